Context: an optimization exercise on an open-source flow, tuned for a short achievable clock period, few clock cycles and low power. The choices shown serve that exercise and are no tape-out recipe. Function was checked by simulation only, so behaviour that the tests miss may differ from the original. The runs stand in the order in which they began. Some may have run side by side, so a run need not build on the results above it, and the first need not be the original design. Not every run is shown, and edits may drop behaviour that the tests do not exercise. Power and IR drop assume default switching activity.

$ cat flow/design.v
module rast1 (
    input             clk,
    input             rst,
    input             host_valid,
    input             host_we,
    input      [2:0]  host_addr,       
    input      [31:0] host_wdata,
    output reg        host_ready,
    output reg [31:0] host_rdata,
    output reg        mem_valid,
    output reg        mem_we,
    output reg [31:0] mem_addr,
    output reg [7:0]  mem_wdata,
    input             mem_ready,
    input      [7:0]  mem_rdata,
    input             mem_err
);
    localparam SW  = 640;
    localparam SH  = 400;
    localparam R_FB   = 3'd0;
    localparam R_BM   = 3'd1;
    localparam R_ARG0 = 3'd2;
    localparam R_ARG1 = 3'd3;
    localparam R_CMD  = 3'd4;
    localparam R_STAT = 3'd5;
    localparam R_GEOM = 3'd6;
    localparam S_IDLE    = 4'd0;
    localparam S_DECODE  = 4'd1;
    localparam S_SP_ROW  = 4'd2;
    localparam S_SP_BYTE = 4'd3;
    localparam S_SP_RD   = 4'd4;
    localparam S_SP_WR   = 4'd5;
    localparam S_BL_ROW  = 4'd6;
    localparam S_BL_BMRD = 4'd7;
    localparam S_BL_TGT  = 4'd8;
    localparam S_BL_FBRD = 4'd9;
    localparam S_BL_MRG  = 4'd10;
    localparam S_BL_FBWR = 4'd11;
    localparam S_DONE    = 4'd12;
    reg [31:0] fb_base, bm_base, arg0, arg1, cmd, status;
    reg [3:0]  state;
    reg        bus_err;
    reg        span_set;        
    reg [8:0]  row, last_row;
    reg [6:0]  j, lo_j, hi_j;   
    reg [2:0]  lo_b, hi_b;      
    reg [31:0] row_addr;        
    reg [7:0]  rmw_val;         
    reg [2:0]  nbytes;          
    reg [1:0]  regime;          
    reg [4:0]  m;
    reg [6:0]  tgt_off;         
    reg        two_tgts;
    reg        tgt;             
    reg [2:0]  cnt;             
    reg [31:0] bm_addr;         
    reg [31:0] sw;              
    reg [31:0] fbw;             
    reg [31:0] wbuf;            
    wire [3:0] c_op    = host_wdata[3:0];
    wire [1:0] c_wsel  = host_wdata[5:4];
    wire       c_legal = (host_wdata[31:8] == 24'd0) &&
                         ((c_op <= 4'd4 && host_wdata[7:4] == 4'd0) ||
                          (c_op == 4'd5 && c_wsel != 2'd3) ||
                          (c_op == 4'd6 && c_wsel != 2'd3 && host_wdata[7:6] == 2'd0));
    wire [3:0] op    = cmd[3:0];
    wire [1:0] wsel  = cmd[5:4];
    wire       destr = cmd[6];
    wire       inv   = cmd[7];
    wire signed [17:0] ox  = {{2{arg0[15]}}, arg0[15:0]};
    wire signed [17:0] ox2 = {{2{arg0[31]}}, arg0[31:16]};
    wire signed [17:0] oy  = {{2{arg1[15]}}, arg1[15:0]};
    wire signed [17:0] oh  = {{2{arg1[31]}}, arg1[31:16]};
    wire x_on = (ox >= 0) && (ox < SW);
    wire y_on = (oy >= 0) && (oy < SH);
    wire signed [17:0] hl_lo0 = (ox < ox2) ? ox : ox2;
    wire signed [17:0] hl_hi0 = (ox < ox2) ? ox2 : ox;
    wire               hl_ok  = y_on && !(hl_hi0 < 0) && !(hl_lo0 >= SW);
    wire signed [17:0] hl_lo  = (hl_lo0 < 0) ? 18'sd0 : hl_lo0;
    wire signed [17:0] hl_hi  = (hl_hi0 > SW - 1) ? SW - 1 : hl_hi0;
    wire               rc_ok   = x_on && y_on && (ox2 >= 1) && (oh >= 1);
    wire signed [17:0] rc_xe   = ox + ox2 - 18'sd1;
    wire signed [17:0] rc_hi   = (rc_xe > SW - 1) ? SW - 1 : rc_xe;
    wire signed [17:0] y_end   = oy + oh - 18'sd1;
    wire signed [17:0] y_last  = (y_end > SH - 1) ? SH - 1 : y_end;
    wire [5:0]         w_bits  = (wsel == 2'd0) ? 6'd8 : (wsel == 2'd1) ? 6'd16 : 6'd32;
    wire [2:0]         w_bytes = (wsel == 2'd0) ? 3'd1 : (wsel == 2'd1) ? 3'd2 : 3'd4;
    wire signed [17:0] w_s     = {12'd0, w_bits};
    wire signed [17:0] y_first = (oy < 0) ? 18'sd0 : oy;
    wire               bl_ok   = (oh > 0) && (y_first <= y_last) &&
                                 (ox > -w_s) && (ox < SW);
    wire               bl_left  = (ox < 0);
    wire               bl_right = !bl_left && (ox > SW - w_s);
    wire [4:0]         x_mod    = ox[4:0] & (w_bits[4:0] - 5'd1);
    wire [4:0]         bl_m     = bl_left ? (5'd0 - ox[4:0]) : x_mod;
    wire [6:0]         x_byte   = ox[9:3] & ~({4'd0, w_bytes} - 7'd1);
    wire [6:0]         bl_off   = bl_left ? 7'd0 :
                                  bl_right ? (7'd80 - {4'd0, w_bytes}) : x_byte;
    wire [17:0]        bm_skip  = y_first - oy;
    wire [31:0]        bm_first = bm_base + ({14'd0, bm_skip} << wsel);
    wire [2:0] sp_a  = (j == lo_j) ? lo_b : 3'd0;
    wire [2:0] sp_b  = (j == hi_j) ? hi_b : 3'd7;
    wire [7:0] sp_mk = (8'hFF >> sp_a) & (8'hFF << (3'd7 - sp_b));
    wire [31:0] ones  = (nbytes == 3'd1) ? 32'h000000FF :
                        (nbytes == 3'd2) ? 32'h0000FFFF : 32'hFFFFFFFF;
    wire [5:0]  wb    = {nbytes, 3'b000};
    wire        use_shl = (regime == 2'd1) || tgt;
    wire [5:0]  shl     = (regime == 2'd1) ? {1'b0, m} : (wb - {1'b0, m});
    wire [31:0] pos_s = use_shl ? ((sw << shl) & ones)   : (sw >> m);
    wire [31:0] pos_f = use_shl ? ((ones << shl) & ones) : (ones >> m);
    reg  [31:0] merged;
    always @(*) begin
        if (op == 4'd6)
            merged = fbw & ~pos_s;
        else case ({destr, inv})
            2'b00: merged = fbw | pos_s;
            2'b01: merged = fbw ^ pos_s;
            2'b10: merged = (fbw & ~pos_f) | pos_s;
            default: merged = (fbw & ~pos_f) | (pos_s ^ pos_f);
        endcase
    end
    wire [31:0] sp_byte_addr = row_addr + {25'd0, j};
    wire [31:0] fb_word_addr = row_addr + {25'd0, tgt_off} +
                               (tgt ? {29'd0, nbytes} : 32'd0);
    always @(*) begin
        mem_valid = 1'b0;
        mem_we    = 1'b0;
        mem_addr  = 32'd0;
        mem_wdata = 8'd0;
        case (state)
            S_SP_RD: begin
                mem_valid = 1'b1;
                mem_addr  = sp_byte_addr;
            end
            S_SP_WR: begin
                mem_valid = 1'b1;
                mem_we    = 1'b1;
                mem_addr  = sp_byte_addr;
                if (sp_mk == 8'hFF)
                    mem_wdata = span_set ? 8'hFF : 8'h00;
                else
                    mem_wdata = span_set ? (rmw_val | sp_mk) : (rmw_val & ~sp_mk);
            end
            S_BL_BMRD: begin
                mem_valid = 1'b1;
                mem_addr  = bm_addr + {29'd0, cnt};
            end
            S_BL_FBRD: begin
                mem_valid = 1'b1;
                mem_addr  = fb_word_addr + {29'd0, cnt};
            end
            S_BL_FBWR: begin
                mem_valid = 1'b1;
                mem_we    = 1'b1;
                mem_addr  = fb_word_addr + {29'd0, cnt};
                mem_wdata = wbuf[31:24];
            end
            default: ;
        endcase
    end
    wire xfer     = mem_valid && mem_ready;
    wire last_cnt = (cnt == nbytes - 3'd1);
    always @(*) begin
        case (host_addr)
            R_FB:    host_rdata = fb_base;
            R_BM:    host_rdata = bm_base;
            R_ARG0:  host_rdata = arg0;
            R_ARG1:  host_rdata = arg1;
            R_CMD:   host_rdata = cmd;
            R_STAT:  host_rdata = status;
            R_GEOM:  host_rdata = {16'd400, 16'd640};
            default: host_rdata = 32'd0;
        endcase
    end
    always @(posedge clk) begin
        if (rst) begin
            fb_base    <= 32'd0;
            bm_base    <= 32'd0;
            arg0       <= 32'd0;
            arg1       <= 32'd0;
            cmd        <= 32'd0;
            status     <= 32'd0;
            state      <= S_IDLE;
            host_ready <= 1'b0;
            bus_err    <= 1'b0;
        end else begin
            host_ready <= 1'b0;
            case (state)
                S_IDLE: begin
                    if (host_valid && !host_ready) begin
                        if (host_we && host_addr == R_CMD) begin
                            cmd <= host_wdata;
                            if (!c_legal) begin
                                status     <= 32'h00000011;
                                host_ready <= 1'b1;
                            end else begin
                                bus_err <= 1'b0;
                                state   <= S_DECODE;
                            end
                        end else begin
                            if (host_we) begin
                                case (host_addr)
                                    R_FB:   fb_base <= host_wdata;
                                    R_BM:   bm_base <= host_wdata;
                                    R_ARG0: arg0    <= host_wdata;
                                    R_ARG1: arg1    <= host_wdata;
                                    default: ;
                                endcase
                            end
                            host_ready <= 1'b1;
                        end
                    end
                end
                S_DECODE: begin
                    state <= S_DONE;
                    case (op)
                        4'd1: if (x_on && y_on) begin            
                            span_set <= 1'b1;
                            lo_j <= ox[9:3];  lo_b <= ox[2:0];
                            hi_j <= ox[9:3];  hi_b <= ox[2:0];
                            row  <= oy[8:0];  last_row <= oy[8:0];
                            state <= S_SP_ROW;
                        end
                        4'd2: if (hl_ok) begin                   
                            span_set <= 1'b1;
                            lo_j <= hl_lo[9:3];  lo_b <= hl_lo[2:0];
                            hi_j <= hl_hi[9:3];  hi_b <= hl_hi[2:0];
                            row  <= oy[8:0];  last_row <= oy[8:0];
                            state <= S_SP_ROW;
                        end
                        4'd3, 4'd4: if (rc_ok) begin             
                            span_set <= (op == 4'd3);
                            lo_j <= ox[9:3];     lo_b <= ox[2:0];
                            hi_j <= rc_hi[9:3];  hi_b <= rc_hi[2:0];
                            row  <= oy[8:0];  last_row <= y_last[8:0];
                            state <= S_SP_ROW;
                        end
                        4'd5, 4'd6: if (bl_ok) begin             
                            nbytes   <= w_bytes;
                            regime   <= bl_left ? 2'd1 : bl_right ? 2'd2 : 2'd0;
                            m        <= bl_m;
                            tgt_off  <= bl_off;
                            two_tgts <= !bl_left && !bl_right && (x_mod != 5'd0);
                            row      <= y_first[8:0];
                            last_row <= y_last[8:0];
                            bm_addr  <= bm_first;
                            state    <= S_BL_ROW;
                        end
                        default: ;                               
                    endcase
                end
                S_SP_ROW: begin
                    row_addr <= fb_base + {17'd0, row, 6'd0} + {19'd0, row, 4'd0};
                    j        <= lo_j;
                    state    <= S_SP_BYTE;
                end
                S_SP_BYTE: begin
                    state <= (sp_mk == 8'hFF) ? S_SP_WR : S_SP_RD;
                end
                S_SP_RD: begin
                    if (xfer) begin
                        if (mem_err) begin
                            bus_err <= 1'b1;
                            state   <= S_DONE;
                        end else begin
                            rmw_val <= mem_rdata;
                            state   <= S_SP_WR;
                        end
                    end
                end
                S_SP_WR: begin
                    if (xfer) begin
                        if (mem_err) begin
                            bus_err <= 1'b1;
                            state   <= S_DONE;
                        end else if (j != hi_j) begin
                            j     <= j + 7'd1;
                            state <= S_SP_BYTE;
                        end else if (row != last_row) begin
                            row   <= row + 9'd1;
                            state <= S_SP_ROW;
                        end else begin
                            state <= S_DONE;
                        end
                    end
                end
                S_BL_ROW: begin
                    row_addr <= fb_base + {17'd0, row, 6'd0} + {19'd0, row, 4'd0};
                    cnt      <= 3'd0;
                    sw       <= 32'd0;
                    state    <= S_BL_BMRD;
                end
                S_BL_BMRD: begin
                    if (xfer) begin
                        if (mem_err) begin
                            bus_err <= 1'b1;
                            state   <= S_DONE;
                        end else begin
                            sw <= {sw[23:0], mem_rdata};
                            if (last_cnt) begin
                                tgt   <= 1'b0;
                                state <= S_BL_TGT;
                            end else begin
                                cnt <= cnt + 3'd1;
                            end
                        end
                    end
                end
                S_BL_TGT: begin
                    cnt   <= 3'd0;
                    fbw   <= 32'd0;
                    state <= S_BL_FBRD;
                end
                S_BL_FBRD: begin
                    if (xfer) begin
                        if (mem_err) begin
                            bus_err <= 1'b1;
                            state   <= S_DONE;
                        end else begin
                            fbw <= {fbw[23:0], mem_rdata};
                            if (last_cnt)
                                state <= S_BL_MRG;
                            else
                                cnt <= cnt + 3'd1;
                        end
                    end
                end
                S_BL_MRG: begin
                    wbuf  <= merged << (6'd32 - wb);
                    cnt   <= 3'd0;
                    state <= S_BL_FBWR;
                end
                S_BL_FBWR: begin
                    if (xfer) begin
                        if (mem_err) begin
                            bus_err <= 1'b1;
                            state   <= S_DONE;
                        end else begin
                            wbuf <= {wbuf[23:0], 8'd0};
                            if (!last_cnt) begin
                                cnt <= cnt + 3'd1;
                            end else if (two_tgts && !tgt) begin
                                tgt   <= 1'b1;
                                state <= S_BL_TGT;
                            end else if (row != last_row) begin
                                row     <= row + 9'd1;
                                bm_addr <= bm_addr + {29'd0, nbytes};
                                state   <= S_BL_ROW;
                            end else begin
                                state <= S_DONE;
                            end
                        end
                    end
                end
                S_DONE: begin
                    status     <= bus_err ? 32'h00000021 : 32'h00000000;
                    host_ready <= 1'b1;
                    state      <= S_IDLE;
                end
                default: state <= S_IDLE;
            endcase
        end
    end
endmodule
$ cat flow/run.sh
#!/bin/bash
# synth_recipe.tcl (not shown) runs the flow's synth.tcl, then flattens the netlist and writes it again
# the make line also repeats each setting of config.mk as NAME=value (left out here)
make -C /OpenROAD-flow-scripts/flow DESIGN_CONFIG=/design/flow/config.mk WORK_HOME=/design/flow/orfs CLKGATE_MAP_FILE= SYNTH_SCRIPT=/design/flow/synth_recipe.tcl finish
$ cat flow/config.mk
export PLATFORM = sky130hd
export DESIGN_NAME = rast1
export DESIGN_NICKNAME = rast1
export VERILOG_FILES = /design/flow/design.v
export SDC_FILE = /design/flow/constraint.sdc
export NUM_CORES = 4
export LEC_CHECK = 0
export CAP_MARGIN = 20
export CORE_MARGIN = 2
export CORE_UTILIZATION = 40
export PLACE_DENSITY = 0.6
export SLEW_MARGIN = 20
$ cat flow/constraint.sdc
create_clock -name core_clock -period 10.0 [get_ports {clk}]
set_input_delay 2.0000 -clock core_clock [delete_from_list [all_inputs] [get_ports {clk}]]
set_output_delay 2.0000 -clock core_clock [all_outputs]
set_load 0.01 [all_outputs]
==> notes.md, run 1 <==
CP startpoint -> nbytes[2]$_DFFE_PP_
Vias in the first global route -> 31633
Measured slew at the worst slew-check pin -> 1250 ps
WL final -> 141000 um
Worst R2R End -> row[3]$_DFFE_PP_
Root buffer cell -> clkbuf_16
Period minus WS final -> 8500 ps
Wire per inst -> 25.5 um
Die footprint -> 92100 sq um
Post-synth EDFFs -> 236
Die Y -> 304 um
Synthesized instance count -> 4364
Core footprint -> 88600 sq um
Routability cong. -> 1.04
GRT Util Overall -> 30.0%
Worst VDD drop -> 0.134 mV
Largest cells by area after synthesis -> edfxtp_1, dfxtp_1, ha_1
Final setup viols -> 0
IO Count -> 124
Final net count -> 4654
TNS Setup -> 0 ps
Most frequent cell after synthesis -> nand2_1
Total CTS buffers -> 50
Max Cap Viol -> 0
Crit-path max FO -> 20
Reg-to-Reg Start -> arg1[1]$_SDFFE_PP0P_
Port Buffers -> 123
Max-slew violations -> 0
Hold Buf Count CTS -> 0
Grt ovf -> 0
Critical path class -> flop to primary output
Netlist cell types -> 109
Pwr per Cell Area -> 114 nW/um^2
Finished Cell Area -> 39700 sq um
CP endpoint kind -> primary output
Synthesis warning total -> 1
P&R area growth vs syn -> 10.7%
Setup crit end -> mem_addr[19]
Initial antenna violation count -> 2
Predominant post-synthesis flop cell -> edfxtp_1
Synth top cells by count -> nand2_1, a21oi_1, nor2_1
Num rows -> 109
H-tree levels -> 2
Vias/cell -> 6.17
Postcts setup bufs -> 0
Status -> complete, no violations
Clock Path Buffers -> 3
Mean Syn Cell Area -> 8.22 sq um
HP Class -> flop to flop
Die width -> 304 um
DP Area -> 38000 sq um
Share of cells above drive strength 1 -> 7.82%
Fin Hold WS -> 457 ps
Final hold vios -> 0
Antenna viol nets, final -> 0
CP arrival -> 6500 ps
Worst clock skew -> 83.6 ps
Reg clk slew, reported paths -> 60 ps
P_leak -> 14.8 nW
Seq/Total Area, Yosys -> 29.2%
Synthesized area -> 35900 sq um
Largest net degree at the start of global routing -> 105
CTS sink count -> 405
R2R Setup Slk -> 2130 ps
Max frequency -> 118 MHz
Residual DRC -> 0
CTS tree -> built
Worst Setup Start Kind -> flop
Yosys top cell area share -> 19.7%
Synth Register Bits -> 405
Final HPWL DP -> 106000 um
Cell taking the most area after synthesis -> edfxtp_1
Part of the cycle the worst path needs -> 85.0%
Quantity of gates resized following cts -> 0
Worst r2r path cells -> 25
Worst skew pair latency -> 660 ps
Worst Path Required -> 8000 ps
Initial DRC count -> 3827
Initial Util -> 40.5%
RSZ-0062 raised after global routing -> false
First-pass GRT wire length -> 209000 um
Vias -> 34183
Relative slew slack -> 14.7%
Ys async rst share -> 0%
DR pass1 iterations -> 10
-- layer usage --
| metal | global-route usage, % | vias to the layer above | share of wire (%) |
|---|---|---|---|
| met5 | 0 | - | 0.0092 |
| met4 | 17.2 | 2 | 6.7 |
| met3 | 4.58 | 326 | 8.1 |
| met2 | 47.5 | 1663 | 45 |
| met1 | 38.9 | 16361 | 40 |
| li1 | - | 15831 | - |
-- flip-flops by register name, indices dropped and copies added, names as in the netlist, 8 cells and up --
name	count
fbw	32
arg0	32
bm_addr	32
cmd	32
last_row	9
row_addr	32
fb_base	32
row	9
bm_base	32
sw	32
arg1	32
rmw_val	8
wbuf	32
-- per-stage QoR --
stage	instances	power, W	utilization [%]	worst slack, ps
2_1_floorplan	4370	0.00239	-	1900
3_5_place_dp	5449	0.00270	42.9	2170
4_1_cts	5540	0.00455	44.8	1560
3_3_place_gp	5449	0.00270	42.9	2280
6_report	5542	0.00455	44.8	1500
5_1_grt	5541	0.00470	44.8	1060
-- placed cells by master, fill, tap and decap left out, drive strengths merged, types with 41 or more instances in the layout --
cell type and instances:
mux2i 97, clkbuf 66, a211oi 50, buf 79, ha 248, nand2b 45
nor2 311, nand2 660, inv 246, and2 62, nand3 92, edfxtp 236
a21o 41, nor3 131, dfxtp 169, clkdlybuf4s50 120, xnor2 120, nand4 41
mux4 75, a22o 42, xor2 98, o21ai 234, a21oi 407, and3 49
-- power breakdown --
group	total, W	leakage, nW	internal, W	switching (W)
clock	0.00186	0.778	0.00106	0.000806
sequential	0.00185	3.64	0.00179	0.0000614
combinational	0.000832	10.4	0.000309	0.000523
-- final cells by class --
type	count	area (sq um)
repair buffers	199	1790
inverters	246	923
multi-input cells	3435	23400
well taps	1165	1460
clock inverters	25	324
diodes	1	2.50
clock buffers	66	1330
fillers	8833	48900
flip-flops and latches	405	10500
-- worst min-delay path by stage --
stage	startpoint	endpoint	slack (ps)	depth (start not counted)
2_1_floorplan	fb_base[0]$_SDFFE_PP0P_	row_addr[0]$_DFFE_PP_	430	0
3_3_place_gp	cmd[27]$_SDFFE_PP0P_	cmd[27]$_SDFFE_PP0P_	440	2
3_5_place_dp	cmd[25]$_SDFFE_PP0P_	cmd[25]$_SDFFE_PP0P_	450	2
4_1_cts	cmd[25]$_SDFFE_PP0P_	cmd[25]$_SDFFE_PP0P_	460	2
5_1_grt	cmd[22]$_SDFFE_PP0P_	cmd[22]$_SDFFE_PP0P_	470	2
6_report	cmd[25]$_SDFFE_PP0P_	cmd[25]$_SDFFE_PP0P_	460	2
-- critical path, stage by stage (launching register included) --
cell and delay [ps]:
edfxtp_1 760, nand2_1 170, inv_1 140, fa_1 450, fa_1 540, inv_1 70, fa_1 450, nor2b_1 120
o21ai_0 120, a21oi_1 210, o21ai_0 140, a21boi_0 250, o21ai_0 150, a21oi_1 850, a22oi_1 380, o311ai_0 440
clkdlybuf4s50_1 610
-- logic make-up after synthesis --
family	synth area share, %
AO/OA/AOI/OAI	22.1
AND/OR/NAND/NOR	19.5
XOR/XNOR	5.32
other	0.0209
adder cells (fa/ha/maj)	9.82
buffers and inverters	5.90
flip-flops	29.2
multiplexers	8.16
Testbench counts, summed over its fixed seeds: cycles 273,565.
==> inputs of run 2 (changes only) <==
==> flow/design.v (replaced) <==
module rast1 (
    input             clk,
    input             rst,
    input             host_valid,
    input             host_we,
    input      [2:0]  host_addr,       
    input      [31:0] host_wdata,
    output reg        host_ready,
    output reg [31:0] host_rdata,
    output reg        mem_valid,
    output reg        mem_we,
    output     [31:0] mem_addr,
    output reg [7:0]  mem_wdata,
    input             mem_ready,
    input      [7:0]  mem_rdata,
    input             mem_err
);
    localparam S_IDLE  = 2'd0;
    localparam S_SETUP = 2'd1;
    localparam S_RUN   = 2'd2;
    localparam P_BM  = 3'd0;
    localparam P_T1R = 3'd1;
    localparam P_T1W = 3'd2;
    localparam P_T2R = 3'd3;
    localparam P_T2W = 3'd4;
    reg [31:0] fb_base, bm_base, arg0, arg1, cmd;
    reg        st_ill, st_err;
    reg [1:0]  state;
    reg [31:0] fp;              
    reg [31:0] bp;              
    reg        bsel;            
    reg [6:0]  j0;              
    reg [6:0]  hj;              
    reg [2:0]  lo_b;            
    reg [2:0]  hi_b;            
    reg [8:0]  rows_left;
    reg [6:0]  bcnt;            
    reg        first;           
    reg        t1, t2;          
    reg [2:0]  phase;
    reg [3:0]  p;               
    reg [31:0] sreg;            
    reg [23:0] fbq;             
    assign mem_addr = bsel ? bp : fp;
    wire [3:0] w_op    = host_wdata[3:0];
    wire [1:0] w_wsel  = host_wdata[5:4];
    wire       w_legal = (host_wdata[31:8] == 24'd0) &&
                         ((w_op <= 4'd4 && host_wdata[7:4] == 4'd0) ||
                          (w_op == 4'd5 && w_wsel != 2'd3) ||
                          (w_op == 4'd6 && w_wsel != 2'd3 && host_wdata[7:6] == 2'd0));
    wire [1:0] wsel  = cmd[5:4];
    wire       blit  = cmd[2] & (cmd[0] | cmd[1]);         
    wire       andn  = cmd[2] & ~cmd[0];                   
    wire       span_clr = cmd[2] & ~cmd[1] & ~cmd[0];      
    wire [1:0] nm1   = (wsel == 2'd0) ? 2'd0 : (wsel == 2'd1) ? 2'd1 : 2'd3;   
    wire signed [17:0] x  = {{2{arg0[15]}}, arg0[15:0]};
    wire signed [17:0] x2 = {{2{arg0[31]}}, arg0[31:16]};
    wire signed [17:0] y  = {{2{arg1[15]}}, arg1[15:0]};
    wire signed [17:0] h  = {{2{arg1[31]}}, arg1[31:16]};
    wire x_on = !x[17] && (x < 18'sd640);
    wire y_on = !y[17] && (y < 18'sd400);
    wire               hl_sw  = (x2 < x);
    wire signed [17:0] hl_lo0 = hl_sw ? x2 : x;
    wire signed [17:0] hl_hi0 = hl_sw ? x : x2;
    wire               hl_ok  = y_on && !hl_hi0[17] && (hl_lo0 < 18'sd640);
    wire [9:0]         hl_lo  = hl_lo0[17] ? 10'd0 : hl_lo0[9:0];
    wire [9:0]         hl_hi  = (hl_hi0 > 18'sd639) ? 10'd639 : hl_hi0[9:0];
    wire               rc_ok  = x_on && y_on && (x2 > 18'sd0) && (h > 18'sd0);
    wire signed [17:0] rc_xe  = x + x2 - 18'sd1;
    wire [9:0]         rc_hi  = (rc_xe > 18'sd639) ? 10'd639 : rc_xe[9:0];
    wire signed [17:0] yh1    = y + h - 18'sd1;
    wire signed [17:0] rl_a   = y[17] ? yh1 : (h - 18'sd1);
    wire signed [17:0] rl_b   = y[17] ? 18'sd399 : (18'sd399 - y);
    wire [8:0]         rl     = (rl_a < rl_b) ? rl_a[8:0] : rl_b[8:0];
    wire               bl_yok = (h > 18'sd0) && (y < 18'sd400) && !yh1[17];
    wire               bl_xok = (w_wsel == 2'd0) ? (x > -18'sd8) :
                                (w_wsel == 2'd1) ? (x > -18'sd16) : (x > -18'sd32);
    wire               bl_ok  = bl_yok && bl_xok && (x < 18'sd640);
    wire               bl_in  = (w_wsel == 2'd0) ? (x < 18'sd632) :
                                (w_wsel == 2'd1) ? (x < 18'sd624) : (x < 18'sd608);
    wire [4:0]         bl_m   = {(w_wsel[1] ? x[4] : 1'b0), (w_wsel != 2'd0 ? x[3] : 1'b0), x[2:0]};
    wire [6:0]         bl_j0  = x[17] ? 7'd0 :
                                {x[9:5], (w_wsel[1] ? 1'b0 : x[4]), (w_wsel != 2'd0 ? 1'b0 : x[3])};
    wire [7:0] mk_lo = first ? (8'hFF >> lo_b) : 8'hFF;
    wire [7:0] mk_hi = (bcnt == 7'd0) ? (8'hFF << (3'd7 - hi_b)) : 8'hFF;
    wire [7:0] sp_mk = mk_lo & mk_hi;
    wire [3:0] pm1    = p - 4'd1;
    wire       vcur   = !p[3]   && (p[2:0]   <= {1'b0, nm1});
    wire       vprev  = !pm1[3] && (pm1[2:0] <= {1'b0, nm1});
    wire [7:0] scur   = vcur  ? sreg[8'd31 - {p[1:0],   3'd0} -: 8] : 8'd0;
    wire [7:0] sprev  = vprev ? sreg[8'd31 - {pm1[1:0], 3'd0} -: 8] : 8'd0;
    wire [15:0] sfun  = {sprev, scur} >> lo_b;
    wire [7:0] mr     = 8'hFF >> lo_b;
    wire [7:0] s_bl   = sfun[7:0];
    wire [7:0] f_bl   = (vcur ? mr : 8'd0) | (vprev ? ~mr : 8'd0);
    wire [7:0] fbb = (wsel == 2'd0) ? mem_rdata : (wsel == 2'd1) ? fbq[7:0] : fbq[23:16];
    wire [7:0] s_b = blit ? s_bl : (mem_we ? 8'hFF : sp_mk);
    reg  [7:0] merged;
    always @(*) begin
        if (andn)
            merged = fbb & ~s_b;
        else case ({cmd[6], cmd[7]})
            2'b00: merged = fbb | s_b;
            2'b01: merged = fbb ^ s_b;
            2'b10: merged = (fbb & ~f_bl) | s_b;
            default: merged = (fbb & ~f_bl) | (s_b ^ f_bl);
        endcase
    end
    wire [8:0]  r0     = arg1[15] ? 9'd0 : arg1[8:0];
    wire [14:0] r80    = {r0, 6'd0} + {2'd0, r0, 4'd0};
    wire [6:0]  sp_inc = 7'd80 - hj;                           
    wire [1:0]  ntg    = {1'b0, t1} + {1'b0, t2};
    wire [3:0]  tot    = (ntg == 2'd2) ? ({2'd0, nm1} + 4'd1) << 1 : ({2'd0, nm1} + 4'd1);
    wire [6:0]  bl_inc = 7'd81 - {3'd0, tot};                  
    reg  [31:0] fp_a, fp_b;
    always @(*) begin
        fp_a = fp;
        fp_b = 32'd1;
        if (state == S_IDLE) begin
            fp_a = fb_base;
            fp_b = {17'd0, r80};
        end else if (state == S_SETUP) begin
            fp_b = {25'd0, j0};
        end else if (blit) begin
            if ((phase == P_T1R || phase == P_T2R) && bcnt[1:0] == nm1)
                fp_b = -{30'd0, nm1};
            else if ((phase == P_T1W || phase == P_T2W) && bcnt[1:0] == nm1 &&
                     !(phase == P_T1W && t2))
                fp_b = {25'd0, bl_inc};
        end else begin
            if (bcnt == 7'd0)
                fp_b = {25'd0, sp_inc};
        end
    end
    wire [31:0] fp_sum = fp_a + fp_b;
    wire [16:0] skip   = arg1[15] ? (17'd0 - {1'b1, arg1[15:0]}) : 17'd0;
    wire [31:0] bp_sum = (state == S_SETUP) ? bm_base + (bp << wsel) : bp + 32'd1;
    wire xfer = mem_valid && mem_ready;
    wire [3:0] p_init = t1 ? (4'd0 - {2'd0, hi_b[1:0]}) : ({2'd0, nm1} + 4'd1 - {2'd0, hi_b[1:0]});
    always @(posedge clk) begin
        if (rst) begin
            fb_base    <= 32'd0;
            bm_base    <= 32'd0;
            arg0       <= 32'd0;
            arg1       <= 32'd0;
            cmd        <= 32'd0;
            st_ill     <= 1'b0;
            st_err     <= 1'b0;
            state      <= S_IDLE;
            host_ready <= 1'b0;
            mem_valid  <= 1'b0;
        end else begin
            host_ready <= 1'b0;
            case (state)
            S_IDLE: begin
                fp <= fp_sum;
                bp <= {15'd0, skip};
                if (host_valid && !host_ready) begin
                    case (host_addr)
                        3'd0: host_rdata <= fb_base;
                        3'd1: host_rdata <= bm_base;
                        3'd2: host_rdata <= arg0;
                        3'd3: host_rdata <= arg1;
                        3'd4: host_rdata <= cmd;
                        3'd5: host_rdata <= {26'd0, st_err, st_ill, 3'd0, st_err | st_ill};
                        3'd6: host_rdata <= {16'd400, 16'd640};
                        default: host_rdata <= 32'd0;
                    endcase
                    if (host_we && host_addr == 3'd4) begin
                        cmd    <= host_wdata;
                        st_ill <= !w_legal;
                        st_err <= 1'b0;
                        host_ready <= 1'b1;
                        case (w_op)
                            4'd1: begin
                                j0 <= x[9:3];  lo_b <= x[2:0];
                                hj <= x[9:3];  hi_b <= x[2:0];
                                rows_left <= 9'd0;
                                if (w_legal && x_on && y_on) begin
                                    host_ready <= 1'b0;
                                    state <= S_SETUP;
                                end
                            end
                            4'd2: begin
                                j0 <= hl_lo[9:3];  lo_b <= hl_lo[2:0];
                                hj <= hl_hi[9:3];  hi_b <= hl_hi[2:0];
                                rows_left <= 9'd0;
                                if (w_legal && hl_ok) begin
                                    host_ready <= 1'b0;
                                    state <= S_SETUP;
                                end
                            end
                            4'd3, 4'd4: begin
                                j0 <= x[9:3];      lo_b <= x[2:0];
                                hj <= rc_hi[9:3];  hi_b <= rc_hi[2:0];
                                rows_left <= rl;
                                if (w_legal && rc_ok) begin
                                    host_ready <= 1'b0;
                                    state <= S_SETUP;
                                end
                            end
                            4'd5, 4'd6: begin
                                j0   <= bl_j0;
                                lo_b <= x[2:0];
                                hi_b <= {1'b0, bl_m[4:3]};
                                t1   <= !x[17];
                                t2   <= (bl_m != 5'd0) && bl_in;
                                rows_left <= rl;
                                if (w_legal && bl_ok) begin
                                    host_ready <= 1'b0;
                                    state <= S_SETUP;
                                end
                            end
                            default: ;
                        endcase
                    end else begin
                        if (host_we) begin
                            case (host_addr)
                                3'd0: fb_base <= host_wdata;
                                3'd1: bm_base <= host_wdata;
                                3'd2: arg0    <= host_wdata;
                                3'd3: arg1    <= host_wdata;
                                default: ;
                            endcase
                        end
                        host_ready <= 1'b1;
                    end
                end
            end
            S_SETUP: begin
                fp        <= fp_sum;
                bp        <= bp_sum;
                mem_valid <= 1'b1;
                state     <= S_RUN;
                if (blit) begin
                    bcnt  <= 7'd0;
                    phase <= P_BM;
                    bsel  <= 1'b1;
                    mem_we <= 1'b0;
                    p     <= p_init;
                end else begin
                    bcnt  <= hj - j0;
                    hj    <= hj - j0;
                    first <= 1'b1;
                    bsel  <= 1'b0;
                    mem_we <= (lo_b == 3'd0) && (hj != j0 || hi_b == 3'd7);
                    mem_wdata <= span_clr ? 8'h00 : 8'hFF;
                end
            end
            default: begin     
                if (xfer) begin
                    if (mem_err) begin
                        mem_valid  <= 1'b0;
                        st_err     <= 1'b1;
                        host_ready <= 1'b1;
                        state      <= S_IDLE;
                    end else if (!blit) begin
                        mem_wdata <= merged;
                        if (!mem_we) begin
                            mem_we <= 1'b1;
                        end else if (bcnt != 7'd0) begin
                            fp     <= fp_sum;
                            bcnt   <= bcnt - 7'd1;
                            first  <= 1'b0;
                            mem_we <= !(bcnt == 7'd1 && hi_b != 3'd7);
                        end else if (rows_left != 9'd0) begin
                            fp        <= fp_sum;
                            bcnt      <= hj;
                            first     <= 1'b1;
                            rows_left <= rows_left - 9'd1;
                            mem_we    <= (lo_b == 3'd0) && (hj != 7'd0 || hi_b == 3'd7);
                        end else begin
                            mem_valid  <= 1'b0;
                            host_ready <= 1'b1;
                            state      <= S_IDLE;
                        end
                    end else begin
                        if (phase != P_BM)
                            fbq <= {fbq[15:0], mem_rdata};
                        case (phase)
                        P_BM: begin
                            case (bcnt[1:0])
                                2'd0: sreg[31:24] <= mem_rdata;
                                2'd1: sreg[23:16] <= mem_rdata;
                                2'd2: sreg[15:8]  <= mem_rdata;
                                default: sreg[7:0] <= mem_rdata;
                            endcase
                            bp <= bp_sum;
                            if (bcnt[1:0] == nm1) begin
                                bcnt  <= 7'd0;
                                phase <= t1 ? P_T1R : P_T2R;
                                bsel  <= 1'b0;
                            end else begin
                                bcnt  <= bcnt + 7'd1;
                            end
                        end
                        P_T1R, P_T2R: begin
                            fp <= fp_sum;
                            if (bcnt[1:0] == nm1) begin
                                bcnt      <= 7'd0;
                                phase     <= phase + 3'd1;
                                mem_we    <= 1'b1;
                                mem_wdata <= merged;
                                p         <= p + 4'd1;
                            end else begin
                                bcnt  <= bcnt + 7'd1;
                            end
                        end
                        default: begin    
                            if (bcnt[1:0] != nm1) begin
                                fp        <= fp_sum;
                                bcnt      <= bcnt + 7'd1;
                                mem_wdata <= merged;
                                p         <= p + 4'd1;
                            end else begin
                                bcnt <= 7'd0;
                                if (phase == P_T1W && t2) begin
                                    fp     <= fp_sum;
                                    phase  <= P_T2R;
                                    mem_we <= 1'b0;
                                end else if (rows_left != 9'd0) begin
                                    fp        <= fp_sum;
                                    rows_left <= rows_left - 9'd1;
                                    phase     <= P_BM;
                                    bsel      <= 1'b1;
                                    mem_we    <= 1'b0;
                                    p         <= p_init;
                                end else begin
                                    mem_valid  <= 1'b0;
                                    host_ready <= 1'b1;
                                    state      <= S_IDLE;
                                end
                            end
                        end
                        endcase
                    end
                end
            end
            endcase
        end
    end
endmodule
==> run 2 against run 1 <==
Net effect:
- fmax grew 32%
- total power shrank 17%
- critical path type is now flop to flop
- global-route usage shrank 3.8 points
- largest cell class unchanged
- synthesized cell count shrank 24%
- combinational power shrank 46%
- register-to-register slack gained 1400 ps
- highest routed layer is now met4
==> notes.md, run 2 <==
Status -> complete, no violations
Initial DRC count -> 2615
Synth Register Bits -> 374
Worst Hold Endpoint -> fbq[18]$_DFFE_PP_
Synthesized instance count -> 3336
Reg-to-Reg Start -> arg1[15]$_SDFFE_PP0P_
Commonest non-fill, non-tap cell in the layout -> nand2_1
Largest net degree at the start of global routing -> 74
HP Class -> flop to flop
RSZ-0062 raised after global routing -> false
Max-slew violations -> 0
Ys async rst share -> 0%
Synthesized area -> 28400 sq um
Max incr delay on CP -> 550 ps
P&R area growth vs syn -> 12.4%
CP arrival -> 6780 ps
Predominant post-synthesis flop cell -> edfxtp_1
P_leak -> 12.2 nW
Worst VDD drop -> 0.128 mV
Measured slew at the worst slew-check pin -> 996 ps
Wire per inst -> 22.6 um
WL final -> 98000 um
Sw Share -> 27.0%
Relative slew slack -> 33.1%
Port Buffers -> 123
TNS Setup -> 0 ps
CTS sink count -> 374
Hold Buf Count CTS -> 0
Post-synth EDFFs -> 208
Mean Syn Cell Area -> 8.51 sq um
Worst Path Required -> 10340 ps
Hold path startpoint -> fbq[10]$_DFFE_PP_
Combinational group share of total power -> 11.9%
Quantity of gates resized following cts -> 0
Place WS -> 3670 ps
Register share of total power -> 44.4%
Internal power -> 0.00276 W
Final WS setup -> 3560 ps
Core footprint -> 70100 sq um
Share of cells above drive strength 1 -> 7.77%
Grt ovf -> 0
Vias/cell -> 5.84
Fillers -> 7052
CP endpoint kind -> flop
Critical path class -> flop to flop
CP delay by family, top -> compound AO/OA/AOI/OAI gates
Most frequent cell after synthesis -> nand2_1
Worst r2r path cells -> 26
Worst skew pair latency -> 630 ps
Routability cong. -> 0.951
Die footprint -> 73200 sq um
Seq/Total Area, Yosys -> 33.7%
Period minus WS final -> 6440 ps
First-pass GRT wire length -> 148000 um
Worst clock skew -> 54.6 ps
Netlist cell types -> 81
Crit-path max FO -> 43
Pwr per Cell Area -> 118 nW/um^2
Worst Setup Start Kind -> flop
CTS tree -> built
Yosys top cell area share -> 22.0%
Part of the cycle the worst path needs -> 64.4%
Clock Path Buffers -> 3
Commonest non-fill, non-tap cells in the layout -> nand2_1, a21oi_1, inv_1
Largest cells by area after synthesis -> edfxtp_1, dfxtp_1, ha_1
Slowest CP cell -> inv_1
Num rows -> 97
Reg clk slew, reported paths -> 60 ps
GRT Util Overall -> 26.2%
Initial antenna violation count -> 1
H-tree levels -> 2
Sw Pwr -> 0.00102 W
Final setup viols -> 0
Final net count -> 3638
Residual DRC -> 0
Initial Util -> 40.5%
Final hold vios -> 0
Util after Layout -> 45.5%
Diodes inserted -> 0
Cell taking the most area after synthesis -> edfxtp_1
Max frequency -> 155 MHz
Max Cap Viol -> 0
Worst R2R End -> fp[31]$_DFFE_PP_
Die width -> 270 um
Die Y -> 270 um
Synthesis warning total -> 1
Root buffer cell -> clkbuf_16
Synth top cells by count -> nand2_1, a21oi_1, inv_1
CP bufs+invs -> 3
Vias -> 25348
Postcts setup bufs -> 0
Vias in the first global route -> 23732
Hold Path Stages -> 0
IO Count -> 124
Antenna viol nets, final -> 0
Total CTS buffers -> 46
Proportion of power drawn by the clock network -> 43.8%
Most numerous cell on the critical path -> nor2_1
R2R Setup Slk -> 3560 ps
DR pass1 iterations -> 6
Final HPWL DP -> 73400 um
[run 2: layer usage]
| metal | track usage [%] | share of wire [%] | vias to the layer above |
|---|---|---|---|
| met1 | 34.6 | 42 | 12219 |
| met3 | 3.48 | 6.8 | 179 |
| met2 | 41.1 | 45 | 956 |
| met4 | 15.4 | 6.4 | 0 |
| met5 | 0 | 0 | - |
| li1 | - | - | 11994 |
[run 2: cells by family after synthesis]
| group | Yosys count | share of synthesized area [%] |
|---|---|---|
| AND/OR/NAND/NOR | 1098 | 17.0 |
| AO/OA/AOI/OAI | 880 | 19.3 |
| buffers and inverters | 425 | 5.72 |
| flip-flops | 374 | 33.7 |
| adder cells (fa/ha/maj) | 224 | 10.1 |
| XOR/XNOR | 173 | 5.33 |
| multiplexers | 162 | 8.95 |
[run 2: worst register-to-register path, cell delays in order, from the launching register on]
cell       delay (ps)
dfxtp_1           300
buf_4             400
inv_1             570
nand2_1           340
inv_1              70
ha_1              210
fa_1              400
a21o_1            190
a21o_1            190
a21oi_1           160
nor2_1             60
nor2_1            160
nor2b_1            70
o21ai_0           200
xnor2_1           140
o31ai_1           100
ha_1              390
nand4_1           210
nor2_1            140
nand4_1           150
a31oi_1           470
o221ai_1          290
o2111ai_1         260
o211ai_1          190
xnor2_1           220
mux2i_1           190
o21ai_0            90
[run 2: area by class of cell]
cell class | instances | area (sq um) | area share [%]
Clock buffer | 67 | 1300 | 4.08
Clock inverter | 14 | 156 | 0.490
Inverter | 245 | 920 | 2.88
Multi-Input combinational cell | 2537 | 17300 | 54.2
Sequential cell | 374 | 9570 | 30.0
Tap cell | 940 | 1180 | 3.68
Timing Repair Buffer | 161 | 1500 | 4.71
[run 2: metrics by stage]
stage	std cells	hold slack [ps]	total power, W	area, sq um
4_1_cts	4338	421	0.00380	31900
2_1_floorplan	3336	400	0.00199	28400
3_3_place_gp	4257	406	0.00215	30500
6_report	4338	419	0.00378	31900
3_5_place_dp	4257	406	0.00215	30500
5_1_grt	4338	424	0.00390	31900
[run 2: power by group through the flow]
stage	Sequential, W	Combinational (W)	Clock (W)
finish	0.00168	0.000448	0.00166
floorplan	0.00169	0.000293	0
global placement	0.00171	0.000439	0
detailed placement	0.00171	0.000441	0
global route	0.00168	0.000488	0.00174
CTS	0.00168	0.000443	0.00168
[run 2: how the worst max path moves through the flow]
stage / endpoint / cells after the start / start
2_1_floorplan: j0[0]$_DFFE_PP_ / 3 / rst
3_3_place_gp: fp[31]$_DFFE_PP_ / 26 / arg1[15]$_SDFFE_PP0P_
3_5_place_dp: fp[31]$_DFFE_PP_ / 26 / arg1[15]$_SDFFE_PP0P_
4_1_cts: fp[31]$_DFFE_PP_ / 26 / arg1[15]$_SDFFE_PP0P_
5_1_grt: fp[31]$_DFFE_PP_ / 26 / arg1[15]$_SDFFE_PP0P_
6_report: fp[31]$_DFFE_PP_ / 26 / arg1[15]$_SDFFE_PP0P_
Testbench counts for the RTL of run 2, summed over its fixed seeds: cycles 175,694.
==> inputs of run 3 (changes only) <==
--- a/flow/design.v
+++ b/flow/design.v
@@ -6,7 +6,7 @@
     input      [2:0]  host_addr,       
     input      [31:0] host_wdata,
     output reg        host_ready,
-    output reg [31:0] host_rdata,
+    output     [31:0] host_rdata,
     output reg        mem_valid,
     output reg        mem_we,
     output     [31:0] mem_addr,
@@ -18,41 +18,47 @@
     localparam S_IDLE  = 2'd0;
     localparam S_SETUP = 2'd1;
     localparam S_RUN   = 2'd2;
-    localparam P_BM  = 3'd0;
-    localparam P_T1R = 3'd1;
-    localparam P_T1W = 3'd2;
-    localparam P_T2R = 3'd3;
-    localparam P_T2W = 3'd4;
+    localparam P_BM  = 3'b000;
+    localparam P_T1R = 3'b001;
+    localparam P_T1W = 3'b011;
+    localparam P_T2R = 3'b101;
+    localparam P_T2W = 3'b111;
     reg [31:0] fb_base, bm_base, arg0, arg1, cmd;
-    reg        st_ill, st_err;
+    reg        st_err;
     reg [1:0]  state;
     reg [31:0] fp;              
     reg [31:0] bp;              
     reg        bsel;            
-    reg [6:0]  j0;              
     reg [6:0]  hj;              
     reg [2:0]  lo_b;            
     reg [2:0]  hi_b;            
     reg [8:0]  rows_left;
     reg [6:0]  bcnt;            
-    reg        first;           
-    reg        t1, t2;          
-    reg [2:0]  phase;
-    reg [3:0]  p;               
+    reg [2:0]  phase;           
     reg [31:0] sreg;            
     reg [23:0] fbq;             
-    assign mem_addr = bsel ? bp : fp;
+    assign mem_addr   = bsel ? bp : fp;
+    assign host_rdata = sreg;
+    wire first = phase[0];
+    wire t1    = hj[0];
+    wire t2    = hj[1];
+    function legal;
+        input [31:0] c;
+        legal = (c[31:8] == 24'd0) &&
+                ((c[3:0] <= 4'd4 && c[7:4] == 4'd0) ||
+                 (c[3:0] == 4'd5 && c[5:4] != 2'd3) ||
+                 (c[3:0] == 4'd6 && c[5:4] != 2'd3 && c[7:6] == 2'd0));
+    endfunction
     wire [3:0] w_op    = host_wdata[3:0];
     wire [1:0] w_wsel  = host_wdata[5:4];
-    wire       w_legal = (host_wdata[31:8] == 24'd0) &&
-                         ((w_op <= 4'd4 && host_wdata[7:4] == 4'd0) ||
-                          (w_op == 4'd5 && w_wsel != 2'd3) ||
-                          (w_op == 4'd6 && w_wsel != 2'd3 && host_wdata[7:6] == 2'd0));
+    wire       w_legal = legal(host_wdata);
+    wire       st_ill  = !legal(cmd);
     wire [1:0] wsel  = cmd[5:4];
     wire       blit  = cmd[2] & (cmd[0] | cmd[1]);         
     wire       andn  = cmd[2] & ~cmd[0];                   
     wire       span_clr = cmd[2] & ~cmd[1] & ~cmd[0];      
     wire [1:0] nm1   = (wsel == 2'd0) ? 2'd0 : (wsel == 2'd1) ? 2'd1 : 2'd3;   
+    wire [3:0] nb4   = {2'd0, nm1} + 4'd1;                                     
     wire signed [17:0] x  = {{2{arg0[15]}}, arg0[15:0]};
     wire signed [17:0] x2 = {{2{arg0[31]}}, arg0[31:16]};
     wire signed [17:0] y  = {{2{arg1[15]}}, arg1[15:0]};
@@ -84,11 +90,28 @@
     wire [7:0] mk_lo = first ? (8'hFF >> lo_b) : 8'hFF;
     wire [7:0] mk_hi = (bcnt == 7'd0) ? (8'hFF << (3'd7 - hi_b)) : 8'hFF;
     wire [7:0] sp_mk = mk_lo & mk_hi;
+    wire [3:0] g      = (phase[2] ? nb4 : 4'd0) + (phase[1] ? {2'd0, bcnt[1:0]} + 4'd1 : 4'd0);
+    wire [3:0] p      = g - {2'd0, hi_b[1:0]};
     wire [3:0] pm1    = p - 4'd1;
     wire       vcur   = !p[3]   && (p[2:0]   <= {1'b0, nm1});
     wire       vprev  = !pm1[3] && (pm1[2:0] <= {1'b0, nm1});
-    wire [7:0] scur   = vcur  ? sreg[8'd31 - {p[1:0],   3'd0} -: 8] : 8'd0;
-    wire [7:0] sprev  = vprev ? sreg[8'd31 - {pm1[1:0], 3'd0} -: 8] : 8'd0;
+    reg  [7:0] scur, sprev;
+    always @(*) begin
+        case (p[1:0])
+            2'd0: scur = sreg[31:24];
+            2'd1: scur = sreg[23:16];
+            2'd2: scur = sreg[15:8];
+            default: scur = sreg[7:0];
+        endcase
+        case (pm1[1:0])
+            2'd0: sprev = sreg[31:24];
+            2'd1: sprev = sreg[23:16];
+            2'd2: sprev = sreg[15:8];
+            default: sprev = sreg[7:0];
+        endcase
+        if (!vcur)  scur  = 8'd0;
+        if (!vprev) sprev = 8'd0;
+    end
     wire [15:0] sfun  = {sprev, scur} >> lo_b;
     wire [7:0] mr     = 8'hFF >> lo_b;
     wire [7:0] s_bl   = sfun[7:0];
@@ -109,9 +132,9 @@
     wire [8:0]  r0     = arg1[15] ? 9'd0 : arg1[8:0];
     wire [14:0] r80    = {r0, 6'd0} + {2'd0, r0, 4'd0};
     wire [6:0]  sp_inc = 7'd80 - hj;                           
-    wire [1:0]  ntg    = {1'b0, t1} + {1'b0, t2};
-    wire [3:0]  tot    = (ntg == 2'd2) ? ({2'd0, nm1} + 4'd1) << 1 : ({2'd0, nm1} + 4'd1);
+    wire [3:0]  tot    = (t1 & t2) ? {nb4[2:0], 1'b0} : nb4;
     wire [6:0]  bl_inc = 7'd81 - {3'd0, tot};                  
+    wire        c_last = (bcnt[1:0] == nm1);
     reg  [31:0] fp_a, fp_b;
     always @(*) begin
         fp_a = fp;
@@ -120,12 +143,11 @@
             fp_a = fb_base;
             fp_b = {17'd0, r80};
         end else if (state == S_SETUP) begin
-            fp_b = {25'd0, j0};
+            fp_b = {25'd0, bcnt};
         end else if (blit) begin
-            if ((phase == P_T1R || phase == P_T2R) && bcnt[1:0] == nm1)
+            if (!phase[1] && c_last)
                 fp_b = -{30'd0, nm1};
-            else if ((phase == P_T1W || phase == P_T2W) && bcnt[1:0] == nm1 &&
-                     !(phase == P_T1W && t2))
+            else if (phase[1] && c_last && !(phase == P_T1W && t2))
                 fp_b = {25'd0, bl_inc};
         end else begin
             if (bcnt == 7'd0)
@@ -136,7 +158,6 @@
     wire [16:0] skip   = arg1[15] ? (17'd0 - {1'b1, arg1[15:0]}) : 17'd0;
     wire [31:0] bp_sum = (state == S_SETUP) ? bm_base + (bp << wsel) : bp + 32'd1;
     wire xfer = mem_valid && mem_ready;
-    wire [3:0] p_init = t1 ? (4'd0 - {2'd0, hi_b[1:0]}) : ({2'd0, nm1} + 4'd1 - {2'd0, hi_b[1:0]});
     always @(posedge clk) begin
         if (rst) begin
             fb_base    <= 32'd0;
@@ -144,7 +165,6 @@
             arg0       <= 32'd0;
             arg1       <= 32'd0;
             cmd        <= 32'd0;
-            st_ill     <= 1'b0;
             st_err     <= 1'b0;
             state      <= S_IDLE;
             host_ready <= 1'b0;
@@ -157,24 +177,23 @@
                 bp <= {15'd0, skip};
                 if (host_valid && !host_ready) begin
                     case (host_addr)
-                        3'd0: host_rdata <= fb_base;
-                        3'd1: host_rdata <= bm_base;
-                        3'd2: host_rdata <= arg0;
-                        3'd3: host_rdata <= arg1;
-                        3'd4: host_rdata <= cmd;
-                        3'd5: host_rdata <= {26'd0, st_err, st_ill, 3'd0, st_err | st_ill};
-                        3'd6: host_rdata <= {16'd400, 16'd640};
-                        default: host_rdata <= 32'd0;
+                        3'd0: sreg <= fb_base;
+                        3'd1: sreg <= bm_base;
+                        3'd2: sreg <= arg0;
+                        3'd3: sreg <= arg1;
+                        3'd4: sreg <= cmd;
+                        3'd5: sreg <= {26'd0, st_err, st_ill, 3'd0, st_err | st_ill};
+                        3'd6: sreg <= {16'd400, 16'd640};
+                        default: sreg <= 32'd0;
                     endcase
                     if (host_we && host_addr == 3'd4) begin
                         cmd    <= host_wdata;
-                        st_ill <= !w_legal;
                         st_err <= 1'b0;
                         host_ready <= 1'b1;
                         case (w_op)
                             4'd1: begin
-                                j0 <= x[9:3];  lo_b <= x[2:0];
-                                hj <= x[9:3];  hi_b <= x[2:0];
+                                bcnt <= x[9:3];  lo_b <= x[2:0];
+                                hj   <= x[9:3];  hi_b <= x[2:0];
                                 rows_left <= 9'd0;
                                 if (w_legal && x_on && y_on) begin
                                     host_ready <= 1'b0;
@@ -182,8 +201,8 @@
                                 end
                             end
                             4'd2: begin
-                                j0 <= hl_lo[9:3];  lo_b <= hl_lo[2:0];
-                                hj <= hl_hi[9:3];  hi_b <= hl_hi[2:0];
+                                bcnt <= hl_lo[9:3];  lo_b <= hl_lo[2:0];
+                                hj   <= hl_hi[9:3];  hi_b <= hl_hi[2:0];
                                 rows_left <= 9'd0;
                                 if (w_legal && hl_ok) begin
                                     host_ready <= 1'b0;
@@ -191,8 +210,8 @@
                                 end
                             end
                             4'd3, 4'd4: begin
-                                j0 <= x[9:3];      lo_b <= x[2:0];
-                                hj <= rc_hi[9:3];  hi_b <= rc_hi[2:0];
+                                bcnt <= x[9:3];      lo_b <= x[2:0];
+                                hj   <= rc_hi[9:3];  hi_b <= rc_hi[2:0];
                                 rows_left <= rl;
                                 if (w_legal && rc_ok) begin
                                     host_ready <= 1'b0;
@@ -200,11 +219,10 @@
                                 end
                             end
                             4'd5, 4'd6: begin
-                                j0   <= bl_j0;
+                                bcnt <= bl_j0;
                                 lo_b <= x[2:0];
                                 hi_b <= {1'b0, bl_m[4:3]};
-                                t1   <= !x[17];
-                                t2   <= (bl_m != 5'd0) && bl_in;
+                                hj   <= {5'd0, (bl_m != 5'd0) && bl_in, !x[17]};
                                 rows_left <= rl;
                                 if (w_legal && bl_ok) begin
                                     host_ready <= 1'b0;
@@ -233,17 +251,16 @@
                 mem_valid <= 1'b1;
                 state     <= S_RUN;
                 if (blit) begin
-                    bcnt  <= 7'd0;
-                    phase <= P_BM;
-                    bsel  <= 1'b1;
+                    bcnt   <= 7'd0;
+                    phase  <= P_BM;
+                    bsel   <= 1'b1;
                     mem_we <= 1'b0;
-                    p     <= p_init;
                 end else begin
-                    bcnt  <= hj - j0;
-                    hj    <= hj - j0;
-                    first <= 1'b1;
-                    bsel  <= 1'b0;
-                    mem_we <= (lo_b == 3'd0) && (hj != j0 || hi_b == 3'd7);
+                    bcnt   <= hj - bcnt;
+                    hj     <= hj - bcnt;
+                    phase  <= 3'd1;                   
+                    bsel   <= 1'b0;
+                    mem_we <= (lo_b == 3'd0) && (hj != bcnt || hi_b == 3'd7);
                     mem_wdata <= span_clr ? 8'h00 : 8'hFF;
                 end
             end
@@ -261,12 +278,12 @@
                         end else if (bcnt != 7'd0) begin
                             fp     <= fp_sum;
                             bcnt   <= bcnt - 7'd1;
-                            first  <= 1'b0;
+                            phase  <= 3'd0;
                             mem_we <= !(bcnt == 7'd1 && hi_b != 3'd7);
                         end else if (rows_left != 9'd0) begin
                             fp        <= fp_sum;
                             bcnt      <= hj;
-                            first     <= 1'b1;
+                            phase     <= 3'd1;
                             rows_left <= rows_left - 9'd1;
                             mem_we    <= (lo_b == 3'd0) && (hj != 7'd0 || hi_b == 3'd7);
                         end else begin
@@ -275,10 +292,9 @@
                             state      <= S_IDLE;
                         end
                     end else begin
-                        if (phase != P_BM)
+                        if (phase[0])
                             fbq <= {fbq[15:0], mem_rdata};
-                        case (phase)
-                        P_BM: begin
+                        if (!phase[0]) begin
                             case (bcnt[1:0])
                                 2'd0: sreg[31:24] <= mem_rdata;
                                 2'd1: sreg[23:16] <= mem_rdata;
@@ -286,32 +302,28 @@
                                 default: sreg[7:0] <= mem_rdata;
                             endcase
                             bp <= bp_sum;
-                            if (bcnt[1:0] == nm1) begin
+                            if (c_last) begin
                                 bcnt  <= 7'd0;
                                 phase <= t1 ? P_T1R : P_T2R;
                                 bsel  <= 1'b0;
                             end else begin
                                 bcnt  <= bcnt + 7'd1;
                             end
-                        end
-                        P_T1R, P_T2R: begin
+                        end else if (!phase[1]) begin
                             fp <= fp_sum;
-                            if (bcnt[1:0] == nm1) begin
+                            if (c_last) begin
                                 bcnt      <= 7'd0;
-                                phase     <= phase + 3'd1;
+                                phase[1]  <= 1'b1;
                                 mem_we    <= 1'b1;
                                 mem_wdata <= merged;
-                                p         <= p + 4'd1;
                             end else begin
                                 bcnt  <= bcnt + 7'd1;
                             end
-                        end
-                        default: begin    
-                            if (bcnt[1:0] != nm1) begin
+                        end else begin
+                            if (!c_last) begin
                                 fp        <= fp_sum;
                                 bcnt      <= bcnt + 7'd1;
                                 mem_wdata <= merged;
-                                p         <= p + 4'd1;
                             end else begin
                                 bcnt <= 7'd0;
                                 if (phase == P_T1W && t2) begin
@@ -324,7 +336,6 @@
                                     phase     <= P_BM;
                                     bsel      <= 1'b1;
                                     mem_we    <= 1'b0;
-                                    p         <= p_init;
                                 end else begin
                                     mem_valid  <= 1'b0;
                                     host_ready <= 1'b1;
@@ -332,7 +343,6 @@
                                 end
                             end
                         end
-                        endcase
                     end
                 end
             end
==> run 3 against run 2 <==
Net effect:
- fmax rose by 4.0%
- non-clock buffer count up 1
- routed wire length increased by 9.0%
- register-to-register slack better by 250 ps
- combinational power grew 28%
- worst hold slack worse by 8.7 ps
- via count up 6.1%
- clock-buffer cell count fell by 13
- first-iteration DRC count rose by 15%
- final area down 2.3%
==> notes.md, run 3 <==
CP endpoint kind -> flop
Initial antenna violation count -> 3
Hold Buf Count CTS -> 0
Initial DRC count -> 3018
IO Count -> 124
Synthesized instance count -> 3513
Vias/cell -> 6.02
Final HPWL DP -> 79600 um
Worst r2r path cells -> 21
Post-synth EDFFs -> 162
R2R Setup Slk -> 3810 ps
Worst R2R End -> mem_wdata[4]$_DFFE_PP_
Grt ovf -> 0
Netlist cell types -> 95
Total CTS buffers -> 41
Worst Path Required -> 10440 ps
GRT Util Overall -> 29.3%
Ys async rst share -> 0%
Most frequent cell after synthesis -> nand2_1
Final hold vios -> 0
TNS Setup -> 0 ps
Combinational group share of total power -> 15.8%
Clock Path Buffers -> 3
Max-slew violations -> 0
P&R area growth vs syn -> 11.7%
Reg-to-Reg Start -> bcnt[1]$_DFFE_PP_
CTS tree -> built
Seq/Total Area, Yosys -> 29.2%
Final net count -> 3781
Fillers -> 6862
Worst Setup Start Kind -> flop
Worst VDD drop -> 0.114 mV
Die width -> 268 um
Port Buffers -> 123
Initial Util -> 40.6%
Vias in the first global route -> 24914
Synth top cells by count -> nand2_1, a21oi_1, o21ai_0
WL final -> 107000 um
HP Class -> flop to flop
CTS sink count -> 327
Largest cells by area after synthesis -> edfxtp_1, dfxtp_1, ha_1
DR pass1 iterations -> 7
DP Area -> 29800 sq um
Proportion of power drawn by the clock network -> 42.8%
CP arrival -> 6630 ps
Max frequency -> 162 MHz
Status -> complete, no violations
Synthesized area -> 27900 sq um
Predominant post-synthesis flop cell -> dfxtp_1
P_leak -> 11.9 nW
Commonest non-fill, non-tap cell in the layout -> nand2_1
Largest net degree at the start of global routing -> 75
Final setup viols -> 0
Core footprint -> 68800 sq um
Pwr per Cell Area -> 116 nW/um^2
Worst clock skew -> 13.5 ps
Antenna viol nets, final -> 0
Quantity of gates resized following cts -> 0
Hold Path Stages -> 0
RSZ-0062 raised after global routing -> false
Internal power -> 0.00258 W
Sw Share -> 28.7%
Wire per inst -> 23.9 um
Diodes inserted -> 0
Worst skew pair latency -> 600 ps
Yosys top cell area share -> 17.4%
H-tree levels -> 2
Crit-path max FO -> 15
Commonest non-fill, non-tap cells in the layout -> nand2_1, a21oi_1, o21ai_0, ha_1, inv_1
Register share of total power -> 41.4%
Root buffer cell -> clkbuf_16
Finished Cell Area -> 31200 sq um
Num rows -> 96
Part of the cycle the worst path needs -> 61.9%
First-pass GRT wire length -> 159000 um
Critical path class -> flop to flop
Cell taking the most area after synthesis -> edfxtp_1
Postcts setup bufs -> 0
Period minus WS final -> 6190 ps
Synthesis warning total -> 1
Die Y -> 268 um
Vias -> 26897
Routability cong. -> 0.981
Sw Pwr -> 0.00104 W
Max Cap Viol -> 0
Residual DRC -> 0
Die footprint -> 71900 sq um
Worst Hold Endpoint -> fbq[17]$_DFFE_PP_
Mean Syn Cell Area -> 7.95 sq um
Synth Register Bits -> 327
Hold path startpoint -> fbq[9]$_DFFE_PP_
Measured slew at the worst slew-check pin -> 996 ps
Reg clk slew, reported paths -> 60 ps
Share of cells above drive strength 1 -> 6.79%
Relative slew slack -> 32.9%
[run 3: worst max-delay path, stage by stage (launching register included)]
cell and delay [ps]:
edfxtp_1 640, inv_1 230, ha_1 370, nand2_1 80
fa_1 520, inv_1 80, fa_1 660, ha_1 550
a222oi_1 230, a21oi_1 370, mux2i_1 130, nor3_1 420
mux2i_1 150, a211oi_1 520, inv_1 140, ha_1 310
nor2_1 40, a21oi_1 130, o22ai_1 80, a21oi_1 150
o21ai_0 90, nor3_1 140
[run 3: cells by family after synthesis]
group / Yosys count / share of synthesized area, %
flops: 327 / 29.2
xor+xnor: 147 / 4.66
buf+inv: 429 / 6.01
fa+ha+maj: 225 / 10.3
compound gates: 963 / 21.5
simple gates: 1251 / 19.9
mux: 171 / 8.43
[run 3: how the worst max path moves through the flow]
stage / startpoint / to / slack, ps
after floorplan: bcnt[1]$_DFFE_PP_ / mem_wdata[5]$_DFFE_PP_ / 4560
after global placement: bcnt[1]$_DFFE_PP_ / mem_wdata[4]$_DFFE_PP_ / 4110
after detailed placement: bcnt[1]$_DFFE_PP_ / mem_wdata[4]$_DFFE_PP_ / 4000
after CTS: bcnt[1]$_DFFE_PP_ / fp[31]$_DFFE_PP_ / 3990
after global routing: bcnt[1]$_DFFE_PP_ / mem_wdata[5]$_DFFE_PP_ / 3490
final: bcnt[1]$_DFFE_PP_ / mem_wdata[4]$_DFFE_PP_ / 3810
[run 3: layout make-up]
class                   count  area [sq um]  area share (%)
clock buffers              54          1150            3.68
inverters                 219           822            2.64
flip-flops and latches    327          8170            26.2
clock inverters            16           201           0.646
repair buffers            162          1520            4.86
well taps                 931          1160            3.74
multi-input cells        2757         18200            58.2
[run 3: layer usage]
metal | part of all wire [%] | wire [um] | GRT usage [%] | up-vias
met5 | 0.022 | 23 | 0 | -
met4 | 6.0 | 6380 | 15.7 | 4
met3 | 7.9 | 8460 | 4.43 | 248
met2 | 44 | 47500 | 46.3 | 1214
met1 | 42 | 44400 | 38.5 | 12823
li1 | - | - | - | 12608
[run 3: power groups by stage]
stage	combinational (W)	clock (W)	sequential, W
after detailed placement	0.000561	0	0.00153
after global routing	0.000623	0.00161	0.00150
after CTS	0.000564	0.00156	0.00150
after floorplan	0.000367	0	0.00150
final	0.000573	0.00155	0.00150
after global placement	0.000561	0	0.00153
[run 3: through the flow]
step	util (%)	hold WS, ps	std cells	setup slack (ps)	total power, W
2_1_floorplan	-	400	3513	4560	0.00187
3_3_place_gp	43.3	401	4396	4110	0.00209
3_5_place_dp	43.3	405	4396	4000	0.00209
4_1_cts	45.3	412	4466	3990	0.00362
5_1_grt	45.3	422	4466	3490	0.00373
6_report	45.3	410	4466	3810	0.00362
Testbench counts for the RTL of run 3, summed over its fixed seeds: cycles 175,694.
==> inputs of run 4 (changes only) <==
--- a/flow/config.mk
+++ b/flow/config.mk
@@ -8,5 +8,6 @@
 export CAP_MARGIN = 20
 export CORE_MARGIN = 2
 export CORE_UTILIZATION = 40
+export CTS_BUF_LIST = sky130_fd_sc_hd__clkbuf_4 sky130_fd_sc_hd__clkbuf_8
 export PLACE_DENSITY = 0.6
 export SLEW_MARGIN = 20
==> run 4 against run 3 <==
Net effect:
- via count is 0.62% higher
- sequential share of layout area fell by 0.095 points
- routed wire length increased by 0.33%
- synthesized cell count unchanged
- synthesized area unchanged
- total power is 0.43% higher
- still clean
==> notes.md, run 4 <==
Seq/Total Area, Yosys -> 29.2%
Die footprint -> 71900 sq um
Measured slew at the worst slew-check pin -> 1000 ps
Pwr per Cell Area -> 116 nW/um^2
Synthesis warning total -> 1
Postcts setup bufs -> 0
Hold Path Stages -> 0
Post-synth EDFFs -> 162
Netlist cell types -> 95
Worst Hold Endpoint -> fbq[17]$_DFFE_PP_
R2R Setup Slk -> 3800 ps
Residual DRC -> 0
RSZ-0062 raised after global routing -> false
Core footprint -> 68800 sq um
Fin Hold WS -> 416 ps
P_leak -> 12.0 nW
Final setup viols -> 0
Initial DRC count -> 3086
Commonest non-fill, non-tap cell in the layout -> nand2_1
Final net count -> 3808
Final WS setup -> 3800 ps
Yosys top cell area share -> 17.4%
Vias/cell -> 5.99
Routability cong. -> 0.981
WL final -> 107000 um
DP Area -> 29800 sq um
Synthesized area -> 27900 sq um
Commonest non-fill, non-tap cells in the layout -> nand2_1, a21oi_1, o21ai_0, ha_1, inv_1
Synth top cells by count -> nand2_1, a21oi_1, o21ai_0
Finished Cell Area -> 31300 sq um
Max Cap Viol -> 0
Place WS -> 4000 ps
Root buffer cell -> clkbuf_8
Reg clk slew, reported paths -> 70 ps
Worst Setup Start Kind -> flop
Max frequency -> 161 MHz
IO Count -> 124
Part of the cycle the worst path needs -> 62.0%
Relative slew slack -> 33.1%
Period minus WS final -> 6200 ps
Vias -> 27064
Worst r2r path cells -> 21
Hold path startpoint -> fbq[9]$_DFFE_PP_
Share of cells above drive strength 1 -> 8.23%
Crit-path max FO -> 15
Final HPWL DP -> 79600 um
Initial Util -> 40.6%
Clock Path Buffers -> 3
Largest net degree at the start of global routing -> 75
Worst Path Required -> 10500 ps
Antenna viol nets, final -> 0
CP endpoint kind -> flop
Vias in the first global route -> 25213
TNS Setup -> 0 ps
CP arrival -> 6700 ps
Initial antenna violation count -> 3
Synthesized instance count -> 3513
Worst skew pair latency -> 690 ps
Wire per inst -> 23.7 um
DR pass1 iterations -> 8
GRT Util Overall -> 29.5%
CTS sink count -> 327
Largest cells by area after synthesis -> edfxtp_1, dfxtp_1, ha_1
Quantity of gates resized following cts -> 0
Die width -> 268 um
Total CTS buffers -> 67
Hold Buf Count CTS -> 0
Ys async rst share -> 0%
CTS tree -> built
Synth Register Bits -> 327
Critical path class -> flop to flop
Max-slew violations -> 0
Num rows -> 96
Worst R2R End -> mem_wdata[4]$_DFFE_PP_
Mean Syn Cell Area -> 7.95 sq um
Final hold vios -> 0
Grt ovf -> 0
Most frequent cell after synthesis -> nand2_1
Cell taking the most area after synthesis -> edfxtp_1
Die Y -> 268 um
Util after Layout -> 45.5%
Port Buffers -> 123
P&R area growth vs syn -> 12.1%
Predominant post-synthesis flop cell -> dfxtp_1
H-tree levels -> 3
First-pass GRT wire length -> 160000 um
Worst VDD drop -> 0.0956 mV
Reg-to-Reg Start -> bcnt[1]$_DFFE_PP_
Worst clock skew -> 59.7 ps
HP Class -> flop to flop
Status -> complete, no violations
## run 4: worst max path at each step
stage                           start                      to  slack [ps]  cells past startpoint
CTS                 bcnt[1]$_DFFE_PP_        fp[31]$_DFFE_PP_        3960                     18
global placement    bcnt[1]$_DFFE_PP_  mem_wdata[4]$_DFFE_PP_        4110                     21
floorplan           bcnt[1]$_DFFE_PP_  mem_wdata[5]$_DFFE_PP_        4560                     21
finish              bcnt[1]$_DFFE_PP_  mem_wdata[4]$_DFFE_PP_        3800                     21
global route        bcnt[1]$_DFFE_PP_        fp[31]$_DFFE_PP_        3500                     18
detailed placement  bcnt[1]$_DFFE_PP_  mem_wdata[4]$_DFFE_PP_        4000                     21
## run 4: kinds of logic after synthesis
| group | count (synthesis) | share of synthesized area (%) |
|---|---|---|
| xor gates and xnor gates | 147 | 4.66 |
| muxes | 171 | 8.43 |
| DFF | 327 | 29.2 |
| buffers and inverters | 429 | 6.01 |
| AOI/OAI and AO/OA | 963 | 21.5 |
| and+or+nand+nor | 1251 | 19.9 |
| adders and majority gates | 225 | 10.3 |
## run 4: power by group
group	leakage [nW]	internal (W)	switching [W]
logic	8.30	0.000223	0.000349
registers	2.90	0.00145	0.0000534
clock network	0.760	0.000889	0.000675
## run 4: area by class of cell
| cell class | instances | area, sq um |
|---|---|---|
| tap | 931 | 1160 |
| clock buffer | 96 | 1210 |
| multi-input combinational | 2757 | 18200 |
| fill | 6889 | 37500 |
| clock inverter | 23 | 249 |
| timing repair buffer | 163 | 1520 |
| sequential | 327 | 8170 |
| antenna | 2 | 5.00 |
| inverter | 219 | 822 |
## run 4: metrics by stage
stage               power, W  instances
floorplan            0.00187       3513
global placement     0.00209       4396
detailed placement   0.00209       4396
CTS                  0.00364       4515
global route         0.00376       4517
finish               0.00364       4518
## run 4: critical path, cell delays in order (launching register included)
cell,delay [ps]
edfxtp_1,640
inv_1,230
ha_1,370
nand2_1,80
fa_1,510
inv_1,70
fa_1,660
ha_1,550
a222oi_1,240
a21oi_1,360
mux2i_1,130
nor3_1,400
mux2i_1,140
a211oi_1,530
inv_1,140
ha_1,310
nor2_1,40
a21oi_1,130
o22ai_1,80
a21oi_1,150
o21ai_0,100
nor3_1,150
## run 4: per-layer routing
layer  routed length, um  GRT usage [%]  part of all wire (%)
met5                  18              0                 0.017
met4                6910           16.4                   6.4
met3                8140           4.93                   7.6
met2               47300           46.2                    44
met1               44700           38.6                    42
==> inputs of run 5 (changes only) <==
==> flow/config.mk (replaced) <==
export PLATFORM = sky130hd
export DESIGN_NAME = rast1
export DESIGN_NICKNAME = rast1
export VERILOG_FILES = /design/flow/design.v
export SDC_FILE = /design/flow/constraint.sdc
export NUM_CORES = 4
export LEC_CHECK = 0
export CAP_MARGIN = 20
export CORE_MARGIN = 2
export CORE_UTILIZATION = 60
export CTS_BUF_LIST = sky130_fd_sc_hd__clkbuf_2 sky130_fd_sc_hd__clkbuf_4
export CTS_CLUSTER_SIZE = 20
export PLACE_DENSITY = 0.7
export SETUP_SLACK_MARGIN = 5
export SLEW_MARGIN = 20
==> run 5 against run 4 <==
Net effect:
- still clean
- register-to-register slack better by 1200 ps
- clock skew increased by 20 ps
- flip-flop and latch count did not move
- sequential power barely moved
- largest power group is now registers
==> notes.md, run 5 <==
Status -> complete, no violations
Largest family of logic cells by synthesized area -> compound AO/OA/AOI/OAI gates
Initial antenna violation count -> 4
Worst VDD drop -> 0.132 mV
Num rows -> 79
Final HPWL DP -> 79800 um
Simple-gate area share of the yosys netlist -> 19.9%
Measured slew at the worst slew-check pin -> 1080 ps
GRT Util Overall -> 44.4%
Synthesized instance count -> 3513
CTS tree -> built
TNS Setup -> 0 ps
Final setup viols -> 0
Port Buffers -> 123
Die width -> 220 um
Netlist cell types -> 95
Slowest CP cell -> fa_2
Metal3 WL -> 13700 um
Yosys top cell area share -> 17.4%
Wire per inst -> 25.7 um
Vias in the first global route -> 27114
Die footprint -> 48300 sq um
Largest net degree at the start of global routing -> 96
Internal power -> 0.00232 W
Compound-Gate Fraction of Synth Area -> 21.5%
Final WS setup -> 4980 ps
Worst clock skew -> 79.9 ps
CP endpoint kind -> flop
Vias -> 29191
Synth top cells by count -> nand2_1, a21oi_1, o21ai_0
Part of the cycle the worst path needs -> 50.2%
Critical path class -> flop to flop
Predominant post-synthesis flop cell -> dfxtp_1
Worst Hold Endpoint -> fbq[18]$_DFFE_PP_
Period minus WS final -> 5020 ps
Mean Syn Cell Area -> 7.95 sq um
First-pass GRT wire length -> 162000 um
Synthesized area -> 27900 sq um
Grt ovf -> 0
Initial Util -> 60.4%
Relative slew slack -> 27.9%
Cell taking the most area after synthesis -> edfxtp_1
Sw Share -> 31.8%
Synth Register Bits -> 327
Worst skew pair latency -> 900 ps
CP arrival -> 5580 ps
Core footprint -> 46300 sq um
H-tree levels -> 3
Die Y -> 220 um
WL met2 -> 47500 um
Share of cells above drive strength 1 -> 13.5%
HP Class -> flop to flop
WL final -> 111000 um
R2R Setup Slk -> 4980 ps
Most numerous cell on the critical path -> ha_4
Seq/Total Area, Yosys -> 29.2%
P_leak -> 12.3 nW
Crit-path max FO -> 14
Max incr delay on CP -> 570 ps
Place WS -> 3900 ps
Total CTS buffers -> 92
Hold path startpoint -> fbq[10]$_DFFE_PP_
Final net count -> 3894
Most frequent cell after synthesis -> nand2_1
Pwr per Cell Area -> 106 nW/um^2
Register share of total power -> 44.0%
Worst R2R End -> mem_wdata[0]$_DFFE_PP_
Multiplexer share of the synthesized area -> 8.43%
CTS sink count -> 327
Residual DRC -> 0
Post-synth EDFFs -> 162
DR pass1 iterations -> 7
RSZ-0062 raised after global routing -> true
Worst Path Required -> 10560 ps
Worst Setup Start Kind -> flop
Max frequency -> 199 MHz
Proportion of power drawn by the clock network -> 37.9%
Finished Cell Area -> 31900 sq um
Post-synthesis xor/xnor area fraction -> 4.66%
Root buffer cell -> clkbuf_4
Initial DRC count -> 4216
Sw Pwr -> 0.00108 W
Ys async rst share -> 0%
Clock Path Buffers -> 3
Max Cap Viol -> 0
Hold Buf Count CTS -> 0
Reg-to-Reg Start -> bcnt[0]$_DFFE_PP_
Final hold vios -> 0
Largest cells by area after synthesis -> edfxtp_1, dfxtp_1, ha_1
Antenna viol nets, final -> 0
P&R area growth vs syn -> 14.3%
Top Metal Used -> met5
Post-synthesis adder-cell area fraction -> 10.3%
Combinational group share of total power -> 18.1%
Crit path cell chain -> inv_2 > ha_4 > nand2_2 > fa_1 > inv_2 > fa_2 > buf_6 > inv_6 > ha_4 > buf_4 > a222oi_1 > mux2i_2 > mux2i_1 > nor3_2 > mux4_2 > o22ai_4 > ha_4 > a21oi_2 > nor2_1 > a211oi_2 > o21ai_1
Metal-1 WL -> 40300 um
DP Area -> 29400 sq um
Fillers -> 3747
Commonest non-fill, non-tap cells in the layout -> nand2_1, a21oi_1, inv_1
Synthesis warning total -> 1
Max-slew violations -> 0
Commonest non-fill, non-tap cell in the layout -> nand2_1
Worst r2r path cells -> 21
Reg clk slew, reported paths -> 70 ps
IO Count -> 124
Routability cong. -> 1.02
Vias/cell -> 6.79
Hold Path Stages -> 0
[run 5: how the worst max path moves through the flow]
stage / startpoint / to / slack, ps / cells past startpoint
finish: bcnt[0]$_DFFE_PP_ / mem_wdata[0]$_DFFE_PP_ / 4980 / 21
global route: arg1[15]$_SDFFE_PP0P_ / fp[31]$_DFFE_PP_ / 4780 / 25
CTS: hj[0]$_DFFE_PP_ / fp[31]$_DFFE_PP_ / 5000 / 18
detailed placement: arg1[15]$_SDFFE_PP0P_ / fp[31]$_DFFE_PP_ / 3900 / 25
global placement: arg1[15]$_SDFFE_PP0P_ / fp[31]$_DFFE_PP_ / 4080 / 25
floorplan: bcnt[1]$_DFFE_PP_ / mem_wdata[5]$_DFFE_PP_ / 4870 / 22
[run 5: layout make-up]
class | count | area (sq um) | area share (%)
Sequential cell | 327 | 8210 | 25.7
Multi-Input combinational cell | 2757 | 18800 | 58.9
Clock inverter | 35 | 194 | 0.607
Antenna cell | 3 | 7.51 | 0.0235
Timing Repair Buffer | 223 | 2120 | 6.65
Timing Repair inverter | 1 | 5.00 | 0.0157
Tap cell | 607 | 759 | 2.38
Inverter | 219 | 850 | 2.66
Clock buffer | 130 | 976 | 3.06
[run 5: timing repair]
action	4_1_cts	5_1_grt
cloned	2	1
gates resized for setup	77	113
setup buffers	14	50
pin swaps	13	54
endpoints found under the setup margin	37	31
[run 5: per-stage QoR]
| step | power [W] | std cells | hold WS, ps | utilization [%] |
|---|---|---|---|---|
| after floorplan | 0.00187 | 3513 | 400 | - |
| after global routing | 0.00350 | 4301 | 432 | 69.0 |
| after detailed placement | 0.00208 | 4065 | 405 | 63.5 |
| after CTS | 0.00335 | 4246 | 415 | 67.1 |
| after global placement | 0.00207 | 4064 | 401 | 63.5 |
| final | 0.00340 | 4302 | 409 | 69.0 |
[run 5: critical path: cells and delay by family, from the launching register on]
kind	cells	cell delay, ps
AOI/OAI and AO/OA	5	940
adders and majority gates	5	1770
buffers and inverters	5	470
DFF	1	370
muxes	3	930
and+or+nand+nor	3	240
[run 5: logic make-up (layout without fill, tap and decap cells)]
kind of cell | after synthesis | count (layout)
mux | 171 | 171
compound gates | 963 | 963
simple gates | 1251 | 1251
buf+inv | 429 | 608
other cells | 0 | 3
xor+xnor | 147 | 147
fa+ha+maj | 225 | 225
flops | 327 | 327
[run 5: power groups by stage]
stage / combinational, W / sequential, W / clock [W]
floorplan: 0.000367 / 0.00150 / 0
global placement: 0.000544 / 0.00152 / 0
detailed placement: 0.000558 / 0.00152 / 0
CTS: 0.000571 / 0.00149 / 0.00128
global route: 0.000650 / 0.00150 / 0.00135
finish: 0.000615 / 0.00150 / 0.00129
[run 5: per-layer routing]
layer,track usage (%),vias to the layer above
met2,67.1,2099
met1,56.0,13741
li1,-,12904
met3,10.9,445
met4,30.6,2
met5,0,-
==> inputs of run 6 (changes only) <==
--- a/flow/design.v
+++ b/flow/design.v
@@ -15,9 +15,9 @@
     input      [7:0]  mem_rdata,
     input             mem_err
 );
-    localparam S_IDLE  = 2'd0;
-    localparam S_SETUP = 2'd1;
-    localparam S_RUN   = 2'd2;
+    localparam S_IDLE  = 3'b001;
+    localparam S_SETUP = 3'b010;
+    localparam S_RUN   = 3'b100;
     localparam P_BM  = 3'b000;
     localparam P_T1R = 3'b001;
     localparam P_T1W = 3'b011;
@@ -25,7 +25,9 @@
     localparam P_T2W = 3'b111;
     reg [31:0] fb_base, bm_base, arg0, arg1, cmd;
     reg        st_err;
-    reg [1:0]  state;
+    reg [2:0]  state;           
+    wire       st_idle  = state[0];
+    wire       st_setup = state[1];
     reg [31:0] fp;              
     reg [31:0] bp;              
     reg        bsel;            
@@ -35,6 +37,8 @@
     reg [8:0]  rows_left;
     reg [6:0]  bcnt;            
     reg [2:0]  phase;           
+    reg [3:0]  p;               
+    reg        go;              
     reg [31:0] sreg;            
     reg [23:0] fbq;             
     assign mem_addr   = bsel ? bp : fp;
@@ -75,9 +79,10 @@
     wire signed [17:0] rc_xe  = x + x2 - 18'sd1;
     wire [9:0]         rc_hi  = (rc_xe > 18'sd639) ? 10'd639 : rc_xe[9:0];
     wire signed [17:0] yh1    = y + h - 18'sd1;
-    wire signed [17:0] rl_a   = y[17] ? yh1 : (h - 18'sd1);
-    wire signed [17:0] rl_b   = y[17] ? 18'sd399 : (18'sd399 - y);
-    wire [8:0]         rl     = (rl_a < rl_b) ? rl_a[8:0] : rl_b[8:0];
+    wire               rl_in  = (yh1 < 18'sd399);
+    wire [8:0]         rl_a   = y[17] ? yh1[8:0] : (arg1[24:16] - 9'd1);
+    wire [8:0]         rl_b   = y[17] ? 9'd399 : (9'd399 - arg1[8:0]);
+    wire [8:0]         rl     = rl_in ? rl_a : rl_b;
     wire               bl_yok = (h > 18'sd0) && (y < 18'sd400) && !yh1[17];
     wire               bl_xok = (w_wsel == 2'd0) ? (x > -18'sd8) :
                                 (w_wsel == 2'd1) ? (x > -18'sd16) : (x > -18'sd32);
@@ -90,8 +95,7 @@
     wire [7:0] mk_lo = first ? (8'hFF >> lo_b) : 8'hFF;
     wire [7:0] mk_hi = (bcnt == 7'd0) ? (8'hFF << (3'd7 - hi_b)) : 8'hFF;
     wire [7:0] sp_mk = mk_lo & mk_hi;
-    wire [3:0] g      = (phase[2] ? nb4 : 4'd0) + (phase[1] ? {2'd0, bcnt[1:0]} + 4'd1 : 4'd0);
-    wire [3:0] p      = g - {2'd0, hi_b[1:0]};
+    wire [3:0] p_init = t1 ? (4'd0 - {2'd0, hi_b[1:0]}) : (nb4 - {2'd0, hi_b[1:0]});
     wire [3:0] pm1    = p - 4'd1;
     wire       vcur   = !p[3]   && (p[2:0]   <= {1'b0, nm1});
     wire       vprev  = !pm1[3] && (pm1[2:0] <= {1'b0, nm1});
@@ -129,34 +133,41 @@
             default: merged = (fbb & ~f_bl) | (s_b ^ f_bl);
         endcase
     end
-    wire [8:0]  r0     = arg1[15] ? 9'd0 : arg1[8:0];
-    wire [14:0] r80    = {r0, 6'd0} + {2'd0, r0, 4'd0};
+    wire [11:0] y5     = {1'b0, arg1[8:0], 2'd0} + {3'd0, arg1[8:0]};
+    wire [12:0] fr_lo  = {1'b0, fb_base[15:4]} + {1'b0, y5};
+    wire [15:0] fb_up1 = fb_base[31:16] + 16'd1;
+    wire [31:0] fp_row = {fr_lo[12] ? fb_up1 : fb_base[31:16], fr_lo[11:0], fb_base[3:0]};
+    wire [31:0] fp_pre = arg1[15] ? fb_base : fp_row;
     wire [6:0]  sp_inc = 7'd80 - hj;                           
     wire [3:0]  tot    = (t1 & t2) ? {nb4[2:0], 1'b0} : nb4;
     wire [6:0]  bl_inc = 7'd81 - {3'd0, tot};                  
     wire        c_last = (bcnt[1:0] == nm1);
-    reg  [31:0] fp_a, fp_b;
+    reg  [7:0]  fp_inc;
     always @(*) begin
-        fp_a = fp;
-        fp_b = 32'd1;
-        if (state == S_IDLE) begin
-            fp_a = fb_base;
-            fp_b = {17'd0, r80};
-        end else if (state == S_SETUP) begin
-            fp_b = {25'd0, bcnt};
-        end else if (blit) begin
+        fp_inc = 8'd1;
+        if (st_setup)
+            fp_inc = {1'b0, bcnt};
+        else if (blit) begin
             if (!phase[1] && c_last)
-                fp_b = -{30'd0, nm1};
+                fp_inc = -{6'd0, nm1};
             else if (phase[1] && c_last && !(phase == P_T1W && t2))
-                fp_b = {25'd0, bl_inc};
+                fp_inc = {1'b0, bl_inc};
         end else begin
             if (bcnt == 7'd0)
-                fp_b = {25'd0, sp_inc};
+                fp_inc = {1'b0, sp_inc};
         end
     end
-    wire [31:0] fp_sum = fp_a + fp_b;
+    wire [8:0]  fp_lo  = {1'b0, fp[7:0]} + {1'b0, fp_inc};
+    wire [23:0] fp_up1 = fp[31:8] + 24'd1;
+    wire [23:0] fp_dn1 = fp[31:8] - 24'd1;
+    wire [31:0] fp_sum = {(fp_lo[8] & ~fp_inc[7]) ? fp_up1 :
+                          (~fp_lo[8] & fp_inc[7]) ? fp_dn1 : fp[31:8], fp_lo[7:0]};
     wire [16:0] skip   = arg1[15] ? (17'd0 - {1'b1, arg1[15:0]}) : 17'd0;
-    wire [31:0] bp_sum = (state == S_SETUP) ? bm_base + (bp << wsel) : bp + 32'd1;
+    wire [19:0] bs_lo  = {1'b0, bm_base[18:0]} + {1'b0, bp[18:0]};
+    wire [12:0] bm_up1 = bm_base[31:19] + 13'd1;
+    wire [31:0] bp_sum = st_setup ? {bs_lo[19] ? bm_up1 : bm_base[31:19], bs_lo[18:0]} : bp + 32'd1;
+    wire [18:0] skip_w = (w_wsel == 2'd0) ? {2'd0, skip} :
+                         (w_wsel == 2'd1) ? {1'd0, skip, 1'd0} : {skip, 2'd0};
     wire xfer = mem_valid && mem_ready;
     always @(posedge clk) begin
         if (rst) begin
@@ -169,12 +180,27 @@
             state      <= S_IDLE;
             host_ready <= 1'b0;
             mem_valid  <= 1'b0;
+            mem_we     <= 1'b0;
+            mem_wdata  <= 8'd0;
+            fp         <= 32'd0;
+            bp         <= 32'd0;
+            bsel       <= 1'b0;
+            hj         <= 7'd0;
+            lo_b       <= 3'd0;
+            hi_b       <= 3'd0;
+            rows_left  <= 9'd0;
+            bcnt       <= 7'd0;
+            phase      <= 3'd0;
+            p          <= 4'd0;
+            go         <= 1'b0;
+            sreg       <= 32'd0;
+            fbq        <= 24'd0;
         end else begin
             host_ready <= 1'b0;
-            case (state)
-            S_IDLE: begin
-                fp <= fp_sum;
-                bp <= {15'd0, skip};
+            if (st_idle) begin
+                fp <= fp_pre;
+                rows_left <= rl;
+                bp <= {13'd0, skip_w};
                 if (host_valid && !host_ready) begin
                     case (host_addr)
                         3'd0: sreg <= fb_base;
@@ -189,45 +215,37 @@
                     if (host_we && host_addr == 3'd4) begin
                         cmd    <= host_wdata;
                         st_err <= 1'b0;
-                        host_ready <= 1'b1;
+                        go     <= 1'b0;
+                        if (w_legal)
+                            state <= S_SETUP;
+                        else
+                            host_ready <= 1'b1;
                         case (w_op)
                             4'd1: begin
                                 bcnt <= x[9:3];  lo_b <= x[2:0];
                                 hj   <= x[9:3];  hi_b <= x[2:0];
                                 rows_left <= 9'd0;
-                                if (w_legal && x_on && y_on) begin
-                                    host_ready <= 1'b0;
-                                    state <= S_SETUP;
-                                end
+                                go <= x_on && y_on;
                             end
                             4'd2: begin
                                 bcnt <= hl_lo[9:3];  lo_b <= hl_lo[2:0];
                                 hj   <= hl_hi[9:3];  hi_b <= hl_hi[2:0];
                                 rows_left <= 9'd0;
-                                if (w_legal && hl_ok) begin
-                                    host_ready <= 1'b0;
-                                    state <= S_SETUP;
-                                end
+                                go <= hl_ok;
                             end
                             4'd3, 4'd4: begin
                                 bcnt <= x[9:3];      lo_b <= x[2:0];
                                 hj   <= rc_hi[9:3];  hi_b <= rc_hi[2:0];
-                                rows_left <= rl;
-                                if (w_legal && rc_ok) begin
-                                    host_ready <= 1'b0;
-                                    state <= S_SETUP;
-                                end
+                                rows_left <= rows_left;
+                                go <= rc_ok;
                             end
                             4'd5, 4'd6: begin
                                 bcnt <= bl_j0;
                                 lo_b <= x[2:0];
                                 hi_b <= {1'b0, bl_m[4:3]};
                                 hj   <= {5'd0, (bl_m != 5'd0) && bl_in, !x[17]};
-                                rows_left <= rl;
-                                if (w_legal && bl_ok) begin
-                                    host_ready <= 1'b0;
-                                    state <= S_SETUP;
-                                end
+                                rows_left <= rows_left;
+                                go <= bl_ok;
                             end
                             default: ;
                         endcase
@@ -244,12 +262,13 @@
                         host_ready <= 1'b1;
                     end
                 end
-            end
-            S_SETUP: begin
+            end else if (st_setup) begin
                 fp        <= fp_sum;
                 bp        <= bp_sum;
-                mem_valid <= 1'b1;
-                state     <= S_RUN;
+                p         <= p_init;
+                mem_valid <= go;
+                state     <= go ? S_RUN : S_IDLE;
+                host_ready <= !go;
                 if (blit) begin
                     bcnt   <= 7'd0;
                     phase  <= P_BM;
@@ -263,8 +282,7 @@
                     mem_we <= (lo_b == 3'd0) && (hj != bcnt || hi_b == 3'd7);
                     mem_wdata <= span_clr ? 8'h00 : 8'hFF;
                 end
-            end
-            default: begin     
+            end else begin     
                 if (xfer) begin
                     if (mem_err) begin
                         mem_valid  <= 1'b0;
@@ -316,6 +334,7 @@
                                 phase[1]  <= 1'b1;
                                 mem_we    <= 1'b1;
                                 mem_wdata <= merged;
+                                p         <= p + 4'd1;
                             end else begin
                                 bcnt  <= bcnt + 7'd1;
                             end
@@ -324,6 +343,7 @@
                                 fp        <= fp_sum;
                                 bcnt      <= bcnt + 7'd1;
                                 mem_wdata <= merged;
+                                p         <= p + 4'd1;
                             end else begin
                                 bcnt <= 7'd0;
                                 if (phase == P_T1W && t2) begin
@@ -336,6 +356,7 @@
                                     phase     <= P_BM;
                                     bsel      <= 1'b1;
                                     mem_we    <= 1'b0;
+                                    p         <= p_init;
                                 end else begin
                                     mem_valid  <= 1'b0;
                                     host_ready <= 1'b1;
@@ -346,7 +367,6 @@
                     end
                 end
             end
-            endcase
         end
     end
 endmodule
==> flow/flow/run.sh (new file) <==
#!/bin/bash
# The standard layout with two changes to how it is made:
# - clock tree synthesis adds no dummy loads (cells hung on clock nets only to
#   balance them) and clusters the flip-flops under clkbuf_16 leaf buffers;
# - timing repair aims for 6.5 ns of setup slack instead of 0.
# The SDC, the die and every other step are the standard flow's.
# Each tool's output goes to the ORFS logs and to standard.log here.
set -euo pipefail
export CTS_ARGS="-sink_clustering_enable -repair_clock_nets -dont_use_dummy_load -buf_list {sky130_fd_sc_hd__clkbuf_16} -sink_clustering_size 15 -sink_clustering_max_diameter 80"
bash standard.sh SETUP_SLACK_MARGIN=6.5 finish > standard.log 2>&1
==> flow/standard.sh (new file) <==
#!/bin/bash
# synth_recipe.tcl (not shown) runs the flow's synth.tcl, then flattens the netlist and writes it again
# the make line also repeats each setting of config.mk as NAME=value (left out here)
make -C /OpenROAD-flow-scripts/flow DESIGN_CONFIG=/design/flow/config.mk WORK_HOME=/design/flow/orfs CLKGATE_MAP_FILE= SYNTH_SCRIPT=/design/flow/synth_recipe.tcl "${@:-finish}"
==> flow/config.mk (replaced) <==
export PLATFORM = sky130hd
export DESIGN_NAME = rast1
export DESIGN_NICKNAME = rast1
export VERILOG_FILES = /design/flow/design.v
export SDC_FILE = /design/flow/constraint.sdc
export NUM_CORES = 4
export LEC_CHECK = 0
export CAP_MARGIN = 20
export CORE_MARGIN = 2
export CORE_UTILIZATION = 40
export PLACE_DENSITY = 0.6
export SLEW_MARGIN = 20
removed: flow/run.sh
==> run 6 against run 5 <==
Net effect:
- sequential share of layout area decreased by 5.5 points
- combinational power shrank 3%
- sequential power shrank 9%
- largest cell class unchanged
- fmax grew 27%
- critical path type unchanged
- synthesized cell count is 3.6% higher
- first-iteration DRC count is 5.2% lower
==> notes.md, run 6 <==
Max-slew violations -> 0
Worst clock skew -> 70.6 ps
Final setup viols -> 0
Netlist cell types -> 87
Largest cells by area after synthesis -> dfxtp_1, nand2_1, ha_1
Seq/Total Area, Yosys -> 25.0%
Num rows -> 94
First-pass GRT wire length -> 173000 um
P&R area growth vs syn -> 28.0%
Initial DRC count -> 3996
Worst VDD drop -> 0.151 mV
Final WS setup -> 6040 ps
Total CTS buffers -> 29
Predominant post-synthesis flop cell -> dfxtp_1
Critical path class -> flop to flop
RSZ-0062 raised after global routing -> true
Reg-to-Reg Start -> cmd[5]$_SDFFE_PP0P_
Reg clk slew, reported paths -> 70 ps
Hold path startpoint -> fbq[9]$_SDFFE_PP0P_
Post-synth EDFFs -> 0
Die width -> 262 um
Commonest non-fill, non-tap cells in the layout -> nand2_1, a21oi_1, dfxtp_1
Largest net degree at the start of global routing -> 166
Wire per inst -> 25.5 um
Worst Path Required -> 10500 ps
Worst R2R End -> fp[28]$_SDFFE_PP0P_
WL final -> 120000 um
Max Cap Viol -> 0
Max incr delay on CP -> 480 ps
Die Y -> 262 um
Mean Syn Cell Area -> 7.30 sq um
Share of cells above drive strength 1 -> 22.4%
Root buffer cell -> clkbuf_16
Grt ovf -> 0
Slowest CP cell -> or4_1
GRT Util Overall -> 33.2%
Synth top cells by count -> nand2_1, a21oi_1, dfxtp_1
Synth Register Bits -> 332
Worst r2r path cells -> 18
Die footprint -> 68500 sq um
Hold Path Stages -> 2
Final hold vios -> 0
Synthesis warning total -> 1
Commonest non-fill, non-tap cell in the layout -> nand2_1
Period minus WS final -> 3960 ps
CP endpoint kind -> flop
Max frequency -> 252 MHz
Routability cong. -> 1.01
Vias/cell -> 6.36
H-tree levels -> 1
Final net count -> 4080
P_leak -> 12.8 nW
Clock Path Buffers -> 3
Antenna viol nets, final -> 0
Worst skew pair latency -> 630 ps
R2R Setup Slk -> 6040 ps
Relative slew slack -> 35.4%
Ys async rst share -> 0%
Measured slew at the worst slew-check pin -> 965 ps
CP startpoint -> cmd[5]$_SDFFE_PP0P_
Vias in the first global route -> 26479
IO Count -> 124
CTS sink count -> 332
Most frequent cell after synthesis -> nand2_1
Vias -> 29893
Crit-path max FO -> 6
Worst Setup Start Kind -> flop
Initial Util -> 40.4%
Yosys top cell area share -> 25.0%
Part of the cycle the worst path needs -> 39.6%
CTS tree -> built
Status -> complete, no violations
Pwr per Cell Area -> 88.5 nW/um^2
Initial antenna violation count -> 4
Most numerous cell on the critical path -> o21ai_4
Synthesized area -> 26600 sq um
DR pass1 iterations -> 9
Fillers -> 6316
TNS Setup -> 0 ps
Worst Hold Endpoint -> fbq[17]$_SDFFE_PP0P_
Fin Hold WS -> 455 ps
Crit path cell chain -> buf_12 > nor3b_4 > o21ai_4 > nand2_2 > nand2_2 > o21ai_4 > a21oi_1 > o31ai_2 > ha_1 > o21ai_2 > a21boi_2 > o21ai_4 > a21o_4 > nand4_1 > or4_1 > a21oi_2 > xnor2_1 > o22ai_1
Synthesized instance count -> 3641
Residual DRC -> 0
GRT busiest layer -> met2
CP arrival -> 4460 ps
Core footprint -> 65700 sq um
Met3 Use GR -> 5.83%
Place WS -> 4070 ps
HP Class -> flop to flop
Final HPWL DP -> 82500 um
Cell taking the most area after synthesis -> dfxtp_1
Met2 Usage GRT -> 50.2%
Port Buffers -> 123
Met1 Use GR -> 46.2%
run 6: changes by cell type in the layout (fill, tap and decap cells not counted), sizes merged, moves of 23 or more:
| cell | previous run | this run |
|---|---|---|
| buf | 100 | 305 |
| dfxtp | 165 | 332 |
| edfxtp | 162 | 0 |
| clkbuf | 132 | 34 |
| clkdlybuf4s50 | 120 | 28 |
| a21oi | 350 | 424 |
| nand2 | 677 | 605 |
| dlygate4sd2 | 0 | 40 |
| ha | 216 | 179 |
| nor2 | 203 | 239 |
| clkinv | 34 | 1 |
| o211ai | 22 | 50 |
| nand4 | 23 | 49 |
| mux4 | 47 | 24 |
run 6: final cells by class:
cell class	instances	area (sq um)	area share [%]
flip-flops and latches	332	6870	20.2
diodes	1	2.50	0.00735
repair buffers	395	3920	11.5
well taps	864	1080	3.18
inverters	221	882	2.59
multi-input cells	2859	20500	60.4
clock buffers	29	726	2.13
run 6: how the worst max path moves through the flow:
stage / to / slack (ps) / cells after the start
floorplan: fp[31]$_SDFFE_PP0P_ / 6220 / 23
global placement: phase[1]$_SDFFE_PP0P_ / 4120 / 12
detailed placement: phase[1]$_SDFFE_PP0P_ / 4070 / 12
CTS: mem_addr[2] / 6150 / 5
global route: fp[24]$_SDFFE_PP0P_ / 5960 / 21
finish: fp[28]$_SDFFE_PP0P_ / 6040 / 18
run 6: worst max-delay path, delay by kind of cell (launching register included):
| family | cells | cell delay [ps] |
|---|---|---|
| fa+ha+maj | 1 | 350 |
| buf+inv | 1 | 140 |
| simple gates | 5 | 1120 |
| compound gates | 10 | 1770 |
| flops | 1 | 360 |
| xor+xnor | 1 | 130 |
run 6: through the flow:
| stage | power, W | cell area, sq um | cells | utilization [%] |
|---|---|---|---|---|
| 6_report | 0.00301 | 34000 | 4701 | 51.8 |
| 5_1_grt | 0.00308 | 34000 | 4701 | 51.8 |
| 4_1_cts | 0.00295 | 32800 | 4645 | 49.9 |
| 3_5_place_dp | 0.00186 | 28800 | 4443 | 43.8 |
| 3_3_place_gp | 0.00186 | 28800 | 4442 | 43.8 |
| 2_1_floorplan | 0.00169 | 27100 | 3641 | - |
run 6: power breakdown:
part           switching, W  internal, W  total (W)
logic              0.000358     0.000238   0.000596
clock network      0.000541     0.000506    0.00105
registers         0.0000353      0.00133    0.00137
total              0.000934      0.00208    0.00301
run 6: logic make-up after synthesis:
family / share of synthesized area, %
multiplexers: 6.67
AND/OR/NAND/NOR: 21.3
flip-flops: 25.0
XOR/XNOR: 4.65
buffers and inverters: 6.47
adder cells (fa/ha/maj): 9.48
AO/OA/AOI/OAI: 26.4
run 6: timing repair:
action	in CTS	in global routing
setup endpoints to repair	363	184
resized for setup	705	168
pin swaps	136	87
gates cloned	14	1
setup buffers	159	54
endpoints found under the hold margin	0	0
hold buffers	0	0
run 6: layer usage:
metal  vias to the layer above  wire [um]
met5                         -         65
met2                      1794      50900
met1                     14258      49200
met4                         6       6330
met3                       331      13300
li1                      13504          -
Testbench counts for the RTL of run 6, summed over its fixed seeds: cycles 175,830.
==> inputs of run 7 (changes only) <==
==> flow/run.sh (new file) <==
#!/bin/bash
# synth_recipe.tcl (not shown) runs the flow's synth.tcl, then flattens the netlist and writes it again
# the make line also repeats each setting of config.mk as NAME=value (left out here)
make -C /OpenROAD-flow-scripts/flow DESIGN_CONFIG=/design/flow/config.mk WORK_HOME=/design/flow/orfs CLKGATE_MAP_FILE= SYNTH_SCRIPT=/design/flow/synth_recipe.tcl finish
--- a/flow/config.mk
+++ b/flow/config.mk
@@ -8,5 +8,9 @@
 export CAP_MARGIN = 20
 export CORE_MARGIN = 2
 export CORE_UTILIZATION = 40
+export CTS_BUF_LIST = sky130_fd_sc_hd__clkbuf_16
+export CTS_CLUSTER_DIAMETER = 80
+export CTS_CLUSTER_SIZE = 15
 export PLACE_DENSITY = 0.6
+export SETUP_SLACK_MARGIN = 5
 export SLEW_MARGIN = 20
removed: flow/flow/run.sh
removed: flow/standard.sh
==> run 7 against run 6 <==
Net effect:
- non-clock buffer count fell by 219
- sequential power is essentially flat
- die area did not move
- clock-buffer cell count grew 2
- first-iteration DRC count decreased by 2.3%
- total power increased by 0.85%
- global-route usage is 2.2 points lower
- via count decreased by 6.1%
- final area down 13%
- final cell count decreased by 4.2%
- synthesized area unchanged
- critical path depth down 6
- critical path type unchanged
==> notes.md, run 7 <==
Status -> complete, no violations
Worst Path Required -> 10570 ps
CTS tree -> built
CP arrival -> 5370 ps
H-tree levels -> 1
Synth top cells by count -> nand2_1, a21oi_1, dfxtp_1
Worst clock skew -> 18.5 ps
Worst skew pair latency -> 620 ps
First-pass GRT wire length -> 163000 um
Mean Syn Cell Area -> 7.30 sq um
Routability cong. -> 1.03
Relative slew slack -> 22.2%
Hold Buf Count CTS -> 0
Synthesis warning total -> 1
Synthesized area -> 26600 sq um
Final net count -> 3860
RSZ-0062 raised after global routing -> true
Max incr delay on CP -> 770 ps
Clock Path Buffers -> 3
Vias in the first global route -> 24985
Measured slew at the worst slew-check pin -> 1150 ps
Reg clk slew, reported paths -> 70 ps
IO Count -> 124
Part of the cycle the worst path needs -> 48.0%
TNS Setup -> 0 ps
Port Buffers -> 123
CTS sink count -> 332
Worst r2r path cells -> 12
Worst VDD drop -> 0.153 mV
Max frequency -> 208 MHz
Worst Setup Start Kind -> flop
Root buffer cell -> clkbuf_16
Slowest CP cell -> dfxtp_4
Crit-path max FO -> 58
Max Cap Viol -> 0
P&R area growth vs syn -> 10.9%
Residual DRC -> 0
Final HPWL DP -> 83300 um
Yosys top cell area share -> 25.0%
Finished Cell Area -> 29500 sq um
CP bufs+invs -> 2
Die width -> 262 um
Cell taking the most area after synthesis -> dfxtp_1
Most frequent cell after synthesis -> nand2_1
DP Area -> 28400 sq um
Initial DRC count -> 3904
Num rows -> 94
Wire per inst -> 24.4 um
Critical path class -> flop to flop
Vias -> 28074
Final hold vios -> 0
Total CTS buffers -> 31
Initial Util -> 40.4%
Predominant post-synthesis flop cell -> dfxtp_1
Max-slew violations -> 0
Largest cells by area after synthesis -> dfxtp_1, nand2_1, ha_1
Fillers -> 6809
Die Y -> 262 um
CP endpoint kind -> flop
Commonest non-fill, non-tap cells in the layout -> nand2_1, a21oi_1, dfxtp_1
Post-synth EDFFs -> 0
DR pass1 iterations -> 8
Core footprint -> 65700 sq um
Final setup viols -> 0
GRT Util Overall -> 30.9%
P_leak -> 10.7 nW
Die footprint -> 68500 sq um
HP Class -> flop to flop
Grt ovf -> 0
Netlist cell types -> 87
Initial antenna violation count -> 4
Seq/Total Area, Yosys -> 25.0%
Vias/cell -> 6.24
Synthesized instance count -> 3641
Antenna viol nets, final -> 0
Pwr per Cell Area -> 103 nW/um^2
Ys async rst share -> 0%
WL final -> 110000 um
Final Power -> 0.00304 W
Critical Path Stages -> 12
Period minus WS final -> 4800 ps
Largest net degree at the start of global routing -> 96
Synth Register Bits -> 332
Share of cells above drive strength 1 -> 6.19%
Hold Path Stages -> 2
Crit path cell chain -> buf_4 > nor2_1 > nand4_1 > inv_1 > ha_1 > nor3_1 > a21o_4 > nand3_1 > or3_1 > a2111o_1 > o21ai_0 > a211o_1
CP delay by family, top -> simple AND/OR/NAND/NOR gates
Commonest non-fill, non-tap cell in the layout -> nand2_1
## run 7: cell counts after synthesis
No cell type changed its count.
## run 7: final cells by class
cell class / count / area [sq um] / share of cell area [%]
clock buffer: 31 / 776 / 2.63
tap: 864 / 1080 / 3.67
clock inverter: 19 / 164 / 0.556
multi-input combinational: 2856 / 18300 / 62.2
timing repair buffer: 176 / 1630 / 5.51
inverter: 221 / 830 / 2.81
sequential: 332 / 6660 / 22.6
antenna: 3 / 7.51 / 0.0255
## run 7: worst paths after layout
path / from / end / slack, ps
max: state[1]$_SDFFE_PP0P_ / fp[26]$_SDFFE_PP0P_ / 5200
min: fbq[13]$_SDFFE_PP0P_ / fbq[13]$_SDFFE_PP0P_ / 460
max reg2reg: state[1]$_SDFFE_PP0P_ / fp[26]$_SDFFE_PP0P_ / 5200
min reg2reg: fbq[13]$_SDFFE_PP0P_ / fbq[13]$_SDFFE_PP0P_ / 460
## run 7: kinds of logic after synthesis
family	count (synthesis)	synth area share [%]
multiplexers	142	6.67
flip-flops	332	25.0
AND/OR/NAND/NOR	1260	21.3
buffers and inverters	453	6.47
XOR/XNOR	141	4.65
AO/OA/AOI/OAI	1120	26.4
adder cells (fa/ha/maj)	193	9.48
## run 7: layer usage
layer  track usage (%)  share of wire (%)  wire, um  vias to the layer above
met5                 0                  0         0                        -
met4              11.1                4.0      4410                        0
met3              4.02                9.3     10200                      222
met2              47.4                 43     47700                     1493
met1              44.3                 43     47500                    13311
li1                  -                  -         -                    13048
## run 7: metrics by stage
stage                     utilization (%)  hold WS (ps)  instances  setup slack (ps)
after CTS                            44.8           458       4499              5010
after floorplan                         -           432       3641              5600
after detailed placement             43.3           448       4449              4460
final                                44.9           455       4502              5200
after global placement               43.2           442       4448              4290
after global routing                 44.9           480       4502              4970
## run 7: power breakdown
group	switching (W)	internal (W)	total (W)
registers	0.0000364	0.00134	0.00138
clock network	0.000600	0.000594	0.00119
logic	0.000298	0.000165	0.000463
## run 7: worst reg2reg max path, cell delays in order (launching register included)
cell	delay (ps)
dfxtp_4	770
buf_4	590
nor2_1	270
nand4_1	530
inv_1	320
ha_1	280
nor3_1	430
a21o_4	290
nand3_1	260
or3_1	440
a2111o_1	400
o21ai_0	80
a211o_1	110
## run 7: repair_timing
| item | in CTS | in global routing |
|---|---|---|
| setup buffers | 0 | 0 |
| resized for setup | 12 | 17 |
| gates cloned | 0 | 0 |
| endpoints found under the setup margin | 24 | 28 |
==> inputs of run 8 (changes only) <==
--- a/flow/design.v
+++ b/flow/design.v
@@ -7,7 +7,7 @@
     input      [31:0] host_wdata,
     output reg        host_ready,
     output     [31:0] host_rdata,
-    output reg        mem_valid,
+    output            mem_valid,
     output reg        mem_we,
     output     [31:0] mem_addr,
     output reg [7:0]  mem_wdata,
@@ -28,6 +28,7 @@
     reg [2:0]  state;           
     wire       st_idle  = state[0];
     wire       st_setup = state[1];
+    assign     mem_valid = state[2];    
     reg [31:0] fp;              
     reg [31:0] bp;              
     reg        bsel;            
@@ -38,7 +39,6 @@
     reg [6:0]  bcnt;            
     reg [2:0]  phase;           
     reg [3:0]  p;               
-    reg        go;              
     reg [31:0] sreg;            
     reg [23:0] fbq;             
     assign mem_addr   = bsel ? bp : fp;
@@ -87,6 +87,18 @@
     wire               bl_xok = (w_wsel == 2'd0) ? (x > -18'sd8) :
                                 (w_wsel == 2'd1) ? (x > -18'sd16) : (x > -18'sd32);
     wire               bl_ok  = bl_yok && bl_xok && (x < 18'sd640);
+    wire               c_xok  = (wsel == 2'd0) ? (x > -18'sd8) :
+                                (wsel == 2'd1) ? (x > -18'sd16) : (x > -18'sd32);
+    reg                go;      
+    always @(*) begin
+        case (cmd[3:0])
+            4'd1:       go = x_on && y_on;
+            4'd2:       go = hl_ok;
+            4'd3, 4'd4: go = rc_ok;
+            4'd5, 4'd6: go = bl_yok && c_xok && (x < 18'sd640);
+            default:    go = 1'b0;
+        endcase
+    end
     wire               bl_in  = (w_wsel == 2'd0) ? (x < 18'sd632) :
                                 (w_wsel == 2'd1) ? (x < 18'sd624) : (x < 18'sd608);
     wire [4:0]         bl_m   = {(w_wsel[1] ? x[4] : 1'b0), (w_wsel != 2'd0 ? x[3] : 1'b0), x[2:0]};
@@ -138,37 +150,29 @@
     wire [15:0] fb_up1 = fb_base[31:16] + 16'd1;
     wire [31:0] fp_row = {fr_lo[12] ? fb_up1 : fb_base[31:16], fr_lo[11:0], fb_base[3:0]};
     wire [31:0] fp_pre = arg1[15] ? fb_base : fp_row;
-    wire [6:0]  sp_inc = 7'd80 - hj;                           
-    wire [3:0]  tot    = (t1 & t2) ? {nb4[2:0], 1'b0} : nb4;
-    wire [6:0]  bl_inc = 7'd81 - {3'd0, tot};                  
+    wire [6:0]  sp_inc = hj;                                   
+    wire [6:0]  bl_inc = (t1 & t2) ? ((wsel == 2'd0) ? 7'd79 : (wsel == 2'd1) ? 7'd77 : 7'd73)
+                                   : ((wsel == 2'd0) ? 7'd80 : (wsel == 2'd1) ? 7'd79 : 7'd77);
     wire        c_last = (bcnt[1:0] == nm1);
-    reg  [7:0]  fp_inc;
-    always @(*) begin
-        fp_inc = 8'd1;
-        if (st_setup)
-            fp_inc = {1'b0, bcnt};
-        else if (blit) begin
-            if (!phase[1] && c_last)
-                fp_inc = -{6'd0, nm1};
-            else if (phase[1] && c_last && !(phase == P_T1W && t2))
-                fp_inc = {1'b0, bl_inc};
-        end else begin
-            if (bcnt == 7'd0)
-                fp_inc = {1'b0, sp_inc};
-        end
-    end
-    wire [8:0]  fp_lo  = {1'b0, fp[7:0]} + {1'b0, fp_inc};
+    wire [7:0]  fp_jmp = st_setup ? {1'b0, bcnt} :
+                         !blit    ? {1'b0, sp_inc} :
+                         phase[1] ? {1'b0, bl_inc} : -{6'd0, nm1};
+    wire        use_jmp = st_setup ||
+                          (blit ? (c_last && !(phase == P_T1W && t2)) : (bcnt == 7'd0));
+    wire [8:0]  fj_lo  = {1'b0, fp[7:0]} + {1'b0, fp_jmp};
     wire [23:0] fp_up1 = fp[31:8] + 24'd1;
     wire [23:0] fp_dn1 = fp[31:8] - 24'd1;
-    wire [31:0] fp_sum = {(fp_lo[8] & ~fp_inc[7]) ? fp_up1 :
-                          (~fp_lo[8] & fp_inc[7]) ? fp_dn1 : fp[31:8], fp_lo[7:0]};
+    wire [31:0] fp_j   = {(fj_lo[8] & ~fp_jmp[7]) ? fp_up1 :
+                          (~fj_lo[8] & fp_jmp[7]) ? fp_dn1 : fp[31:8], fj_lo[7:0]};
+    wire [31:0] fp_1   = fp + 32'd1;
+    wire [31:0] fp_sum = use_jmp ? fp_j : fp_1;
     wire [16:0] skip   = arg1[15] ? (17'd0 - {1'b1, arg1[15:0]}) : 17'd0;
     wire [19:0] bs_lo  = {1'b0, bm_base[18:0]} + {1'b0, bp[18:0]};
     wire [12:0] bm_up1 = bm_base[31:19] + 13'd1;
     wire [31:0] bp_sum = st_setup ? {bs_lo[19] ? bm_up1 : bm_base[31:19], bs_lo[18:0]} : bp + 32'd1;
     wire [18:0] skip_w = (w_wsel == 2'd0) ? {2'd0, skip} :
                          (w_wsel == 2'd1) ? {1'd0, skip, 1'd0} : {skip, 2'd0};
-    wire xfer = mem_valid && mem_ready;
+    wire xfer = mem_ready;     
     always @(posedge clk) begin
         if (rst) begin
             fb_base    <= 32'd0;
@@ -179,7 +183,6 @@
             st_err     <= 1'b0;
             state      <= S_IDLE;
             host_ready <= 1'b0;
-            mem_valid  <= 1'b0;
             mem_we     <= 1'b0;
             mem_wdata  <= 8'd0;
             fp         <= 32'd0;
@@ -192,7 +195,6 @@
             bcnt       <= 7'd0;
             phase      <= 3'd0;
             p          <= 4'd0;
-            go         <= 1'b0;
             sreg       <= 32'd0;
             fbq        <= 24'd0;
         end else begin
@@ -215,7 +217,6 @@
                     if (host_we && host_addr == 3'd4) begin
                         cmd    <= host_wdata;
                         st_err <= 1'b0;
-                        go     <= 1'b0;
                         if (w_legal)
                             state <= S_SETUP;
                         else
@@ -225,19 +226,16 @@
                                 bcnt <= x[9:3];  lo_b <= x[2:0];
                                 hj   <= x[9:3];  hi_b <= x[2:0];
                                 rows_left <= 9'd0;
-                                go <= x_on && y_on;
                             end
                             4'd2: begin
                                 bcnt <= hl_lo[9:3];  lo_b <= hl_lo[2:0];
                                 hj   <= hl_hi[9:3];  hi_b <= hl_hi[2:0];
                                 rows_left <= 9'd0;
-                                go <= hl_ok;
                             end
                             4'd3, 4'd4: begin
                                 bcnt <= x[9:3];      lo_b <= x[2:0];
                                 hj   <= rc_hi[9:3];  hi_b <= rc_hi[2:0];
                                 rows_left <= rows_left;
-                                go <= rc_ok;
                             end
                             4'd5, 4'd6: begin
                                 bcnt <= bl_j0;
@@ -245,7 +243,6 @@
                                 hi_b <= {1'b0, bl_m[4:3]};
                                 hj   <= {5'd0, (bl_m != 5'd0) && bl_in, !x[17]};
                                 rows_left <= rows_left;
-                                go <= bl_ok;
                             end
                             default: ;
                         endcase
@@ -266,7 +263,6 @@
                 fp        <= fp_sum;
                 bp        <= bp_sum;
                 p         <= p_init;
-                mem_valid <= go;
                 state     <= go ? S_RUN : S_IDLE;
                 host_ready <= !go;
                 if (blit) begin
@@ -276,7 +272,7 @@
                     mem_we <= 1'b0;
                 end else begin
                     bcnt   <= hj - bcnt;
-                    hj     <= hj - bcnt;
+                    hj     <= 7'd80 - hj + bcnt;      
                     phase  <= 3'd1;                   
                     bsel   <= 1'b0;
                     mem_we <= (lo_b == 3'd0) && (hj != bcnt || hi_b == 3'd7);
@@ -285,8 +281,7 @@
             end else begin     
                 if (xfer) begin
                     if (mem_err) begin
-                        mem_valid  <= 1'b0;
-                        st_err     <= 1'b1;
+                                    st_err     <= 1'b1;
                         host_ready <= 1'b1;
                         state      <= S_IDLE;
                     end else if (!blit) begin
@@ -300,13 +295,12 @@
                             mem_we <= !(bcnt == 7'd1 && hi_b != 3'd7);
                         end else if (rows_left != 9'd0) begin
                             fp        <= fp_sum;
-                            bcnt      <= hj;
+                            bcnt      <= 7'd80 - hj;
                             phase     <= 3'd1;
                             rows_left <= rows_left - 9'd1;
-                            mem_we    <= (lo_b == 3'd0) && (hj != 7'd0 || hi_b == 3'd7);
+                            mem_we    <= (lo_b == 3'd0) && (hj != 7'd80 || hi_b == 3'd7);
                         end else begin
-                            mem_valid  <= 1'b0;
-                            host_ready <= 1'b1;
+                                            host_ready <= 1'b1;
                             state      <= S_IDLE;
                         end
                     end else begin
@@ -358,8 +352,7 @@
                                     mem_we    <= 1'b0;
                                     p         <= p_init;
                                 end else begin
-                                    mem_valid  <= 1'b0;
-                                    host_ready <= 1'b1;
+                                                            host_ready <= 1'b1;
                                     state      <= S_IDLE;
                                 end
                             end
==> flow/flow/run.sh (new file) <==
#!/bin/bash
# The standard layout with two changes to how it is made:
# - clock tree synthesis adds no dummy loads (cells hung on clock nets only to
#   balance them) and clusters the flip-flops under clkbuf_16 leaf buffers, at most 18 each;
# - timing repair aims for 6.5 ns of setup slack instead of 0.
# The SDC, the die and every other step are the standard flow's.
# Each tool's output goes to the ORFS logs and to standard.log here.
set -euo pipefail
export CTS_ARGS="-sink_clustering_enable -repair_clock_nets -dont_use_dummy_load -buf_list {sky130_fd_sc_hd__clkbuf_16} -sink_clustering_size 18 -sink_clustering_max_diameter 80"
bash standard.sh SETUP_SLACK_MARGIN=6.5 finish > standard.log 2>&1
==> flow/standard.sh (new file) <==
#!/bin/bash
# synth_recipe.tcl (not shown) runs the flow's synth.tcl, then flattens the netlist and writes it again
# the make line also repeats each setting of config.mk as NAME=value (left out here)
make -C /OpenROAD-flow-scripts/flow DESIGN_CONFIG=/design/flow/config.mk WORK_HOME=/design/flow/orfs CLKGATE_MAP_FILE= SYNTH_SCRIPT=/design/flow/synth_recipe.tcl "${@:-finish}"
==> flow/config.mk (replaced) <==
export PLATFORM = sky130hd
export DESIGN_NAME = rast1
export DESIGN_NICKNAME = rast1
export VERILOG_FILES = /design/flow/design.v
export SDC_FILE = /design/flow/constraint.sdc
export NUM_CORES = 4
export LEC_CHECK = 0
export CAP_MARGIN = 20
export CORE_MARGIN = 2
export CORE_UTILIZATION = 45
export PLACE_DENSITY = 0.62
export SLEW_MARGIN = 20
removed: flow/run.sh
==> run 8 against run 7 <==
Net effect:
- first-iteration DRC count is 3.3% higher
- register-to-register slack better by 1100 ps
- final area grew 13%
- non-clock buffer count grew 179
- clock power shrank 13%
- sequential share of layout area down 2.1 points
- clock-buffer cell count down 2
- clock skew up 27 ps
- routed wire length up 9.8%
==> notes.md, run 8 <==
Relative slew slack -> 22.2%
Synth top cells by count -> nand2_1, a21oi_1, dfxtp_1
Critical path class -> flop to primary output
Commonest non-fill, non-tap cell in the layout -> nand2_1
Synthesized area -> 27000 sq um
Place WS -> 4910 ps
RSZ-0062 raised after global routing -> true
Cell taking the most area after synthesis -> dfxtp_1
Worst Path Required -> 8000 ps
Wire per inst -> 25.7 um
Post-synth EDFFs -> 0
Grt ovf -> 0
WL final -> 120000 um
Reg area -> 6840 sq um
IO Count -> 124
Hold Buf Count CTS -> 0
Num rows -> 89
Pwr per Cell Area -> 89.3 nW/um^2
Die footprint -> 61900 sq um
Vias in the first global route -> 26930
Netlist cell types -> 90
Worst clock skew -> 45.8 ps
Max Cap Viol -> 0
Final net count -> 4159
P&R area growth vs syn -> 23.9%
H-tree levels -> 1
Fillers -> 5630
CP endpoint kind -> primary output
Antenna viol nets, final -> 0
Die width -> 249 um
Ys async rst share -> 0%
Post-synthesis adder-cell area fraction -> 9.66%
Routability cong. -> 1.01
Worst VDD drop -> 0.126 mV
CTS sink count -> 331
GRT Util Overall -> 36.8%
Clock Path Buffers -> 3
Synth Register Bits -> 331
Residual DRC -> 0
Largest cells by area after synthesis -> dfxtp_1, nand2_1, ha_1
Worst skew pair latency -> 620 ps
Finished Cell Area -> 33400 sq um
Total CTS buffers -> 29
Reg clk slew, reported paths -> 70 ps
Compound-Gate Fraction of Synth Area -> 24.6%
First-pass GRT wire length -> 176000 um
DP Area -> 28800 sq um
Share of cells above drive strength 1 -> 19.2%
Multiplexer share of the synthesized area -> 5.33%
Commonest non-fill, non-tap cells in the layout -> nand2_1, a21oi_1, nor2_1
Diodes inserted -> 0
P_leak -> 12.8 nW
Largest family of logic cells by synthesized area -> compound AO/OA/AOI/OAI gates
Period minus WS final -> 3750 ps
CTS tree -> built
Post-synthesis xor/xnor area fraction -> 5.36%
Final setup viols -> 0
Most frequent cell after synthesis -> nand2_1
Root buffer cell -> clkbuf_16
Initial Util -> 45.6%
Largest net degree at the start of global routing -> 219
DR pass1 iterations -> 9
Core footprint -> 59100 sq um
Max-slew violations -> 0
Die Y -> 249 um
Part of the cycle the worst path needs -> 37.5%
Final WS setup -> 6250 ps
Predominant post-synthesis flop cell -> dfxtp_1
Measured slew at the worst slew-check pin -> 1170 ps
Worst Setup Start Kind -> flop
Crit-path max FO -> 7
Initial DRC count -> 4031
Synthesized instance count -> 3759
Yosys top cell area share -> 24.6%
Seq/Total Area, Yosys -> 24.6%
Final HPWL DP -> 85500 um
Port Buffers -> 123
CP arrival -> 1750 ps
Final hold vios -> 0
TNS Setup -> 0 ps
Vias/cell -> 6.44
Mean Syn Cell Area -> 7.17 sq um
HP Class -> flop to flop
Simple-gate area share of the yosys netlist -> 24.2%
Status -> complete, no violations
Max frequency -> 266 MHz
Synthesis warning total -> 1
Area occupied by multi-input gates -> 20500 sq um
Initial antenna violation count -> 0
Vias -> 30131
==> run 8: changes by cell type in the layout (fill, tap and decap cells not counted), moves of 34 or more <==
cell	before	now
clkdlybuf4s50_1	119	17
buf_6	2	68
buf_4	51	157
inv_1	220	186
dfxtp_2	4	46
a21oi_1	423	383
dlygate4sd2_1	0	57
o21ai_0	219	148
dfxtp_1	326	244
nand2_1	603	665
dfxtp_4	2	41
==> run 8: per-stage QoR <==
step	hold WS [ps]	util (%)	instances	power [W]
2_1_floorplan	432	-	3759	0.00169
3_3_place_gp	439	48.7	4456	0.00186
3_5_place_dp	444	48.7	4456	0.00186
4_1_cts	454	54.6	4615	0.00292
5_1_grt	472	56.5	4682	0.00307
6_report	455	56.5	4682	0.00298
==> run 8: repair_timing <==
item,CTS,global route
resized for setup,678,163
endpoints found under the setup margin,291,217
cloned,9,4
setup buffers,121,63
pin swaps,110,94
==> run 8: area by class of cell <==
class,count,area share [%]
clock buffers,29,2.17
inverters,207,2.39
flip-flops and latches,331,20.5
well taps,773,2.90
repair buffers,355,10.6
multi-input cells,2987,61.4
==> run 8: cell families (layout without fill, tap and decap cells) <==
| kind of cell | Yosys count | count (layout) |
|---|---|---|
| muxes | 121 | 121 |
| adders and majority gates | 200 | 200 |
| DFF | 331 | 331 |
| and+or+nand+nor | 1448 | 1449 |
| AOI/OAI and AO/OA | 1051 | 1053 |
| buffers and inverters | 444 | 591 |
| xor gates and xnor gates | 164 | 164 |
==> run 8: per-layer routing <==
metal | GRT usage [%] | wire length (um)
met5 | 0 | 0
met4 | 19.1 | 8040
met3 | 7.20 | 12700
met2 | 54.5 | 50200
met1 | 50.6 | 49400
==> run 8: worst max-delay path, cell delays in order (launching register included) <==
cell,delay [ps]
dfxtp_4,440
buf_12,160
buf_8,120
mux2_4,320
buf_6,130
==> run 8: report_power, final <==
part	total [W]	switching, W	internal, W
logic	0.000573	0.000342	0.000230
registers	0.00138	0.0000457	0.00133
clock network	0.00103	0.000524	0.000506
==> run 8: worst paths after layout <==
check	from	endpoint	slack [ps]	cells past startpoint
setup / recovery	bsel$_SDFFE_PP0P_	mem_addr[5]	6250	4
setup reg to reg	hj[0]$_SDFFE_PP0P_	fp[14]$_SDFFE_PP0P_	6270	21
hold reg to reg	fbq[12]$_SDFFE_PP0P_	fbq[20]$_SDFFE_PP0P_	460	2
hold / removal	fbq[12]$_SDFFE_PP0P_	fbq[20]$_SDFFE_PP0P_	460	2
Testbench counts for the RTL of run 8, summed over its fixed seeds: cycles 175,830.
==> inputs of run 9 (changes only) <==
==> flow/flow/run.sh (replaced) <==
#!/bin/bash
# The standard layout with two changes to how it is made:
# - clock tree synthesis adds no dummy loads (cells hung on clock nets only to
#   balance them) and clusters the flip-flops under clkbuf_16 leaf buffers, at most 15 each;
# - timing repair aims for 7 ns of setup slack instead of 0.
# The SDC, the die and every other step are the standard flow's.
# Each tool's output goes to the ORFS logs and to standard.log here.
set -euo pipefail
export CTS_ARGS="-sink_clustering_enable -repair_clock_nets -dont_use_dummy_load -buf_list {sky130_fd_sc_hd__clkbuf_16} -sink_clustering_size 15 -sink_clustering_max_diameter 80"
bash standard.sh SETUP_SLACK_MARGIN=7 finish > standard.log 2>&1
==> run 9 against run 8 <==
Net effect:
- clock-buffer cell count increased by 1
- die area did not move
- sequential share of layout area decreased by 1.9 points
- clock skew is essentially flat
- synthesized cell count stayed put
- combinational power grew 23%
- via count is 4.1% higher
- sequential power about the same
- synthesized area stayed put
- routed wire length grew 6.0%
- critical path depth is 1 higher
==> notes.md, run 9 <==
Status -> complete, no violations
Synth top cells by count -> nand2_1, a21oi_1, dfxtp_1
Die footprint -> 61900 sq um
DR pass1 iterations -> 9
Share of cells above drive strength 1 -> 32.3%
Period minus WS final -> 3830 ps
Core footprint -> 59100 sq um
P&R area growth vs syn -> 38.3%
Wire per inst -> 26.4 um
Grt ovf -> 0
Max frequency -> 261 MHz
Vias/cell -> 6.48
Synthesized instance count -> 3759
Final WS setup -> 6170 ps
WL final -> 128000 um
IO Count -> 124
Final net count -> 4315
CTS sink count -> 331
Antenna viol nets, final -> 0
Post-synth EDFFs -> 0
Worst Path Required -> 8000 ps
Mean Syn Cell Area -> 7.17 sq um
TNS Setup -> 0 ps
Crit-path max FO -> 4
Synthesized area -> 27000 sq um
RSZ-0062 raised after global routing -> true
First-pass GRT wire length -> 180000 um
Largest net degree at the start of global routing -> 194
Relative slew slack -> 29.4%
Fillers -> 5113
Num rows -> 89
Worst Setup Start Kind -> flop
CP endpoint kind -> primary output
Final setup viols -> 0
Die width -> 249 um
CTS tree -> built
P_leak -> 14.3 nW
Max-slew violations -> 0
H-tree levels -> 1
Final hold vios -> 0
Initial antenna violation count -> 2
Initial Util -> 45.6%
Worst VDD drop -> 0.126 mV
Vias -> 31367
Worst clock skew -> 45.5 ps
Root buffer cell -> clkbuf_16
Predominant post-synthesis flop cell -> dfxtp_1
Cell taking the most area after synthesis -> dfxtp_1
Netlist cell types -> 90
Place WS -> 4930 ps
Max Cap Viol -> 0
Reg area -> 6910 sq um
Commonest non-fill, non-tap cells in the layout -> nand2_1, a21oi_1, nor2_1
Total CTS buffers -> 30
Seq/Total Area, Yosys -> 24.6%
Die Y -> 249 um
Commonest non-fill, non-tap cell in the layout -> nand2_1
Clock Path Buffers -> 3
Routability cong. -> 1.01
Reg clk slew, reported paths -> 70 ps
Worst skew pair latency -> 610 ps
Yosys top cell area share -> 24.6%
Ys async rst share -> 0%
Synthesis warning total -> 1
Most frequent cell after synthesis -> nand2_1
Area occupied by multi-input gates -> 22500 sq um
Vias in the first global route -> 28061
Part of the cycle the worst path needs -> 38.3%
Final HPWL DP -> 81800 um
Hold Buf Count CTS -> 0
Pwr per Cell Area -> 84.1 nW/um^2
Critical path class -> flop to primary output
Synth Register Bits -> 331
Util after Layout -> 63.1%
Largest cells by area after synthesis -> dfxtp_1, nand2_1, ha_1
Residual DRC -> 0
GRT Util Overall -> 37.6%
Final Power -> 0.00314 W
Port Buffers -> 123
HP Class -> flop to flop
Initial DRC count -> 4146
CP arrival -> 1830 ps
Measured slew at the worst slew-check pin -> 1060 ps
==> run 9: cell counts after synthesis <==
No cell type changed its count.
==> run 9: final cells by class <==
type,instances,area share (%)
inverter,207,2.31
tap,773,2.59
multi-input combinational,2997,60.3
antenna,3,0.0201
sequential,331,18.5
clock buffer,30,2.01
timing repair buffer,500,14.2
==> run 9: metal layers <==
layer	vias up	track usage, %	part of all wire [%]
met5	-	0	0.11
met3	544	6.48	11
met2	1955	58.6	43
li1	14043	-	-
met1	14821	48.5	38
met4	4	23.3	7.9
==> run 9: final timing paths <==
check,from,end,slack (ps),depth (start not counted)
setup / recovery,bsel$_SDFFE_PP0P_,mem_addr[3],6170,5
hold / removal,fbq[15]$_SDFFE_PP0P_,fbq[23]$_SDFFE_PP0P_,450,2
setup reg to reg,arg1[18]$_SDFFE_PP0P_,rows_left[0]$_SDFFE_PP0P_,6250,16
hold reg to reg,fbq[15]$_SDFFE_PP0P_,fbq[23]$_SDFFE_PP0P_,450,2
==> run 9: cells by family (layout without fill, tap and decap cells) <==
family	count (synthesis)	in the layout	synth area share [%]
and+or+nand+nor	1448	1456	24.2
xor gates and xnor gates	164	164	5.36
other	0	3	0
buffers and inverters	444	737	6.29
muxes	121	121	5.33
adders and majority gates	200	200	9.66
DFF	331	331	24.6
AOI/OAI and AO/OA	1051	1056	24.6
==> run 9: where the power goes <==
| group | leakage (nW) | internal [W] | switching, W |
|---|---|---|---|
| sequential | 2.75 | 0.00133 | 0.0000387 |
| clock | 0.370 | 0.000523 | 0.000540 |
| combinational | 11.2 | 0.000300 | 0.000403 |
==> run 9: repair_timing <==
| item | in CTS | in global routing |
|---|---|---|
| gates resized for setup | 1084 | 548 |
| setup endpoints to repair | 406 | 335 |
| pin swaps | 172 | 331 |
| cloned | 22 | 16 |
| setup buffers | 213 | 100 |
==> run 9: metrics by stage <==
step | cell area, sq um | hold slack (ps) | cells
5_1_grt | 37300 | 470 | 4839
3_3_place_gp | 29200 | 438 | 4457
4_1_cts | 34100 | 455 | 4722
3_5_place_dp | 29200 | 446 | 4457
2_1_floorplan | 28400 | 432 | 3759
6_report | 37300 | 453 | 4841
==> run 9: critical path, cell delays in order, from the launching register on <==
cell,delay [ps]
dfxtp_4,360
buf_12,140
buf_12,130
clkbuf_16,160
mux2_4,320
buf_6,120
==> inputs of run 10 (changes only) <==
--- a/flow/design.v
+++ b/flow/design.v
@@ -31,21 +31,20 @@
     assign     mem_valid = state[2];    
     reg [31:0] fp;              
     reg [31:0] bp;              
-    reg        bsel;            
     reg [6:0]  hj;              
     reg [2:0]  lo_b;            
     reg [2:0]  hi_b;            
     reg [8:0]  rows_left;
     reg [6:0]  bcnt;            
     reg [2:0]  phase;           
-    reg [3:0]  p;               
     reg [31:0] sreg;            
     reg [23:0] fbq;             
-    assign mem_addr   = bsel ? bp : fp;
+    assign mem_addr   = fp;
     assign host_rdata = sreg;
     wire first = phase[0];
     wire t1    = hj[0];
     wire t2    = hj[1];
+    wire [3:0] p = hj[5:2];    
     function legal;
         input [31:0] c;
         legal = (c[31:8] == 24'd0) &&
@@ -78,15 +77,15 @@
     wire               rc_ok  = x_on && y_on && (x2 > 18'sd0) && (h > 18'sd0);
     wire signed [17:0] rc_xe  = x + x2 - 18'sd1;
     wire [9:0]         rc_hi  = (rc_xe > 18'sd639) ? 10'd639 : rc_xe[9:0];
-    wire signed [17:0] yh1    = y + h - 18'sd1;
-    wire               rl_in  = (yh1 < 18'sd399);
-    wire [8:0]         rl_a   = y[17] ? yh1[8:0] : (arg1[24:16] - 9'd1);
+    wire signed [17:0] yh_n   = y + h;
+    wire signed [17:0] yh     = fbq[17:0];
+    wire               rl_in  = (yh < 18'sd400);
+    wire [8:0]         rl_a   = y[17] ? (yh[8:0] - 9'd1) : (arg1[24:16] - 9'd1);
     wire [8:0]         rl_b   = y[17] ? 9'd399 : (9'd399 - arg1[8:0]);
     wire [8:0]         rl     = rl_in ? rl_a : rl_b;
-    wire               bl_yok = (h > 18'sd0) && (y < 18'sd400) && !yh1[17];
+    wire               bl_yok = (h > 18'sd0) && (y < 18'sd400) && !yh[17] && (yh != 18'sd0);
     wire               bl_xok = (w_wsel == 2'd0) ? (x > -18'sd8) :
                                 (w_wsel == 2'd1) ? (x > -18'sd16) : (x > -18'sd32);
-    wire               bl_ok  = bl_yok && bl_xok && (x < 18'sd640);
     wire               c_xok  = (wsel == 2'd0) ? (x > -18'sd8) :
                                 (wsel == 2'd1) ? (x > -18'sd16) : (x > -18'sd32);
     reg                go;      
@@ -169,7 +168,7 @@
     wire [16:0] skip   = arg1[15] ? (17'd0 - {1'b1, arg1[15:0]}) : 17'd0;
     wire [19:0] bs_lo  = {1'b0, bm_base[18:0]} + {1'b0, bp[18:0]};
     wire [12:0] bm_up1 = bm_base[31:19] + 13'd1;
-    wire [31:0] bp_sum = st_setup ? {bs_lo[19] ? bm_up1 : bm_base[31:19], bs_lo[18:0]} : bp + 32'd1;
+    wire [31:0] bm_1st = {bs_lo[19] ? bm_up1 : bm_base[31:19], bs_lo[18:0]};
     wire [18:0] skip_w = (w_wsel == 2'd0) ? {2'd0, skip} :
                          (w_wsel == 2'd1) ? {1'd0, skip, 1'd0} : {skip, 2'd0};
     wire xfer = mem_ready;     
@@ -187,14 +186,12 @@
             mem_wdata  <= 8'd0;
             fp         <= 32'd0;
             bp         <= 32'd0;
-            bsel       <= 1'b0;
             hj         <= 7'd0;
             lo_b       <= 3'd0;
             hi_b       <= 3'd0;
             rows_left  <= 9'd0;
             bcnt       <= 7'd0;
             phase      <= 3'd0;
-            p          <= 4'd0;
             sreg       <= 32'd0;
             fbq        <= 24'd0;
         end else begin
@@ -202,6 +199,7 @@
             if (st_idle) begin
                 fp <= fp_pre;
                 rows_left <= rl;
+                fbq[17:0] <= yh_n;
                 bp <= {13'd0, skip_w};
                 if (host_valid && !host_ready) begin
                     case (host_addr)
@@ -235,14 +233,12 @@
                             4'd3, 4'd4: begin
                                 bcnt <= x[9:3];      lo_b <= x[2:0];
                                 hj   <= rc_hi[9:3];  hi_b <= rc_hi[2:0];
-                                rows_left <= rows_left;
                             end
                             4'd5, 4'd6: begin
                                 bcnt <= bl_j0;
                                 lo_b <= x[2:0];
                                 hi_b <= {1'b0, bl_m[4:3]};
                                 hj   <= {5'd0, (bl_m != 5'd0) && bl_in, !x[17]};
-                                rows_left <= rows_left;
                             end
                             default: ;
                         endcase
@@ -260,21 +256,20 @@
                     end
                 end
             end else if (st_setup) begin
-                fp        <= fp_sum;
-                bp        <= bp_sum;
-                p         <= p_init;
                 state     <= go ? S_RUN : S_IDLE;
                 host_ready <= !go;
                 if (blit) begin
                     bcnt   <= 7'd0;
                     phase  <= P_BM;
-                    bsel   <= 1'b1;
+                    hj[5:2] <= p_init;
+                    fp     <= bm_1st;                 
+                    bp     <= fp_j;                   
                     mem_we <= 1'b0;
                 end else begin
                     bcnt   <= hj - bcnt;
                     hj     <= 7'd80 - hj + bcnt;      
                     phase  <= 3'd1;                   
-                    bsel   <= 1'b0;
+                    fp     <= fp_j;                   
                     mem_we <= (lo_b == 3'd0) && (hj != bcnt || hi_b == 3'd7);
                     mem_wdata <= span_clr ? 8'h00 : 8'hFF;
                 end
@@ -313,13 +308,14 @@
                                 2'd2: sreg[15:8]  <= mem_rdata;
                                 default: sreg[7:0] <= mem_rdata;
                             endcase
-                            bp <= bp_sum;
                             if (c_last) begin
                                 bcnt  <= 7'd0;
                                 phase <= t1 ? P_T1R : P_T2R;
-                                bsel  <= 1'b0;
+                                fp    <= bp;              
+                                bp    <= fp_1;            
                             end else begin
                                 bcnt  <= bcnt + 7'd1;
+                                fp    <= fp_1;
                             end
                         end else if (!phase[1]) begin
                             fp <= fp_sum;
@@ -328,7 +324,7 @@
                                 phase[1]  <= 1'b1;
                                 mem_we    <= 1'b1;
                                 mem_wdata <= merged;
-                                p         <= p + 4'd1;
+                                hj[5:2]   <= p + 4'd1;
                             end else begin
                                 bcnt  <= bcnt + 7'd1;
                             end
@@ -337,7 +333,7 @@
                                 fp        <= fp_sum;
                                 bcnt      <= bcnt + 7'd1;
                                 mem_wdata <= merged;
-                                p         <= p + 4'd1;
+                                hj[5:2]   <= p + 4'd1;
                             end else begin
                                 bcnt <= 7'd0;
                                 if (phase == P_T1W && t2) begin
@@ -345,12 +341,12 @@
                                     phase  <= P_T2R;
                                     mem_we <= 1'b0;
                                 end else if (rows_left != 9'd0) begin
-                                    fp        <= fp_sum;
+                                    fp        <= bp;          
+                                    bp        <= fp_j;        
                                     rows_left <= rows_left - 9'd1;
                                     phase     <= P_BM;
-                                    bsel      <= 1'b1;
                                     mem_we    <= 1'b0;
-                                    p         <= p_init;
+                                    hj[5:2]   <= p_init;
                                 end else begin
                                                             host_ready <= 1'b1;
                                     state      <= S_IDLE;
--- a/flow/config.mk
+++ b/flow/config.mk
@@ -7,6 +7,6 @@
 export LEC_CHECK = 0
 export CAP_MARGIN = 20
 export CORE_MARGIN = 2
-export CORE_UTILIZATION = 45
-export PLACE_DENSITY = 0.62
+export CORE_UTILIZATION = 40
+export PLACE_DENSITY = 0.6
 export SLEW_MARGIN = 20
==> run 10 against run 9 <==
Net effect:
- still clean on timing, DRC and antenna
- total power is 0.54% higher
- routed wire length grew 9.4%
- clock power is 9% higher
- fmax down 1.8%
- clock-buffer cell count up 4
- core utilization is 7.5 points lower
- combinational power shrank 8.0%
- critical path depth up 14
- synthesized area up 1.0%
- largest cell class unchanged
- largest power group unchanged
==> notes.md, run 10 <==
Status -> complete, no violations
Part of the cycle the worst path needs -> 39.0%
Predominant post-synthesis flop cell -> dfxtp_1
Final WS setup -> 6100 ps
Final hold vios -> 0
H-tree levels -> 2
Root buffer cell -> clkbuf_16
Mean Syn Cell Area -> 7.29 sq um
Initial antenna violation count -> 2
Vias in the first global route -> 29027
P&R area growth vs syn -> 37.4%
Reg clk slew, reported paths -> 60 ps
Worst Path Required -> 10450 ps
HP Class -> flop to flop
Port Buffers -> 123
Grt ovf -> 0
Vias -> 32728
Crit path cell chain -> o21ai_4 > buf_12 > nor3b_4 > o31ai_4 > ha_2 > inv_2 > fa_2 > nor2b_4 > o2111ai_2 > buf_4 > buf_6 > nand3_4 > nand3_4 > nor2_4 > buf_4 > a21oi_2 > xnor2_1 > a221oi_1 > a211oi_1
Wire per inst -> 28.4 um
Worst Setup Start Kind -> flop
Largest net degree at the start of global routing -> 187
TNS Setup -> 0 ps
DR pass1 iterations -> 10
Share of cells above drive strength 1 -> 30.0%
Place WS -> 4590 ps
Measured slew at the worst slew-check pin -> 1120 ps
Die footprint -> 70200 sq um
Largest cells by area after synthesis -> dfxtp_1, nand2_1, ha_1
Period minus WS final -> 3900 ps
Final HPWL DP -> 88900 um
Vias/cell -> 6.65
Core footprint -> 67300 sq um
Synthesized instance count -> 3735
Finished Cell Area -> 37400 sq um
Routability cong. -> 0.996
IO Count -> 124
Synthesized area -> 27200 sq um
DP Area -> 29500 sq um
Post-synth EDFFs -> 0
Fillers -> 6050
Commonest non-fill, non-tap cells in the layout -> nand2_1, a21oi_1, nor2_1
Final net count -> 4280
Initial Util -> 40.5%
Most frequent cell after synthesis -> nand2_1
P_leak -> 13.9 nW
Area occupied by multi-input gates -> 22300 sq um
CTS sink count -> 326
Crit-path max FO -> 7
Antenna viol nets, final -> 0
Residual DRC -> 0
First-pass GRT wire length -> 197000 um
Clock Path Buffers -> 3
Total CTS buffers -> 34
Final setup viols -> 0
RSZ-0062 raised after global routing -> true
Num rows -> 95
Synth Register Bits -> 326
Synth top cells by count -> nand2_1, a21oi_1, dfxtp_1
Slowest CP cell -> fa_2
Die Y -> 265 um
Worst VDD drop -> 0.106 mV
Util after Layout -> 55.6%
Worst skew pair latency -> 600 ps
Reg area -> 6920 sq um
CP arrival -> 4350 ps
Worst clock skew -> 68.7 ps
CTS tree -> built
Max Cap Viol -> 0
Die width -> 265 um
Max frequency -> 257 MHz
Pwr per Cell Area -> 84.3 nW/um^2
Ys async rst share -> 0%
WL final -> 140000 um
GRT Util Overall -> 37.0%
Initial DRC count -> 4968
Commonest non-fill, non-tap cell in the layout -> nand2_1
Synthesis warning total -> 1
Max-slew violations -> 0
Yosys top cell area share -> 24.0%
CP endpoint kind -> flop
Max incr delay on CP -> 390 ps
Critical path class -> flop to flop
Seq/Total Area, Yosys -> 24.0%
Relative slew slack -> 25.4%
Netlist cell types -> 102
Cell taking the most area after synthesis -> dfxtp_1
## run 10: worst max-delay path, delay by kind of cell (launching register included)
| family | cells | cell delay [ps] |
|---|---|---|
| buffers and inverters | 5 | 630 |
| and+or+nand+nor | 5 | 770 |
| adders and majority gates | 2 | 650 |
| xor gates and xnor gates | 1 | 160 |
| DFF | 1 | 360 |
| AOI/OAI and AO/OA | 6 | 1200 |
## run 10: cells by family (layout without fill, tap and decap cells)
logic type,after synthesis,after routing,synth area share [%]
AND/OR/NAND/NOR,1324,1332,21.7
multiplexers,138,138,5.89
AO/OA/AOI/OAI,1159,1165,27.6
other,0,1,0
flip-flops,326,326,24.0
XOR/XNOR,176,176,5.69
adder cells (fa/ha/maj),182,182,8.74
buffers and inverters,430,729,6.42
## run 10: final cells by class
cell class / count / area share (%)
clock buffers: 34 / 2.27
well taps: 873 / 2.92
flip-flops and latches: 326 / 18.5
multi-input cells: 2993 / 59.5
diodes: 1 / 0.00669
inverters: 157 / 1.68
repair inverters: 1 / 0.0234
repair buffers: 537 / 15.1
## run 10: per-stage QoR
step / hold slack, ps / power (W) / cells
floorplan: 432 / 0.00165 / 3735
global placement: 443 / 0.00180 / 4507
detailed placement: 447 / 0.00180 / 4507
CTS: 458 / 0.00306 / 4826
global route: 495 / 0.00322 / 4921
finish: 475 / 0.00315 / 4922
## run 10: path summary, 6_finish.rpt
| kind | slack (ps) | startpoint | depth (start not counted) | to |
|---|---|---|---|---|
| worst max-delay path | 6100 | cmd[1]$_SDFFE_PP0P_ | 19 | fp[23]$_SDFFE_PP0P_ |
| worst min-delay path | 470 | cmd[16]$_SDFFE_PP0P_ | 2 | cmd[16]$_SDFFE_PP0P_ |
| worst max register to register | 6100 | cmd[1]$_SDFFE_PP0P_ | 19 | fp[23]$_SDFFE_PP0P_ |
| worst min register to register | 470 | cmd[16]$_SDFFE_PP0P_ | 2 | cmd[16]$_SDFFE_PP0P_ |
## run 10: timing repair
action                     in CTS  in global routing
setup endpoints to repair     401                291
hold buffers                    0                  0
gates cloned                   28                  9
hold endpoints to repair        0                  0
pin swaps                     167                210
setup buffers                 257                 86
gates resized for setup      1103                312
## run 10: where the power goes
| group | internal (W) | switching [W] |
|---|---|---|
| sequential | 0.00130 | 0.0000399 |
| combinational | 0.000278 | 0.000369 |
| clock | 0.000598 | 0.000565 |
| total | 0.00218 | 0.000974 |
## run 10: routing by layer
metal  vias up  share of wire [%]  GRT usage [%]
met3       584                 13           8.80
met1     15501                 39           50.6
met5         -              0.019              0
met2      2435                 41           53.8
met4         4                6.9           19.2
li1      14204                  -              -
Testbench counts for the RTL of run 10, summed over its fixed seeds: cycles 175,830.
==> inputs of run 11 (changes only) <==
--- a/flow/design.v
+++ b/flow/design.v
@@ -153,18 +153,16 @@
     wire [6:0]  bl_inc = (t1 & t2) ? ((wsel == 2'd0) ? 7'd79 : (wsel == 2'd1) ? 7'd77 : 7'd73)
                                    : ((wsel == 2'd0) ? 7'd80 : (wsel == 2'd1) ? 7'd79 : 7'd77);
     wire        c_last = (bcnt[1:0] == nm1);
-    wire [7:0]  fp_jmp = st_setup ? {1'b0, bcnt} :
-                         !blit    ? {1'b0, sp_inc} :
-                         phase[1] ? {1'b0, bl_inc} : -{6'd0, nm1};
-    wire        use_jmp = st_setup ||
-                          (blit ? (c_last && !(phase == P_T1W && t2)) : (bcnt == 7'd0));
-    wire [8:0]  fj_lo  = {1'b0, fp[7:0]} + {1'b0, fp_jmp};
     wire [23:0] fp_up1 = fp[31:8] + 24'd1;
     wire [23:0] fp_dn1 = fp[31:8] - 24'd1;
-    wire [31:0] fp_j   = {(fj_lo[8] & ~fp_jmp[7]) ? fp_up1 :
-                          (~fj_lo[8] & fp_jmp[7]) ? fp_dn1 : fp[31:8], fj_lo[7:0]};
+    wire [6:0]  fa_k   = st_setup ? bcnt : hj;                 
+    wire [8:0]  fa_lo  = {1'b0, fp[7:0]} + {2'd0, fa_k};
+    wire [31:0] fp_a   = {fa_lo[8] ? fp_up1 : fp[31:8], fa_lo[7:0]};
+    wire [8:0]  fb_lo  = {1'b0, fp[7:0]} - {7'd0, nm1};        
+    wire [31:0] fp_b   = {fb_lo[8] ? fp_dn1 : fp[31:8], fb_lo[7:0]};
+    wire [8:0]  fr_lo2 = {1'b0, fp[7:0]} + {2'd0, bl_inc};     
+    wire [31:0] fp_r   = {fr_lo2[8] ? fp_up1 : fp[31:8], fr_lo2[7:0]};
     wire [31:0] fp_1   = fp + 32'd1;
-    wire [31:0] fp_sum = use_jmp ? fp_j : fp_1;
     wire [16:0] skip   = arg1[15] ? (17'd0 - {1'b1, arg1[15:0]}) : 17'd0;
     wire [19:0] bs_lo  = {1'b0, bm_base[18:0]} + {1'b0, bp[18:0]};
     wire [12:0] bm_up1 = bm_base[31:19] + 13'd1;
@@ -223,12 +221,10 @@
                             4'd1: begin
                                 bcnt <= x[9:3];  lo_b <= x[2:0];
                                 hj   <= x[9:3];  hi_b <= x[2:0];
-                                rows_left <= 9'd0;
                             end
                             4'd2: begin
                                 bcnt <= hl_lo[9:3];  lo_b <= hl_lo[2:0];
                                 hj   <= hl_hi[9:3];  hi_b <= hl_hi[2:0];
-                                rows_left <= 9'd0;
                             end
                             4'd3, 4'd4: begin
                                 bcnt <= x[9:3];      lo_b <= x[2:0];
@@ -263,39 +259,37 @@
                     phase  <= P_BM;
                     hj[5:2] <= p_init;
                     fp     <= bm_1st;                 
-                    bp     <= fp_j;                   
+                    bp     <= fp_a;                   
                     mem_we <= 1'b0;
                 end else begin
+                    if (!cmd[2] && (cmd[1] ^ cmd[0]))  
+                        rows_left <= 9'd0;
                     bcnt   <= hj - bcnt;
                     hj     <= 7'd80 - hj + bcnt;      
                     phase  <= 3'd1;                   
-                    fp     <= fp_j;                   
+                    fp     <= fp_a;                   
                     mem_we <= (lo_b == 3'd0) && (hj != bcnt || hi_b == 3'd7);
                     mem_wdata <= span_clr ? 8'h00 : 8'hFF;
                 end
             end else begin     
                 if (xfer) begin
-                    if (mem_err) begin
-                                    st_err     <= 1'b1;
-                        host_ready <= 1'b1;
-                        state      <= S_IDLE;
-                    end else if (!blit) begin
+                    if (!blit) begin
                         mem_wdata <= merged;
                         if (!mem_we) begin
                             mem_we <= 1'b1;
                         end else if (bcnt != 7'd0) begin
-                            fp     <= fp_sum;
+                            fp     <= fp_1;
                             bcnt   <= bcnt - 7'd1;
                             phase  <= 3'd0;
                             mem_we <= !(bcnt == 7'd1 && hi_b != 3'd7);
                         end else if (rows_left != 9'd0) begin
-                            fp        <= fp_sum;
+                            fp        <= fp_a;
                             bcnt      <= 7'd80 - hj;
                             phase     <= 3'd1;
                             rows_left <= rows_left - 9'd1;
                             mem_we    <= (lo_b == 3'd0) && (hj != 7'd80 || hi_b == 3'd7);
                         end else begin
-                                            host_ready <= 1'b1;
+                            host_ready <= 1'b1;
                             state      <= S_IDLE;
                         end
                     end else begin
@@ -318,7 +312,7 @@
                                 fp    <= fp_1;
                             end
                         end else if (!phase[1]) begin
-                            fp <= fp_sum;
+                            fp <= c_last ? fp_b : fp_1;
                             if (c_last) begin
                                 bcnt      <= 7'd0;
                                 phase[1]  <= 1'b1;
@@ -330,30 +324,35 @@
                             end
                         end else begin
                             if (!c_last) begin
-                                fp        <= fp_sum;
+                                fp        <= fp_1;
                                 bcnt      <= bcnt + 7'd1;
                                 mem_wdata <= merged;
                                 hj[5:2]   <= p + 4'd1;
                             end else begin
                                 bcnt <= 7'd0;
                                 if (phase == P_T1W && t2) begin
-                                    fp     <= fp_sum;
+                                    fp     <= fp_1;
                                     phase  <= P_T2R;
                                     mem_we <= 1'b0;
                                 end else if (rows_left != 9'd0) begin
                                     fp        <= bp;          
-                                    bp        <= fp_j;        
+                                    bp        <= fp_r;        
                                     rows_left <= rows_left - 9'd1;
                                     phase     <= P_BM;
                                     mem_we    <= 1'b0;
                                     hj[5:2]   <= p_init;
                                 end else begin
-                                                            host_ready <= 1'b1;
+                                    host_ready <= 1'b1;
                                     state      <= S_IDLE;
                                 end
                             end
                         end
                     end
+                    if (mem_err) begin
+                        st_err     <= 1'b1;
+                        host_ready <= 1'b1;
+                        state      <= S_IDLE;
+                    end
                 end
             end
         end
==> flow/flow/run.sh (replaced) <==
#!/bin/bash
# The standard layout with two changes to how it is made:
# - clock tree synthesis adds no dummy loads (cells hung on clock nets only to
#   balance them) and clusters the flip-flops under clkbuf_16 leaf buffers, at most 20 each;
# - timing repair aims for 7 ns of setup slack instead of 0.
# The SDC, the die and every other step are the standard flow's.
# Each tool's output goes to the ORFS logs and to standard.log here.
set -euo pipefail
export CTS_ARGS="-sink_clustering_enable -repair_clock_nets -dont_use_dummy_load -buf_list {sky130_fd_sc_hd__clkbuf_16} -sink_clustering_size 20 -sink_clustering_max_diameter 80"
bash standard.sh SETUP_SLACK_MARGIN=7 finish > standard.log 2>&1
==> run 11 against run 10 <==
Net effect:
- die area increased by 5.4%
- flip-flop and latch count did not move
- highest routed layer unchanged
- clock-buffer cell count is 5 lower
==> notes.md, run 11 <==
First-pass GRT wire length -> 220000 um
Slowest CP cell -> dfxtp_4
Largest net degree at the start of global routing -> 201
Port Buffers -> 123
Antenna viol nets, final -> 0
Final net count -> 4516
Initial Util -> 40.3%
Max-slew violations -> 0
Largest cells by area after synthesis -> dfxtp_1, nand2_1, ha_1
Die width -> 272 um
Synth top cells by count -> nand2_1, a21oi_1, nor2_1
Predominant post-synthesis flop cell -> dfxtp_1
Synthesized instance count -> 3995
P_leak -> 14.3 nW
Residual DRC -> 0
Status -> complete, no violations
P&R area growth vs syn -> 33.8%
Crit path cell chain -> buf_8 > buf_4 > or2_2 > o21ai_1 > nand4_1 > buf_4 > buf_4 > buf_4 > buf_4 > buf_4 > buf_4 > buf_4 > o21ai_1 > nand2_1 > xor2_1 > a211oi_2 > o21ai_1
Most numerous cell on the critical path -> buf_4
Commonest non-fill, non-tap cells in the layout -> nand2_1, a21oi_1, buf_4
Worst skew pair latency -> 650 ps
Yosys top cell area share -> 22.7%
CP endpoint kind -> flop
Mean Syn Cell Area -> 7.19 sq um
Cell taking the most area after synthesis -> dfxtp_1
Worst Setup Start Kind -> flop
Fin Hold WS -> 475 ps
Worst clock skew -> 83.6 ps
Grt ovf -> 0
Final HPWL DP -> 102000 um
Netlist cell types -> 98
Die Y -> 272 um
Initial antenna violation count -> 2
Clock Path Buffers -> 3
Die footprint -> 74000 sq um
Vias/cell -> 6.67
Wire per inst -> 30.0 um
CTS tree -> built
Crit-path max FO -> 6
Commonest non-fill, non-tap cell in the layout -> nand2_1
Post-synth EDFFs -> 0
Final Power -> 0.00303 W
Synth Register Bits -> 326
Max incr delay on CP -> 400 ps
Core footprint -> 71400 sq um
Num rows -> 98
Period minus WS final -> 3650 ps
Hold Buf Count CTS -> 0
GRT Util Overall -> 39.9%
TNS Setup -> 0 ps
Final WS setup -> 6350 ps
WL final -> 157000 um
CTS sink count -> 326
DP Area -> 31300 sq um
Relative slew slack -> 18.9%
Synthesized area -> 28700 sq um
Vias -> 34845
Routability cong. -> 1.06
Vias in the first global route -> 31353
Final setup viols -> 0
Root buffer cell -> clkbuf_16
Synthesis warning total -> 1
RSZ-0062 raised after global routing -> true
Most frequent cell after synthesis -> nand2_1
Area occupied by multi-input gates -> 23400 sq um
Seq/Total Area, Yosys -> 22.7%
CP bufs+invs -> 9
Max Cap Viol -> 0
DR pass1 iterations -> 13
H-tree levels -> 1
Share of cells above drive strength 1 -> 29.1%
IO Count -> 124
Place WS -> 5110 ps
Ys async rst share -> 0%
Critical path class -> flop to flop
Total CTS buffers -> 29
Measured slew at the worst slew-check pin -> 1210 ps
Worst Path Required -> 10450 ps
Worst VDD drop -> 0.117 mV
HP Class -> flop to flop
Final hold vios -> 0
Fillers -> 6762
CP delay by family, top -> buffers and inverters
Diodes inserted -> 0
Initial DRC count -> 5570
CP arrival -> 4100 ps
Reg clk slew, reported paths -> 90 ps
Max frequency -> 274 MHz
Reg area -> 6920 sq um
Finished Cell Area -> 38500 sq um
Pwr per Cell Area -> 78.7 nW/um^2
Part of the cycle the worst path needs -> 36.5%
[run 11: cell count changes after synthesis, sizes merged, moves of 17 or more]
cell / delta
nand3: +17
nor2: +37
nand2: +79
o21ai: +23
clkbuf: +36
xnor2: +25
mux2i: -25
[run 11: logic make-up (layout without fill, tap and decap cells)]
| logic type | count (synthesis) | after routing | synth area share, % |
|---|---|---|---|
| AO/OA/AOI/OAI | 1192 | 1194 | 27.2 |
| XOR/XNOR | 203 | 203 | 6.19 |
| adder cells (fa/ha/maj) | 194 | 194 | 8.86 |
| buffers and inverters | 462 | 735 | 6.23 |
| flip-flops | 326 | 326 | 22.7 |
| multiplexers | 124 | 124 | 5.58 |
| AND/OR/NAND/NOR | 1494 | 1496 | 23.3 |
[run 11: tightest hold or removal path: cells and delay by family, from the launching register on]
family | cells | cell delay, ps
flip-flops | 1 | 300
AO/OA/AOI/OAI | 2 | 120
[run 11: per-stage QoR]
| stage | util (%) | instances |
|---|---|---|
| floorplan | - | 3995 |
| detailed placement | 43.9 | 4841 |
| CTS | 51.8 | 5164 |
| global placement | 43.8 | 4841 |
| global route | 53.9 | 5222 |
| finish | 53.9 | 5222 |
[run 11: cell type report]
class | instances | share of cell area, %
Timing Repair Buffer | 540 | 14.3
Clock buffer | 29 | 1.89
Inverter | 166 | 1.79
Multi-Input combinational cell | 3211 | 60.9
Tap cell | 950 | 3.09
Sequential cell | 326 | 18.0
[run 11: timing repair]
| action | 4_1_cts | 5_1_grt |
|---|---|---|
| setup endpoints to repair | 401 | 371 |
| gates cloned | 16 | 6 |
| setup buffers | 278 | 52 |
| gates resized for setup | 1195 | 205 |
| pin swaps | 201 | 147 |
[run 11: per-layer routing]
layer / routed length, um / global-route usage [%] / up-vias / part of all wire (%)
met3: 21600 / 12.5 / 685 / 14
met2: 63000 / 57.7 / 2678 / 40
met4: 14500 / 28.6 / 2 / 9.3
met5: 37 / 0 / - / 0.024
met1: 57400 / 50.0 / 16488 / 37
li1: - / - / 14992 / -
[run 11: report_power, final]
part | leakage (nW) | total, W | internal (W) | switching, W
combinational | 11.2 | 0.000631 | 0.000257 | 0.000374
sequential | 2.73 | 0.00134 | 0.00130 | 0.0000403
clock | 0.357 | 0.00105 | 0.000506 | 0.000547
total | 14.3 | 0.00303 | 0.00207 | 0.000961
[run 11: path summary, 6_finish.rpt]
| kind | endpoint | cells past startpoint | startpoint | slack (ps) |
|---|---|---|---|---|
| worst min-delay path | phase[2]$_SDFFE_PP0P_ | 2 | phase[2]$_SDFFE_PP0P_ | 480 |
| worst max-delay path | mem_wdata[4]$_SDFFE_PP0P_ | 17 | hj[3]$_SDFFE_PP0P_ | 6350 |
| worst max register to register | mem_wdata[4]$_SDFFE_PP0P_ | 17 | hj[3]$_SDFFE_PP0P_ | 6350 |
| worst min register to register | phase[2]$_SDFFE_PP0P_ | 2 | phase[2]$_SDFFE_PP0P_ | 480 |
Testbench counts for the RTL of run 11, summed over its fixed seeds: cycles 175,830.
==> inputs of run 12 (changes only) <==
--- a/flow/design.v
+++ b/flow/design.v
@@ -38,6 +38,7 @@
     reg [6:0]  bcnt;            
     reg [2:0]  phase;           
     reg [31:0] sreg;            
+    reg [7:0]  tail;            
     reg [23:0] fbq;             
     assign mem_addr   = fp;
     assign host_rdata = sreg;
@@ -57,7 +58,7 @@
     wire       w_legal = legal(host_wdata);
     wire       st_ill  = !legal(cmd);
     wire [1:0] wsel  = cmd[5:4];
-    wire       blit  = cmd[2] & (cmd[0] | cmd[1]);         
+    reg        blit;                                        
     wire       andn  = cmd[2] & ~cmd[0];                   
     wire       span_clr = cmd[2] & ~cmd[1] & ~cmd[0];      
     wire [1:0] nm1   = (wsel == 2'd0) ? 2'd0 : (wsel == 2'd1) ? 2'd1 : 2'd3;   
@@ -98,6 +99,7 @@
             default:    go = 1'b0;
         endcase
     end
+    wire               go_l   = !st_ill && go;    
     wire               bl_in  = (w_wsel == 2'd0) ? (x < 18'sd632) :
                                 (w_wsel == 2'd1) ? (x < 18'sd624) : (x < 18'sd608);
     wire [4:0]         bl_m   = {(w_wsel[1] ? x[4] : 1'b0), (w_wsel != 2'd0 ? x[3] : 1'b0), x[2:0]};
@@ -107,10 +109,9 @@
     wire [7:0] mk_hi = (bcnt == 7'd0) ? (8'hFF << (3'd7 - hi_b)) : 8'hFF;
     wire [7:0] sp_mk = mk_lo & mk_hi;
     wire [3:0] p_init = t1 ? (4'd0 - {2'd0, hi_b[1:0]}) : (nb4 - {2'd0, hi_b[1:0]});
-    wire [3:0] pm1    = p - 4'd1;
-    wire       vcur   = !p[3]   && (p[2:0]   <= {1'b0, nm1});
-    wire       vprev  = !pm1[3] && (pm1[2:0] <= {1'b0, nm1});
-    reg  [7:0] scur, sprev;
+    wire       vcur   = !p[3] && (p[2:0] <= {1'b0, nm1});       
+    wire       vend   = (p == nb4);                             
+    reg  [7:0] scur;
     always @(*) begin
         case (p[1:0])
             2'd0: scur = sreg[31:24];
@@ -118,19 +119,14 @@
             2'd2: scur = sreg[15:8];
             default: scur = sreg[7:0];
         endcase
-        case (pm1[1:0])
-            2'd0: sprev = sreg[31:24];
-            2'd1: sprev = sreg[23:16];
-            2'd2: sprev = sreg[15:8];
-            default: sprev = sreg[7:0];
-        endcase
-        if (!vcur)  scur  = 8'd0;
-        if (!vprev) sprev = 8'd0;
     end
-    wire [15:0] sfun  = {sprev, scur} >> lo_b;
     wire [7:0] mr     = 8'hFF >> lo_b;
-    wire [7:0] s_bl   = sfun[7:0];
-    wire [7:0] f_bl   = (vcur ? mr : 8'd0) | (vprev ? ~mr : 8'd0);
+    wire [7:0] s_bl   = vcur ? scur : vend ? tail : 8'd0;
+    wire [7:0] f_bl   = vcur ? ((p == 4'd0) ? mr : 8'hFF) : vend ? ~mr : 8'd0;
+    wire [7:0] bm_u   = mem_rdata >> lo_b;
+    wire [15:0] bm_w  = {mem_rdata, 8'd0} >> lo_b;
+    wire [7:0] bm_v   = bm_w[7:0];
+    wire [7:0] bm_t   = bm_u | ((bcnt[1:0] == 2'd0) ? 8'd0 : tail);
     wire [7:0] fbb = (wsel == 2'd0) ? mem_rdata : (wsel == 2'd1) ? fbq[7:0] : fbq[23:16];
     wire [7:0] s_b = blit ? s_bl : (mem_we ? 8'hFF : sp_mk);
     reg  [7:0] merged;
@@ -192,6 +188,8 @@
             phase      <= 3'd0;
             sreg       <= 32'd0;
             fbq        <= 24'd0;
+            tail       <= 8'd0;
+            blit       <= 1'b0;
         end else begin
             host_ready <= 1'b0;
             if (st_idle) begin
@@ -199,6 +197,10 @@
                 rows_left <= rl;
                 fbq[17:0] <= yh_n;
                 bp <= {13'd0, skip_w};
+                bcnt <= hl_lo[9:3];  lo_b <= hl_lo[2:0];
+                hj   <= hl_hi[9:3];  hi_b <= hl_hi[2:0];
+                tail[6:0]   <= rc_hi[9:3];
+                fbq[20:18]  <= rc_hi[2:0];
                 if (host_valid && !host_ready) begin
                     case (host_addr)
                         3'd0: sreg <= fb_base;
@@ -213,22 +215,20 @@
                     if (host_we && host_addr == 3'd4) begin
                         cmd    <= host_wdata;
                         st_err <= 1'b0;
-                        if (w_legal)
-                            state <= S_SETUP;
-                        else
-                            host_ready <= 1'b1;
+                        blit   <= host_wdata[2] & (host_wdata[1] | host_wdata[0]);
+                        state  <= S_SETUP;              
                         case (w_op)
                             4'd1: begin
                                 bcnt <= x[9:3];  lo_b <= x[2:0];
                                 hj   <= x[9:3];  hi_b <= x[2:0];
                             end
                             4'd2: begin
-                                bcnt <= hl_lo[9:3];  lo_b <= hl_lo[2:0];
-                                hj   <= hl_hi[9:3];  hi_b <= hl_hi[2:0];
+                                bcnt <= bcnt;  lo_b <= lo_b;
+                                hj   <= hj;    hi_b <= hi_b;
                             end
                             4'd3, 4'd4: begin
-                                bcnt <= x[9:3];      lo_b <= x[2:0];
-                                hj   <= rc_hi[9:3];  hi_b <= rc_hi[2:0];
+                                bcnt <= x[9:3];     lo_b <= x[2:0];
+                                hj   <= tail[6:0];  hi_b <= fbq[20:18];
                             end
                             4'd5, 4'd6: begin
                                 bcnt <= bl_j0;
@@ -252,8 +252,8 @@
                     end
                 end
             end else if (st_setup) begin
-                state     <= go ? S_RUN : S_IDLE;
-                host_ready <= !go;
+                state     <= go_l ? S_RUN : S_IDLE;
+                host_ready <= !go_l;
                 if (blit) begin
                     bcnt   <= 7'd0;
                     phase  <= P_BM;
@@ -297,11 +297,12 @@
                             fbq <= {fbq[15:0], mem_rdata};
                         if (!phase[0]) begin
                             case (bcnt[1:0])
-                                2'd0: sreg[31:24] <= mem_rdata;
-                                2'd1: sreg[23:16] <= mem_rdata;
-                                2'd2: sreg[15:8]  <= mem_rdata;
-                                default: sreg[7:0] <= mem_rdata;
+                                2'd0: sreg[31:24] <= bm_t;
+                                2'd1: sreg[23:16] <= bm_t;
+                                2'd2: sreg[15:8]  <= bm_t;
+                                default: sreg[7:0] <= bm_t;
                             endcase
+                            tail <= bm_v;
                             if (c_last) begin
                                 bcnt  <= 7'd0;
                                 phase <= t1 ? P_T1R : P_T2R;
==> run 12 against run 11 <==
Net effect:
- still clean on timing, DRC and antenna
- first-iteration DRC count is 4.2% higher
- register-to-register slack better by 300 ps
- clock power is 4% higher
- global-route usage is 0.17 points lower
- non-clock buffer count is 27 higher
- clock skew is 20 ps lower
- final area is 2.5% higher
- largest power group unchanged
==> notes.md, run 12 <==
Residual DRC -> 0
Measured slew at the worst slew-check pin -> 1110 ps
Proportion of power drawn by the clock network -> 28.9%
Wire per inst -> 29.8 um
Grt ovf -> 0
Worst skew pair latency -> 660 ps
Reg clk slew, reported paths -> 70 ps
Predominant post-synthesis flop cell -> dfxtp_1
Synth Register Bits -> 335
Part of the cycle the worst path needs -> 34.6%
Synth top cells by count -> nand2_1, a21oi_1, dfxtp_1
Initial Util -> 40.4%
Critical path class -> primary input to flop
Compound-Gate Fraction of Synth Area -> 28.4%
Fillers -> 6876
Vias in the first global route -> 31529
Placed Instances -> 4920
Num rows -> 99
Worst Setup Start Kind -> primary input
Final hold vios -> 0
Cell taking the most area after synthesis -> dfxtp_1
P&R area growth vs syn -> 34.0%
Post-synth EDFFs -> 0
Pwr per Cell Area -> 96.0 nW/um^2
Synthesized area -> 29400 sq um
DP Area -> 31700 sq um
Worst VDD drop -> 0.136 mV
H-tree levels -> 1
Reg area -> 7070 sq um
Relative slew slack -> 25.9%
Max-slew violations -> 0
Internal power -> 0.00240 W
Initial DRC count -> 5805
Largest net degree at the start of global routing -> 82
Max frequency -> 289 MHz
Root buffer cell -> clkbuf_16
Seq/Total Area, Yosys -> 22.8%
Sw Share -> 36.6%
P_leak -> 14.7 nW
Final setup viols -> 0
R2R Setup Slk -> 6650 ps
Finished Cell Area -> 39400 sq um
TNS Setup -> 0 ps
Total CTS buffers -> 30
Crit-path max FO -> 7
Post-synthesis adder-cell area fraction -> 8.51%
Core footprint -> 72800 sq um
Commonest non-fill, non-tap cells in the layout -> nand2_1, a21oi_1, buf_4
Hold Buf Count CTS -> 0
Synthesis warning total -> 1
Die Y -> 275 um
Place WS -> 4720 ps
Mean Syn Cell Area -> 7.22 sq um
Post-synthesis xor/xnor area fraction -> 5.60%
Reg-to-Reg Start -> fp[10]$_SDFFE_PP0P_
Largest family of logic cells by synthesized area -> compound AO/OA/AOI/OAI gates
Setup crit end -> hi_b[2]$_SDFFE_PP0P_
Port Buffers -> 123
Yosys top cell area share -> 22.8%
Synthesized instance count -> 4070
Final WS setup -> 6540 ps
CP endpoint kind -> flop
Final HPWL DP -> 104000 um
CP startpoint -> host_addr[2]
Largest cells by area after synthesis -> dfxtp_1, nand2_1, ha_1
Clock Path Buffers -> 3
Worst r2r path cells -> 11
Die footprint -> 75700 sq um
CTS tree -> built
Vias/cell -> 6.73
Final net count -> 4614
Combinational group share of total power -> 32.7%
Commonest non-fill, non-tap cell in the layout -> nand2_1
CP arrival -> 4000 ps
Vias -> 35891
Ys async rst share -> 0%
Max Cap Viol -> 0
GRT Util Overall -> 39.7%
IO Count -> 124
Multiplexer share of the synthesized area -> 4.89%
Worst clock skew -> 63.2 ps
Share of cells above drive strength 1 -> 28.4%
First-pass GRT wire length -> 224000 um
RSZ-0062 raised after global routing -> true
CTS sink count -> 335
Worst Path Required -> 10540 ps
Netlist cell types -> 110
DR pass1 iterations -> 10
Initial antenna violation count -> 3
HP Class -> flop to flop
Antenna viol nets, final -> 0
Most frequent cell after synthesis -> nand2_1
Fin cells -> 5335
Routability cong. -> 0.998
Simple-gate area share of the yosys netlist -> 23.8%
Worst R2R End -> fp[25]$_SDFFE_PP0P_
Area occupied by multi-input gates -> 24000 sq um
Period minus WS final -> 3460 ps
Status -> complete, no violations
WL final -> 159000 um
Register share of total power -> 38.4%
Sw Pwr -> 0.00138 W
Die width -> 275 um
==> run 12: through the flow <==
step           util (%)  hold WS [ps]  total power (W)
6_report           54.1           460          0.00378
5_1_grt            54.1           500          0.00387
4_1_cts            50.6           460          0.00360
3_5_place_dp       43.5           457          0.00238
3_3_place_gp       43.5           456          0.00238
2_1_floorplan         -           436          0.00207
==> run 12: worst min-delay path by stage <==
stage,slack [ps],depth (start not counted),to,from
global placement,460,2,fbq[22]$_SDFFE_PP0P_,fbq[22]$_SDFFE_PP0P_
CTS,460,2,fbq[22]$_SDFFE_PP0P_,fbq[14]$_SDFFE_PP0P_
floorplan,440,2,fbq[21]$_SDFFE_PP0P_,fbq[21]$_SDFFE_PP0P_
global route,500,2,cmd[20]$_SDFFE_PP0P_,cmd[20]$_SDFFE_PP0P_
detailed placement,460,2,fbq[22]$_SDFFE_PP0P_,fbq[22]$_SDFFE_PP0P_
finish,460,2,fbq[22]$_SDFFE_PP0P_,fbq[14]$_SDFFE_PP0P_
==> run 12: repair_timing <==
| action | CTS | global route |
|---|---|---|
| setup endpoints to repair | 410 | 363 |
| gates resized for setup | 1018 | 337 |
| setup buffers | 243 | 117 |
| hold endpoints to repair | 0 | 0 |
| gates cloned | 16 | 7 |
| pin swaps | 134 | 197 |
==> run 12: critical path, cell delays in order <==
cell	delay [ps]
buf_6	100
buf_12	120
nor3b_4	290
and2_4	250
buf_6	100
buf_6	80
nand4_1	100
buf_6	170
nand2_4	80
nor3_1	50
or4_1	490
a21oi_1	130
==> run 12: kinds of logic after synthesis <==
group,count (synthesis)
DFF,335
AOI/OAI and AO/OA,1272
adders and majority gates,190
buffers and inverters,453
muxes,116
xor gates and xnor gates,188
and+or+nand+nor,1516
==> run 12: layout make-up <==
class,count,area share (%)
Antenna cell,2,0.0127
Multi-Input combinational cell,3288,60.9
Timing Repair Buffer,567,14.6
Tap cell,959,3.05
Clock buffer,30,1.91
Inverter,154,1.62
Sequential cell,335,18.0
==> run 12: power by group through the flow <==
stage | sequential, W | combinational [W] | clock, W
final | 0.00145 | 0.00124 | 0.00109
after global routing | 0.00145 | 0.00130 | 0.00112
after detailed placement | 0.00150 | 0.000882 | 0
after global placement | 0.00150 | 0.000879 | 0
after floorplan | 0.00145 | 0.000623 | 0
after CTS | 0.00145 | 0.00108 | 0.00108
==> run 12: routing by layer <==
metal | part of all wire [%] | track usage, % | wire length (um)
met4 | 7.4 | 22.5 | 11800
met3 | 15 | 11.9 | 23600
met1 | 38 | 54.2 | 61000
met2 | 39 | 55.1 | 62400
met5 | 0.0088 | 0 | 14
Testbench counts for the RTL of run 12, summed over its fixed seeds: cycles 175,830.
==> inputs of run 13 (changes only) <==
==> flow/flow/run.sh (replaced) <==
#!/bin/bash
# The standard layout with two changes to how it is made:
# - clock tree synthesis adds no dummy loads (cells hung on clock nets only to
#   balance them) and clusters the flip-flops under clkbuf_16 leaf buffers, at most 20 each;
# - timing repair aims for 6.5 ns of setup slack instead of 0.
# The SDC, the die and every other step are the standard flow's.
# Each tool's output goes to the ORFS logs and to standard.log here.
set -euo pipefail
export CTS_ARGS="-sink_clustering_enable -repair_clock_nets -dont_use_dummy_load -buf_list {sky130_fd_sc_hd__clkbuf_16} -sink_clustering_size 20 -sink_clustering_max_diameter 80"
bash standard.sh SETUP_SLACK_MARGIN=6.5 finish > standard.log 2>&1
==> run 13 against run 12 <==
Net effect:
- clock power barely moved
- core utilization decreased by 6.6 points
- die area did not move
- register-to-register slack got worse by 150 ps
- critical endpoint is now lo_b[1]$_SDFFE_PP0P_
==> notes.md, run 13 <==
Largest cells by area after synthesis -> dfxtp_1, nand2_1, ha_1
Max frequency -> 279 MHz
Residual DRC -> 0
Commonest non-fill, non-tap cell in the layout -> nand2_1
CTS sink count -> 335
Synth Register Bits -> 335
CTS tree -> built
Slowest CP cell -> clkdlybuf4s50_1
First-pass GRT wire length -> 212000 um
Status -> complete, no violations
Initial Util -> 40.4%
Final HPWL DP -> 107000 um
Wire per inst -> 29.4 um
CP bufs+invs -> 5
Port Buffers -> 123
Synthesized instance count -> 4070
Largest net degree at the start of global routing -> 107
Worst skew pair latency -> 620 ps
Pwr per Cell Area -> 103 nW/um^2
Ys async rst share -> 0%
Cell taking the most area after synthesis -> dfxtp_1
Reg clk slew, reported paths -> 80 ps
Final WS setup -> 6410 ps
CP endpoint kind -> flop
Measured slew at the worst slew-check pin -> 972 ps
Hold Buf Count CTS -> 0
Part of the cycle the worst path needs -> 35.9%
Worst Setup Start Kind -> primary input
Total CTS buffers -> 30
Fillers -> 7387
IO Count -> 124
Num rows -> 99
Core footprint -> 72800 sq um
Worst VDD drop -> 0.131 mV
Clock Path Buffers -> 3
Crit path cell chain -> clkdlybuf4s50_1 > nor2b_4 > buf_6 > nand2_4 > o41a_1 > buf_4 > buf_4 > buf_4 > a31oi_1 > a21oi_1
Max-slew violations -> 0
Final hold vios -> 0
Initial DRC count -> 4985
Vias -> 34184
Worst clock skew -> 37.7 ps
HP Class -> flop to flop
WL final -> 150000 um
Vias/cell -> 6.69
Root buffer cell -> clkbuf_16
Most frequent cell after synthesis -> nand2_1
Vias in the first global route -> 29894
Util after Layout -> 47.5%
Commonest non-fill, non-tap cells in the layout -> nand2_1, a21oi_1, nor2_1
Netlist cell types -> 110
Die width -> 275 um
Max incr delay on CP -> 460 ps
Worst Path Required -> 10470 ps
Die Y -> 275 um
Synth top cells by count -> nand2_1, a21oi_1, dfxtp_1
Max Cap Viol -> 0
Yosys top cell area share -> 22.8%
Mean Syn Cell Area -> 7.22 sq um
CP delay by family, top -> buffers and inverters
Post-synth EDFFs -> 0
Predominant post-synthesis flop cell -> dfxtp_1
Final setup viols -> 0
Final Power -> 0.00356 W
RSZ-0062 raised after global routing -> true
Seq/Total Area, Yosys -> 22.8%
TNS Setup -> 0 ps
Synthesis warning total -> 1
Grt ovf -> 0
Routability cong. -> 1.05
CP arrival -> 4050 ps
Share of cells above drive strength 1 -> 14.0%
Antenna viol nets, final -> 0
GRT Util Overall -> 37.7%
Synthesized area -> 29400 sq um
P_leak -> 13.0 nW
P&R area growth vs syn -> 17.6%
Initial antenna violation count -> 3
Relative slew slack -> 35.1%
Place WS -> 4680 ps
Die footprint -> 75700 sq um
DR pass1 iterations -> 10
Final net count -> 4387
Period minus WS final -> 3590 ps
H-tree levels -> 1
Critical path class -> primary input to flop
Crit-path max FO -> 6
Most numerous cell on the critical path -> buf_4
[run 13: worst min-delay path, cell delays in order, from the launching register on]
cell	delay [ps]
dfxtp_1	330
nand2_1	60
a21oi_1	50
[run 13: report_power, final]
group          switching, W  total [W]  internal [W]
registers         0.0000937    0.00146       0.00137
logic              0.000637    0.00101      0.000373
clock network      0.000562    0.00109      0.000524
total               0.00129    0.00356       0.00226
[run 13: metal layers]
layer	share of wire, %	wire (um)	track usage [%]
met2	41	60900	54.2
met3	13	20000	9.62
met5	0.015	23	0
met1	40	60100	52.0
met4	6.0	8950	18.5
[run 13: cell families after synthesis]
kind of cell               after synthesis  synth area share [%]
AOI/OAI and AO/OA                     1272                  28.4
xor gates and xnor gates               188                  5.60
DFF                                    335                  22.8
muxes                                  116                  4.89
adders and majority gates              190                  8.51
and+or+nand+nor                       1516                  23.8
buffers and inverters                  453                  5.97
[run 13: cell type report]
| class | instances | area, sq um | share of cell area (%) |
|---|---|---|---|
| diodes | 2 | 5.00 | 0.0145 |
| clock buffers | 30 | 751 | 2.17 |
| inverters | 154 | 598 | 1.73 |
| multi-input cells | 3284 | 21900 | 63.3 |
| flip-flops and latches | 335 | 6960 | 20.1 |
| well taps | 959 | 1200 | 3.47 |
| repair buffers | 344 | 3180 | 9.20 |
[run 13: timing repair]
action / 4_1_cts / 5_1_grt
gates resized for setup: 312 / 159
setup endpoints to repair: 395 / 206
pin swaps: 23 / 46
setup buffers: 69 / 69
gates cloned: 3 / 4
[run 13: path summary, 6_finish.rpt]
kind / from / endpoint / slack [ps] / cells after the start
max: host_valid / lo_b[1]$_SDFFE_PP0P_ / 6410 / 10
min: cmd[23]$_SDFFE_PP0P_ / cmd[23]$_SDFFE_PP0P_ / 480 / 2
max reg2reg: hj[1]$_SDFFE_PP0P_ / bp[13]$_SDFFE_PP0P_ / 6500 / 11
min reg2reg: cmd[23]$_SDFFE_PP0P_ / cmd[23]$_SDFFE_PP0P_ / 480 / 2
[run 13: metrics by stage]
step / cell area (sq um) / cells / hold WS (ps)
after floorplan: 29600 / 4070 / 436
after global placement: 31400 / 4931 / 447
after detailed placement: 31400 / 4931 / 449
after CTS: 33300 / 5033 / 475
after global routing: 34600 / 5106 / 497
final: 34600 / 5108 / 481
==> inputs of run 14 (changes only) <==
--- a/flow/design.v
+++ b/flow/design.v
@@ -58,7 +58,7 @@
     wire       w_legal = legal(host_wdata);
     wire       st_ill  = !legal(cmd);
     wire [1:0] wsel  = cmd[5:4];
-    reg        blit;                                        
+    wire       blit  = cmd[2] & (cmd[0] | cmd[1]);         
     wire       andn  = cmd[2] & ~cmd[0];                   
     wire       span_clr = cmd[2] & ~cmd[1] & ~cmd[0];      
     wire [1:0] nm1   = (wsel == 2'd0) ? 2'd0 : (wsel == 2'd1) ? 2'd1 : 2'd3;   
@@ -73,8 +73,12 @@
     wire signed [17:0] hl_lo0 = hl_sw ? x2 : x;
     wire signed [17:0] hl_hi0 = hl_sw ? x : x2;
     wire               hl_ok  = y_on && !hl_hi0[17] && (hl_lo0 < 18'sd640);
-    wire [9:0]         hl_lo  = hl_lo0[17] ? 10'd0 : hl_lo0[9:0];
-    wire [9:0]         hl_hi  = (hl_hi0 > 18'sd639) ? 10'd639 : hl_hi0[9:0];
+    wire [9:0]         x_c0   = x[17]  ? 10'd0 : x[9:0];
+    wire [9:0]         x2_c0  = x2[17] ? 10'd0 : x2[9:0];
+    wire [9:0]         x_c1   = (x  > 18'sd639) ? 10'd639 : x[9:0];
+    wire [9:0]         x2_c1  = (x2 > 18'sd639) ? 10'd639 : x2[9:0];
+    wire [9:0]         hl_lo  = hl_sw ? x2_c0 : x_c0;
+    wire [9:0]         hl_hi  = hl_sw ? x_c1 : x2_c1;
     wire               rc_ok  = x_on && y_on && (x2 > 18'sd0) && (h > 18'sd0);
     wire signed [17:0] rc_xe  = x + x2 - 18'sd1;
     wire [9:0]         rc_hi  = (rc_xe > 18'sd639) ? 10'd639 : rc_xe[9:0];
@@ -99,7 +103,6 @@
             default:    go = 1'b0;
         endcase
     end
-    wire               go_l   = !st_ill && go;    
     wire               bl_in  = (w_wsel == 2'd0) ? (x < 18'sd632) :
                                 (w_wsel == 2'd1) ? (x < 18'sd624) : (x < 18'sd608);
     wire [4:0]         bl_m   = {(w_wsel[1] ? x[4] : 1'b0), (w_wsel != 2'd0 ? x[3] : 1'b0), x[2:0]};
@@ -189,7 +192,6 @@
             sreg       <= 32'd0;
             fbq        <= 24'd0;
             tail       <= 8'd0;
-            blit       <= 1'b0;
         end else begin
             host_ready <= 1'b0;
             if (st_idle) begin
@@ -197,10 +199,6 @@
                 rows_left <= rl;
                 fbq[17:0] <= yh_n;
                 bp <= {13'd0, skip_w};
-                bcnt <= hl_lo[9:3];  lo_b <= hl_lo[2:0];
-                hj   <= hl_hi[9:3];  hi_b <= hl_hi[2:0];
-                tail[6:0]   <= rc_hi[9:3];
-                fbq[20:18]  <= rc_hi[2:0];
                 if (host_valid && !host_ready) begin
                     case (host_addr)
                         3'd0: sreg <= fb_base;
@@ -215,20 +213,22 @@
                     if (host_we && host_addr == 3'd4) begin
                         cmd    <= host_wdata;
                         st_err <= 1'b0;
-                        blit   <= host_wdata[2] & (host_wdata[1] | host_wdata[0]);
-                        state  <= S_SETUP;              
+                        if (w_legal)
+                            state <= S_SETUP;
+                        else
+                            host_ready <= 1'b1;
                         case (w_op)
                             4'd1: begin
                                 bcnt <= x[9:3];  lo_b <= x[2:0];
                                 hj   <= x[9:3];  hi_b <= x[2:0];
                             end
                             4'd2: begin
-                                bcnt <= bcnt;  lo_b <= lo_b;
-                                hj   <= hj;    hi_b <= hi_b;
+                                bcnt <= hl_lo[9:3];  lo_b <= hl_lo[2:0];
+                                hj   <= hl_hi[9:3];  hi_b <= hl_hi[2:0];
                             end
                             4'd3, 4'd4: begin
-                                bcnt <= x[9:3];     lo_b <= x[2:0];
-                                hj   <= tail[6:0];  hi_b <= fbq[20:18];
+                                bcnt <= x[9:3];      lo_b <= x[2:0];
+                                hj   <= rc_hi[9:3];  hi_b <= rc_hi[2:0];
                             end
                             4'd5, 4'd6: begin
                                 bcnt <= bl_j0;
@@ -252,8 +252,8 @@
                     end
                 end
             end else if (st_setup) begin
-                state     <= go_l ? S_RUN : S_IDLE;
-                host_ready <= !go_l;
+                state     <= go ? S_RUN : S_IDLE;
+                host_ready <= !go;
                 if (blit) begin
                     bcnt   <= 7'd0;
                     phase  <= P_BM;
==> flow/flow/run.sh (replaced) <==
#!/bin/bash
# The standard layout with two changes to how it is made:
# - clock tree synthesis adds no dummy loads (cells hung on clock nets only to
#   balance them); the flip-flops are clustered under clkbuf_8 leaf buffers, at
#   most 14 each within 80 um, below a clkbuf_16 root;
# - timing repair aims for 7 ns of setup slack instead of 0.
# The SDC, the die and every other step are the standard flow's.
# Each tool's output goes to the ORFS logs and to standard.log here.
set -euo pipefail
export CTS_ARGS="-sink_clustering_enable -repair_clock_nets -dont_use_dummy_load -buf_list {sky130_fd_sc_hd__clkbuf_8 sky130_fd_sc_hd__clkbuf_16} -root_buf sky130_fd_sc_hd__clkbuf_16 -sink_clustering_buffer sky130_fd_sc_hd__clkbuf_8 -sink_clustering_size 14 -sink_clustering_max_diameter 80"
bash standard.sh SETUP_SLACK_MARGIN=7 finish > standard.log 2>&1
==> run 14 against run 13 <==
Net effect:
- still clean
- register-to-register slack got worse by 60 ps
- clock-buffer cell count rose by 5
- setup slack improved by 33 ps
- sequential share of layout area fell by 2.1 points
- fmax rose by 0.92%
- synthesized area fell by 3.2%
- worst hold slack got worse by 31 ps
- critical path type is now flop to flop
- critical endpoint is now hj[5]$_SDFFE_PP0P_
- largest power group unchanged
==> notes.md, run 14 <==
Status -> complete, no violations
Finished Cell Area -> 39000 sq um
Final HPWL DP -> 97900 um
CP delay by family, top -> compound AO/OA/AOI/OAI gates
Synth Register Bits -> 333
Final hold vios -> 0
Initial Util -> 40.5%
Total CTS buffers -> 35
Residual DRC -> 0
Largest cells by area after synthesis -> dfxtp_1, nand2_1, ha_1
Final WS setup -> 6440 ps
Synthesized instance count -> 3959
First-pass GRT wire length -> 212000 um
CP bufs+invs -> 3
Netlist cell types -> 94
Measured slew at the worst slew-check pin -> 1240 ps
Grt ovf -> 0
Seq/Total Area, Yosys -> 23.4%
Num rows -> 97
H-tree levels -> 2
Reg clk slew, reported paths -> 110 ps
Worst Setup Start Kind -> flop
Die footprint -> 73300 sq um
Vias -> 34701
DR pass1 iterations -> 7
Final setup viols -> 0
Commonest non-fill, non-tap cells in the layout -> nand2_1, a21oi_1, buf_4
Worst clock skew -> 53.9 ps
Synth top cells by count -> nand2_1, a21oi_1, dfxtp_1
RSZ-0062 raised after global routing -> true
Crit-path max FO -> 7
CP startpoint -> arg0[2]$_SDFFE_PP0P_
Post-synth EDFFs -> 0
Pwr per Cell Area -> 76.8 nW/um^2
WL final -> 151000 um
Place WS -> 4530 ps
Hold Buf Count CTS -> 0
Worst R2R End -> hj[5]$_SDFFE_PP0P_
Period minus WS final -> 3560 ps
R2R Setup Slk -> 6440 ps
Largest net degree at the start of global routing -> 97
HP Class -> flop to flop
Final net count -> 4541
IO Count -> 124
Most numerous cell on the critical path -> ha_4
Critical Path Stages -> 14
Worst Path Required -> 10450 ps
Setup crit end -> hj[5]$_SDFFE_PP0P_
Commonest non-fill, non-tap cell in the layout -> nand2_1
Predominant post-synthesis flop cell -> dfxtp_1
TNS Setup -> 0 ps
Reg-to-Reg Start -> arg0[2]$_SDFFE_PP0P_
Critical path class -> flop to flop
Worst skew pair latency -> 580 ps
Wire per inst -> 28.7 um
Synthesis warning total -> 1
GRT Util Overall -> 38.4%
Max incr delay on CP -> 430 ps
P_leak -> 14.6 nW
Final Power -> 0.00300 W
Synthesized area -> 28500 sq um
CTS tree -> built
Fin Hold WS -> 449 ps
Vias in the first global route -> 31025
CP arrival -> 4010 ps
Initial DRC count -> 5465
Antenna viol nets, final -> 0
Max Cap Viol -> 0
Initial antenna violation count -> 5
Ys async rst share -> 0%
Crit path cell chain -> clkinvlp_4 > ha_4 > inv_1 > ha_4 > nand3_2 > a211o_1 > buf_4 > a21oi_1 > xnor2_2 > o21ai_0 > and4b_2 > a21o_4 > a311oi_4 > o32ai_2
Core footprint -> 70300 sq um
Yosys top cell area share -> 23.4%
Vias/cell -> 6.62
Routability cong. -> 0.992
Most frequent cell after synthesis -> nand2_1
Part of the cycle the worst path needs -> 35.6%
Worst VDD drop -> 0.0973 mV
Clock Path Buffers -> 3
DP Area -> 31000 sq um
Root buffer cell -> clkbuf_16
CTS sink count -> 333
Die width -> 271 um
Worst r2r path cells -> 14
Mean Syn Cell Area -> 7.19 sq um
Port Buffers -> 123
Max frequency -> 281 MHz
Max-slew violations -> 0
Cell taking the most area after synthesis -> dfxtp_1
Share of cells above drive strength 1 -> 31.5%
Relative slew slack -> 17.2%
CP endpoint kind -> flop
Slowest CP cell -> dfxtp_4
Die Y -> 271 um
P&R area growth vs syn -> 37.2%
run 14: kinds of logic (layout without fill, tap and decap cells):
family,Yosys count,count (layout),synth area share [%]
DFF,333,333,23.4
and+or+nand+nor,1419,1424,22.6
other,0,2,0
AOI/OAI and AO/OA,1223,1226,27.4
buffers and inverters,465,800,6.22
adders and majority gates,188,188,8.71
muxes,130,130,5.49
xor gates and xnor gates,201,201,6.18
run 14: area by class of cell:
cell class	count	area, sq um
well taps	940	1180
inverters	181	743
flip-flops and latches	333	7020
repair buffers	584	6070
multi-input cells	3169	23500
diodes	2	5.00
clock buffers	35	538
fillers	6463	31200
run 14: how the worst min path moves through the flow:
stage | depth (start not counted) | startpoint | to | slack [ps]
after floorplan | 2 | fbq[18]$_SDFFE_PP0P_ | fbq[18]$_SDFFE_PP0P_ | 440
after global placement | 2 | fbq[22]$_SDFFE_PP0P_ | fbq[22]$_SDFFE_PP0P_ | 440
after detailed placement | 2 | fbq[22]$_SDFFE_PP0P_ | fbq[22]$_SDFFE_PP0P_ | 450
after CTS | 2 | fbq[14]$_SDFFE_PP0P_ | fbq[22]$_SDFFE_PP0P_ | 460
after global routing | 2 | fbq[21]$_SDFFE_PP0P_ | fbq[21]$_SDFFE_PP0P_ | 490
final | 2 | fbq[14]$_SDFFE_PP0P_ | fbq[22]$_SDFFE_PP0P_ | 450
run 14: timing repair:
item	in CTS	in global routing
pin swaps	194	241
setup buffers	266	98
gates resized for setup	1149	379
endpoints found under the setup margin	408	340
cloned	29	7
run 14: worst reg2reg max path, stage by stage (launching register included):
cell        delay [ps]
dfxtp_4            430
clkinvlp_4         150
ha_4               290
inv_1               70
ha_4               270
nand3_2             70
a211o_1            350
buf_4              160
a21oi_1            220
xnor2_2            200
o21ai_0            160
and4b_2            270
a21o_4             280
a311oi_4           390
o32ai_2            120
run 14: layer usage:
metal / vias to the layer above / GRT usage (%) / routed length, um
met1: 16284 / 51.2 / 57100
met5: - / 0 / 25
met2: 2743 / 53.9 / 60000
li1: 15026 / - / -
met4: 4 / 22.2 / 11300
met3: 644 / 12.3 / 22200
run 14: stage by stage:
stage / util (%) / std cells
after global routing: 55.6 / 5242
after floorplan: - / 3959
final: 55.6 / 5244
after CTS: 52.3 / 5137
after global placement: 44.1 / 4807
after detailed placement: 44.1 / 4807
run 14: report_power, final:
part / internal, W / total (W) / switching [W]
clock: 0.000361 / 0.000911 / 0.000550
sequential: 0.00133 / 0.00137 / 0.0000356
combinational: 0.000300 / 0.000718 / 0.000418
total: 0.00199 / 0.00300 / 0.00100
Testbench counts for the RTL of run 14, summed over its fixed seeds: cycles 175,830.
==> inputs of run 15 (changes only) <==
==> flow/flow/run.sh (replaced) <==
#!/bin/bash
# The standard layout with two changes to how it is made:
# - clock tree synthesis adds no dummy loads (cells hung on clock nets only to
#   balance them) and clusters the flip-flops under clkbuf_16 leaf buffers, at most 20 each;
# - timing repair aims for 7 ns of setup slack instead of 0.
# The SDC, the die and every other step are the standard flow's.
# Each tool's output goes to the ORFS logs and to standard.log here.
set -euo pipefail
export CTS_ARGS="-sink_clustering_enable -repair_clock_nets -dont_use_dummy_load -buf_list {sky130_fd_sc_hd__clkbuf_16} -sink_clustering_size 20 -sink_clustering_max_diameter 80"
bash standard.sh SETUP_SLACK_MARGIN=7 finish > standard.log 2>&1
==> run 15 against run 14 <==
Net effect:
- fmax grew 0.97%
- largest cell class unchanged
- still clean
- clock-buffer cell count shrank 5
- largest power group unchanged
- critical endpoint unchanged
- non-clock buffer count shrank 11
- total power grew 5.5%
- critical path depth is the same
==> notes.md, run 15 <==
Status -> complete, no violations
Root buffer cell -> clkbuf_16
Residual DRC -> 0
Commonest non-fill, non-tap cell in the layout -> nand2_1
GRT Util Overall -> 38.1%
Mean Syn Cell Area -> 7.19 sq um
Vias in the first global route -> 30823
Proportion of power drawn by the clock network -> 34.1%
Place WS -> 4530 ps
Hold Buf Count CTS -> 0
Register share of total power -> 43.3%
Final setup viols -> 0
Total CTS buffers -> 30
Max frequency -> 284 MHz
Worst skew pair latency -> 650 ps
Worst VDD drop -> 0.135 mV
Worst Setup Start Kind -> flop
Pwr per Cell Area -> 81.4 nW/um^2
Most frequent cell after synthesis -> nand2_1
Clock Path Buffers -> 3
CP endpoint kind -> flop
Max Cap Viol -> 0
Ys async rst share -> 0%
Synthesized area -> 28500 sq um
Internal power -> 0.00216 W
Sw Share -> 31.7%
Initial Util -> 40.5%
Routability cong. -> 0.992
Crit-path max FO -> 7
WL final -> 148000 um
Netlist cell types -> 94
Seq/Total Area, Yosys -> 23.4%
Share of cells above drive strength 1 -> 29.7%
Worst clock skew -> 54.5 ps
Wire per inst -> 28.4 um
Combinational group share of total power -> 22.6%
Cell taking the most area after synthesis -> dfxtp_1
Antenna viol nets, final -> 0
DR pass1 iterations -> 9
IO Count -> 124
Final HPWL DP -> 97900 um
Initial antenna violation count -> 6
CTS tree -> built
Final net count -> 4523
CP arrival -> 4030 ps
Port Buffers -> 123
Final WS setup -> 6480 ps
Yosys top cell area share -> 23.4%
RSZ-0062 raised after global routing -> true
H-tree levels -> 1
Synthesized instance count -> 3959
Die Y -> 271 um
Critical path class -> flop to flop
Die width -> 271 um
Vias/cell -> 6.61
Reg clk slew, reported paths -> 90 ps
Final hold vios -> 0
Measured slew at the worst slew-check pin -> 1280 ps
Die footprint -> 73300 sq um
HP Class -> flop to flop
Max-slew violations -> 0
Worst Path Required -> 10510 ps
Initial DRC count -> 5434
P&R area growth vs syn -> 36.5%
Synth top cells by count -> nand2_1, a21oi_1, dfxtp_1
Period minus WS final -> 3520 ps
Post-synth EDFFs -> 0
Largest cells by area after synthesis -> dfxtp_1, nand2_1, ha_1
Part of the cycle the worst path needs -> 35.2%
Core footprint -> 70300 sq um
Largest net degree at the start of global routing -> 97
Synth Register Bits -> 333
P_leak -> 14.6 nW
Vias -> 34543
Commonest non-fill, non-tap cells in the layout -> nand2_1, a21oi_1, buf_4
Sw Pwr -> 0.00100 W
First-pass GRT wire length -> 211000 um
Synthesis warning total -> 1
Predominant post-synthesis flop cell -> dfxtp_1
CTS sink count -> 333
TNS Setup -> 0 ps
Relative slew slack -> 14.8%
Grt ovf -> 0
Num rows -> 97
## run 15: path summary, 6_finish.rpt
path | startpoint | depth (start not counted) | end | slack, ps
setup / recovery | arg0[2]$_SDFFE_PP0P_ | 14 | hj[5]$_SDFFE_PP0P_ | 6480
hold reg to reg | fbq[14]$_SDFFE_PP0P_ | 2 | fbq[22]$_SDFFE_PP0P_ | 460
setup reg to reg | arg0[2]$_SDFFE_PP0P_ | 14 | hj[5]$_SDFFE_PP0P_ | 6480
hold / removal | fbq[14]$_SDFFE_PP0P_ | 2 | fbq[22]$_SDFFE_PP0P_ | 460
## run 15: cell families (layout without fill, tap and decap cells)
family / Yosys count / after routing / share of synthesized area (%)
adder cells (fa/ha/maj): 188 / 188 / 8.71
other: 0 / 5 / 0
AO/OA/AOI/OAI: 1223 / 1225 / 27.4
flip-flops: 333 / 333 / 23.4
XOR/XNOR: 201 / 201 / 6.18
buffers and inverters: 465 / 784 / 6.22
AND/OR/NAND/NOR: 1419 / 1423 / 22.6
multiplexers: 130 / 130 / 5.49
## run 15: final cells by class
type | instances | area (sq um)
multi-input combinational | 3167 | 23300
antenna | 5 | 12.5
timing repair buffer | 573 | 5840
inverter | 181 | 758
tap | 940 | 1180
fill | 6507 | 31400
clock buffer | 30 | 751
sequential | 333 | 7020
## run 15: timing repair
item,in CTS,in global routing
resized for setup,1058,320
pin swaps,164,186
gates cloned,24,3
setup endpoints to repair,408,322
setup buffers,249,111
## run 15: metal layers
metal	global-route usage (%)	up-vias	part of all wire, %
li1	-	14978	-
met1	51.9	16274	38
met2	54.0	2708	40
met3	10.4	579	15
met4	21.2	4	7.2
met5	0	-	0.019
## run 15: power by group through the flow
stage / Combinational [W] / Clock [W] / Sequential [W]
3_5_place_dp: 0.000465 / 0 / 0.00142
2_1_floorplan: 0.000308 / 0 / 0.00140
4_1_cts: 0.000618 / 0.00107 / 0.00137
5_1_grt: 0.000743 / 0.00112 / 0.00137
3_3_place_gp: 0.000464 / 0 / 0.00142
6_report: 0.000715 / 0.00108 / 0.00137
## run 15: worst max-delay path, stage by stage (launching register included)
cell and delay, ps:
dfxtp_4 430, clkinvlp_4 140, ha_4 300, inv_2 50
ha_4 260, nand3_2 70, a211o_1 360, buf_4 160
a21oi_1 230, xnor2_2 210, o21ai_1 140, and4b_2 260
a21o_4 280, a311oi_4 390, o32ai_2 120
## run 15: stage by stage
step | cells | hold WS [ps] | power [W] | utilization (%) | area [sq um]
after global routing | 5224 | 485 | 0.00323 | 55.3 | 38800
final | 5229 | 456 | 0.00316 | 55.3 | 38900
after CTS | 5110 | 459 | 0.00306 | 52.1 | 36600
after floorplan | 3959 | 436 | 0.00171 | - | 29700
after detailed placement | 4807 | 448 | 0.00188 | 44.1 | 31000
after global placement | 4807 | 445 | 0.00188 | 44.1 | 31000
==> inputs of run 16 (changes only) <==
--- a/flow/design.v
+++ b/flow/design.v
@@ -80,8 +80,9 @@
     wire [9:0]         hl_lo  = hl_sw ? x2_c0 : x_c0;
     wire [9:0]         hl_hi  = hl_sw ? x_c1 : x2_c1;
     wire               rc_ok  = x_on && y_on && (x2 > 18'sd0) && (h > 18'sd0);
-    wire signed [17:0] rc_xe  = x + x2 - 18'sd1;
-    wire [9:0]         rc_hi  = (rc_xe > 18'sd639) ? 10'd639 : rc_xe[9:0];
+    wire               x2_big = (x2 > 18'sd640);
+    wire [10:0]        rc_xe  = {1'b0, x[9:0]} + {1'b0, x2[9:0]} - 11'd1;
+    wire [9:0]         rc_hi  = (x2_big || rc_xe > 11'd639) ? 10'd639 : rc_xe[9:0];
     wire signed [17:0] yh_n   = y + h;
     wire signed [17:0] yh     = fbq[17:0];
     wire               rl_in  = (yh < 18'sd400);
==> flow/flow/run.sh (replaced) <==
#!/bin/bash
# The standard layout with two changes to how it is made:
# - clock tree synthesis adds no dummy loads (cells hung on clock nets only to
#   balance them); the flip-flops are clustered under clkbuf_8 leaf buffers, at
#   most 14 each within 80 um, below a clkbuf_16 root;
# - timing repair aims for 7 ns of setup slack instead of 0.
# The SDC, the die and every other step are the standard flow's.
# Each tool's output goes to the ORFS logs and to standard.log here.
set -euo pipefail
export CTS_ARGS="-sink_clustering_enable -repair_clock_nets -dont_use_dummy_load -buf_list {sky130_fd_sc_hd__clkbuf_8 sky130_fd_sc_hd__clkbuf_16} -root_buf sky130_fd_sc_hd__clkbuf_16 -sink_clustering_buffer sky130_fd_sc_hd__clkbuf_8 -sink_clustering_size 14 -sink_clustering_max_diameter 80"
bash standard.sh SETUP_SLACK_MARGIN=7 finish > standard.log 2>&1
==> run 16 against run 15 <==
Net effect:
- setup slack better by 150 ps
- worst hold slack improved by 5.4 ps
- global-route usage up 1.6 points
- highest routed layer unchanged
- first-iteration DRC count rose by 7.6%
- flip-flop and latch count did not move
- sequential power about the same
- non-clock buffer count up 5
==> notes.md, run 16 <==
Status -> complete, no violations
Routability cong. -> 1.00
RSZ-0062 raised after global routing -> true
Die width -> 274 um
Synthesis warning total -> 1
Initial DRC count -> 5847
WL final -> 160000 um
HP Class -> flop to flop
Period minus WS final -> 3380 ps
CP endpoint kind -> flop
Critical path class -> primary input to flop
GRT busiest layer -> met2
Worst skew pair latency -> 570 ps
Most frequent cell after synthesis -> nand2_1
Measured slew at the worst slew-check pin -> 1020 ps
CTS tree -> built
Pwr per Cell Area -> 75.5 nW/um^2
Synthesized area -> 29100 sq um
Met1 Use GR -> 54.0%
Vias/cell -> 6.87
Max incr delay on CP -> 640 ps
Final hold vios -> 0
Synthesized instance count -> 3996
Predominant post-synthesis flop cell -> dfxtp_1
Crit-path max FO -> 6
First-pass GRT wire length -> 221000 um
Hold path startpoint -> fbq[22]$_SDFFE_PP0P_
Initial antenna violation count -> 5
Largest net degree at the start of global routing -> 92
GRT Util Overall -> 39.7%
IO Count -> 124
Final setup viols -> 0
Antenna viol nets, final -> 0
Port Buffers -> 123
Slowest CP cell -> clkdlybuf4s50_1
Die footprint -> 74800 sq um
Reg-to-Reg Start -> fp[16]$_SDFFE_PP0P_
Vias -> 36096
Num rows -> 98
Synth top cells by count -> nand2_1, nor2_1, a21oi_1
CTS sink count -> 333
Clock Path Buffers -> 3
Max frequency -> 296 MHz
R2R Setup Slk -> 6720 ps
Core footprint -> 71700 sq um
Reg clk slew, reported paths -> 90 ps
P_leak -> 14.9 nW
Grt ovf -> 0
Worst clock skew -> 76.6 ps
DR pass1 iterations -> 10
Commonest non-fill, non-tap cell in the layout -> nand2_1
Commonest non-fill, non-tap cells in the layout -> nand2_1, nor2_1, buf_4
Crit path cell chain -> clkdlybuf4s50_1 > nor3_2 > nand3_1 > nor3_4 > buf_6 > o21a_1 > o21ai_1 > nand2_1 > a21oi_1
Util after Layout -> 54.3%
Fillers -> 6812
Met3 Use GR -> 11.5%
Wire per inst -> 30.5 um
Worst Setup Start Kind -> primary input
Vias in the first global route -> 31467
Relative slew slack -> 31.5%
P&R area growth vs syn -> 34.1%
Max Cap Viol -> 0
Part of the cycle the worst path needs -> 33.8%
TNS Setup -> 0 ps
DP Area -> 31400 sq um
Finished Cell Area -> 39000 sq um
Seq/Total Area, Yosys -> 22.9%
Post-synth EDFFs -> 0
Final net count -> 4527
H-tree levels -> 2
Share of cells above drive strength 1 -> 29.7%
Initial Util -> 40.5%
Final HPWL DP -> 105000 um
Max-slew violations -> 0
Worst VDD drop -> 0.108 mV
CP startpoint -> host_wdata[25]
Cell taking the most area after synthesis -> dfxtp_1
Worst Path Required -> 10440 ps
Netlist cell types -> 88
Ys async rst share -> 0%
Synth Register Bits -> 333
Total CTS buffers -> 35
CP arrival -> 3820 ps
Largest cells by area after synthesis -> dfxtp_1, ha_1, nand2_1
Hold Buf Count CTS -> 0
Die Y -> 274 um
Mean Syn Cell Area -> 7.27 sq um
Root buffer cell -> clkbuf_16
Residual DRC -> 0
Met2 Usage GRT -> 55.7%
Yosys top cell area share -> 22.9%
[run 16: per-stage QoR]
step	power [W]	hold WS, ps	worst slack, ps	instances
after floorplan	0.00171	436	6240	3996
after global placement	0.00188	444	4820	4834
after detailed placement	0.00188	448	4790	4834
after CTS	0.00285	461	6680	5133
after global routing	0.00300	479	6600	5251
final	0.00294	461	6620	5253
[run 16: kinds of logic (layout without fill, tap and decap cells)]
| group | count (synthesis) | in the layout | share of synthesized area, % |
|---|---|---|---|
| AOI/OAI and AO/OA | 1225 | 1231 | 27.6 |
| xor gates and xnor gates | 191 | 191 | 5.76 |
| adders and majority gates | 176 | 176 | 8.02 |
| buffers and inverters | 463 | 760 | 6.14 |
| DFF | 333 | 333 | 22.9 |
| muxes | 193 | 193 | 7.39 |
| other | 0 | 3 | 0 |
| and+or+nand+nor | 1415 | 1416 | 22.2 |
[run 16: report_power, final]
part	switching (W)	total, W	leakage, nW	internal [W]
registers	0.0000370	0.00137	2.78	0.00134
clock network	0.000543	0.000903	0.277	0.000360
logic	0.000389	0.000666	11.8	0.000277
[run 16: path summary, 6_finish.rpt]
check | cells past startpoint | endpoint
worst max register to register | 9 | fp[24]$_SDFFE_PP0P_
worst min register to register | 2 | fbq[22]$_SDFFE_PP0P_
worst max-delay path | 9 | state[2]$_SDFFE_PP0P_
worst min-delay path | 2 | fbq[22]$_SDFFE_PP0P_
[run 16: critical path, delay by kind of cell]
family	cells	cell delay (ps)
buffers and inverters	2	780
and+or+nand+nor	4	770
AOI/OAI and AO/OA	3	250
[run 16: cell type report]
cell class / instances / area (sq um) / area share, %
multi-input cells: 3207 / 23700 / 60.9
flip-flops and latches: 333 / 7000 / 18.0
repair buffers: 578 / 5900 / 15.2
well taps: 950 / 1190 / 3.05
inverters: 145 / 586 / 1.50
clock buffers: 35 / 538 / 1.38
repair inverters: 2 / 12.5 / 0.0321
diodes: 3 / 7.51 / 0.0193
[run 16: routing by layer]
layer | up-vias | routed length [um]
met1 | 17163 | 61100
met5 | - | 32
met2 | 3019 | 62800
met4 | 6 | 12200
li1 | 15223 | -
met3 | 685 | 24300
[run 16: what timing repair did]
item / in CTS / in global routing
setup endpoints to repair: 408 / 289
setup buffers: 247 / 103
gates resized for setup: 1137 / 372
pin swaps: 167 / 243
cloned: 17 / 14
Testbench counts for the RTL of run 16, summed over its fixed seeds: cycles 175,830.
==> inputs of run 17 (changes only) <==
==> flow/flow/run.sh (replaced) <==
#!/bin/bash
# The standard layout with two changes to how it is made:
# - clock tree synthesis adds no dummy loads (cells hung on clock nets only to
#   balance them); the flip-flops are clustered under clkbuf_8 leaf buffers, at
#   most 14 each within 80 um, below a clkbuf_16 root;
# - timing repair aims for 6.8 ns of setup slack instead of 0.
# The SDC, the die and every other step are the standard flow's.
# Each tool's output goes to the ORFS logs and to standard.log here.
set -euo pipefail
export CTS_ARGS="-sink_clustering_enable -repair_clock_nets -dont_use_dummy_load -buf_list {sky130_fd_sc_hd__clkbuf_8 sky130_fd_sc_hd__clkbuf_16} -root_buf sky130_fd_sc_hd__clkbuf_16 -sink_clustering_buffer sky130_fd_sc_hd__clkbuf_8 -sink_clustering_size 14 -sink_clustering_max_diameter 80"
bash standard.sh SETUP_SLACK_MARGIN=6.8 finish > standard.log 2>&1
==> run 17 against run 16 <==
Net effect:
- highest routed layer unchanged
- final area decreased by 7.5%
- still clean
- via count decreased by 5.2%
- combinational power decreased by 15%
- final cell count decreased by 3.1%
- critical endpoint is now fp[24]$_SDFFE_PP0P_
- largest cell class unchanged
- non-clock buffer count decreased by 161
==> notes.md, run 17 <==
Status -> complete, no violations
H-tree levels -> 2
Antenna viol nets, final -> 0
Predominant post-synthesis flop cell -> dfxtp_1
Fin cells -> 5092
TNS Setup -> 0 ps
Worst Path Required -> 10390 ps
Cell taking the most area after synthesis -> dfxtp_1
Worst clock skew -> 119 ps
DR pass1 iterations -> 9
Netlist cell types -> 88
Met1 Use GR -> 52.4%
Met2 Usage GRT -> 53.2%
Port Buffers -> 123
Vias in the first global route -> 30123
Die width -> 274 um
GRT Util Overall -> 38.3%
Reg-to-Reg Start -> state[0]$_SDFF_PP1_
Place WS -> 4840 ps
Critical path class -> flop to flop
Worst Setup Start Kind -> flop
Synth top cells by count -> nand2_1, nor2_1, a21oi_1
Largest cells by area after synthesis -> dfxtp_1, ha_1, nand2_1
HP Class -> flop to flop
CP arrival -> 3770 ps
Vias -> 34226
Seq/Total Area, Yosys -> 22.9%
CTS tree -> built
Max frequency -> 296 MHz
IO Count -> 124
Met3 Use GR -> 11.3%
Placed Instances -> 4825
RSZ-0062 raised after global routing -> true
P&R area growth vs syn -> 24.0%
Worst Hold Endpoint -> fbq[22]$_SDFFE_PP0P_
Ys async rst share -> 0%
Initial Util -> 40.5%
Wire per inst -> 29.7 um
Final Power -> 0.00286 W
Reg clk slew, reported paths -> 90 ps
Clock Path Buffers -> 3
Period minus WS final -> 3380 ps
Part of the cycle the worst path needs -> 33.8%
Fillers -> 7077
Final HPWL DP -> 103000 um
Crit-path max FO -> 47
Synthesized area -> 29100 sq um
Crit path cell chain -> inv_2 > buf_4 > nand2_2 > o21a_1 > buf_12 > o311ai_2 > a211oi_2 > a2111oi_2
Core footprint -> 71700 sq um
Post-synth EDFFs -> 0
P_leak -> 13.6 nW
Initial DRC count -> 5546
Worst skew pair latency -> 590 ps
Measured slew at the worst slew-check pin -> 1200 ps
Slowest CP cell -> buf_4
Routability cong. -> 1.02
Synth Register Bits -> 333
Residual DRC -> 0
Largest net degree at the start of global routing -> 96
Hold Buf Count CTS -> 0
Share of cells above drive strength 1 -> 21.9%
Die footprint -> 74800 sq um
Synthesis warning total -> 1
WL final -> 151000 um
Mean Syn Cell Area -> 7.27 sq um
Total CTS buffers -> 36
Hold path startpoint -> fbq[22]$_SDFFE_PP0P_
Pwr per Cell Area -> 79.2 nW/um^2
Final setup viols -> 0
Synthesized instance count -> 3996
Hold Path Stages -> 2
Initial antenna violation count -> 9
Yosys top cell area share -> 22.9%
Worst VDD drop -> 0.110 mV
Final WS setup -> 6620 ps
Relative slew slack -> 19.6%
Die Y -> 274 um
Max-slew violations -> 0
Commonest non-fill, non-tap cells in the layout -> nand2_1, nor2_1, a21oi_1
Worst r2r path cells -> 8
First-pass GRT wire length -> 213000 um
Num rows -> 98
Vias/cell -> 6.72
Root buffer cell -> clkbuf_16
Final net count -> 4362
Final hold vios -> 0
Grt ovf -> 0
CTS sink count -> 333
Most frequent cell after synthesis -> nand2_1
Commonest non-fill, non-tap cell in the layout -> nand2_1
Worst R2R End -> fp[24]$_SDFFE_PP0P_
Max Cap Viol -> 0
CP endpoint kind -> flop
Max incr delay on CP -> 640 ps
R2R Setup Slk -> 6620 ps
GRT busiest layer -> met2
-- run 17: changes by cell type in the layout (fill, tap and decap cells not counted), sizes merged, moves of 2 or more --
cell           previous run  this run
clkbuf                   48        53
buf                     545       321
dlygate4sd2               4        19
diode                     3         7
o21a                     25        23
clkdlybuf4s15             4        45
inv                     135       133
bufbuf                    6         9
-- run 17: kinds of logic (layout without fill, tap and decap cells) --
family                     count (synthesis)  after routing  share of synthesized area, %
and+or+nand+nor                         1415           1416                          22.2
adders and majority gates                176            176                          8.02
xor gates and xnor gates                 191            191                          5.76
DFF                                      333            333                          22.9
buffers and inverters                    463            599                          6.14
other                                      0              7                             0
AOI/OAI and AO/OA                       1225           1227                          27.6
muxes                                    193            193                          7.39
-- run 17: critical path: cells and delay by family, from the launching register on --
kind / cells / cell delay, ps
buffers and inverters: 3 / 920
DFF: 1 / 550
and+or+nand+nor: 1 / 580
AOI/OAI and AO/OA: 4 / 1100
-- run 17: per-stage QoR --
stage | instance area, sq um | utilization [%] | hold WS, ps
after global placement | 31100 | 43.3 | 444
after detailed placement | 31100 | 43.3 | 447
after floorplan | 29600 | - | 436
after global routing | 36000 | 50.2 | 472
final | 36000 | 50.2 | 460
after CTS | 34200 | 47.7 | 459
-- run 17: final cells by class --
class / instances / area [sq um] / area share [%]
well taps: 950 / 1190 / 3.30
repair inverters: 1 / 5.00 / 0.0139
flip-flops and latches: 333 / 6970 / 19.3
repair buffers: 417 / 4130 / 11.5
clock buffers: 36 / 552 / 1.53
diodes: 7 / 17.5 / 0.0486
multi-input cells: 3203 / 22600 / 62.7
inverters: 145 / 593 / 1.65
-- run 17: worst max path at each step --
stage,slack (ps),from,to,cells after the start
floorplan,6240,host_addr[1],bcnt[1]$_SDFFE_PP0P_,10
global placement,4880,host_wdata[0],hj[4]$_SDFFE_PP0P_,9
detailed placement,4840,host_wdata[2],hj[4]$_SDFFE_PP0P_,9
CTS,6680,host_wdata[16],state[2]$_SDFFE_PP0P_,9
global route,6590,fp[8]$_SDFFE_PP0P_,fp[24]$_SDFFE_PP0P_,10
finish,6620,state[0]$_SDFF_PP1_,fp[24]$_SDFFE_PP0P_,8
-- run 17: where the power goes --
part | internal (W) | leakage, nW | switching, W
clock network | 0.000368 | 0.285 | 0.000548
logic | 0.000218 | 10.5 | 0.000346
registers | 0.00134 | 2.77 | 0.0000380
-- run 17: per-layer routing --
layer | wire length (um) | vias to the layer above
li1 | - | 14890
met1 | 59600 | 16133
met2 | 60100 | 2629
met3 | 21000 | 572
met4 | 10400 | 2
met5 | 42 | -
-- run 17: timing repair --
| action | 4_1_cts | 5_1_grt |
|---|---|---|
| cloned | 15 | 5 |
| gates resized for setup | 759 | 314 |
| setup buffers | 131 | 73 |
| pin swaps | 62 | 113 |
| endpoints found under the setup margin | 407 | 213 |
==> inputs of run 18 (changes only) <==
==> flow/flow/run.sh (replaced) <==
#!/bin/bash
# The standard layout with two changes to how it is made:
# - clock tree synthesis adds no dummy loads (cells hung on clock nets only to
#   balance them); the flip-flops are clustered under clkbuf_8 leaf buffers, at
#   most 13 each within 80 um, below a clkbuf_16 root;
# - timing repair aims for 6.8 ns of setup slack instead of 0.
# The SDC, the die and every other step are the standard flow's.
# Each tool's output goes to the ORFS logs and to standard.log here.
set -euo pipefail
export CTS_ARGS="-sink_clustering_enable -repair_clock_nets -dont_use_dummy_load -buf_list {sky130_fd_sc_hd__clkbuf_8 sky130_fd_sc_hd__clkbuf_16} -root_buf sky130_fd_sc_hd__clkbuf_16 -sink_clustering_buffer sky130_fd_sc_hd__clkbuf_8 -sink_clustering_size 13 -sink_clustering_max_diameter 80"
bash standard.sh SETUP_SLACK_MARGIN=6.8 finish > standard.log 2>&1
==> run 18 against run 17 <==
Net effect:
- still clean on timing, DRC and antenna
- total power grew 0.20%
- setup slack gained 54 ps
- worst hold slack is essentially flat
- core utilization grew 0.092 points
- synthesized area is the same
- die area is the same
- sequential share of layout area is essentially flat
- routed wire length grew 0.28%
- final cell count is essentially flat
- clock skew grew 3.3 ps
- first-iteration DRC count shrank 5.4%
- critical endpoint is now hj[4]$_SDFFE_PP0P_
- largest cell class unchanged
==> notes.md, run 18 <==
Status -> complete, no violations
Final setup viols -> 0
Grt ovf -> 0
Share of cells above drive strength 1 -> 22.3%
Commonest non-fill, non-tap cells in the layout -> nand2_1, nor2_1, a21oi_1
CTS sink count -> 333
Max incr delay on CP -> 690 ps
Netlist cell types -> 88
Die Y -> 274 um
Predominant post-synthesis flop cell -> dfxtp_1
Post-synth EDFFs -> 0
Period minus WS final -> 3330 ps
Hold Buf Count CTS -> 0
Die width -> 274 um
Core footprint -> 71700 sq um
Final hold vios -> 0
H-tree levels -> 2
HP Class -> flop to flop
Worst skew pair latency -> 590 ps
Max Cap Viol -> 0
Synth Register Bits -> 333
Part of the cycle the worst path needs -> 33.3%
Worst Path Required -> 10370 ps
Root buffer cell -> clkbuf_16
Final net count -> 4360
DR pass1 iterations -> 7
Max frequency -> 301 MHz
Synth top cells by count -> nand2_1, nor2_1, a21oi_1
Initial DRC count -> 5248
CP endpoint kind -> flop
P_leak -> 13.6 nW
Max-slew violations -> 0
Die footprint -> 74800 sq um
Ys async rst share -> 0%
Relative slew slack -> 24.2%
Util after Layout -> 50.3%
CP bufs+invs -> 2
Vias -> 34369
Port Buffers -> 123
P&R area growth vs syn -> 24.2%
Worst VDD drop -> 0.0969 mV
Seq/Total Area, Yosys -> 22.9%
Most frequent cell after synthesis -> nand2_1
Largest cells by area after synthesis -> dfxtp_1, ha_1, nand2_1
Worst clock skew -> 122 ps
Cell taking the most area after synthesis -> dfxtp_1
Slowest CP cell -> nor2_1
Wire per inst -> 29.8 um
Synthesis warning total -> 1
Antenna viol nets, final -> 0
Vias/cell -> 6.76
Final HPWL DP -> 103000 um
Synthesized area -> 29100 sq um
Worst Setup Start Kind -> flop
Reg clk slew, reported paths -> 90 ps
Final WS setup -> 6670 ps
Largest net degree at the start of global routing -> 96
CTS tree -> built
Pwr per Cell Area -> 79.2 nW/um^2
Measured slew at the worst slew-check pin -> 1130 ps
Initial Util -> 40.5%
Critical path class -> flop to flop
GRT Util Overall -> 38.2%
Mean Syn Cell Area -> 7.27 sq um
TNS Setup -> 0 ps
Synthesized instance count -> 3996
Num rows -> 98
Crit path cell chain -> inv_1 > ha_1 > nand2b_4 > buf_12 > nor2_1 > o211ai_1 > a21o_1 > or3_1 > o211ai_1 > a41oi_1
Yosys top cell area share -> 22.9%
Residual DRC -> 0
Most numerous cell on the critical path -> o211ai_1
Total CTS buffers -> 37
Crit-path max FO -> 23
Fin Hold WS -> 460 ps
CP arrival -> 3700 ps
First-pass GRT wire length -> 213000 um
RSZ-0062 raised after global routing -> true
Vias in the first global route -> 30155
Place WS -> 4840 ps
Clock Path Buffers -> 3
WL final -> 152000 um
Routability cong. -> 1.02
CP delay by family, top -> simple AND/OR/NAND/NOR gates
Initial antenna violation count -> 10
Commonest non-fill, non-tap cell in the layout -> nand2_1
IO Count -> 124
[run 18: cell types whose count changed in the layout (fill, tap and decap cells not counted), sizes merged]
cell	delta
buf	+7
bufbuf	+1
clkbuf	-3
clkdlybuf4s15	-6
clkdlybuf4s50	+1
diode	-3
dlymetal6s2s	-1
o21ai	-1
[run 18: layout make-up]
cell class                 instances  area (sq um)
antenna                            4          10.0
timing repair buffer             415          4050
clock buffer                      37           566
fill                            7088         35600
multi-input combinational       3202         22700
sequential                       333          6970
inverter                         145           591
timing repair inverter             1          5.00
tap                              950          1190
[run 18: path summary, 6_finish.rpt]
kind / startpoint / to / slack [ps] / cells after the start
min: fbq[20]$_SDFFE_PP0P_ / fbq[20]$_SDFFE_PP0P_ / 460 / 2
max: cmd[0]$_SDFFE_PP0P_ / hj[4]$_SDFFE_PP0P_ / 6670 / 10
max reg2reg: cmd[0]$_SDFFE_PP0P_ / hj[4]$_SDFFE_PP0P_ / 6670 / 10
min reg2reg: fbq[20]$_SDFFE_PP0P_ / fbq[20]$_SDFFE_PP0P_ / 460 / 2
[run 18: cells by family after synthesis]
logic type | share of synthesized area, %
adders and majority gates | 8.02
AOI/OAI and AO/OA | 27.6
muxes | 7.39
xor gates and xnor gates | 5.76
buffers and inverters | 6.14
and+or+nand+nor | 22.2
DFF | 22.9
[run 18: stage by stage]
stage               instances  total power [W]  cell area, sq um
detailed placement       4825          0.00187             31100
global placement         4825          0.00187             31100
floorplan                3996          0.00170             29600
global route             5085          0.00294             36100
finish                   5087          0.00286             36100
CTS                      5011          0.00281             34400
[run 18: report_power, final]
group	internal [W]	total, W	switching [W]
clock network	0.000377	0.000924	0.000547
logic	0.000217	0.000562	0.000345
registers	0.00134	0.00137	0.0000377
[run 18: tightest hold or removal path, delay by kind of cell (launching register included)]
family / cells / cell delay [ps]
flip-flops: 1 / 320
AO/OA/AOI/OAI: 1 / 50
AND/OR/NAND/NOR: 1 / 50
[run 18: timing repair]
item	CTS	global route
setup buffers	137	66
resized for setup	779	310
cloned	12	6
endpoints found under the setup margin	408	178
pin swaps	64	126
[run 18: routing by layer]
| metal | global-route usage, % | wire length (um) | vias to the layer above | part of all wire, % |
|---|---|---|---|---|
| met5 | 0 | 44 | - | 0.029 |
| met4 | 20.5 | 10400 | 6 | 6.9 |
| met3 | 12.0 | 22000 | 565 | 15 |
| met2 | 53.1 | 60200 | 2661 | 40 |
| met1 | 52.1 | 58900 | 16266 | 39 |
| li1 | - | - | 14871 | - |
==> inputs of run 19 (changes only) <==
==> flow/flow/run.sh (replaced) <==
#!/bin/bash
# The standard layout with two changes to how it is made:
# - clock tree synthesis adds no dummy loads (cells hung on clock nets only to
#   balance them); the flip-flops are clustered under clkbuf_8 leaf buffers, at
#   most 14 each within 80 um, below a clkbuf_16 root;
# - timing repair aims for 6.6 ns of setup slack instead of 0.
# The SDC, the die and every other step are the standard flow's.
# Each tool's output goes to the ORFS logs and to standard.log here.
set -euo pipefail
export CTS_ARGS="-sink_clustering_enable -repair_clock_nets -dont_use_dummy_load -buf_list {sky130_fd_sc_hd__clkbuf_8 sky130_fd_sc_hd__clkbuf_16} -root_buf sky130_fd_sc_hd__clkbuf_16 -sink_clustering_buffer sky130_fd_sc_hd__clkbuf_8 -sink_clustering_size 14 -sink_clustering_max_diameter 80"
bash standard.sh SETUP_SLACK_MARGIN=6.6 finish > standard.log 2>&1
==> run 19 against run 18 <==
Net effect:
- still clean on timing, DRC and antenna
- flip-flop and latch count stayed put
- worst hold slack barely moved
- clock-buffer cell count shrank 1
- global-route usage decreased by 0.94 points
- final area is 5.2% lower
- synthesized area unchanged
- critical path depth stayed put
- die area is the same
- routed wire length decreased by 3.2%
- largest cell class unchanged
==> notes.md, run 19 <==
Status -> complete, no violations
Post-synth EDFFs -> 0
Worst Setup Start Kind -> flop
CTS tree -> built
Port Buffers -> 123
CP bufs+invs -> 2
Synthesis warning total -> 1
Vias -> 33790
Seq/Total Area, Yosys -> 22.9%
P_leak -> 13.2 nW
GRT Util Overall -> 37.3%
Final HPWL DP -> 104000 um
Worst r2r path cells -> 10
Measured slew at the worst slew-check pin -> 1070 ps
Max Cap Viol -> 0
Residual DRC -> 0
Finished Cell Area -> 34200 sq um
Synthesized area -> 29100 sq um
Grt ovf -> 0
Num rows -> 98
Place WS -> 4910 ps
Initial antenna violation count -> 11
CP arrival -> 3880 ps
CP endpoint kind -> flop
Wire per inst -> 29.3 um
Initial DRC count -> 5406
Vias/cell -> 6.74
Pwr per Cell Area -> 82.2 nW/um^2
Routability cong. -> 1.03
DR pass1 iterations -> 8
First-pass GRT wire length -> 208000 um
IO Count -> 124
Worst Hold Endpoint -> fbq[22]$_SDFFE_PP0P_
Fin cells -> 5013
Max frequency -> 289 MHz
Worst clock skew -> 74.9 ps
Worst skew pair latency -> 560 ps
Final setup viols -> 0
Worst VDD drop -> 0.0927 mV
Largest cells by area after synthesis -> dfxtp_1, ha_1, nand2_1
Proportion of power drawn by the clock network -> 32.2%
Predominant post-synthesis flop cell -> dfxtp_1
Hold Path Stages -> 2
Util after Layout -> 47.7%
DP Area -> 31000 sq um
Reg-to-Reg Start -> phase[0]$_SDFFE_PP0P_
Relative slew slack -> 28.5%
Placed Instances -> 4835
Synth Register Bits -> 333
Sw Pwr -> 0.000909 W
Internal power -> 0.00191 W
Hold path startpoint -> fbq[22]$_SDFFE_PP0P_
Most frequent cell after synthesis -> nand2_1
Crit path cell chain -> buf_4 > nand3b_1 > a21oi_1 > nor2_1 > buf_4 > a32o_1 > a22o_1 > a311oi_1 > a311o_1 > a21oi_1
R2R Setup Slk -> 6540 ps
Final net count -> 4287
Final WS setup -> 6540 ps
Max-slew violations -> 0
Largest net degree at the start of global routing -> 87
Cell taking the most area after synthesis -> dfxtp_1
Register share of total power -> 48.9%
Synthesized instance count -> 3996
H-tree levels -> 2
Initial Util -> 40.5%
Vias in the first global route -> 29469
TNS Setup -> 0 ps
CTS sink count -> 333
HP Class -> flop to flop
Worst Path Required -> 10420 ps
Part of the cycle the worst path needs -> 34.6%
Antenna viol nets, final -> 0
Worst R2R End -> fp[17]$_SDFFE_PP0P_
RSZ-0062 raised after global routing -> true
WL final -> 147000 um
Period minus WS final -> 3460 ps
Root buffer cell -> clkbuf_16
CP delay by family, top -> compound AO/OA/AOI/OAI gates
Clock Path Buffers -> 3
Combinational group share of total power -> 18.9%
Ys async rst share -> 0%
Commonest non-fill, non-tap cell in the layout -> nand2_1
Final hold vios -> 0
Synth top cells by count -> nand2_1, nor2_1, a21oi_1
Critical path class -> flop to flop
Core footprint -> 71700 sq um
Reg clk slew, reported paths -> 100 ps
Max incr delay on CP -> 680 ps
Total CTS buffers -> 36
Crit-path max FO -> 33
Sw Share -> 32.3%
Commonest non-fill, non-tap cells in the layout -> nand2_1, nor2_1, a21oi_1
Die footprint -> 74800 sq um
Die width -> 274 um
Mean Syn Cell Area -> 7.27 sq um
Netlist cell types -> 88
P&R area growth vs syn -> 17.8%
Yosys top cell area share -> 22.9%
Hold Buf Count CTS -> 0
Share of cells above drive strength 1 -> 15.3%
Slowest CP cell -> dfxtp_2
Die Y -> 274 um
[run 19: how the worst max path moves through the flow]
stage / cells past startpoint / to / slack [ps] / from
after floorplan: 10 / bcnt[1]$_SDFFE_PP0P_ / 6240 / host_addr[1]
after global placement: 9 / hj[4]$_SDFFE_PP0P_ / 4940 / host_wdata[1]
after detailed placement: 9 / hj[4]$_SDFFE_PP0P_ / 4910 / host_wdata[1]
after CTS: 10 / fp[28]$_SDFFE_PP0P_ / 6550 / arg1[2]$_SDFFE_PP0P_
after global routing: 11 / fp[28]$_SDFFE_PP0P_ / 6530 / fp[8]$_SDFFE_PP0P_
final: 10 / fp[17]$_SDFFE_PP0P_ / 6540 / phase[0]$_SDFFE_PP0P_
[run 19: cells by family (layout without fill, tap and decap cells)]
group | Yosys count | count (layout) | synth area share [%]
AOI/OAI and AO/OA | 1225 | 1227 | 27.6
DFF | 333 | 333 | 22.9
adders and majority gates | 176 | 176 | 8.02
xor gates and xnor gates | 191 | 191 | 5.76
and+or+nand+nor | 1415 | 1415 | 22.2
buffers and inverters | 463 | 525 | 6.14
other | 0 | 3 | 0
muxes | 193 | 193 | 7.39
[run 19: worst reg2reg max path: cells and delay by family (launching register included)]
family,cells,cell delay (ps)
AND/OR/NAND/NOR,2,350
flip-flops,1,680
AO/OA/AOI/OAI,6,1540
buffers and inverters,2,770
[run 19: per-layer routing]
| layer | track usage [%] | wire length [um] | vias up | part of all wire (%) |
|---|---|---|---|---|
| li1 | - | - | 14756 | - |
| met1 | 51.2 | 57800 | 15874 | 39 |
| met2 | 52.6 | 58300 | 2567 | 40 |
| met3 | 10.3 | 20600 | 579 | 14 |
| met4 | 19.7 | 9840 | 14 | 6.7 |
| met5 | 0 | 101 | - | 0.069 |
[run 19: power groups by stage]
stage / registers [W] / clock network, W / logic (W)
2_1_floorplan: 0.00140 / 0 / 0.000290
3_3_place_gp: 0.00142 / 0 / 0.000451
3_5_place_dp: 0.00142 / 0 / 0.000453
4_1_cts: 0.00138 / 0.000900 / 0.000479
5_1_grt: 0.00138 / 0.000942 / 0.000559
6_report: 0.00138 / 0.000905 / 0.000532
[run 19: stage by stage]
stage          total power, W  hold slack, ps
3_3_place_gp          0.00187             445
3_5_place_dp          0.00187             447
4_1_cts               0.00276             459
6_report              0.00281             460
2_1_floorplan         0.00169             436
5_1_grt               0.00288             474
[run 19: layout make-up]
type	count	area [sq um]
fill	7290	37500
multi-input combinational	3202	21700
sequential	333	6880
timing repair buffer	343	3320
tap	950	1190
inverter	145	571
clock buffer	36	552
antenna	3	7.51
timing repair inverter	1	5.00
[run 19: what timing repair did]
action | in CTS | in global routing
gates cloned | 7 | 7
pin swaps | 34 | 56
setup buffers | 67 | 58
endpoints found under the setup margin | 407 | 145
resized for setup | 478 | 197

==> static timing again, ports no longer ideal <==
How much do the figures lean on ideal ports? The routed layouts below were timed once more, with nothing changed but the port constraints. Step 1: set_driving_cell puts a clkbuf_16 on clk and a buf_2 on each other input, an assumption about the parent block. Step 2 also shifts input and output timing later by t, the mid clock arrival at the registers, as if the neighbouring blocks saw the same clock. a / b / c = ideal / step 1 / step 2; a / b = the first two.
run	t, ns	slack for setup (ns)	slew at the worst register clock pin (ns)
run 1	0.695	1.501 / 1.426 / 2.121	0.07 / 0.07
run 2	0.664	3.562 / 3.562 / 3.562	0.07 / 0.07
run 3	0.653	3.810 / 3.810 / 3.810	0.06 / 0.06
run 4	0.716	3.796 / 3.796 / 3.796	0.07 / 0.07
run 5	0.921	4.977 / 4.977 / 4.233	0.09 / 0.09
run 6	0.668	6.036 / 6.036 / 5.694	0.08 / 0.08
run 7	0.673	5.199 / 5.199 / 4.561	0.08 / 0.08
run 8	0.657	6.246 / 6.182 / 5.745	0.08 / 0.08
run 9	0.658	6.171 / 6.098 / 5.727	0.08 / 0.08
run 10	0.623	6.102 / 6.102 / 5.907	0.08 / 0.08
run 11	0.684	6.354 / 6.354 / 5.751	0.09 / 0.09
run 12	0.679	6.542 / 6.553 / 5.874	0.09 / 0.09
run 13	0.662	6.411 / 6.437 / 5.775	0.09 / 0.09
run 14	0.624	6.443 / 6.443 / 5.952	0.11 / 0.11
run 15	0.688	6.478 / 6.478 / 5.888	0.09 / 0.09
run 16	0.605	6.623 / 6.632 / 6.026	0.11 / 0.11
run 17	0.606	6.619 / 6.619 / 6.092	0.12 / 0.12
run 18	0.600	6.673 / 6.673 / 6.098	0.12 / 0.12
run 19	0.592	6.542 / 6.542 / 5.992	0.11 / 0.11
After both steps every run listed still meets setup and hold. The setup slack of run 5, which loses most, moves by 0.000 ns with the drivers and by -0.744 ns with both steps.
